Context: an optimization exercise on an open-source flow, tuned for small area. The choices shown serve that exercise and are no tape-out recipe.
The RTL was checked by simulation tests, not by an equivalence proof against the original design.
Runs are listed by start time; runs that overlapped did not see each other's results, and the first one shown may already differ from the original design.
Some runs may be left out. An edit can pass the tests and still lose a function that they never use.
The clock port is modelled as an ideal driver; clocking choices that lean on that would not hold on a real chip.

**design/flow/config.mk**
```make
export PLATFORM = sky130hd
export DESIGN_NAME = audio_engine
export DESIGN_NICKNAME = audio_engine
export VERILOG_FILES = /design/flow/design.v
export SDC_FILE = /design/flow/constraint.sdc
export NUM_CORES = 4
export LEC_CHECK = 0
export CAP_MARGIN = 20
export CORE_MARGIN = 2
export CORE_UTILIZATION = 40
export PLACE_DENSITY = 0.6
export SLEW_MARGIN = 20
```
**design/flow/constraint.sdc**
```tcl
create_clock -name core_clock -period 30.0 [get_ports {clk}]
set_input_delay 6.0000 -clock core_clock [delete_from_list [all_inputs] [get_ports {clk}]]
set_output_delay 6.0000 -clock core_clock [all_outputs]
set_load 0.01 [all_outputs]
```
**design/flow/design.v**
```verilog
module audio_engine (
    input  wire        clk,
    input  wire        rst,          
    input  wire        set_mode,
    input  wire [1:0]  mode_in,      
    input  wire        set_volume,
    input  wire [7:0]  volume_in,
    input  wire        tick,
    input  wire [1:0]  src,          
    input  wire [11:0] adc0,
    input  wire [11:0] adc1,
    input  wire        tone_phase,   
    output reg  [11:0] dac_out,
    output reg  [9:0]  pwm_duty,
    output reg         pwm_en,
    output reg         tone_stop,    
    output reg         halted,
    output reg         tick_done
);
    localparam [10:0] PWM_PERIOD = 11'd1000;
    localparam [11:0] DAC_MID    = 12'd2048;
    localparam [10:0] DAC_HALF   = 11'd2047;
    localparam [10:0] PMID       = PWM_PERIOD / 2;
    localparam [10:0] PHALF      = PMID - 11'd1;
    localparam [1:0] M_OFF = 2'd0, M_PASS = 2'd1;
    reg [1:0]  mode;
    reg [7:0]  volume;
    reg        t_valid;
    reg [1:0]  t_mode;
    reg [7:0]  t_vol;
    reg        t_ph;
    reg [11:0] t_adc0, t_adc1;
    wire [12:0] sum       = {1'b0, t_adc0} + {1'b0, t_adc1};
    wire [23:0] sum_scl   = sum * PWM_PERIOD;
    wire [10:0] pduty_raw = sum_scl[23:13];
    wire [10:0] pduty     = (pduty_raw < 11'd1) ? 11'd1 :
                            (pduty_raw > PWM_PERIOD - 11'd1) ? PWM_PERIOD - 11'd1 : pduty_raw;
    wire [18:0] off_num   = DAC_HALF * t_vol;
    wire [10:0] off       = off_num / 19'd255;
    wire [11:0] tdac      = t_ph ? (DAC_MID + {1'b0, off}) : (DAC_MID - {1'b0, off});
    wire [21:0] poff_num  = off * PHALF;
    wire [10:0] poff      = poff_num / 22'd2047;
    wire [11:0] tduty_raw = t_ph ? ({1'b0, PMID} + {1'b0, poff}) : ({1'b0, PMID} - {1'b0, poff});
    wire [11:0] tduty     = (tduty_raw < 12'd1) ? 12'd1 :
                            (tduty_raw > {1'b0, PWM_PERIOD} - 12'd1) ? {1'b0, PWM_PERIOD} - 12'd1 : tduty_raw;
    always @(posedge clk) begin
        if (rst) begin
            mode      <= M_OFF;
            volume    <= 8'd0;
            pwm_en    <= 1'b0;
            tone_stop <= 1'b0;
            halted    <= 1'b0;
            t_valid   <= 1'b0;
            tick_done <= 1'b0;
        end else begin
            tone_stop <= 1'b0;
            tick_done <= 1'b0;
            t_valid   <= 1'b0;
            if (!halted) begin
                if (tick) begin
                    if (src != 2'd0) begin
                        halted <= 1'b1;
                    end else begin
                        t_valid <= 1'b1;
                        t_mode  <= mode;
                        t_vol   <= volume;
                        t_ph    <= tone_phase;
                        t_adc0  <= adc0;
                        t_adc1  <= adc1;
                    end
                end
                if (set_mode && !(tick && src != 2'd0)) begin
                    if (mode_in != mode) begin
                        tone_stop <= 1'b1;
                        mode      <= mode_in;
                        pwm_en    <= (mode_in != M_OFF);
                    end
                end
                if (set_volume && !(tick && src != 2'd0))
                    volume <= volume_in;
            end
            if (t_valid) begin
                tick_done <= 1'b1;
                if (t_mode == M_PASS) begin
                    dac_out  <= sum[12:1];
                    pwm_duty <= pduty[9:0];
                end else if (t_mode != M_OFF) begin
                    dac_out  <= tdac;
                    pwm_duty <= tduty[9:0];
                end
            end
        end
    end
endmodule
```
**design/flow/run.sh**
```bash
#!/bin/bash
# synth_recipe.tcl (not shown) runs the flow's synth.tcl, then flattens the netlist and writes it again
# the make line also repeats each setting of config.mk as NAME=value (left out here)
make -C /OpenROAD-flow-scripts/flow DESIGN_CONFIG=/design/flow/config.mk WORK_HOME=/design/flow/orfs CLKGATE_MAP_FILE= SYNTH_SCRIPT=/design/flow/synth_recipe.tcl finish
```
==> results.json, run 1 <==
{
  "grt_pass1_wl_um": 73200,
  "hold_depth": 0,
  "hold_end": "t_vol[2]$_DFFE_PP_",
  "critPathKind": "reg -> reg",
  "post_cts_resized": 0,
  "synthCells": 1932,
  "clock_sinks": 72,
  "cts_setup_buffers": 0,
  "r2r_cells": 92,
  "synth_comb_area_leader": "compound AO/OA/AOI/OAI gates",
  "slew_headroom_pct": 29.8,
  "cts_max_path_buffers": 2,
  "area_growth_pct": 8.75,
  "async_flop_share_pct": 0,
  "fin_crit_sh_pct": 90.6,
  "die-area_um2": 42700,
  "min-delay-start": "volume[2]$_SDFFE_PP0P_",
  "die_h_um": 207,
  "cts_tree": "built",
  "io_pins": 68,
  "synth_compound_gate_area_share_pct": 26.8,
  "h-tree-depth": 3,
  "max_clock_freq_mhz": 36.8,
  "drv_slew": 0,
  "port_buffers": 67,
  "tns_ns": 0,
  "numCtsBuffers": 9,
  "start_util_pct": 40.4,
  "drtIter0Drc": 1105,
  "critPathCaptureType": "flop",
  "critical_path_required_ns": 30.09,
  "rsz0062_at_grt": "false",
  "ys_seq_area_share_pct": 12.3,
  "tightestPinTransition_ns": 1.04,
  "synth_fp_nets": 2249,
  "cpPeakStageDelay_ns": 0.86,
  "ys_warn_count": 1,
  "wl_per_cell_um": 17.8,
  "period_minus_slack_ns": 27.19,
  "die-width_um": 207,
  "slowest_stage": "o311ai_1",
  "reg2reg_from": "t_vol[5]$_DFFE_PP_",
  "maxCapViolCount": 0,
  "grt_pass1_vias": 14500,
  "yosys.area_share.xor_xnor_pct": 6.09,
  "fillers": 3980,
  "cts-root-buf": "clkbuf_16",
  "viasPerCell": 5.98,
  "critPathMaxFanout": 18,
  "layout.nets": 2284,
  "dp_hpwl_um": 36500,
  "ys.flop_type": "edfxtp_1",
  "synth_edf_count": 57,
  "cp-start-kind": "flop",
  "core_um2": 40600,
  "num_vias": 15000,
  "synth_cell_types": 133,
  "drcViolationCount": 0,
  "antenna_found_initial": 0,
  "crit_arrival_ns": 27.28,
  "outcome": "timing/DRC/antenna clean",
  "grt_max_degree": 36,
  "hold_path_class": "reg -> reg",
  "grtUsageTotal_pct": 20.7,
  "fin_worst_skew_ns": 0.0107,
  "cts.clk_slew.worst_paths_ns": 0.06,
  "gp_congestion": 0.936,
  "hold_viol": 0,
  "rows": 74,
  "synthSimpleGateAreaFrac_pct": 20.8,
  "critPathMostFrequentCell": "ha_1",
  "syn_area_um2": 16400,
  "setup_viol": 0,
  "yosys.area_share.adder_pct": 25.9,
  "syn_area_per_cell_um2": 8.49,
  "cts_hold_buf": 0,
  "ys_ff_latch": 72,
  "grt.overflow.total": 0,
  "n_antenna_cell": 0,
  "insertion_delay_ns": 0.34,
  "regToRegSetupSlack_ns": 2.81,
  "reg2reg_to": "pwm_duty[2]$_DFFE_PP_",
  "synthMuxAreaShare_pct": 2.23,
  "routed_wl_um": 44500,
  "dr.pass1.iters": 5,
  "antenna_left": 0,
  "drive_gt1_share_pct": 8.27
}
-- cell type report --
cell class                 count  area, um^2  share of cell area (%)
inverter                     196         738                    4.14
sequential                    72        2010                    11.3
timing repair buffer          70         693                    3.88
clock buffer                  10         229                    1.28
tap                          532         666                    3.73
clock inverter                 6        67.6                   0.379
multi-input combinational   1618       13400                    75.3
-- cells in the final DEF (no fill, tap or decap), drive strengths merged, types with 10 or more instances in the layout --
cell           instances
a31oi                 30
nand2b                13
inv                  198
or3                   24
o31a                  10
nand4                 33
o211ai                41
or2                   22
nor3                  68
clkdlybuf4s50         67
o21bai                17
nor4                  22
a21o                  28
fa                   105
and4                  12
a211oi                21
o211a                 21
o31ai                 19
a21oi                132
xnor2                 75
nand2                126
o22ai                 11
o21ai                100
and3                  27
clkbuf                10
xor2                  34
nand3                 64
or4                   11
and2                  30
nor2                 119
ha                   170
dfxtp                 15
o21a                  30
nor2b                 13
mux2i                 22
mux2                  12
edfxtp                57
-- worst max-delay path, delay by kind of cell (launching register included) --
kind	cells	cell delay, ns
AOI/OAI and AO/OA	28	8.97
xor gates and xnor gates	8	2.17
adders and majority gates	13	5.08
buffers and inverters	6	0.80
DFF	1	0.47
muxes	3	0.79
and+or+nand+nor	34	8.67
-- cells in the mapped netlist (20+ instances only) --
master | number | area (um^2)
xnor2_1 | 72 | 631
edfxtp_1 | 57 | 1710
a21oi_1 | 124 | 621
a31oi_1 | 29 | 181
and3_1 | 27 | 169
mux2i_1 | 20 | 200
nand3_1 | 63 | 315
nor2_1 | 116 | 435
o21ai_0 | 59 | 295
nand4_1 | 31 | 194
xor2_1 | 34 | 298
a21o_1 | 28 | 210
o211ai_1 | 35 | 263
nor3_1 | 55 | 275
or3_1 | 22 | 138
fa_1 | 105 | 2100
o21ai_1 | 31 | 155
nand2_1 | 126 | 473
inv_1 | 193 | 724
ha_1 | 170 | 2130
clkbuf_1 | 23 | 86.3
and2_1 | 29 | 181
o21a_1 | 28 | 210
-- worst max path at each step --
stage	from	to	slack [ns]	cells past startpoint
after floorplan	t_vol[6]$_DFFE_PP_	pwm_duty[1]$_DFFE_PP_	7.17	94
after CTS	t_vol[6]$_DFFE_PP_	pwm_duty[1]$_DFFE_PP_	3.14	92
after detailed placement	t_vol[5]$_DFFE_PP_	pwm_duty[1]$_DFFE_PP_	3.28	92
after global routing	t_vol[6]$_DFFE_PP_	pwm_duty[2]$_DFFE_PP_	0.58	94
after global placement	t_vol[6]$_DFFE_PP_	pwm_duty[2]$_DFFE_PP_	3.77	94
final	t_vol[5]$_DFFE_PP_	pwm_duty[2]$_DFFE_PP_	2.81	92
-- routing by layer --
layer,vias to the layer above,global-route usage [%],part of all wire (%)
met4,0,4.41,1.8
met5,-,0,0
li1,7259,-,-
met3,66,1.48,4.8
met1,7212,29.0,47
met2,441,35.0,46
-- sequential cells by signal, summed over array words and instances (netlist names) --
register	cells
dac_out	12
halted	1
t_vol	8
tick_done	1
t_adc1	12
tone_stop	1
pwm_duty	10
pwm_en	1
t_valid	1
mode	2
t_adc0	12
t_ph	1
volume	8
t_mode	2
-- through the flow --
stage | instances | setup WS, ns | utilization, % | hold slack (ns) | cell area [um^2]
2_1_floorplan | 1932 | 7.17 | - | 0.408 | 16400
3_3_place_gp | 2488 | 3.77 | 43.2 | 0.422 | 17600
3_5_place_dp | 2488 | 3.28 | 43.2 | 0.419 | 17600
4_1_cts | 2504 | 3.14 | 43.9 | 0.437 | 17800
5_1_grt | 2504 | 0.584 | 43.9 | 0.446 | 17800
6_report | 2504 | 2.81 | 43.9 | 0.430 | 17800
-- kinds of logic (layout without fill, tap and decap cells) --
logic type | after synthesis | after routing
xor+xnor | 110 | 110
buf+inv | 242 | 282
mux | 34 | 34
fa+ha+maj | 277 | 277
compound gates | 588 | 588
simple gates | 609 | 609
flops | 72 | 72
Power of run 1 is not shown: default switching activity piles up to over one toggle a cycle in this logic, so the estimate is an artifact.
==> run 2, diff against run 1 <==
==> design/flow/design.v (replaced) <==
module audio_engine (
    input  wire        clk,
    input  wire        rst,          
    input  wire        set_mode,
    input  wire [1:0]  mode_in,      
    input  wire        set_volume,
    input  wire [7:0]  volume_in,
    input  wire        tick,
    input  wire [1:0]  src,          
    input  wire [11:0] adc0,
    input  wire [11:0] adc1,
    input  wire        tone_phase,   
    output wire [11:0] dac_out,
    output wire [9:0]  pwm_duty,
    output wire        pwm_en,
    output reg         tone_stop,    
    output reg         halted,
    output reg         tick_done
);
    reg [1:0]  mode;
    reg [7:0]  volume;
    reg [12:0] s;       
    reg        k;       
    wire bad    = tick && (src != 2'd0);
    wire live   = !halted && !bad;
    wire accept = live && tick;
    wire [12:0] sum;
    rca #(12) u_sum (.a(adc0), .b(adc1), .ci(1'b0), .s(sum[11:0]), .co(sum[12]));
    always @(posedge clk) begin
        if (rst) begin
            mode      <= 2'd0;
            volume    <= 8'd0;
            tone_stop <= 1'b0;
            halted    <= 1'b0;
            tick_done <= 1'b0;
        end else begin
            tone_stop <= live && set_mode && (mode_in != mode);
            tick_done <= accept;
            if (bad) halted <= 1'b1;
            if (live && set_mode) mode <= mode_in;
            if (live && set_volume) volume <= volume_in;
        end
        if (accept && mode != 2'd0) begin
            k <= !mode[1];
            s <= mode[1] ? {tone_phase, volume, sum[3:0]} : sum;
        end
    end
    assign pwm_en = mode != 2'd0;
    wire [9:0]  a = s[12:3];
    wire [11:0] a3;
    rca #(11) u_a3 (.a({1'b0, a}), .b({a, 1'b0}), .ci(1'b0), .s(a3[10:0]), .co(a3[11]));
    reg  [9:0]  lim;
    always @(*) begin
        case (s[2:0])
            3'd0: lim = 10'd0;   3'd1: lim = 10'd125; 3'd2: lim = 10'd250; 3'd3: lim = 10'd375;
            3'd4: lim = 10'd500; 3'd5: lim = 10'd625; 3'd6: lim = 10'd750; default: lim = 10'd875;
        endcase
    end
    wire        bor = {a3[6:0], 3'd0} > lim;
    wire [9:0]  praw;
    rca #(10) u_pd (.a(a), .b({5'b11111, ~a3[11:7]}), .ci(~bor), .s(praw), .co());
    wire [9:0]  pduty = {praw[9:1], praw[0] | (praw[9:1] == 9'd0)};
    wire        ph = s[12];
    wire [7:0]  v  = s[11:4];
    localparam [255:0] F_0 = 256'h8000000007ffffffff8000000003ffffffffc000000001ffffffffe000000000;
    localparam [255:0] F_1 = 256'hfffffffff8000000000000000003fffffffffffffffffe000000000000000000;
    localparam [255:0] F_2 = 256'hfffffffffffffffffffffffffffc000000000000000000000000000000000000;
    wire [2:0]  f = {F_2[v], F_1[v], F_0[v]};
    localparam [255:0] H_0 = 256'h87ffff8000003ffffc600001ffffff00000ffffff8000003ffffc000001ffffe;
    localparam [255:0] H_1 = 256'h87ffffffffffc00000000001fffffffffff0000000000003ffffffffffe00000;
    localparam [255:0] H_2 = 256'h780000000000000000000001fffffffffffffffffffffffc0000000000000000;
    localparam [255:0] H_3 = 256'hfffffffffffffffffffffffe0000000000000000000000000000000000000000;
    wire [3:0]  h = {H_3[v], H_2[v], H_1[v], H_0[v]};
    wire [10:0] off = {v, f};
    wire [10:0] tlo;
    wire        tco;
    rca #(11) u_td (.a(off ^ {11{~ph}}), .b(11'd0), .ci(~ph), .s(tlo), .co(tco));
    wire [11:0] tdac = {ph | tco, tlo};
    wire [8:0]  poff;
    rca #(9) u_po (.a({v, 1'b0}), .b({5'b11111, ~h}), .ci(1'b1), .s(poff), .co());
    wire [9:0]  tduty;
    rca #(10) u_tdu (.a(10'd500), .b({1'b0, poff} ^ {10{~ph}}), .ci(~ph), .s(tduty), .co());
    assign dac_out  = k ? s[12:1] : tdac;
    assign pwm_duty = k ? pduty : tduty;
endmodule
module rca #(parameter N = 4) (
    input  wire [N-1:0] a,
    input  wire [N-1:0] b,
    input  wire         ci,
    output wire [N-1:0] s,
    output wire         co
);
    wire [N:0] c;
    assign c[0] = ci;
    genvar i;
    generate
        for (i = 0; i < N; i = i + 1) begin : g
            assign s[i]   = a[i] ^ b[i] ^ c[i];
            assign c[i+1] = (a[i] & b[i]) | (a[i] & c[i]) | (b[i] & c[i]);
        end
    endgenerate
    assign co = c[N];
endmodule
==> results.json, run 2 <==
{
  "outcome": "timing/DRC/antenna clean",
  "drcViolationCount": 0,
  "area_growth_pct": 23.8,
  "port_buffers": 67,
  "grt_pass1_wl_um": 13100,
  "ys_ff_latch": 27,
  "async_flop_share_pct": 0,
  "dr.pass1.iters": 4,
  "synth_compound_gate_area_share_pct": 12.3,
  "layout.nets": 512,
  "viasPerCell": 5.35,
  "routed_wl_um": 7630,
  "yosys.area_share.xor_xnor_pct": 6.97,
  "critical_path_required_ns": 24.00,
  "setup_viol": 0,
  "dp_hpwl_um": 6280,
  "cts.clk_slew.worst_paths_ns": 0.09,
  "syn_area_per_cell_um2": 9.67,
  "maxCapViolCount": 0,
  "h-tree-depth": 1,
  "slew_headroom_pct": 47.3,
  "io_pins": 68,
  "crit_arrival_ns": 7.37,
  "synth_fp_nets": 454,
  "layout_commonest_cell": "clkdlybuf4s50_1",
  "post-place-ws_ns": 16.93,
  "ys.flop_type": "edfxtp_1",
  "syn_area_um2": 3270,
  "die-width_um": 94.4,
  "core_um2": 7810,
  "critPathMostFrequentCell": "fa_1",
  "fin_ws_ns": 16.63,
  "cts_setup_buffers": 0,
  "cpPeakStageDelay_ns": 0.57,
  "largest_reg_flops": 13,
  "antenna_found_initial": 0,
  "rsz0062_at_grt": "false",
  "synthCells": 338,
  "critPathCaptureType": "output port",
  "yosys.area_share.adder_pct": 34.1,
  "start_util_pct": 41.9,
  "ys_seq_area_share_pct": 20.8,
  "synthMuxAreaShare_pct": 6.78,
  "rows": 32,
  "synthTopCellsByArea": "ha_1 (19%), fa_1 (15%), edfxtp_1 (13%), dfxtp_1 (8.0%), mux2_2 (5.9%)",
  "grt.overflow.total": 0,
  "synth_comb_area_leader": "adder cells",
  "final_cell_area_um2": 4050,
  "wl_per_cell_um": 15.4,
  "drive_gt1_share_pct": 7.85,
  "ys_warn_count": 1,
  "yosys.area.top_type": "ha_1",
  "cts_tree": "built",
  "critPathMaxFanout": 10,
  "synth_cell_types": 55,
  "slowest_stage": "edfxtp_1",
  "synthSimpleGateAreaFrac_pct": 12.9,
  "max_clock_freq_mhz": 74.8,
  "layout_common_cells": "clkdlybuf4s50_1 (67), ha_1 (49), inv_1 (29)",
  "tightestPinTransition_ns": 0.790,
  "hold_slack_ns": 0.457,
  "yosys-top-cells-count": "ha_1 (49), inv_1 (29), fa_1 (25), nand2_1 (25), a21oi_1 (22)",
  "cts_max_path_buffers": 2,
  "tns_ns": 0,
  "insertion_delay_ns": 0.28,
  "cp-start-kind": "flop",
  "hold_path_class": "reg -> reg",
  "dpl_cell_area_um2": 4000,
  "grt_max_degree": 25,
  "die_h_um": 94.4,
  "cts-root-buf": "clkbuf_8",
  "grtUsageTotal_pct": 18.4,
  "crit_family": "adder cells",
  "hold_viol": 0,
  "n_antenna_cell": 0,
  "synth_edf_count": 14,
  "fin_crit_sh_pct": 44.6,
  "grt_pass1_vias": 2728,
  "drv_slew": 0,
  "period_minus_slack_ns": 13.37,
  "fin_worst_skew_ns": 0.00859,
  "crit_buf_inv": 7,
  "synth_most_common_cell": "ha_1",
  "post_cts_resized": 0,
  "num_vias": 2658,
  "drtIter0Drc": 150,
  "fillers": 737,
  "yosysTopAreaCellShare_pct": 18.8,
  "antenna_left": 0,
  "clock_sinks": 27,
  "numCtsBuffers": 3,
  "die-area_um2": 8910,
  "gp_congestion": 0.870,
  "critPathKind": "reg -> out",
  "cts_hold_buf": 0
}
## run 2: per-stage QoR
stage | cells | util, %
2_1_floorplan | 338 | -
3_3_place_gp | 493 | 51.2
3_5_place_dp | 493 | 51.2
4_1_cts | 497 | 51.8
5_1_grt | 497 | 51.8
6_report | 497 | 51.8
## run 2: per-layer routing
layer  GRT usage (%)  vias to the layer above  wire, um
met5               0                        -         0
met4            5.43                        0       170
met3            2.08                       19       314
met2            33.5                       85      3910
met1            22.9                     1254      3240
li1                -                     1300         -
## run 2: final timing paths
check	slack [ns]	depth (start not counted)	end	start
worst max-delay path	16.63	28	pwm_duty[0]	s[6]$_DFFE_PP_
worst min-delay path	0.46	2	volume[6]$_SDFFE_PP0P_	volume[6]$_SDFFE_PP0P_
worst max register to register	27.96	2	s[7]$_DFFE_PP_	halted$_SDFFE_PP0P_
worst min register to register	0.46	2	volume[6]$_SDFFE_PP0P_	volume[6]$_SDFFE_PP0P_
## run 2: area by class of cell
| cell class | count | area [um^2] | area share [%] |
|---|---|---|---|
| Clock buffer | 3 | 41.3 | 1.02 |
| Clock inverter | 1 | 5.00 | 0.124 |
| Inverter | 32 | 120 | 2.97 |
| Multi-Input combinational cell | 263 | 2390 | 59.0 |
| Sequential cell | 27 | 681 | 16.8 |
| Tap cell | 102 | 128 | 3.15 |
| Timing Repair Buffer | 69 | 686 | 16.9 |
## run 2: cell families after synthesis
family,count (synthesis)
compound gates,62
simple gates,81
xor+xnor,26
mux,20
buf+inv,48
flops,27
fa+ha+maj,74
## run 2: worst min-delay path: cells and delay by family, from the launching register on
kind,cells,cell delay [ns]
flops,1,0.32
compound gates,1,0.05
simple gates,1,0.05
Power of run 2 is not shown: the default activity estimate is doubtful for this run.
==> run 3, diff against run 2 <==
==> design/flow/design.v (replaced) <==
module audio_engine (
    input  wire        clk,
    input  wire        rst,          
    input  wire        set_mode,
    input  wire [1:0]  mode_in,      
    input  wire        set_volume,
    input  wire [7:0]  volume_in,
    input  wire        tick,
    input  wire [1:0]  src,          
    input  wire [11:0] adc0,
    input  wire [11:0] adc1,
    input  wire        tone_phase,   
    output reg  [11:0] dac_out,
    output wire [9:0]  pwm_duty,
    output wire        pwm_en,
    output reg         tone_stop,    
    output reg         halted,
    output reg         tick_done
);
    reg [1:0]  mode;
    reg [7:0]  volume;
    reg        s0;      
    wire [12:0] s = {dac_out, s0};
    reg        k;       
    wire bad    = tick && (src != 2'd0);
    wire live   = !halted && !bad;
    wire accept = live && tick;
    wire wr_p = accept && mode == 2'd1;    
    wire wr_t = accept && mode[1];         
    wire [12:0] sum;
    add #(12) u_sum (.a(adc0), .b(adc1), .s(sum[11:0]), .co(sum[12]));
    localparam [255:0] FT_0 = 256'h8000000007ffffffff8000000003ffffffffc000000001ffffffffe000000000;
    localparam [255:0] FT_1 = 256'hfffffffff8000000000000000003fffffffffffffffffe000000000000000000;
    localparam [255:0] FT_2 = 256'hfffffffffffffffffffffffffffc000000000000000000000000000000000000;
    wire [2:0]  f  = {FT_2[volume], FT_1[volume], FT_0[volume]};
    wire        ph = tone_phase;
    wire [7:0]  vx = volume ^ {8{~ph}};
    wire [5:0]  thi;
    wire        tco;
    inc #(6) u_thi (.a(vx[5:0]), .ci(~ph & (f == 3'd0)), .s(thi), .co(tco));
    wire [2:0]  tlo = ph ? f : (3'd0 - f);
    wire [11:0] tdac = {ph | tco, vx[7:6] & {2{~tco}}, thi, tlo};
    always @(posedge clk) begin
        if (rst) begin
            mode      <= 2'd0;
            volume    <= 8'd0;
            tone_stop <= 1'b0;
            halted    <= 1'b0;
            tick_done <= 1'b0;
        end else begin
            tone_stop <= live && set_mode && (mode_in != mode);
            tick_done <= accept;
            if (bad) halted <= 1'b1;
            if (live && set_mode) mode <= mode_in;
            if (live && set_volume) volume <= volume_in;
        end
        k <= (wr_p | (k & ~wr_t));
        {dac_out, s0} <= ({13{wr_p}} & sum) | ({13{wr_t}} & {tdac, sum[0]}) | ({13{~wr_p & ~wr_t}} & {dac_out, s0});
    end
    assign pwm_en  = mode != 2'd0;
    wire [9:0]  a = s[12:3];
    wire [6:2]  c3;     
    assign c3[2] = s[1] & s[0];
    genvar j;
    generate
        for (j = 2; j < 6; j = j + 1) begin : g_c3
            assign c3[j+1] = (s[j] & s[j-1]) | (s[j] & c3[j]) | (s[j-1] & c3[j]);
        end
    endgenerate
    wire [14:7] t3;     
    wire        c7 = (s[6] & s[5]) | (s[6] & c3[6]) | (s[5] & c3[6]);
    wire        t3c;
    rca #(6) u_t3 (.a(s[12:7]), .b(s[11:6]), .ci(c7), .s(t3[12:7]), .co(t3c));
    ha_cell u_t3h (.A(s[12]), .B(t3c), .COUT(t3[14]), .SUM(t3[13]));
    wire [2:0]  b = s[2:0];
    wire        bor = (t3[9:7] > b) | ((t3[9:7] == b) & (s[6:0] != 7'd0));
    localparam [255:0] XP_0 = 256'h87ffff8000003ffffc600001ffffff00000ffffff8000003ffffc000001ffffe;
    localparam [255:0] XP_1 = 256'h87ffffffffffc00000000001fffffffffff0000000000003ffffffffffe00000;
    localparam [255:0] XP_2 = 256'h87fffffffffffffffffffffe000000000000000000000003ffffffffffffffff;
    localparam [255:0] XP_3 = 256'h780000000000000000000000000000000000000000000003ffffffffffffffff;
    localparam [255:0] XP_4 = 256'hfffffffffffffffffffffffffffffffffffffffffffffffc0000000000000000;
    localparam [255:0] XP_5 = 256'h0000000000000000000000000000000000000000000000000000000000000000;
    localparam [255:0] XN_0 = 256'hfffff0000003ffffc000001ffffff00000ffffff8000063ffffc000001ffffe1;
    localparam [255:0] XN_1 = 256'hfffffffff003ffffffffffe00000000000fffffffffff9c00000000001ffffff;
    localparam [255:0] XN_2 = 256'h000000000003ffffffffffffffffffffff000000000000000000000001ffffff;
    localparam [255:0] XN_3 = 256'hfffffffffffc0000000000000000000000000000000000000000000001ffffff;
    localparam [255:0] XN_4 = 256'h0000000000000000000000000000000000000000000000000000000001ffffff;
    localparam [255:0] XN_5 = 256'h0000000000000000000000000000000000000000000000000000000001ffffff;
    wire [7:0]  u  = s[11:4];
    wire [5:0]  xp = {XP_5[u], XP_4[u], XP_3[u], XP_2[u], XP_1[u], XP_0[u]};
    wire [5:0]  xn = {XN_5[u], XN_4[u], XN_3[u], XN_2[u], XN_1[u], XN_0[u]};
    wire [5:0]  x  = s[12] ? xp : xn;
    wire [5:0]  c  = k ? {1'b0, t3[14:10]} : x;
    wire        ci = k ? ~bor : ~s[3];
    wire        p0;
    rca #(10) u_pd (.a(a), .b(~{{4{c[5]}}, c}), .ci(ci), .s({pwm_duty[9:1], p0}), .co());
    assign pwm_duty[0] = p0 | (pwm_duty[9:1] == 9'd0);
endmodule
module add #(parameter N = 4) (
    input  wire [N-1:0] a,
    input  wire [N-1:0] b,
    output wire [N-1:0] s,
    output wire         co
);
    wire [N:0] c;
    ha_cell u0 (.A(a[0]), .B(b[0]), .COUT(c[1]), .SUM(s[0]));
    genvar i;
    generate
        for (i = 1; i < N; i = i + 1) begin : g
            fa_cell u (.A(a[i]), .B(b[i]), .CIN(c[i]), .COUT(c[i+1]), .SUM(s[i]));
        end
    endgenerate
    assign co = c[N];
endmodule
module rca #(parameter N = 4) (
    input  wire [N-1:0] a,
    input  wire [N-1:0] b,
    input  wire         ci,
    output wire [N-1:0] s,
    output wire         co
);
    wire [N:0] c;
    assign c[0] = ci;
    genvar i;
    generate
        for (i = 0; i < N; i = i + 1) begin : g
            fa_cell u (.A(a[i]), .B(b[i]), .CIN(c[i]), .COUT(c[i+1]), .SUM(s[i]));
        end
    endgenerate
    assign co = c[N];
endmodule
module inc #(parameter N = 4) (
    input  wire [N-1:0] a,
    input  wire         ci,
    output wire [N-1:0] s,
    output wire         co
);
    wire [N:0] c;
    assign c[0] = ci;
    genvar i;
    generate
        for (i = 0; i < N; i = i + 1) begin : g
            ha_cell u (.A(a[i]), .B(c[i]), .COUT(c[i+1]), .SUM(s[i]));
        end
    endgenerate
    assign co = c[N];
endmodule
module fa_cell (input wire A, input wire B, input wire CIN, output wire COUT, output wire SUM);
    assign SUM  = A ^ B ^ CIN;
    assign COUT = (A & B) | (A & CIN) | (B & CIN);
endmodule
module ha_cell (input wire A, input wire B, output wire COUT, output wire SUM);
    assign SUM  = A ^ B;
    assign COUT = A & B;
endmodule
==> design/flow/flow/run.sh (new file) <==
#!/bin/bash
# Layout flow: the standard ORFS flow (standard.sh) with
#  - port buffers of the smallest buffer (buf_1) instead of clkdlybuf4s50_1;
#  - buffers inserted by yosys/abc removed at floorplan;
#  - the clock: one clkbuf_16 at the flip-flops' centroid drives every flip-flop
#    (flow/pre_cts.tcl), so CTS has no tree left to build.
# Each tool's output goes to ORFS's logs under orfs/logs; make's output to flow.log.
set -euo pipefail
W=$(pwd)
F=$W/flow
export SYNTH_NETLIST_FILES=$F/netlist.v
export BUFFER_PORTS_ARGS="-buffer_cell sky130_fd_sc_hd__buf_1"
export REMOVE_ABC_BUFFERS=1
export PRE_CTS_TCL=$F/pre_cts.tcl
bash standard.sh > flow.log 2>&1
==> design/flow/flow/netlist.v (new file) <==
/* Generated by Yosys 0.63+post (git sha1 UNKNOWN-dirty, g++ 11.4.0-1ubuntu1~22.04.3 -fPIC -O3) */

module audio_engine(clk, rst, set_mode, mode_in, set_volume, volume_in, tick, src, adc0, adc1, tone_phase, dac_out, pwm_duty, pwm_en, tone_stop, halted, tick_done);
  input clk;
  wire clk;
  input rst;
  wire rst;
  input set_mode;
  wire set_mode;
  input [1:0] mode_in;
  wire [1:0] mode_in;
  input set_volume;
  wire set_volume;
  input [7:0] volume_in;
  wire [7:0] volume_in;
  input tick;
  wire tick;
  input [1:0] src;
  wire [1:0] src;
  input [11:0] adc0;
  wire [11:0] adc0;
  input [11:0] adc1;
  wire [11:0] adc1;
  input tone_phase;
  wire tone_phase;
  output [11:0] dac_out;
  wire [11:0] dac_out;
  output [9:0] pwm_duty;
  wire [9:0] pwm_duty;
  output pwm_en;
  wire pwm_en;
  output tone_stop;
  wire tone_stop;
  output halted;
  wire halted;
  output tick_done;
  wire tick_done;
  wire _000_;
  wire _001_;
  wire _002_;
  wire _003_;
  wire _004_;
  wire _005_;
  wire _006_;
  wire _007_;
  wire _008_;
  wire _009_;
  wire _010_;
  wire _011_;
  wire _012_;
  wire _013_;
  wire _014_;
  wire _015_;
  wire _016_;
  wire _017_;
  wire _018_;
  wire _019_;
  wire _020_;
  wire _021_;
  wire _022_;
  wire _023_;
  wire _024_;
  wire _025_;
  wire _026_;
  wire _027_;
  wire _028_;
  wire _029_;
  wire _030_;
  wire _031_;
  wire _032_;
  wire _033_;
  wire _034_;
  wire _035_;
  wire _036_;
  wire _037_;
  wire _038_;
  wire _039_;
  wire _040_;
  wire _041_;
  wire _042_;
  wire _043_;
  wire _044_;
  wire _045_;
  wire _046_;
  wire _047_;
  wire _048_;
  wire _049_;
  wire _050_;
  wire _051_;
  wire _052_;
  wire _053_;
  wire _054_;
  wire _055_;
  wire _056_;
  wire _057_;
  wire _058_;
  wire _059_;
  wire _060_;
  wire _061_;
  wire _062_;
  wire _063_;
  wire _064_;
  wire _065_;
  wire _066_;
  wire _067_;
  wire _068_;
  wire _069_;
  wire _070_;
  wire _071_;
  wire _072_;
  wire _073_;
  wire _074_;
  wire _075_;
  wire _076_;
  wire _077_;
  wire _078_;
  wire _079_;
  wire _080_;
  wire _081_;
  wire _082_;
  wire _083_;
  wire _084_;
  wire _085_;
  wire _086_;
  wire _087_;
  wire _088_;
  wire _089_;
  wire _090_;
  wire _091_;
  wire _092_;
  wire _093_;
  wire _094_;
  wire _095_;
  wire _096_;
  wire _097_;
  wire _098_;
  wire _099_;
  wire _100_;
  wire _101_;
  wire _102_;
  wire _103_;
  wire _104_;
  wire _105_;
  wire _106_;
  wire _107_;
  wire _108_;
  wire _109_;
  wire _110_;
  wire _111_;
  wire _112_;
  wire _113_;
  wire _114_;
  wire _115_;
  wire _116_;
  wire _117_;
  wire _118_;
  wire _119_;
  wire _120_;
  wire _121_;
  wire _122_;
  wire _123_;
  wire _124_;
  wire _125_;
  wire _126_;
  wire _127_;
  wire _128_;
  wire _129_;
  wire _130_;
  wire _131_;
  wire _132_;
  wire _133_;
  wire _134_;
  wire _135_;
  wire _136_;
  wire _137_;
  wire _138_;
  wire _139_;
  wire _140_;
  wire _141_;
  wire _142_;
  wire _143_;
  wire _144_;
  wire _145_;
  wire _146_;
  wire _147_;
  wire _148_;
  wire _149_;
  wire _150_;
  wire _151_;
  wire _152_;
  wire _153_;
  wire _154_;
  wire _155_;
  wire _156_;
  wire _157_;
  wire _158_;
  wire _159_;
  wire _160_;
  wire _161_;
  wire _162_;
  wire _163_;
  wire _164_;
  wire _165_;
  wire _166_;
  wire _167_;
  wire _168_;
  wire _169_;
  wire _170_;
  wire _171_;
  wire _172_;
  wire _173_;
  wire _174_;
  wire _175_;
  wire _176_;
  wire _177_;
  wire _178_;
  wire _179_;
  wire _180_;
  wire _181_;
  wire _182_;
  wire c7;
  wire ci;
  wire k;
  wire \mode[0] ;
  wire \mode[1] ;
  wire p0;
  wire s0;
  wire \sum[0] ;
  wire \sum[10] ;
  wire \sum[11] ;
  wire \sum[12] ;
  wire \sum[1] ;
  wire \sum[2] ;
  wire \sum[3] ;
  wire \sum[4] ;
  wire \sum[5] ;
  wire \sum[6] ;
  wire \sum[7] ;
  wire \sum[8] ;
  wire \sum[9] ;
  wire \t3[10] ;
  wire \t3[11] ;
  wire \t3[12] ;
  wire \t3[13] ;
  wire \t3[14] ;
  wire \t3[7] ;
  wire \t3[8] ;
  wire \t3[9] ;
  wire t3c;
  wire tco;
  wire \tdac[3] ;
  wire \tdac[4] ;
  wire \tdac[5] ;
  wire \tdac[6] ;
  wire \tdac[7] ;
  wire \tdac[8] ;
  wire \u_pd.b[0] ;
  wire \u_pd.b[1] ;
  wire \u_pd.b[2] ;
  wire \u_pd.b[3] ;
  wire \u_pd.b[4] ;
  wire \u_pd.b[5] ;
  wire \u_pd.c[10] ;
  wire \u_pd.c[1] ;
  wire \u_pd.c[2] ;
  wire \u_pd.c[3] ;
  wire \u_pd.c[4] ;
  wire \u_pd.c[5] ;
  wire \u_pd.c[6] ;
  wire \u_pd.c[7] ;
  wire \u_pd.c[8] ;
  wire \u_pd.c[9] ;
  wire \u_sum.c[10] ;
  wire \u_sum.c[11] ;
  wire \u_sum.c[1] ;
  wire \u_sum.c[2] ;
  wire \u_sum.c[3] ;
  wire \u_sum.c[4] ;
  wire \u_sum.c[5] ;
  wire \u_sum.c[6] ;
  wire \u_sum.c[7] ;
  wire \u_sum.c[8] ;
  wire \u_sum.c[9] ;
  wire \u_t3.c[1] ;
  wire \u_t3.c[2] ;
  wire \u_t3.c[3] ;
  wire \u_t3.c[4] ;
  wire \u_t3.c[5] ;
  wire \u_thi.a[0] ;
  wire \u_thi.a[1] ;
  wire \u_thi.a[2] ;
  wire \u_thi.a[3] ;
  wire \u_thi.a[4] ;
  wire \u_thi.a[5] ;
  wire \u_thi.c[0] ;
  wire \u_thi.c[1] ;
  wire \u_thi.c[2] ;
  wire \u_thi.c[3] ;
  wire \u_thi.c[4] ;
  wire \u_thi.c[5] ;
  wire \volume[0] ;
  wire \volume[1] ;
  wire \volume[2] ;
  wire \volume[3] ;
  wire \volume[4] ;
  wire \volume[5] ;
  wire \volume[6] ;
  wire \volume[7] ;
  sky130_fd_sc_hd__clkinv_1 _183_ (
    .A(\mode[1] ),
    .Y(_027_)
  );
  sky130_fd_sc_hd__o21a_1 _184_ (
    .A1(src[1]),
    .A2(src[0]),
    .B1(tick),
    .X(_028_)
  );
  sky130_fd_sc_hd__nor2_1 _185_ (
    .A(halted),
    .B(_028_),
    .Y(_029_)
  );
  sky130_fd_sc_hd__nand2_1 _186_ (
    .A(tick),
    .B(_029_),
    .Y(_030_)
  );
  sky130_fd_sc_hd__nor2_1 _187_ (
    .A(_027_),
    .B(_030_),
    .Y(_031_)
  );
  sky130_fd_sc_hd__nand2b_1 _188_ (
    .A_N(tco),
    .B(_031_),
    .Y(_032_)
  );
  sky130_fd_sc_hd__clkinv_1 _189_ (
    .A(\volume[7] ),
    .Y(_033_)
  );
  sky130_fd_sc_hd__clkinv_1 _190_ (
    .A(tone_phase),
    .Y(_034_)
  );
  sky130_fd_sc_hd__a22oi_1 _191_ (
    .A1(_033_),
    .A2(_034_),
    .B1(\volume[7] ),
    .B2(tone_phase),
    .Y(_035_)
  );
  sky130_fd_sc_hd__clkinv_1 _192_ (
    .A(\mode[0] ),
    .Y(_036_)
  );
  sky130_fd_sc_hd__a21oi_1 _193_ (
    .A1(_027_),
    .A2(_036_),
    .B1(_030_),
    .Y(_037_)
  );
  sky130_fd_sc_hd__clkinv_1 _194_ (
    .A(_037_),
    .Y(_038_)
  );
  sky130_fd_sc_hd__nor2_1 _195_ (
    .A(\mode[1] ),
    .B(_038_),
    .Y(_039_)
  );
  sky130_fd_sc_hd__a22oi_1 _196_ (
    .A1(dac_out[10]),
    .A2(_038_),
    .B1(\sum[11] ),
    .B2(_039_),
    .Y(_040_)
  );
  sky130_fd_sc_hd__o21ai_0 _197_ (
    .A1(_032_),
    .A2(_035_),
    .B1(_040_),
    .Y(_001_)
  );
  sky130_fd_sc_hd__clkinv_1 _198_ (
    .A(dac_out[9]),
    .Y(_041_)
  );
  sky130_fd_sc_hd__clkinv_1 _199_ (
    .A(\volume[6] ),
    .Y(_042_)
  );
  sky130_fd_sc_hd__nor2_1 _200_ (
    .A(tone_phase),
    .B(_032_),
    .Y(_043_)
  );
  sky130_fd_sc_hd__nor3_1 _201_ (
    .A(_042_),
    .B(_034_),
    .C(_032_),
    .Y(_044_)
  );
  sky130_fd_sc_hd__a221oi_1 _202_ (
    .A1(\sum[10] ),
    .A2(_039_),
    .B1(_042_),
    .B2(_043_),
    .C1(_044_),
    .Y(_045_)
  );
  sky130_fd_sc_hd__o21ai_0 _203_ (
    .A1(_041_),
    .A2(_037_),
    .B1(_045_),
    .Y(_011_)
  );
  sky130_fd_sc_hd__a222oi_1 _204_ (
    .A1(\sum[9] ),
    .A2(_039_),
    .B1(dac_out[8]),
    .B2(_038_),
    .C1(\tdac[8] ),
    .C2(_031_),
    .Y(_046_)
  );
  sky130_fd_sc_hd__clkinv_1 _205_ (
    .A(_046_),
    .Y(_010_)
  );
  sky130_fd_sc_hd__a222oi_1 _206_ (
    .A1(\sum[8] ),
    .A2(_039_),
    .B1(dac_out[7]),
    .B2(_038_),
    .C1(\tdac[7] ),
    .C2(_031_),
    .Y(_047_)
  );
  sky130_fd_sc_hd__clkinv_1 _207_ (
    .A(_047_),
    .Y(_009_)
  );
  sky130_fd_sc_hd__a222oi_1 _208_ (
    .A1(\sum[7] ),
    .A2(_039_),
    .B1(dac_out[6]),
    .B2(_038_),
    .C1(\tdac[6] ),
    .C2(_031_),
    .Y(_048_)
  );
  sky130_fd_sc_hd__clkinv_1 _209_ (
    .A(_048_),
    .Y(_008_)
  );
  sky130_fd_sc_hd__a222oi_1 _210_ (
    .A1(\sum[6] ),
    .A2(_039_),
    .B1(dac_out[5]),
    .B2(_038_),
    .C1(\tdac[5] ),
    .C2(_031_),
    .Y(_049_)
  );
  sky130_fd_sc_hd__clkinv_1 _211_ (
    .A(_049_),
    .Y(_007_)
  );
  sky130_fd_sc_hd__a222oi_1 _212_ (
    .A1(\sum[5] ),
    .A2(_039_),
    .B1(dac_out[4]),
    .B2(_038_),
    .C1(\tdac[4] ),
    .C2(_031_),
    .Y(_050_)
  );
  sky130_fd_sc_hd__clkinv_1 _213_ (
    .A(_050_),
    .Y(_006_)
  );
  sky130_fd_sc_hd__a222oi_1 _214_ (
    .A1(\sum[4] ),
    .A2(_039_),
    .B1(dac_out[3]),
    .B2(_038_),
    .C1(\tdac[3] ),
    .C2(_031_),
    .Y(_051_)
  );
  sky130_fd_sc_hd__clkinv_1 _215_ (
    .A(_051_),
    .Y(_005_)
  );
  sky130_fd_sc_hd__clkinv_1 _216_ (
    .A(\volume[4] ),
    .Y(_052_)
  );
  sky130_fd_sc_hd__clkinv_1 _217_ (
    .A(\volume[2] ),
    .Y(_053_)
  );
  sky130_fd_sc_hd__clkinv_1 _218_ (
    .A(\volume[3] ),
    .Y(_054_)
  );
  sky130_fd_sc_hd__clkinv_1 _219_ (
    .A(\volume[1] ),
    .Y(_055_)
  );
  sky130_fd_sc_hd__a31oi_1 _220_ (
    .A1(_053_),
    .A2(_054_),
    .A3(_055_),
    .B1(_052_),
    .Y(_056_)
  );
  sky130_fd_sc_hd__o21ai_0 _221_ (
    .A1(\volume[0] ),
    .A2(_033_),
    .B1(\volume[1] ),
    .Y(_057_)
  );
  sky130_fd_sc_hd__clkinv_1 _222_ (
    .A(\volume[0] ),
    .Y(_058_)
  );
  sky130_fd_sc_hd__nor2_1 _223_ (
    .A(_058_),
    .B(\volume[7] ),
    .Y(_059_)
  );
  sky130_fd_sc_hd__nor2_1 _224_ (
    .A(\volume[2] ),
    .B(_059_),
    .Y(_060_)
  );
  sky130_fd_sc_hd__a21oi_1 _225_ (
    .A1(_057_),
    .A2(_060_),
    .B1(_054_),
    .Y(_061_)
  );
  sky130_fd_sc_hd__o22ai_1 _226_ (
    .A1(_033_),
    .A2(_056_),
    .B1(_042_),
    .B2(_061_),
    .Y(_062_)
  );
  sky130_fd_sc_hd__o21a_1 _227_ (
    .A1(_052_),
    .A2(\volume[7] ),
    .B1(_062_),
    .X(_063_)
  );
  sky130_fd_sc_hd__o221ai_1 _228_ (
    .A1(\volume[2] ),
    .A2(\volume[3] ),
    .B1(\volume[3] ),
    .B2(_059_),
    .C1(_042_),
    .Y(_064_)
  );
  sky130_fd_sc_hd__o21a_1 _229_ (
    .A1(_053_),
    .A2(_057_),
    .B1(_064_),
    .X(_065_)
  );
  sky130_fd_sc_hd__o221ai_1 _230_ (
    .A1(_052_),
    .A2(\volume[7] ),
    .B1(_062_),
    .B2(_065_),
    .C1(\volume[5] ),
    .Y(_066_)
  );
  sky130_fd_sc_hd__o21ai_0 _231_ (
    .A1(\volume[5] ),
    .A2(_063_),
    .B1(_066_),
    .Y(_067_)
  );
  sky130_fd_sc_hd__clkinv_1 _232_ (
    .A(\volume[5] ),
    .Y(_068_)
  );
  sky130_fd_sc_hd__o22ai_1 _233_ (
    .A1(\volume[5] ),
    .A2(tone_phase),
    .B1(_068_),
    .B2(_034_),
    .Y(\u_thi.a[5] )
  );
  sky130_fd_sc_hd__o21ai_0 _234_ (
    .A1(_067_),
    .A2(\u_thi.a[5] ),
    .B1(_042_),
    .Y(_069_)
  );
  sky130_fd_sc_hd__o21ai_0 _235_ (
    .A1(_042_),
    .A2(_034_),
    .B1(_069_),
    .Y(_070_)
  );
  sky130_fd_sc_hd__or2_0 _236_ (
    .A(\volume[7] ),
    .B(_070_),
    .X(_071_)
  );
  sky130_fd_sc_hd__nand2_1 _237_ (
    .A(\volume[7] ),
    .B(_070_),
    .Y(_072_)
  );
  sky130_fd_sc_hd__clkinv_1 _238_ (
    .A(_039_),
    .Y(_073_)
  );
  sky130_fd_sc_hd__o22ai_1 _239_ (
    .A1(dac_out[2]),
    .A2(_037_),
    .B1(\sum[3] ),
    .B2(_073_),
    .Y(_074_)
  );
  sky130_fd_sc_hd__a31oi_1 _240_ (
    .A1(_031_),
    .A2(_071_),
    .A3(_072_),
    .B1(_074_),
    .Y(_004_)
  );
  sky130_fd_sc_hd__clkinv_1 _241_ (
    .A(\sum[2] ),
    .Y(_075_)
  );
  sky130_fd_sc_hd__clkinv_1 _242_ (
    .A(dac_out[1]),
    .Y(_076_)
  );
  sky130_fd_sc_hd__o311ai_0 _243_ (
    .A1(_067_),
    .A2(\u_thi.a[5] ),
    .A3(_042_),
    .B1(_069_),
    .C1(_031_),
    .Y(_077_)
  );
  sky130_fd_sc_hd__o221ai_1 _244_ (
    .A1(_075_),
    .A2(_073_),
    .B1(_076_),
    .B2(_037_),
    .C1(_077_),
    .Y(_003_)
  );
  sky130_fd_sc_hd__clkinv_1 _245_ (
    .A(dac_out[0]),
    .Y(_078_)
  );
  sky130_fd_sc_hd__nor2_1 _246_ (
    .A(\sum[1] ),
    .B(_073_),
    .Y(_079_)
  );
  sky130_fd_sc_hd__a221oi_1 _247_ (
    .A1(_031_),
    .A2(_067_),
    .B1(_078_),
    .B2(_038_),
    .C1(_079_),
    .Y(_000_)
  );
  sky130_fd_sc_hd__clkinv_1 _248_ (
    .A(s0),
    .Y(_080_)
  );
  sky130_fd_sc_hd__nand2_1 _249_ (
    .A(\sum[0] ),
    .B(_037_),
    .Y(_081_)
  );
  sky130_fd_sc_hd__o21ai_0 _250_ (
    .A1(_080_),
    .A2(_037_),
    .B1(_081_),
    .Y(_013_)
  );
  sky130_fd_sc_hd__o22ai_1 _251_ (
    .A1(\volume[4] ),
    .A2(tone_phase),
    .B1(_052_),
    .B2(_034_),
    .Y(\u_thi.a[4] )
  );
  sky130_fd_sc_hd__o22ai_1 _252_ (
    .A1(\volume[3] ),
    .A2(tone_phase),
    .B1(_054_),
    .B2(_034_),
    .Y(\u_thi.a[3] )
  );
  sky130_fd_sc_hd__o22ai_1 _253_ (
    .A1(\volume[2] ),
    .A2(tone_phase),
    .B1(_053_),
    .B2(_034_),
    .Y(\u_thi.a[2] )
  );
  sky130_fd_sc_hd__o22ai_1 _254_ (
    .A1(\volume[1] ),
    .A2(tone_phase),
    .B1(_055_),
    .B2(_034_),
    .Y(\u_thi.a[1] )
  );
  sky130_fd_sc_hd__o22ai_1 _255_ (
    .A1(\volume[0] ),
    .A2(tone_phase),
    .B1(_058_),
    .B2(_034_),
    .Y(\u_thi.a[0] )
  );
  sky130_fd_sc_hd__clkinv_1 _256_ (
    .A(dac_out[8]),
    .Y(_082_)
  );
  sky130_fd_sc_hd__nor2_1 _257_ (
    .A(dac_out[5]),
    .B(dac_out[11]),
    .Y(_083_)
  );
  sky130_fd_sc_hd__clkinv_1 _258_ (
    .A(_083_),
    .Y(_084_)
  );
  sky130_fd_sc_hd__nand2_1 _259_ (
    .A(dac_out[6]),
    .B(_084_),
    .Y(_085_)
  );
  sky130_fd_sc_hd__nand2_1 _260_ (
    .A(_082_),
    .B(_085_),
    .Y(_086_)
  );
  sky130_fd_sc_hd__nor2_1 _261_ (
    .A(dac_out[6]),
    .B(_084_),
    .Y(_087_)
  );
  sky130_fd_sc_hd__clkinv_1 _262_ (
    .A(_087_),
    .Y(_088_)
  );
  sky130_fd_sc_hd__o21ai_0 _263_ (
    .A1(dac_out[4]),
    .A2(_088_),
    .B1(dac_out[7]),
    .Y(_089_)
  );
  sky130_fd_sc_hd__nor2_1 _264_ (
    .A(_086_),
    .B(_089_),
    .Y(_090_)
  );
  sky130_fd_sc_hd__nor2_1 _265_ (
    .A(dac_out[4]),
    .B(dac_out[3]),
    .Y(_091_)
  );
  sky130_fd_sc_hd__clkinv_1 _266_ (
    .A(dac_out[6]),
    .Y(_092_)
  );
  sky130_fd_sc_hd__clkinv_1 _267_ (
    .A(dac_out[5]),
    .Y(_093_)
  );
  sky130_fd_sc_hd__clkinv_1 _268_ (
    .A(dac_out[11]),
    .Y(_094_)
  );
  sky130_fd_sc_hd__nor2_1 _269_ (
    .A(_093_),
    .B(_094_),
    .Y(_095_)
  );
  sky130_fd_sc_hd__clkinv_1 _270_ (
    .A(_095_),
    .Y(_096_)
  );
  sky130_fd_sc_hd__clkinv_1 _271_ (
    .A(dac_out[4]),
    .Y(_097_)
  );
  sky130_fd_sc_hd__nand3_1 _272_ (
    .A(_092_),
    .B(_096_),
    .C(_097_),
    .Y(_098_)
  );
  sky130_fd_sc_hd__clkinv_1 _273_ (
    .A(_091_),
    .Y(_099_)
  );
  sky130_fd_sc_hd__nand2_1 _274_ (
    .A(dac_out[4]),
    .B(dac_out[3]),
    .Y(_100_)
  );
  sky130_fd_sc_hd__nand3_1 _275_ (
    .A(_099_),
    .B(_100_),
    .C(_083_),
    .Y(_101_)
  );
  sky130_fd_sc_hd__a31oi_1 _276_ (
    .A1(_098_),
    .A2(_088_),
    .A3(_101_),
    .B1(dac_out[7]),
    .Y(_102_)
  );
  sky130_fd_sc_hd__o21a_1 _277_ (
    .A1(_091_),
    .A2(_087_),
    .B1(_102_),
    .X(_103_)
  );
  sky130_fd_sc_hd__nor2_1 _278_ (
    .A(_082_),
    .B(_103_),
    .Y(_104_)
  );
  sky130_fd_sc_hd__nor2_1 _279_ (
    .A(dac_out[9]),
    .B(_104_),
    .Y(_105_)
  );
  sky130_fd_sc_hd__nand2_1 _280_ (
    .A(dac_out[6]),
    .B(_095_),
    .Y(_106_)
  );
  sky130_fd_sc_hd__nor2_1 _281_ (
    .A(_097_),
    .B(_085_),
    .Y(_107_)
  );
  sky130_fd_sc_hd__a311oi_1 _282_ (
    .A1(_099_),
    .A2(_100_),
    .A3(_095_),
    .B1(_082_),
    .C1(_107_),
    .Y(_108_)
  );
  sky130_fd_sc_hd__clkinv_1 _283_ (
    .A(dac_out[7]),
    .Y(_109_)
  );
  sky130_fd_sc_hd__a21oi_1 _284_ (
    .A1(_106_),
    .A2(_108_),
    .B1(_109_),
    .Y(_110_)
  );
  sky130_fd_sc_hd__a211oi_1 _285_ (
    .A1(_100_),
    .A2(_096_),
    .B1(_109_),
    .C1(_085_),
    .Y(_111_)
  );
  sky130_fd_sc_hd__o21ai_0 _286_ (
    .A1(_093_),
    .A2(_100_),
    .B1(_111_),
    .Y(_112_)
  );
  sky130_fd_sc_hd__clkinv_1 _287_ (
    .A(_104_),
    .Y(_113_)
  );
  sky130_fd_sc_hd__a222oi_1 _288_ (
    .A1(_041_),
    .A2(_110_),
    .B1(dac_out[9]),
    .B2(_112_),
    .C1(_086_),
    .C2(_113_),
    .Y(_114_)
  );
  sky130_fd_sc_hd__nor2_1 _289_ (
    .A(_094_),
    .B(_114_),
    .Y(_115_)
  );
  sky130_fd_sc_hd__clkinv_1 _290_ (
    .A(_115_),
    .Y(_116_)
  );
  sky130_fd_sc_hd__o21ai_0 _291_ (
    .A1(_097_),
    .A2(_106_),
    .B1(_089_),
    .Y(_117_)
  );
  sky130_fd_sc_hd__o21ai_0 _292_ (
    .A1(dac_out[8]),
    .A2(_117_),
    .B1(dac_out[9]),
    .Y(_118_)
  );
  sky130_fd_sc_hd__o32ai_1 _293_ (
    .A1(dac_out[11]),
    .A2(_090_),
    .A3(_105_),
    .B1(_116_),
    .B2(_118_),
    .Y(_119_)
  );
  sky130_fd_sc_hd__a21oi_1 _294_ (
    .A1(_092_),
    .A2(_096_),
    .B1(_109_),
    .Y(_120_)
  );
  sky130_fd_sc_hd__o22ai_1 _295_ (
    .A1(dac_out[8]),
    .A2(_120_),
    .B1(_086_),
    .B2(_099_),
    .Y(_121_)
  );
  sky130_fd_sc_hd__nor2_1 _296_ (
    .A(dac_out[11]),
    .B(_121_),
    .Y(_122_)
  );
  sky130_fd_sc_hd__nor2_1 _297_ (
    .A(dac_out[8]),
    .B(_111_),
    .Y(_123_)
  );
  sky130_fd_sc_hd__a21oi_1 _298_ (
    .A1(dac_out[8]),
    .A2(_120_),
    .B1(_123_),
    .Y(_124_)
  );
  sky130_fd_sc_hd__or2_0 _299_ (
    .A(_102_),
    .B(_124_),
    .X(_125_)
  );
  sky130_fd_sc_hd__nor2_1 _300_ (
    .A(dac_out[10]),
    .B(k),
    .Y(_126_)
  );
  sky130_fd_sc_hd__o21ai_0 _301_ (
    .A1(_041_),
    .A2(_125_),
    .B1(_126_),
    .Y(_127_)
  );
  sky130_fd_sc_hd__nor3_1 _302_ (
    .A(_119_),
    .B(_122_),
    .C(_127_),
    .Y(_128_)
  );
  sky130_fd_sc_hd__clkinv_1 _303_ (
    .A(k),
    .Y(_129_)
  );
  sky130_fd_sc_hd__o22ai_1 _304_ (
    .A1(dac_out[11]),
    .A2(k),
    .B1(\t3[14] ),
    .B2(_129_),
    .Y(_130_)
  );
  sky130_fd_sc_hd__nand2_1 _305_ (
    .A(_094_),
    .B(_128_),
    .Y(\u_pd.b[5] )
  );
  sky130_fd_sc_hd__o21a_1 _306_ (
    .A1(_128_),
    .A2(_130_),
    .B1(\u_pd.b[5] ),
    .X(\u_pd.b[4] )
  );
  sky130_fd_sc_hd__nor2_1 _307_ (
    .A(_115_),
    .B(_118_),
    .Y(_131_)
  );
  sky130_fd_sc_hd__nand2_1 _308_ (
    .A(dac_out[10]),
    .B(_129_),
    .Y(_132_)
  );
  sky130_fd_sc_hd__clkinv_1 _309_ (
    .A(_132_),
    .Y(_133_)
  );
  sky130_fd_sc_hd__a221oi_1 _310_ (
    .A1(_131_),
    .A2(_133_),
    .B1(k),
    .B2(\t3[13] ),
    .C1(_128_),
    .Y(\u_pd.b[3] )
  );
  sky130_fd_sc_hd__a21oi_1 _311_ (
    .A1(dac_out[11]),
    .A2(_121_),
    .B1(_122_),
    .Y(_134_)
  );
  sky130_fd_sc_hd__o21ai_0 _312_ (
    .A1(_084_),
    .A2(_099_),
    .B1(_103_),
    .Y(_135_)
  );
  sky130_fd_sc_hd__a22oi_1 _313_ (
    .A1(_121_),
    .A2(_135_),
    .B1(dac_out[8]),
    .B2(_117_),
    .Y(_136_)
  );
  sky130_fd_sc_hd__o21ai_0 _314_ (
    .A1(_125_),
    .A2(_136_),
    .B1(dac_out[9]),
    .Y(_137_)
  );
  sky130_fd_sc_hd__nor2_1 _315_ (
    .A(_134_),
    .B(_137_),
    .Y(_138_)
  );
  sky130_fd_sc_hd__a2111oi_0 _316_ (
    .A1(_134_),
    .A2(_137_),
    .B1(dac_out[10]),
    .C1(k),
    .D1(_138_),
    .Y(_139_)
  );
  sky130_fd_sc_hd__nand2_1 _317_ (
    .A(dac_out[11]),
    .B(_105_),
    .Y(_140_)
  );
  sky130_fd_sc_hd__nand2_1 _318_ (
    .A(_133_),
    .B(_140_),
    .Y(_141_)
  );
  sky130_fd_sc_hd__nand2_1 _319_ (
    .A(k),
    .B(\t3[12] ),
    .Y(_142_)
  );
  sky130_fd_sc_hd__o21ai_0 _320_ (
    .A1(_131_),
    .A2(_141_),
    .B1(_142_),
    .Y(_143_)
  );
  sky130_fd_sc_hd__a211oi_1 _321_ (
    .A1(_131_),
    .A2(_139_),
    .B1(_128_),
    .C1(_143_),
    .Y(\u_pd.b[2] )
  );
  sky130_fd_sc_hd__nor2_1 _322_ (
    .A(_119_),
    .B(_141_),
    .Y(_144_)
  );
  sky130_fd_sc_hd__nor2_1 _323_ (
    .A(_139_),
    .B(_144_),
    .Y(_145_)
  );
  sky130_fd_sc_hd__o21ai_0 _324_ (
    .A1(_129_),
    .A2(\t3[11] ),
    .B1(_145_),
    .Y(\u_pd.b[1] )
  );
  sky130_fd_sc_hd__o211ai_1 _325_ (
    .A1(_100_),
    .A2(_096_),
    .B1(_085_),
    .C1(_109_),
    .Y(_146_)
  );
  sky130_fd_sc_hd__a21oi_1 _326_ (
    .A1(dac_out[8]),
    .A2(_146_),
    .B1(_118_),
    .Y(_147_)
  );
  sky130_fd_sc_hd__nor3_1 _327_ (
    .A(_132_),
    .B(_147_),
    .C(_114_),
    .Y(_148_)
  );
  sky130_fd_sc_hd__a21oi_1 _328_ (
    .A1(_041_),
    .A2(_136_),
    .B1(_127_),
    .Y(_149_)
  );
  sky130_fd_sc_hd__a211oi_1 _329_ (
    .A1(k),
    .A2(\t3[10] ),
    .B1(_148_),
    .C1(_149_),
    .Y(\u_pd.b[0] )
  );
  sky130_fd_sc_hd__nand2_1 _330_ (
    .A(_027_),
    .B(_036_),
    .Y(pwm_en)
  );
  sky130_fd_sc_hd__a21oi_1 _331_ (
    .A1(_129_),
    .A2(_038_),
    .B1(_031_),
    .Y(_012_)
  );
  sky130_fd_sc_hd__nor2_1 _332_ (
    .A(\sum[12] ),
    .B(_073_),
    .Y(_150_)
  );
  sky130_fd_sc_hd__a211oi_1 _333_ (
    .A1(_094_),
    .A2(_038_),
    .B1(_043_),
    .C1(_150_),
    .Y(_002_)
  );
  sky130_fd_sc_hd__a21oi_1 _334_ (
    .A1(dac_out[0]),
    .A2(s0),
    .B1(dac_out[1]),
    .Y(_151_)
  );
  sky130_fd_sc_hd__nand2_1 _335_ (
    .A(dac_out[4]),
    .B(dac_out[2]),
    .Y(_152_)
  );
  sky130_fd_sc_hd__nor2_1 _336_ (
    .A(_076_),
    .B(_078_),
    .Y(_153_)
  );
  sky130_fd_sc_hd__nand2_1 _337_ (
    .A(_093_),
    .B(_100_),
    .Y(_154_)
  );
  sky130_fd_sc_hd__o311ai_0 _338_ (
    .A1(dac_out[4]),
    .A2(dac_out[2]),
    .A3(_153_),
    .B1(_099_),
    .C1(_154_),
    .Y(_155_)
  );
  sky130_fd_sc_hd__o21ai_0 _339_ (
    .A1(_151_),
    .A2(_152_),
    .B1(_155_),
    .Y(c7)
  );
  sky130_fd_sc_hd__nor2_1 _340_ (
    .A(pwm_duty[2]),
    .B(pwm_duty[1]),
    .Y(_156_)
  );
  sky130_fd_sc_hd__nor4_1 _341_ (
    .A(pwm_duty[4]),
    .B(pwm_duty[3]),
    .C(pwm_duty[6]),
    .D(pwm_duty[5]),
    .Y(_157_)
  );
  sky130_fd_sc_hd__nor3_1 _342_ (
    .A(pwm_duty[8]),
    .B(pwm_duty[9]),
    .C(pwm_duty[7]),
    .Y(_158_)
  );
  sky130_fd_sc_hd__a31o_1 _343_ (
    .A1(_156_),
    .A2(_157_),
    .A3(_158_),
    .B1(p0),
    .X(pwm_duty[0])
  );
  sky130_fd_sc_hd__nor3_1 _344_ (
    .A(\volume[7] ),
    .B(tone_phase),
    .C(_069_),
    .Y(\u_thi.c[0] )
  );
  sky130_fd_sc_hd__clkinv_1 _345_ (
    .A(\t3[9] ),
    .Y(_159_)
  );
  sky130_fd_sc_hd__nor2_1 _346_ (
    .A(\t3[8] ),
    .B(\t3[7] ),
    .Y(_160_)
  );
  sky130_fd_sc_hd__a41oi_1 _347_ (
    .A1(_093_),
    .A2(_159_),
    .A3(_160_),
    .A4(_091_),
    .B1(_129_),
    .Y(_161_)
  );
  sky130_fd_sc_hd__o22a_1 _348_ (
    .A1(_080_),
    .A2(\t3[7] ),
    .B1(_078_),
    .B2(\t3[8] ),
    .X(_162_)
  );
  sky130_fd_sc_hd__a221oi_1 _349_ (
    .A1(_078_),
    .A2(\t3[8] ),
    .B1(_076_),
    .B2(\t3[9] ),
    .C1(_162_),
    .Y(_163_)
  );
  sky130_fd_sc_hd__a21oi_1 _350_ (
    .A1(dac_out[1]),
    .A2(_159_),
    .B1(_163_),
    .Y(_164_)
  );
  sky130_fd_sc_hd__o22ai_1 _351_ (
    .A1(dac_out[2]),
    .A2(_161_),
    .B1(_129_),
    .B2(_164_),
    .Y(ci)
  );
  sky130_fd_sc_hd__clkinv_1 _352_ (
    .A(mode_in[0]),
    .Y(_165_)
  );
  sky130_fd_sc_hd__nand2_1 _353_ (
    .A(set_mode),
    .B(_029_),
    .Y(_166_)
  );
  sky130_fd_sc_hd__or2_0 _354_ (
    .A(rst),
    .B(_166_),
    .X(_167_)
  );
  sky130_fd_sc_hd__nand2b_1 _355_ (
    .A_N(rst),
    .B(_166_),
    .Y(_168_)
  );
  sky130_fd_sc_hd__o22ai_1 _356_ (
    .A1(_165_),
    .A2(_167_),
    .B1(_036_),
    .B2(_168_),
    .Y(_014_)
  );
  sky130_fd_sc_hd__clkinv_1 _357_ (
    .A(mode_in[1]),
    .Y(_169_)
  );
  sky130_fd_sc_hd__o22ai_1 _358_ (
    .A1(_036_),
    .A2(mode_in[0]),
    .B1(\mode[0] ),
    .B2(_165_),
    .Y(_170_)
  );
  sky130_fd_sc_hd__a221oi_1 _359_ (
    .A1(\mode[1] ),
    .A2(_169_),
    .B1(_027_),
    .B2(mode_in[1]),
    .C1(_170_),
    .Y(_171_)
  );
  sky130_fd_sc_hd__nor2_1 _360_ (
    .A(_167_),
    .B(_171_),
    .Y(_015_)
  );
  sky130_fd_sc_hd__nor2_1 _361_ (
    .A(rst),
    .B(_029_),
    .Y(_016_)
  );
  sky130_fd_sc_hd__nor2_1 _362_ (
    .A(rst),
    .B(_030_),
    .Y(_017_)
  );
  sky130_fd_sc_hd__o22ai_1 _363_ (
    .A1(_169_),
    .A2(_167_),
    .B1(_027_),
    .B2(_168_),
    .Y(_018_)
  );
  sky130_fd_sc_hd__clkinv_1 _364_ (
    .A(volume_in[7]),
    .Y(_172_)
  );
  sky130_fd_sc_hd__nand2_1 _365_ (
    .A(set_volume),
    .B(_029_),
    .Y(_173_)
  );
  sky130_fd_sc_hd__or2_0 _366_ (
    .A(rst),
    .B(_173_),
    .X(_174_)
  );
  sky130_fd_sc_hd__nand2b_1 _367_ (
    .A_N(rst),
    .B(_173_),
    .Y(_175_)
  );
  sky130_fd_sc_hd__o22ai_1 _368_ (
    .A1(_172_),
    .A2(_174_),
    .B1(_033_),
    .B2(_175_),
    .Y(_019_)
  );
  sky130_fd_sc_hd__clkinv_1 _369_ (
    .A(volume_in[6]),
    .Y(_176_)
  );
  sky130_fd_sc_hd__o22ai_1 _370_ (
    .A1(_176_),
    .A2(_174_),
    .B1(_042_),
    .B2(_175_),
    .Y(_020_)
  );
  sky130_fd_sc_hd__clkinv_1 _371_ (
    .A(volume_in[5]),
    .Y(_177_)
  );
  sky130_fd_sc_hd__o22ai_1 _372_ (
    .A1(_177_),
    .A2(_174_),
    .B1(_068_),
    .B2(_175_),
    .Y(_021_)
  );
  sky130_fd_sc_hd__clkinv_1 _373_ (
    .A(volume_in[4]),
    .Y(_178_)
  );
  sky130_fd_sc_hd__o22ai_1 _374_ (
    .A1(_178_),
    .A2(_174_),
    .B1(_052_),
    .B2(_175_),
    .Y(_022_)
  );
  sky130_fd_sc_hd__clkinv_1 _375_ (
    .A(volume_in[3]),
    .Y(_179_)
  );
  sky130_fd_sc_hd__o22ai_1 _376_ (
    .A1(_179_),
    .A2(_174_),
    .B1(_054_),
    .B2(_175_),
    .Y(_023_)
  );
  sky130_fd_sc_hd__clkinv_1 _377_ (
    .A(volume_in[2]),
    .Y(_180_)
  );
  sky130_fd_sc_hd__o22ai_1 _378_ (
    .A1(_180_),
    .A2(_174_),
    .B1(_053_),
    .B2(_175_),
    .Y(_024_)
  );
  sky130_fd_sc_hd__clkinv_1 _379_ (
    .A(volume_in[1]),
    .Y(_181_)
  );
  sky130_fd_sc_hd__o22ai_1 _380_ (
    .A1(_181_),
    .A2(_174_),
    .B1(_055_),
    .B2(_175_),
    .Y(_025_)
  );
  sky130_fd_sc_hd__clkinv_1 _381_ (
    .A(volume_in[0]),
    .Y(_182_)
  );
  sky130_fd_sc_hd__o22ai_1 _382_ (
    .A1(_182_),
    .A2(_174_),
    .B1(_058_),
    .B2(_175_),
    .Y(_026_)
  );
  sky130_fd_sc_hd__dfxtp_1 \dac_out[0]$_DFF_P_  (
    .CLK(clk),
    .D(_000_),
    .Q(dac_out[0])
  );
  sky130_fd_sc_hd__dfxtp_1 \dac_out[10]$_DFF_P_  (
    .CLK(clk),
    .D(_001_),
    .Q(dac_out[10])
  );
  sky130_fd_sc_hd__dfxtp_1 \dac_out[11]$_DFF_P_  (
    .CLK(clk),
    .D(_002_),
    .Q(dac_out[11])
  );
  sky130_fd_sc_hd__dfxtp_1 \dac_out[1]$_DFF_P_  (
    .CLK(clk),
    .D(_003_),
    .Q(dac_out[1])
  );
  sky130_fd_sc_hd__dfxtp_1 \dac_out[2]$_DFF_P_  (
    .CLK(clk),
    .D(_004_),
    .Q(dac_out[2])
  );
  sky130_fd_sc_hd__dfxtp_1 \dac_out[3]$_DFF_P_  (
    .CLK(clk),
    .D(_005_),
    .Q(dac_out[3])
  );
  sky130_fd_sc_hd__dfxtp_1 \dac_out[4]$_DFF_P_  (
    .CLK(clk),
    .D(_006_),
    .Q(dac_out[4])
  );
  sky130_fd_sc_hd__dfxtp_1 \dac_out[5]$_DFF_P_  (
    .CLK(clk),
    .D(_007_),
    .Q(dac_out[5])
  );
  sky130_fd_sc_hd__dfxtp_1 \dac_out[6]$_DFF_P_  (
    .CLK(clk),
    .D(_008_),
    .Q(dac_out[6])
  );
  sky130_fd_sc_hd__dfxtp_1 \dac_out[7]$_DFF_P_  (
    .CLK(clk),
    .D(_009_),
    .Q(dac_out[7])
  );
  sky130_fd_sc_hd__dfxtp_1 \dac_out[8]$_DFF_P_  (
    .CLK(clk),
    .D(_010_),
    .Q(dac_out[8])
  );
  sky130_fd_sc_hd__dfxtp_1 \dac_out[9]$_DFF_P_  (
    .CLK(clk),
    .D(_011_),
    .Q(dac_out[9])
  );
  sky130_fd_sc_hd__dfxtp_1 \halted$_SDFFE_PP0P_  (
    .CLK(clk),
    .D(_016_),
    .Q(halted)
  );
  sky130_fd_sc_hd__dfxtp_1 \k$_DFF_P_  (
    .CLK(clk),
    .D(_012_),
    .Q(k)
  );
  sky130_fd_sc_hd__dfxtp_1 \mode[0]$_SDFFE_PP0P_  (
    .CLK(clk),
    .D(_014_),
    .Q(\mode[0] )
  );
  sky130_fd_sc_hd__dfxtp_1 \mode[1]$_SDFFE_PP0P_  (
    .CLK(clk),
    .D(_018_),
    .Q(\mode[1] )
  );
  sky130_fd_sc_hd__dfxtp_1 \s0$_DFF_P_  (
    .CLK(clk),
    .D(_013_),
    .Q(s0)
  );
  sky130_fd_sc_hd__dfxtp_1 \tick_done$_SDFF_PP0_  (
    .CLK(clk),
    .D(_017_),
    .Q(tick_done)
  );
  sky130_fd_sc_hd__dfxtp_1 \tone_stop$_SDFF_PP0_  (
    .CLK(clk),
    .D(_015_),
    .Q(tone_stop)
  );
  sky130_fd_sc_hd__fa_1 \u_pd.g[0].u  (
    .A(dac_out[2]),
    .B(\u_pd.b[0] ),
    .CIN(ci),
    .COUT(\u_pd.c[1] ),
    .SUM(p0)
  );
  sky130_fd_sc_hd__fa_1 \u_pd.g[1].u  (
    .A(dac_out[3]),
    .B(\u_pd.b[1] ),
    .CIN(\u_pd.c[1] ),
    .COUT(\u_pd.c[2] ),
    .SUM(pwm_duty[1])
  );
  sky130_fd_sc_hd__fa_1 \u_pd.g[2].u  (
    .A(dac_out[4]),
    .B(\u_pd.b[2] ),
    .CIN(\u_pd.c[2] ),
    .COUT(\u_pd.c[3] ),
    .SUM(pwm_duty[2])
  );
  sky130_fd_sc_hd__fa_1 \u_pd.g[3].u  (
    .A(dac_out[5]),
    .B(\u_pd.b[3] ),
    .CIN(\u_pd.c[3] ),
    .COUT(\u_pd.c[4] ),
    .SUM(pwm_duty[3])
  );
  sky130_fd_sc_hd__fa_1 \u_pd.g[4].u  (
    .A(dac_out[6]),
    .B(\u_pd.b[4] ),
    .CIN(\u_pd.c[4] ),
    .COUT(\u_pd.c[5] ),
    .SUM(pwm_duty[4])
  );
  sky130_fd_sc_hd__fa_1 \u_pd.g[5].u  (
    .A(dac_out[7]),
    .B(\u_pd.b[5] ),
    .CIN(\u_pd.c[5] ),
    .COUT(\u_pd.c[6] ),
    .SUM(pwm_duty[5])
  );
  sky130_fd_sc_hd__fa_1 \u_pd.g[6].u  (
    .A(dac_out[8]),
    .B(\u_pd.b[5] ),
    .CIN(\u_pd.c[6] ),
    .COUT(\u_pd.c[7] ),
    .SUM(pwm_duty[6])
  );
  sky130_fd_sc_hd__fa_1 \u_pd.g[7].u  (
    .A(dac_out[9]),
    .B(\u_pd.b[5] ),
    .CIN(\u_pd.c[7] ),
    .COUT(\u_pd.c[8] ),
    .SUM(pwm_duty[7])
  );
  sky130_fd_sc_hd__fa_1 \u_pd.g[8].u  (
    .A(dac_out[10]),
    .B(\u_pd.b[5] ),
    .CIN(\u_pd.c[8] ),
    .COUT(\u_pd.c[9] ),
    .SUM(pwm_duty[8])
  );
  sky130_fd_sc_hd__fa_1 \u_pd.g[9].u  (
    .A(dac_out[11]),
    .B(\u_pd.b[5] ),
    .CIN(\u_pd.c[9] ),
    .COUT(\u_pd.c[10] ),
    .SUM(pwm_duty[9])
  );
  sky130_fd_sc_hd__fa_1 \u_sum.g[10].u  (
    .A(adc0[10]),
    .B(adc1[10]),
    .CIN(\u_sum.c[10] ),
    .COUT(\u_sum.c[11] ),
    .SUM(\sum[10] )
  );
  sky130_fd_sc_hd__fa_1 \u_sum.g[11].u  (
    .A(adc0[11]),
    .B(adc1[11]),
    .CIN(\u_sum.c[11] ),
    .COUT(\sum[12] ),
    .SUM(\sum[11] )
  );
  sky130_fd_sc_hd__fa_1 \u_sum.g[1].u  (
    .A(adc0[1]),
    .B(adc1[1]),
    .CIN(\u_sum.c[1] ),
    .COUT(\u_sum.c[2] ),
    .SUM(\sum[1] )
  );
  sky130_fd_sc_hd__fa_1 \u_sum.g[2].u  (
    .A(adc0[2]),
    .B(adc1[2]),
    .CIN(\u_sum.c[2] ),
    .COUT(\u_sum.c[3] ),
    .SUM(\sum[2] )
  );
  sky130_fd_sc_hd__fa_1 \u_sum.g[3].u  (
    .A(adc0[3]),
    .B(adc1[3]),
    .CIN(\u_sum.c[3] ),
    .COUT(\u_sum.c[4] ),
    .SUM(\sum[3] )
  );
  sky130_fd_sc_hd__fa_1 \u_sum.g[4].u  (
    .A(adc0[4]),
    .B(adc1[4]),
    .CIN(\u_sum.c[4] ),
    .COUT(\u_sum.c[5] ),
    .SUM(\sum[4] )
  );
  sky130_fd_sc_hd__fa_1 \u_sum.g[5].u  (
    .A(adc0[5]),
    .B(adc1[5]),
    .CIN(\u_sum.c[5] ),
    .COUT(\u_sum.c[6] ),
    .SUM(\sum[5] )
  );
  sky130_fd_sc_hd__fa_1 \u_sum.g[6].u  (
    .A(adc0[6]),
    .B(adc1[6]),
    .CIN(\u_sum.c[6] ),
    .COUT(\u_sum.c[7] ),
    .SUM(\sum[6] )
  );
  sky130_fd_sc_hd__fa_1 \u_sum.g[7].u  (
    .A(adc0[7]),
    .B(adc1[7]),
    .CIN(\u_sum.c[7] ),
    .COUT(\u_sum.c[8] ),
    .SUM(\sum[7] )
  );
  sky130_fd_sc_hd__fa_1 \u_sum.g[8].u  (
    .A(adc0[8]),
    .B(adc1[8]),
    .CIN(\u_sum.c[8] ),
    .COUT(\u_sum.c[9] ),
    .SUM(\sum[8] )
  );
  sky130_fd_sc_hd__fa_1 \u_sum.g[9].u  (
    .A(adc0[9]),
    .B(adc1[9]),
    .CIN(\u_sum.c[9] ),
    .COUT(\u_sum.c[10] ),
    .SUM(\sum[9] )
  );
  sky130_fd_sc_hd__ha_1 \u_sum.u0  (
    .A(adc0[0]),
    .B(adc1[0]),
    .COUT(\u_sum.c[1] ),
    .SUM(\sum[0] )
  );
  sky130_fd_sc_hd__fa_1 \u_t3.g[0].u  (
    .A(dac_out[6]),
    .B(dac_out[5]),
    .CIN(c7),
    .COUT(\u_t3.c[1] ),
    .SUM(\t3[7] )
  );
  sky130_fd_sc_hd__fa_1 \u_t3.g[1].u  (
    .A(dac_out[7]),
    .B(dac_out[6]),
    .CIN(\u_t3.c[1] ),
    .COUT(\u_t3.c[2] ),
    .SUM(\t3[8] )
  );
  sky130_fd_sc_hd__fa_1 \u_t3.g[2].u  (
    .A(dac_out[8]),
    .B(dac_out[7]),
    .CIN(\u_t3.c[2] ),
    .COUT(\u_t3.c[3] ),
    .SUM(\t3[9] )
  );
  sky130_fd_sc_hd__fa_1 \u_t3.g[3].u  (
    .A(dac_out[9]),
    .B(dac_out[8]),
    .CIN(\u_t3.c[3] ),
    .COUT(\u_t3.c[4] ),
    .SUM(\t3[10] )
  );
  sky130_fd_sc_hd__fa_1 \u_t3.g[4].u  (
    .A(dac_out[10]),
    .B(dac_out[9]),
    .CIN(\u_t3.c[4] ),
    .COUT(\u_t3.c[5] ),
    .SUM(\t3[11] )
  );
  sky130_fd_sc_hd__fa_1 \u_t3.g[5].u  (
    .A(dac_out[11]),
    .B(dac_out[10]),
    .CIN(\u_t3.c[5] ),
    .COUT(t3c),
    .SUM(\t3[12] )
  );
  sky130_fd_sc_hd__ha_1 u_t3h (
    .A(dac_out[11]),
    .B(t3c),
    .COUT(\t3[14] ),
    .SUM(\t3[13] )
  );
  sky130_fd_sc_hd__ha_1 \u_thi.g[0].u  (
    .A(\u_thi.a[0] ),
    .B(\u_thi.c[0] ),
    .COUT(\u_thi.c[1] ),
    .SUM(\tdac[3] )
  );
  sky130_fd_sc_hd__ha_1 \u_thi.g[1].u  (
    .A(\u_thi.a[1] ),
    .B(\u_thi.c[1] ),
    .COUT(\u_thi.c[2] ),
    .SUM(\tdac[4] )
  );
  sky130_fd_sc_hd__ha_1 \u_thi.g[2].u  (
    .A(\u_thi.a[2] ),
    .B(\u_thi.c[2] ),
    .COUT(\u_thi.c[3] ),
    .SUM(\tdac[5] )
  );
  sky130_fd_sc_hd__ha_1 \u_thi.g[3].u  (
    .A(\u_thi.a[3] ),
    .B(\u_thi.c[3] ),
    .COUT(\u_thi.c[4] ),
    .SUM(\tdac[6] )
  );
  sky130_fd_sc_hd__ha_1 \u_thi.g[4].u  (
    .A(\u_thi.a[4] ),
    .B(\u_thi.c[4] ),
    .COUT(\u_thi.c[5] ),
    .SUM(\tdac[7] )
  );
  sky130_fd_sc_hd__ha_1 \u_thi.g[5].u  (
    .A(\u_thi.a[5] ),
    .B(\u_thi.c[5] ),
    .COUT(tco),
    .SUM(\tdac[8] )
  );
  sky130_fd_sc_hd__dfxtp_1 \volume[0]$_SDFFE_PP0P_  (
    .CLK(clk),
    .D(_026_),
    .Q(\volume[0] )
  );
  sky130_fd_sc_hd__dfxtp_1 \volume[1]$_SDFFE_PP0P_  (
    .CLK(clk),
    .D(_025_),
    .Q(\volume[1] )
  );
  sky130_fd_sc_hd__dfxtp_1 \volume[2]$_SDFFE_PP0P_  (
    .CLK(clk),
    .D(_024_),
    .Q(\volume[2] )
  );
  sky130_fd_sc_hd__dfxtp_1 \volume[3]$_SDFFE_PP0P_  (
    .CLK(clk),
    .D(_023_),
    .Q(\volume[3] )
  );
  sky130_fd_sc_hd__dfxtp_1 \volume[4]$_SDFFE_PP0P_  (
    .CLK(clk),
    .D(_022_),
    .Q(\volume[4] )
  );
  sky130_fd_sc_hd__dfxtp_1 \volume[5]$_SDFFE_PP0P_  (
    .CLK(clk),
    .D(_021_),
    .Q(\volume[5] )
  );
  sky130_fd_sc_hd__dfxtp_1 \volume[6]$_SDFFE_PP0P_  (
    .CLK(clk),
    .D(_020_),
    .Q(\volume[6] )
  );
  sky130_fd_sc_hd__dfxtp_1 \volume[7]$_SDFFE_PP0P_  (
    .CLK(clk),
    .D(_019_),
    .Q(\volume[7] )
  );
endmodule
==> design/flow/flow/pre_cts.tcl (new file) <==
# Drive all flip-flop clock pins from one clock buffer placed at their centroid
# (the clock port then feeds only that buffer); CTS finds nothing left to build.
set block [ord::get_db_block]
set sx 0
set sy 0
set n 0
foreach inst [$block getInsts] {
  set m [[$inst getMaster] getName]
  if { [string match "*__df*" $m] || [string match "*__edf*" $m] } {
    set bb [$inst getBBox]
    set sx [expr { $sx + ([$bb xMin] + [$bb xMax]) / 2.0 }]
    set sy [expr { $sy + ([$bb yMin] + [$bb yMax]) / 2.0 }]
    incr n
  }
}
set dbu [$block getDbUnitsPerMicron]
set x [expr { $sx / $n / $dbu }]
set y [expr { $sy / $n / $dbu }]
puts "Clock root buffer at ($x, $y) for $n flip-flops"
insert_buffer -buffer_cell sky130_fd_sc_hd__clkbuf_16 -net clk -buffer_name clkbuf_root -location [list $x $y]
==> design/flow/standard.sh (new file) <==
#!/bin/bash
# synth_recipe.tcl (not shown) runs the flow's synth.tcl, then flattens the netlist and writes it again
# the make line also repeats each setting of config.mk as NAME=value (left out here)
make -C /OpenROAD-flow-scripts/flow DESIGN_CONFIG=/design/flow/config.mk WORK_HOME=/design/flow/orfs CLKGATE_MAP_FILE= SYNTH_SCRIPT=/design/flow/synth_recipe.tcl "${@:-finish}"
removed: design/flow/run.sh
==> results.json, run 3 <==
{
  "drv_slew": 0,
  "die_h_um": 78.7,
  "dr_wl_met2_um": 2630,
  "syn_area_um2": 2230,
  "grt_max_degree": 28,
  "topRoutingLayerUsed": "met4",
  "fin_ws_ns": 16.36,
  "largest_reg_flops": 12,
  "cts.clk_slew.worst_paths_ns": 0.10,
  "io_pins": 68,
  "ys_warn_count": 0,
  "viasPerCell": 5.35,
  "wl_per_cell_um": 13.9,
  "cts_setup_buffers": 0,
  "n_antenna_cell": 0,
  "grt.overflow.total": 0,
  "die-width_um": 78.7,
  "fillers": 567,
  "grtUsageTotal_pct": 18.6,
  "cts_hold_buf": 0,
  "port_buffers": 67,
  "syn_area_per_cell_um2": 8.51,
  "rsz0062_at_grt": "false",
  "layout_common_cells": "buf_1 (67), clkinv_1 (49), nor2_1 (30)",
  "core_um2": 5440,
  "drtIter0Drc": 120,
  "drcViolationCount": 0,
  "start_util_pct": 41.0,
  "area_growth_pct": 16.4,
  "antenna_left": 0,
  "grt_pass1_wl_um": 9680,
  "dp_hpwl_um": 4720,
  "post_cts_resized": 0,
  "fin_crit_sh_pct": 45.5,
  "synthCells": 262,
  "setup_viol": 0,
  "slew_headroom_pct": 49.5,
  "critical_path_required_ns": 24.00,
  "die-area_um2": 6190,
  "regArea_um2": 541,
  "m1WireLength_um": 2590,
  "grt_pass1_vias": 2176,
  "rows": 27,
  "maxCapViolCount": 0,
  "gp_congestion": 0.902,
  "critPathCaptureType": "output port",
  "num_vias": 2149,
  "hold_viol": 0,
  "route.met3.wl_um": 366,
  "cp-start-kind": "flop",
  "tightestPinTransition_ns": 0.755,
  "layout.nets": 409,
  "max_clock_freq_mhz": 73.3,
  "fin_worst_skew_ns": 0.00491,
  "tns_ns": 0,
  "insertion_delay_ns": 0.16,
  "outcome": "timing/DRC/antenna clean",
  "antenna_found_initial": 0,
  "layout_commonest_cell": "buf_1",
  "period_minus_slack_ns": 13.64,
  "hold_path_class": "reg -> reg",
  "post-place-ws_ns": 16.55,
  "critPathMaxFanout": 9,
  "dr.pass1.iters": 5,
  "drive_gt1_share_pct": 0.303,
  "hold_depth": 2,
  "routed_wl_um": 5600,
  "r2r_cells": 18,
  "critPathKind": "reg -> out",
  "crit_arrival_ns": 7.64,
  "multi_input_area_um2": 1510
}
==> run 3: cell types whose count changed in the layout (fill, tap and decap cells not counted), moves of 11 or more <==
cell,delta
buf_1,+67
clkdlybuf4s50_1,-67
clkinv_1,+49
ha_1,-41
inv_1,-29
xnor2_1,-21
o22ai_1,+20
mux2_2,-17
nor2_1,+15
dfxtp_1,+14
edfxtp_1,-14
a21oi_1,-11
==> run 3: per-stage QoR <==
stage	hold WS, ns	std cells	area [um^2]	util (%)
after global placement	0.476	401	2570	47.3
final	0.487	402	2600	47.8
after CTS	0.477	402	2600	47.8
after global routing	0.534	402	2600	47.8
after detailed placement	0.477	401	2570	47.3
after floorplan	0.456	262	2230	-
==> run 3: path summary, 6_finish.rpt <==
kind | slack (ns) | start | end
max | 16.36 | dac_out[4]$_DFF_P_ | pwm_duty[0]
min | 0.49 | s0$_DFF_P_ | s0$_DFF_P_
max reg2reg | 26.39 | volume[7]$_SDFFE_PP0P_ | dac_out[9]$_DFF_P_
min reg2reg | 0.49 | s0$_DFF_P_ | s0$_DFF_P_
==> run 3: final cells by class, clock buffers not listed <==
| cell class | instances | share of cell area (%) |
|---|---|---|
| well taps | 72 | 3.47 |
| repair buffers | 67 | 9.68 |
| inverters | 49 | 7.08 |
| multi-input cells | 186 | 58.0 |
| flip-flops and latches | 27 | 20.8 |
==> run 3: layer usage <==
layer | global-route usage (%) | vias up
li1 | - | 1086
met2 | 32.6 | 68
met5 | 0 | -
met1 | 25.6 | 993
met3 | 2.64 | 2
met4 | 1.23 | 0
==> run 3: worst max-delay path, stage by stage, from the launching register on <==
cell      delay, ns
dfxtp_1        0.42
nor2_1         0.22
clkinv_1       0.18
o311ai_0       0.13
o21ai_0        0.17
fa_1           0.40
fa_1           0.39
fa_1           0.39
fa_1           0.39
fa_1           0.39
fa_1           0.48
nand2_1        0.05
o21ai_0        0.08
a211oi_1       0.08
fa_1           0.43
fa_1           0.39
fa_1           0.38
fa_1           0.38
fa_1           0.39
fa_1           0.39
fa_1           0.39
fa_1           0.45
nor3_1         0.19
a31o_1         0.16
buf_1          0.14
Power of run 3 is not shown: the default activity estimate is doubtful for this run.
==> run 4, diff against run 3 <==
==> design/flow/flow/netlist.v (replaced) <==
/* Generated by Yosys 0.63+post (git sha1 UNKNOWN-dirty, g++ 11.4.0-1ubuntu1~22.04.3 -fPIC -O3) */

module audio_engine(clk, rst, set_mode, mode_in, set_volume, volume_in, tick, src, adc0, adc1, tone_phase, dac_out, pwm_duty, pwm_en, tone_stop, halted, tick_done);
  input clk;
  wire clk;
  input rst;
  wire rst;
  input set_mode;
  wire set_mode;
  input [1:0] mode_in;
  wire [1:0] mode_in;
  input set_volume;
  wire set_volume;
  input [7:0] volume_in;
  wire [7:0] volume_in;
  input tick;
  wire tick;
  input [1:0] src;
  wire [1:0] src;
  input [11:0] adc0;
  wire [11:0] adc0;
  input [11:0] adc1;
  wire [11:0] adc1;
  input tone_phase;
  wire tone_phase;
  output [11:0] dac_out;
  wire [11:0] dac_out;
  output [9:0] pwm_duty;
  wire [9:0] pwm_duty;
  output pwm_en;
  wire pwm_en;
  output tone_stop;
  wire tone_stop;
  output halted;
  wire halted;
  output tick_done;
  wire tick_done;
  wire _383_;
  wire _384_;
  wire _385_;
  wire _386_;
  wire _387_;
  wire _388_;
  wire _389_;
  wire _390_;
  wire _391_;
  wire _392_;
  wire _393_;
  wire _394_;
  wire _395_;
  wire _396_;
  wire _397_;
  wire _398_;
  wire _399_;
  wire _400_;
  wire _401_;
  wire _402_;
  wire _403_;
  wire _404_;
  wire _405_;
  wire _406_;
  wire _407_;
  wire _408_;
  wire _409_;
  wire _410_;
  wire _411_;
  wire _412_;
  wire _413_;
  wire _414_;
  wire _415_;
  wire _416_;
  wire _417_;
  wire _418_;
  wire _419_;
  wire _420_;
  wire _421_;
  wire _422_;
  wire _423_;
  wire _424_;
  wire _425_;
  wire _426_;
  wire _427_;
  wire _428_;
  wire _429_;
  wire _430_;
  wire _431_;
  wire _432_;
  wire _433_;
  wire _434_;
  wire _435_;
  wire _436_;
  wire _437_;
  wire _438_;
  wire _439_;
  wire _440_;
  wire _441_;
  wire _442_;
  wire _443_;
  wire _444_;
  wire _445_;
  wire _446_;
  wire _447_;
  wire _448_;
  wire _449_;
  wire _450_;
  wire _451_;
  wire _452_;
  wire _453_;
  wire _454_;
  wire _455_;
  wire _456_;
  wire _457_;
  wire _458_;
  wire _459_;
  wire _460_;
  wire _461_;
  wire _462_;
  wire _463_;
  wire _464_;
  wire _465_;
  wire _466_;
  wire _467_;
  wire _468_;
  wire _469_;
  wire _470_;
  wire _471_;
  wire _472_;
  wire _473_;
  wire _474_;
  wire _475_;
  wire _476_;
  wire _477_;
  wire _478_;
  wire _479_;
  wire _480_;
  wire _481_;
  wire _482_;
  wire _483_;
  wire _484_;
  wire _485_;
  wire _486_;
  wire _487_;
  wire _488_;
  wire _489_;
  wire _490_;
  wire _491_;
  wire _492_;
  wire _493_;
  wire _494_;
  wire _495_;
  wire _496_;
  wire _497_;
  wire _498_;
  wire _499_;
  wire _500_;
  wire _501_;
  wire _502_;
  wire _503_;
  wire _504_;
  wire _505_;
  wire _506_;
  wire _507_;
  wire _508_;
  wire _509_;
  wire _510_;
  wire _511_;
  wire _512_;
  wire _513_;
  wire _514_;
  wire _515_;
  wire _516_;
  wire _517_;
  wire _518_;
  wire _519_;
  wire _520_;
  wire _521_;
  wire _522_;
  wire _523_;
  wire _524_;
  wire _525_;
  wire _526_;
  wire _527_;
  wire _528_;
  wire _529_;
  wire _530_;
  wire _531_;
  wire _532_;
  wire _533_;
  wire _534_;
  wire _535_;
  wire _536_;
  wire _537_;
  wire _538_;
  wire _539_;
  wire _540_;
  wire _541_;
  wire _542_;
  wire _543_;
  wire _544_;
  wire _545_;
  wire _546_;
  wire _547_;
  wire _548_;
  wire _549_;
  wire _550_;
  wire _551_;
  wire _552_;
  wire _553_;
  wire _554_;
  wire _555_;
  wire _556_;
  wire _557_;
  wire _558_;
  wire _559_;
  wire _560_;
  wire _561_;
  wire _562_;
  wire _563_;
  wire _564_;
  wire _565_;
  wire _566_;
  wire _567_;
  wire _568_;
  wire _569_;
  wire _570_;
  wire _571_;
  wire _572_;
  wire _573_;
  wire _574_;
  wire _575_;
  wire _576_;
  wire _577_;
  wire _578_;
  wire _579_;
  wire _580_;
  wire _581_;
  wire _582_;
  wire _583_;
  wire _584_;
  wire _585_;
  wire _586_;
  wire _587_;
  wire _588_;
  wire _589_;
  wire _590_;
  wire _591_;
  wire _592_;
  wire _593_;
  wire _594_;
  wire _595_;
  wire _596_;
  wire _597_;
  wire _598_;
  wire _599_;
  wire _600_;
  wire _601_;
  wire _602_;
  wire _603_;
  wire _604_;
  wire _605_;
  wire _606_;
  wire _607_;
  wire _608_;
  wire _609_;
  wire _610_;
  wire _611_;
  wire _612_;
  wire _613_;
  wire \volume[6] ;
  wire \volume[7] ;
  wire \volume[5] ;
  wire _617_;
  wire \volume[4] ;
  wire \volume[3] ;
  wire \volume[2] ;
  wire \volume[1] ;
  wire _622_;
  wire \volume[0] ;
  wire _624_;
  wire _625_;
  wire _626_;
  wire _627_;
  wire _628_;
  wire _629_;
  wire _630_;
  wire _631_;
  wire _632_;
  wire _633_;
  wire _634_;
  wire _635_;
  wire _636_;
  wire _637_;
  wire _638_;
  wire _639_;
  wire _640_;
  wire _641_;
  wire _642_;
  wire _643_;
  wire _644_;
  wire _645_;
  wire k;
  wire _647_;
  wire _648_;
  wire \mode[0] ;
  wire _650_;
  wire \mode[1] ;
  wire _652_;
  wire s0;
  sky130_fd_sc_hd__clkinv_1 _183_ (
    .A(tone_phase),
    .Y(_588_)
  );
  sky130_fd_sc_hd__clkinv_1 _184_ (
    .A(\volume[6] ),
    .Y(_587_)
  );
  sky130_fd_sc_hd__clkinv_1 _185_ (
    .A(\volume[5] ),
    .Y(_586_)
  );
  sky130_fd_sc_hd__clkinv_1 _186_ (
    .A(\volume[4] ),
    .Y(_584_)
  );
  sky130_fd_sc_hd__nor2_1 _187_ (
    .A(\volume[7] ),
    .B(_584_),
    .Y(_583_)
  );
  sky130_fd_sc_hd__clkinv_1 _188_ (
    .A(\volume[2] ),
    .Y(_582_)
  );
  sky130_fd_sc_hd__clkinv_1 _189_ (
    .A(\volume[7] ),
    .Y(_581_)
  );
  sky130_fd_sc_hd__a21oi_1 _190_ (
    .A1(\volume[1] ),
    .A2(_581_),
    .B1(\volume[0] ),
    .Y(_580_)
  );
  sky130_fd_sc_hd__clkinv_1 _191_ (
    .A(\volume[3] ),
    .Y(_579_)
  );
  sky130_fd_sc_hd__a21oi_1 _192_ (
    .A1(_582_),
    .A2(_580_),
    .B1(_579_),
    .Y(_578_)
  );
  sky130_fd_sc_hd__nor2_1 _193_ (
    .A(\volume[6] ),
    .B(_579_),
    .Y(_577_)
  );
  sky130_fd_sc_hd__nor3_1 _194_ (
    .A(\volume[1] ),
    .B(\volume[2] ),
    .C(_577_),
    .Y(_576_)
  );
  sky130_fd_sc_hd__nor2_1 _195_ (
    .A(_584_),
    .B(_576_),
    .Y(_575_)
  );
  sky130_fd_sc_hd__o32ai_1 _196_ (
    .A1(_587_),
    .A2(_583_),
    .A3(_578_),
    .B1(_581_),
    .B2(_575_),
    .Y(_573_)
  );
  sky130_fd_sc_hd__a21oi_1 _197_ (
    .A1(_587_),
    .A2(_581_),
    .B1(\volume[1] ),
    .Y(_572_)
  );
  sky130_fd_sc_hd__nor3_1 _198_ (
    .A(_582_),
    .B(_580_),
    .C(_572_),
    .Y(_571_)
  );
  sky130_fd_sc_hd__nor3_1 _199_ (
    .A(_577_),
    .B(_583_),
    .C(_571_),
    .Y(_570_)
  );
  sky130_fd_sc_hd__nor3_1 _200_ (
    .A(_586_),
    .B(_570_),
    .C(_573_),
    .Y(_569_)
  );
  sky130_fd_sc_hd__a21oi_1 _201_ (
    .A1(_586_),
    .A2(_573_),
    .B1(_569_),
    .Y(_568_)
  );
  sky130_fd_sc_hd__o22ai_1 _202_ (
    .A1(tone_phase),
    .A2(\volume[5] ),
    .B1(_588_),
    .B2(_586_),
    .Y(_609_)
  );
  sky130_fd_sc_hd__o21ai_0 _203_ (
    .A1(_568_),
    .A2(_609_),
    .B1(_587_),
    .Y(_567_)
  );
  sky130_fd_sc_hd__o21ai_0 _204_ (
    .A1(_588_),
    .A2(_587_),
    .B1(_567_),
    .Y(_566_)
  );
  sky130_fd_sc_hd__nand2_1 _205_ (
    .A(\volume[7] ),
    .B(_566_),
    .Y(_565_)
  );
  sky130_fd_sc_hd__clkinv_1 _206_ (
    .A(\mode[1] ),
    .Y(_564_)
  );
  sky130_fd_sc_hd__o21a_1 _207_ (
    .A1(src[1]),
    .A2(src[0]),
    .B1(tick),
    .X(_562_)
  );
  sky130_fd_sc_hd__nor2_1 _208_ (
    .A(halted),
    .B(_562_),
    .Y(_561_)
  );
  sky130_fd_sc_hd__nand2_1 _209_ (
    .A(tick),
    .B(_561_),
    .Y(_560_)
  );
  sky130_fd_sc_hd__nor2_1 _210_ (
    .A(_564_),
    .B(_560_),
    .Y(_559_)
  );
  sky130_fd_sc_hd__or2_0 _211_ (
    .A(\volume[7] ),
    .B(_566_),
    .X(_558_)
  );
  sky130_fd_sc_hd__clkinv_1 _212_ (
    .A(\mode[0] ),
    .Y(_557_)
  );
  sky130_fd_sc_hd__a21oi_1 _213_ (
    .A1(_564_),
    .A2(_557_),
    .B1(_560_),
    .Y(_556_)
  );
  sky130_fd_sc_hd__clkinv_1 _214_ (
    .A(_556_),
    .Y(_555_)
  );
  sky130_fd_sc_hd__nor2_1 _215_ (
    .A(\mode[1] ),
    .B(_555_),
    .Y(_554_)
  );
  sky130_fd_sc_hd__clkinv_1 _216_ (
    .A(_554_),
    .Y(_553_)
  );
  sky130_fd_sc_hd__o22ai_1 _217_ (
    .A1(dac_out[2]),
    .A2(_556_),
    .B1(_608_),
    .B2(_553_),
    .Y(_551_)
  );
  sky130_fd_sc_hd__a31oi_1 _218_ (
    .A1(_565_),
    .A2(_559_),
    .A3(_558_),
    .B1(_551_),
    .Y(_411_)
  );
  sky130_fd_sc_hd__o311a_1 _219_ (
    .A1(_568_),
    .A2(_609_),
    .A3(_587_),
    .B1(_567_),
    .C1(_559_),
    .X(_550_)
  );
  sky130_fd_sc_hd__a221o_1 _220_ (
    .A1(_610_),
    .A2(_554_),
    .B1(dac_out[1]),
    .B2(_555_),
    .C1(_550_),
    .X(_412_)
  );
  sky130_fd_sc_hd__clkinv_1 _221_ (
    .A(volume_in[2]),
    .Y(_549_)
  );
  sky130_fd_sc_hd__nand2_1 _222_ (
    .A(set_volume),
    .B(_561_),
    .Y(_548_)
  );
  sky130_fd_sc_hd__or2_0 _223_ (
    .A(rst),
    .B(_548_),
    .X(_547_)
  );
  sky130_fd_sc_hd__nand2b_1 _224_ (
    .A_N(rst),
    .B(_548_),
    .Y(_546_)
  );
  sky130_fd_sc_hd__o22ai_1 _225_ (
    .A1(_549_),
    .A2(_547_),
    .B1(_582_),
    .B2(_546_),
    .Y(_389_)
  );
  sky130_fd_sc_hd__clkinv_1 _226_ (
    .A(volume_in[7]),
    .Y(_545_)
  );
  sky130_fd_sc_hd__o22ai_1 _227_ (
    .A1(_545_),
    .A2(_547_),
    .B1(_581_),
    .B2(_546_),
    .Y(_394_)
  );
  sky130_fd_sc_hd__clkinv_1 _228_ (
    .A(volume_in[4]),
    .Y(_544_)
  );
  sky130_fd_sc_hd__o22ai_1 _229_ (
    .A1(_544_),
    .A2(_547_),
    .B1(_584_),
    .B2(_546_),
    .Y(_391_)
  );
  sky130_fd_sc_hd__clkinv_1 _230_ (
    .A(_559_),
    .Y(_543_)
  );
  sky130_fd_sc_hd__clkinv_1 _231_ (
    .A(dac_out[0]),
    .Y(_542_)
  );
  sky130_fd_sc_hd__nand2_1 _232_ (
    .A(_613_),
    .B(_554_),
    .Y(_540_)
  );
  sky130_fd_sc_hd__o221ai_1 _233_ (
    .A1(_568_),
    .A2(_543_),
    .B1(_542_),
    .B2(_556_),
    .C1(_540_),
    .Y(_415_)
  );
  sky130_fd_sc_hd__or2_0 _234_ (
    .A(_647_),
    .B(_543_),
    .X(_539_)
  );
  sky130_fd_sc_hd__a22oi_1 _235_ (
    .A1(tone_phase),
    .A2(\volume[6] ),
    .B1(_588_),
    .B2(_587_),
    .Y(_538_)
  );
  sky130_fd_sc_hd__clkinv_1 _236_ (
    .A(dac_out[9]),
    .Y(_537_)
  );
  sky130_fd_sc_hd__nand2_1 _237_ (
    .A(_607_),
    .B(_554_),
    .Y(_536_)
  );
  sky130_fd_sc_hd__o221ai_1 _238_ (
    .A1(_539_),
    .A2(_538_),
    .B1(_537_),
    .B2(_556_),
    .C1(_536_),
    .Y(_403_)
  );
  sky130_fd_sc_hd__clkinv_1 _239_ (
    .A(s0),
    .Y(_535_)
  );
  sky130_fd_sc_hd__nor2_1 _240_ (
    .A(_617_),
    .B(_555_),
    .Y(_534_)
  );
  sky130_fd_sc_hd__a21oi_1 _241_ (
    .A1(_535_),
    .A2(_555_),
    .B1(_534_),
    .Y(_401_)
  );
  sky130_fd_sc_hd__o22ai_1 _242_ (
    .A1(tone_phase),
    .A2(\volume[4] ),
    .B1(_588_),
    .B2(_584_),
    .Y(_645_)
  );
  sky130_fd_sc_hd__o22ai_1 _243_ (
    .A1(tone_phase),
    .A2(\volume[3] ),
    .B1(_588_),
    .B2(_579_),
    .Y(_643_)
  );
  sky130_fd_sc_hd__o22ai_1 _244_ (
    .A1(tone_phase),
    .A2(\volume[2] ),
    .B1(_588_),
    .B2(_582_),
    .Y(_642_)
  );
  sky130_fd_sc_hd__clkinv_1 _245_ (
    .A(volume_in[1]),
    .Y(_533_)
  );
  sky130_fd_sc_hd__clkinv_1 _246_ (
    .A(\volume[1] ),
    .Y(_532_)
  );
  sky130_fd_sc_hd__o22ai_1 _247_ (
    .A1(_533_),
    .A2(_547_),
    .B1(_532_),
    .B2(_546_),
    .Y(_388_)
  );
  sky130_fd_sc_hd__o22ai_1 _248_ (
    .A1(tone_phase),
    .A2(\volume[1] ),
    .B1(_588_),
    .B2(_532_),
    .Y(_641_)
  );
  sky130_fd_sc_hd__clkinv_1 _249_ (
    .A(\volume[0] ),
    .Y(_531_)
  );
  sky130_fd_sc_hd__o22ai_1 _250_ (
    .A1(tone_phase),
    .A2(\volume[0] ),
    .B1(_588_),
    .B2(_531_),
    .Y(_640_)
  );
  sky130_fd_sc_hd__nand2_1 _251_ (
    .A(set_mode),
    .B(_561_),
    .Y(_529_)
  );
  sky130_fd_sc_hd__nand2b_1 _252_ (
    .A_N(rst),
    .B(_529_),
    .Y(_528_)
  );
  sky130_fd_sc_hd__clkinv_1 _253_ (
    .A(mode_in[1]),
    .Y(_527_)
  );
  sky130_fd_sc_hd__or2_0 _254_ (
    .A(rst),
    .B(_529_),
    .X(_526_)
  );
  sky130_fd_sc_hd__o22ai_1 _255_ (
    .A1(_564_),
    .A2(_528_),
    .B1(_527_),
    .B2(_526_),
    .Y(_395_)
  );
  sky130_fd_sc_hd__nor2_1 _256_ (
    .A(rst),
    .B(_560_),
    .Y(_396_)
  );
  sky130_fd_sc_hd__nor2_1 _257_ (
    .A(rst),
    .B(_561_),
    .Y(_398_)
  );
  sky130_fd_sc_hd__clkinv_1 _258_ (
    .A(mode_in[0]),
    .Y(_525_)
  );
  sky130_fd_sc_hd__o22ai_1 _259_ (
    .A1(\mode[0] ),
    .A2(_525_),
    .B1(_557_),
    .B2(mode_in[0]),
    .Y(_524_)
  );
  sky130_fd_sc_hd__a221oi_1 _260_ (
    .A1(mode_in[1]),
    .A2(_564_),
    .B1(_527_),
    .B2(\mode[1] ),
    .C1(_524_),
    .Y(_523_)
  );
  sky130_fd_sc_hd__nor2_1 _261_ (
    .A(_526_),
    .B(_523_),
    .Y(_399_)
  );
  sky130_fd_sc_hd__clkinv_1 _262_ (
    .A(dac_out[11]),
    .Y(_522_)
  );
  sky130_fd_sc_hd__clkinv_1 _263_ (
    .A(dac_out[6]),
    .Y(_521_)
  );
  sky130_fd_sc_hd__nand2_1 _264_ (
    .A(dac_out[11]),
    .B(dac_out[5]),
    .Y(_520_)
  );
  sky130_fd_sc_hd__clkinv_1 _265_ (
    .A(dac_out[7]),
    .Y(_518_)
  );
  sky130_fd_sc_hd__a21oi_1 _266_ (
    .A1(_521_),
    .A2(_520_),
    .B1(_518_),
    .Y(_517_)
  );
  sky130_fd_sc_hd__nor2_1 _267_ (
    .A(dac_out[4]),
    .B(dac_out[3]),
    .Y(_516_)
  );
  sky130_fd_sc_hd__clkinv_1 _268_ (
    .A(_516_),
    .Y(_515_)
  );
  sky130_fd_sc_hd__nor2_1 _269_ (
    .A(dac_out[11]),
    .B(dac_out[5]),
    .Y(_514_)
  );
  sky130_fd_sc_hd__nor2_1 _270_ (
    .A(_521_),
    .B(_514_),
    .Y(_513_)
  );
  sky130_fd_sc_hd__nor2_1 _271_ (
    .A(dac_out[8]),
    .B(_513_),
    .Y(_512_)
  );
  sky130_fd_sc_hd__clkinv_1 _272_ (
    .A(_512_),
    .Y(_511_)
  );
  sky130_fd_sc_hd__o22ai_1 _273_ (
    .A1(dac_out[8]),
    .A2(_517_),
    .B1(_515_),
    .B2(_511_),
    .Y(_510_)
  );
  sky130_fd_sc_hd__nor2_1 _274_ (
    .A(dac_out[11]),
    .B(_510_),
    .Y(_509_)
  );
  sky130_fd_sc_hd__clkinv_1 _275_ (
    .A(dac_out[4]),
    .Y(_507_)
  );
  sky130_fd_sc_hd__nor2b_1 _276_ (
    .A(_507_),
    .B_N(dac_out[3]),
    .Y(_506_)
  );
  sky130_fd_sc_hd__clkinv_1 _277_ (
    .A(_520_),
    .Y(_505_)
  );
  sky130_fd_sc_hd__o211ai_1 _278_ (
    .A1(_506_),
    .A2(_505_),
    .B1(dac_out[7]),
    .C1(_513_),
    .Y(_504_)
  );
  sky130_fd_sc_hd__clkinv_1 _279_ (
    .A(dac_out[8]),
    .Y(_503_)
  );
  sky130_fd_sc_hd__nor2_1 _280_ (
    .A(_516_),
    .B(_506_),
    .Y(_502_)
  );
  sky130_fd_sc_hd__o21ai_0 _281_ (
    .A1(_521_),
    .A2(_502_),
    .B1(_514_),
    .Y(_501_)
  );
  sky130_fd_sc_hd__o31ai_1 _282_ (
    .A1(dac_out[6]),
    .A2(_505_),
    .A3(dac_out[4]),
    .B1(_501_),
    .Y(_500_)
  );
  sky130_fd_sc_hd__nand2_1 _283_ (
    .A(_518_),
    .B(_500_),
    .Y(_499_)
  );
  sky130_fd_sc_hd__o221ai_1 _284_ (
    .A1(dac_out[8]),
    .A2(_504_),
    .B1(_503_),
    .B2(_517_),
    .C1(_499_),
    .Y(_498_)
  );
  sky130_fd_sc_hd__clkinv_1 _285_ (
    .A(k),
    .Y(_496_)
  );
  sky130_fd_sc_hd__clkinv_1 _286_ (
    .A(dac_out[10]),
    .Y(_495_)
  );
  sky130_fd_sc_hd__o211ai_1 _287_ (
    .A1(_537_),
    .A2(_498_),
    .B1(_496_),
    .C1(_495_),
    .Y(_494_)
  );
  sky130_fd_sc_hd__nand2_1 _288_ (
    .A(_521_),
    .B(_514_),
    .Y(_493_)
  );
  sky130_fd_sc_hd__a21oi_1 _289_ (
    .A1(_515_),
    .A2(_493_),
    .B1(_499_),
    .Y(_492_)
  );
  sky130_fd_sc_hd__nor2_1 _290_ (
    .A(_503_),
    .B(_492_),
    .Y(_491_)
  );
  sky130_fd_sc_hd__nor2_1 _291_ (
    .A(dac_out[9]),
    .B(_491_),
    .Y(_490_)
  );
  sky130_fd_sc_hd__nor3_1 _292_ (
    .A(_507_),
    .B(_521_),
    .C(_520_),
    .Y(_489_)
  );
  sky130_fd_sc_hd__o22ai_1 _293_ (
    .A1(dac_out[4]),
    .A2(_493_),
    .B1(dac_out[7]),
    .B2(_489_),
    .Y(_488_)
  );
  sky130_fd_sc_hd__o21ai_0 _294_ (
    .A1(_511_),
    .A2(_488_),
    .B1(_522_),
    .Y(_487_)
  );
  sky130_fd_sc_hd__o21ai_0 _295_ (
    .A1(dac_out[6]),
    .A2(_502_),
    .B1(_505_),
    .Y(_484_)
  );
  sky130_fd_sc_hd__o311ai_0 _296_ (
    .A1(_507_),
    .A2(_521_),
    .A3(_514_),
    .B1(dac_out[8]),
    .C1(_484_),
    .Y(_483_)
  );
  sky130_fd_sc_hd__nand2_1 _297_ (
    .A(dac_out[5]),
    .B(dac_out[3]),
    .Y(_482_)
  );
  sky130_fd_sc_hd__nor2_1 _298_ (
    .A(_507_),
    .B(_482_),
    .Y(_481_)
  );
  sky130_fd_sc_hd__nor2_1 _299_ (
    .A(_504_),
    .B(_481_),
    .Y(_480_)
  );
  sky130_fd_sc_hd__nor2_1 _300_ (
    .A(_537_),
    .B(_480_),
    .Y(_479_)
  );
  sky130_fd_sc_hd__nor2_1 _301_ (
    .A(_491_),
    .B(_512_),
    .Y(_478_)
  );
  sky130_fd_sc_hd__a311oi_1 _302_ (
    .A1(dac_out[7]),
    .A2(_483_),
    .A3(_537_),
    .B1(_479_),
    .C1(_478_),
    .Y(_477_)
  );
  sky130_fd_sc_hd__nor2_1 _303_ (
    .A(_522_),
    .B(_477_),
    .Y(_476_)
  );
  sky130_fd_sc_hd__a21oi_1 _304_ (
    .A1(_503_),
    .A2(_488_),
    .B1(_537_),
    .Y(_475_)
  );
  sky130_fd_sc_hd__nand2_1 _305_ (
    .A(_476_),
    .B(_475_),
    .Y(_473_)
  );
  sky130_fd_sc_hd__o21ai_0 _306_ (
    .A1(_490_),
    .A2(_487_),
    .B1(_473_),
    .Y(_472_)
  );
  sky130_fd_sc_hd__nor3_1 _307_ (
    .A(_509_),
    .B(_494_),
    .C(_472_),
    .Y(_471_)
  );
  sky130_fd_sc_hd__nand2_1 _308_ (
    .A(_522_),
    .B(_471_),
    .Y(_625_)
  );
  sky130_fd_sc_hd__o22ai_1 _309_ (
    .A1(_626_),
    .A2(_496_),
    .B1(dac_out[11]),
    .B2(k),
    .Y(_470_)
  );
  sky130_fd_sc_hd__o21a_1 _310_ (
    .A1(_471_),
    .A2(_470_),
    .B1(_625_),
    .X(_624_)
  );
  sky130_fd_sc_hd__o22ai_1 _311_ (
    .A1(_557_),
    .A2(_528_),
    .B1(_525_),
    .B2(_526_),
    .Y(_400_)
  );
  sky130_fd_sc_hd__nor2b_1 _312_ (
    .A(_476_),
    .B_N(_475_),
    .Y(_469_)
  );
  sky130_fd_sc_hd__nor2_1 _313_ (
    .A(k),
    .B(_495_),
    .Y(_468_)
  );
  sky130_fd_sc_hd__a221oi_1 _314_ (
    .A1(k),
    .A2(_628_),
    .B1(_469_),
    .B2(_468_),
    .C1(_471_),
    .Y(_627_)
  );
  sky130_fd_sc_hd__nor4_1 _315_ (
    .A(_630_),
    .B(_631_),
    .C(dac_out[5]),
    .D(_632_),
    .Y(_467_)
  );
  sky130_fd_sc_hd__a21oi_1 _316_ (
    .A1(_516_),
    .A2(_467_),
    .B1(_496_),
    .Y(_466_)
  );
  sky130_fd_sc_hd__nor2b_1 _317_ (
    .A(dac_out[0]),
    .B_N(_632_),
    .Y(_465_)
  );
  sky130_fd_sc_hd__o32ai_1 _318_ (
    .A1(_630_),
    .A2(_535_),
    .A3(_465_),
    .B1(_542_),
    .B2(_632_),
    .Y(_464_)
  );
  sky130_fd_sc_hd__a21boi_0 _319_ (
    .A1(dac_out[1]),
    .A2(_464_),
    .B1_N(_631_),
    .Y(_462_)
  );
  sky130_fd_sc_hd__o21ai_0 _320_ (
    .A1(dac_out[1]),
    .A2(_464_),
    .B1(k),
    .Y(_461_)
  );
  sky130_fd_sc_hd__o22ai_1 _321_ (
    .A1(dac_out[2]),
    .A2(_466_),
    .B1(_462_),
    .B2(_461_),
    .Y(_629_)
  );
  sky130_fd_sc_hd__a22oi_1 _322_ (
    .A1(tone_phase),
    .A2(\volume[7] ),
    .B1(_588_),
    .B2(_581_),
    .Y(_460_)
  );
  sky130_fd_sc_hd__nand2_1 _323_ (
    .A(_606_),
    .B(_554_),
    .Y(_459_)
  );
  sky130_fd_sc_hd__o221ai_1 _324_ (
    .A1(_539_),
    .A2(_460_),
    .B1(_495_),
    .B2(_556_),
    .C1(_459_),
    .Y(_414_)
  );
  sky130_fd_sc_hd__nor2_1 _325_ (
    .A(_503_),
    .B(_488_),
    .Y(_458_)
  );
  sky130_fd_sc_hd__clkinv_1 _326_ (
    .A(_492_),
    .Y(_457_)
  );
  sky130_fd_sc_hd__nor3_1 _327_ (
    .A(dac_out[11]),
    .B(dac_out[5]),
    .C(_515_),
    .Y(_456_)
  );
  sky130_fd_sc_hd__o22ai_1 _328_ (
    .A1(_510_),
    .A2(_458_),
    .B1(_457_),
    .B2(_456_),
    .Y(_455_)
  );
  sky130_fd_sc_hd__o21ai_0 _329_ (
    .A1(_498_),
    .A2(_455_),
    .B1(dac_out[9]),
    .Y(_454_)
  );
  sky130_fd_sc_hd__a21oi_1 _330_ (
    .A1(dac_out[11]),
    .A2(_510_),
    .B1(_509_),
    .Y(_453_)
  );
  sky130_fd_sc_hd__nor2_1 _331_ (
    .A(_454_),
    .B(_453_),
    .Y(_451_)
  );
  sky130_fd_sc_hd__a2111oi_0 _332_ (
    .A1(_454_),
    .A2(_453_),
    .B1(k),
    .C1(dac_out[10]),
    .D1(_451_),
    .Y(_450_)
  );
  sky130_fd_sc_hd__nand2_1 _333_ (
    .A(dac_out[11]),
    .B(_490_),
    .Y(_449_)
  );
  sky130_fd_sc_hd__nand2_1 _334_ (
    .A(_468_),
    .B(_449_),
    .Y(_448_)
  );
  sky130_fd_sc_hd__nand2_1 _335_ (
    .A(k),
    .B(_635_),
    .Y(_447_)
  );
  sky130_fd_sc_hd__o21ai_0 _336_ (
    .A1(_469_),
    .A2(_448_),
    .B1(_447_),
    .Y(_446_)
  );
  sky130_fd_sc_hd__a211oi_1 _337_ (
    .A1(_469_),
    .A2(_450_),
    .B1(_471_),
    .C1(_446_),
    .Y(_634_)
  );
  sky130_fd_sc_hd__clkinv_1 _338_ (
    .A(volume_in[5]),
    .Y(_445_)
  );
  sky130_fd_sc_hd__o22ai_1 _339_ (
    .A1(_445_),
    .A2(_547_),
    .B1(_586_),
    .B2(_546_),
    .Y(_392_)
  );
  sky130_fd_sc_hd__nor3_1 _340_ (
    .A(tone_phase),
    .B(\volume[7] ),
    .C(_567_),
    .Y(_612_)
  );
  sky130_fd_sc_hd__nor2_1 _341_ (
    .A(_472_),
    .B(_448_),
    .Y(_444_)
  );
  sky130_fd_sc_hd__nor2_1 _342_ (
    .A(_450_),
    .B(_444_),
    .Y(_443_)
  );
  sky130_fd_sc_hd__o21ai_0 _343_ (
    .A1(_496_),
    .A2(_637_),
    .B1(_443_),
    .Y(_636_)
  );
  sky130_fd_sc_hd__clkinv_1 _344_ (
    .A(volume_in[3]),
    .Y(_442_)
  );
  sky130_fd_sc_hd__o22ai_1 _345_ (
    .A1(_442_),
    .A2(_547_),
    .B1(_579_),
    .B2(_546_),
    .Y(_390_)
  );
  sky130_fd_sc_hd__clkinv_1 _346_ (
    .A(volume_in[0]),
    .Y(_440_)
  );
  sky130_fd_sc_hd__o22ai_1 _347_ (
    .A1(_440_),
    .A2(_547_),
    .B1(_531_),
    .B2(_546_),
    .Y(_387_)
  );
  sky130_fd_sc_hd__a21oi_1 _348_ (
    .A1(_537_),
    .A2(_455_),
    .B1(_494_),
    .Y(_439_)
  );
  sky130_fd_sc_hd__a211oi_1 _349_ (
    .A1(dac_out[11]),
    .A2(_481_),
    .B1(dac_out[7]),
    .C1(_513_),
    .Y(_438_)
  );
  sky130_fd_sc_hd__o21a_1 _350_ (
    .A1(_503_),
    .A2(_438_),
    .B1(_475_),
    .X(_437_)
  );
  sky130_fd_sc_hd__nor4_1 _351_ (
    .A(k),
    .B(_495_),
    .C(_437_),
    .D(_477_),
    .Y(_436_)
  );
  sky130_fd_sc_hd__a211oi_1 _352_ (
    .A1(k),
    .A2(_639_),
    .B1(_439_),
    .C1(_436_),
    .Y(_638_)
  );
  sky130_fd_sc_hd__nor2_1 _353_ (
    .A(_604_),
    .B(_543_),
    .Y(_435_)
  );
  sky130_fd_sc_hd__o22ai_1 _354_ (
    .A1(_605_),
    .A2(_553_),
    .B1(dac_out[3]),
    .B2(_556_),
    .Y(_434_)
  );
  sky130_fd_sc_hd__nor2_1 _355_ (
    .A(_435_),
    .B(_434_),
    .Y(_410_)
  );
  sky130_fd_sc_hd__o22ai_1 _356_ (
    .A1(_603_),
    .A2(_553_),
    .B1(_602_),
    .B2(_543_),
    .Y(_433_)
  );
  sky130_fd_sc_hd__a21oi_1 _357_ (
    .A1(_507_),
    .A2(_555_),
    .B1(_433_),
    .Y(_409_)
  );
  sky130_fd_sc_hd__clkinv_1 _358_ (
    .A(volume_in[6]),
    .Y(_432_)
  );
  sky130_fd_sc_hd__o22ai_1 _359_ (
    .A1(_587_),
    .A2(_546_),
    .B1(_432_),
    .B2(_547_),
    .Y(_393_)
  );
  sky130_fd_sc_hd__nor2_1 _360_ (
    .A(_601_),
    .B(_543_),
    .Y(_431_)
  );
  sky130_fd_sc_hd__o22ai_1 _361_ (
    .A1(_599_),
    .A2(_553_),
    .B1(dac_out[5]),
    .B2(_556_),
    .Y(_429_)
  );
  sky130_fd_sc_hd__nor2_1 _362_ (
    .A(_431_),
    .B(_429_),
    .Y(_407_)
  );
  sky130_fd_sc_hd__nand2_1 _363_ (
    .A(_564_),
    .B(_557_),
    .Y(pwm_en)
  );
  sky130_fd_sc_hd__a21oi_1 _364_ (
    .A1(_496_),
    .A2(_555_),
    .B1(_559_),
    .Y(_402_)
  );
  sky130_fd_sc_hd__o22ai_1 _365_ (
    .A1(_597_),
    .A2(_553_),
    .B1(_598_),
    .B2(_543_),
    .Y(_428_)
  );
  sky130_fd_sc_hd__a21oi_1 _366_ (
    .A1(_521_),
    .A2(_555_),
    .B1(_428_),
    .Y(_406_)
  );
  sky130_fd_sc_hd__nor2_1 _367_ (
    .A(_648_),
    .B(_553_),
    .Y(_427_)
  );
  sky130_fd_sc_hd__nor2_1 _368_ (
    .A(tone_phase),
    .B(_539_),
    .Y(_426_)
  );
  sky130_fd_sc_hd__a211oi_1 _369_ (
    .A1(_522_),
    .A2(_555_),
    .B1(_427_),
    .C1(_426_),
    .Y(_413_)
  );
  sky130_fd_sc_hd__o22ai_1 _370_ (
    .A1(_596_),
    .A2(_553_),
    .B1(_595_),
    .B2(_543_),
    .Y(_425_)
  );
  sky130_fd_sc_hd__a21oi_1 _371_ (
    .A1(_518_),
    .A2(_555_),
    .B1(_425_),
    .Y(_405_)
  );
  sky130_fd_sc_hd__nor2_1 _372_ (
    .A(_542_),
    .B(_535_),
    .Y(_424_)
  );
  sky130_fd_sc_hd__o21a_1 _373_ (
    .A1(dac_out[1]),
    .A2(_424_),
    .B1(dac_out[2]),
    .X(_423_)
  );
  sky130_fd_sc_hd__nor3_1 _374_ (
    .A(dac_out[5]),
    .B(dac_out[3]),
    .C(_423_),
    .Y(_422_)
  );
  sky130_fd_sc_hd__a21oi_1 _375_ (
    .A1(dac_out[1]),
    .A2(dac_out[0]),
    .B1(dac_out[2]),
    .Y(_421_)
  );
  sky130_fd_sc_hd__o22ai_1 _376_ (
    .A1(_507_),
    .A2(_422_),
    .B1(_482_),
    .B2(_421_),
    .Y(_652_)
  );
  sky130_fd_sc_hd__nor2_1 _377_ (
    .A(pwm_duty[2]),
    .B(pwm_duty[4]),
    .Y(_420_)
  );
  sky130_fd_sc_hd__nor4_1 _378_ (
    .A(pwm_duty[6]),
    .B(pwm_duty[5]),
    .C(pwm_duty[1]),
    .D(pwm_duty[7]),
    .Y(_418_)
  );
  sky130_fd_sc_hd__nor3_1 _379_ (
    .A(pwm_duty[8]),
    .B(pwm_duty[9]),
    .C(pwm_duty[3]),
    .Y(_417_)
  );
  sky130_fd_sc_hd__a31o_1 _380_ (
    .A1(_420_),
    .A2(_418_),
    .A3(_417_),
    .B1(_385_),
    .X(pwm_duty[0])
  );
  sky130_fd_sc_hd__o22ai_1 _381_ (
    .A1(_593_),
    .A2(_553_),
    .B1(_594_),
    .B2(_543_),
    .Y(_416_)
  );
  sky130_fd_sc_hd__a21oi_1 _382_ (
    .A1(_503_),
    .A2(_555_),
    .B1(_416_),
    .Y(_404_)
  );
  sky130_fd_sc_hd__dfxtp_1 \dac_out[0]$_DFF_P_  (
    .CLK(clk),
    .D(_415_),
    .Q(dac_out[0])
  );
  sky130_fd_sc_hd__dfxtp_1 \dac_out[10]$_DFF_P_  (
    .CLK(clk),
    .D(_414_),
    .Q(dac_out[10])
  );
  sky130_fd_sc_hd__dfxtp_1 \dac_out[11]$_DFF_P_  (
    .CLK(clk),
    .D(_413_),
    .Q(dac_out[11])
  );
  sky130_fd_sc_hd__dfxtp_1 \dac_out[1]$_DFF_P_  (
    .CLK(clk),
    .D(_412_),
    .Q(dac_out[1])
  );
  sky130_fd_sc_hd__dfxtp_1 \dac_out[2]$_DFF_P_  (
    .CLK(clk),
    .D(_411_),
    .Q(dac_out[2])
  );
  sky130_fd_sc_hd__dfxtp_1 \dac_out[3]$_DFF_P_  (
    .CLK(clk),
    .D(_410_),
    .Q(dac_out[3])
  );
  sky130_fd_sc_hd__dfxtp_1 \dac_out[4]$_DFF_P_  (
    .CLK(clk),
    .D(_409_),
    .Q(dac_out[4])
  );
  sky130_fd_sc_hd__dfxtp_1 \dac_out[5]$_DFF_P_  (
    .CLK(clk),
    .D(_407_),
    .Q(dac_out[5])
  );
  sky130_fd_sc_hd__dfxtp_1 \dac_out[6]$_DFF_P_  (
    .CLK(clk),
    .D(_406_),
    .Q(dac_out[6])
  );
  sky130_fd_sc_hd__dfxtp_1 \dac_out[7]$_DFF_P_  (
    .CLK(clk),
    .D(_405_),
    .Q(dac_out[7])
  );
  sky130_fd_sc_hd__dfxtp_1 \dac_out[8]$_DFF_P_  (
    .CLK(clk),
    .D(_404_),
    .Q(dac_out[8])
  );
  sky130_fd_sc_hd__dfxtp_1 \dac_out[9]$_DFF_P_  (
    .CLK(clk),
    .D(_403_),
    .Q(dac_out[9])
  );
  sky130_fd_sc_hd__dfxtp_1 \halted$_SDFFE_PP0P_  (
    .CLK(clk),
    .D(_398_),
    .Q(halted)
  );
  sky130_fd_sc_hd__dfxtp_1 \k$_DFF_P_  (
    .CLK(clk),
    .D(_402_),
    .Q(k)
  );
  sky130_fd_sc_hd__dfxtp_1 \mode[0]$_SDFFE_PP0P_  (
    .CLK(clk),
    .D(_400_),
    .Q(\mode[0] )
  );
  sky130_fd_sc_hd__dfxtp_1 \mode[1]$_SDFFE_PP0P_  (
    .CLK(clk),
    .D(_395_),
    .Q(\mode[1] )
  );
  sky130_fd_sc_hd__dfxtp_1 \s0$_DFF_P_  (
    .CLK(clk),
    .D(_401_),
    .Q(s0)
  );
  sky130_fd_sc_hd__dfxtp_1 \tick_done$_SDFF_PP0_  (
    .CLK(clk),
    .D(_396_),
    .Q(tick_done)
  );
  sky130_fd_sc_hd__dfxtp_1 \tone_stop$_SDFF_PP0_  (
    .CLK(clk),
    .D(_399_),
    .Q(tone_stop)
  );
  sky130_fd_sc_hd__fa_1 \u_pd.g[0].u  (
    .A(dac_out[2]),
    .B(_638_),
    .CIN(_629_),
    .COUT(_590_),
    .SUM(_385_)
  );
  sky130_fd_sc_hd__fa_1 \u_pd.g[1].u  (
    .A(dac_out[3]),
    .B(_636_),
    .CIN(_590_),
    .COUT(_585_),
    .SUM(pwm_duty[1])
  );
  sky130_fd_sc_hd__fa_1 \u_pd.g[2].u  (
    .A(dac_out[4]),
    .B(_634_),
    .CIN(_585_),
    .COUT(_574_),
    .SUM(pwm_duty[2])
  );
  sky130_fd_sc_hd__fa_1 \u_pd.g[3].u  (
    .A(dac_out[5]),
    .B(_627_),
    .CIN(_574_),
    .COUT(_563_),
    .SUM(pwm_duty[3])
  );
  sky130_fd_sc_hd__fa_1 \u_pd.g[4].u  (
    .A(dac_out[6]),
    .B(_624_),
    .CIN(_563_),
    .COUT(_552_),
    .SUM(pwm_duty[4])
  );
  sky130_fd_sc_hd__fa_1 \u_pd.g[5].u  (
    .A(dac_out[7]),
    .B(_625_),
    .CIN(_552_),
    .COUT(_541_),
    .SUM(pwm_duty[5])
  );
  sky130_fd_sc_hd__fa_1 \u_pd.g[6].u  (
    .A(dac_out[8]),
    .B(_625_),
    .CIN(_541_),
    .COUT(_530_),
    .SUM(pwm_duty[6])
  );
  sky130_fd_sc_hd__fa_1 \u_pd.g[7].u  (
    .A(dac_out[9]),
    .B(_625_),
    .CIN(_530_),
    .COUT(_519_),
    .SUM(pwm_duty[7])
  );
  sky130_fd_sc_hd__fa_1 \u_pd.g[8].u  (
    .A(dac_out[10]),
    .B(_625_),
    .CIN(_519_),
    .COUT(_508_),
    .SUM(pwm_duty[8])
  );
  sky130_fd_sc_hd__fa_1 \u_pd.g[9].u  (
    .A(dac_out[11]),
    .B(_625_),
    .CIN(_508_),
    .COUT(_591_),
    .SUM(pwm_duty[9])
  );
  sky130_fd_sc_hd__fa_1 \u_sum.g[10].u  (
    .A(adc0[10]),
    .B(adc1[10]),
    .CIN(_497_),
    .COUT(_486_),
    .SUM(_607_)
  );
  sky130_fd_sc_hd__fa_1 \u_sum.g[11].u  (
    .A(adc0[11]),
    .B(adc1[11]),
    .CIN(_486_),
    .COUT(_648_),
    .SUM(_606_)
  );
  sky130_fd_sc_hd__fa_1 \u_sum.g[1].u  (
    .A(adc0[1]),
    .B(adc1[1]),
    .CIN(_474_),
    .COUT(_463_),
    .SUM(_613_)
  );
  sky130_fd_sc_hd__fa_1 \u_sum.g[2].u  (
    .A(adc0[2]),
    .B(adc1[2]),
    .CIN(_463_),
    .COUT(_452_),
    .SUM(_610_)
  );
  sky130_fd_sc_hd__fa_1 \u_sum.g[3].u  (
    .A(adc0[3]),
    .B(adc1[3]),
    .CIN(_452_),
    .COUT(_441_),
    .SUM(_608_)
  );
  sky130_fd_sc_hd__fa_1 \u_sum.g[4].u  (
    .A(adc0[4]),
    .B(adc1[4]),
    .CIN(_441_),
    .COUT(_430_),
    .SUM(_605_)
  );
  sky130_fd_sc_hd__fa_1 \u_sum.g[5].u  (
    .A(adc0[5]),
    .B(adc1[5]),
    .CIN(_430_),
    .COUT(_419_),
    .SUM(_603_)
  );
  sky130_fd_sc_hd__fa_1 \u_sum.g[6].u  (
    .A(adc0[6]),
    .B(adc1[6]),
    .CIN(_419_),
    .COUT(_408_),
    .SUM(_599_)
  );
  sky130_fd_sc_hd__fa_1 \u_sum.g[7].u  (
    .A(adc0[7]),
    .B(adc1[7]),
    .CIN(_408_),
    .COUT(_397_),
    .SUM(_597_)
  );
  sky130_fd_sc_hd__fa_1 \u_sum.g[8].u  (
    .A(adc0[8]),
    .B(adc1[8]),
    .CIN(_397_),
    .COUT(_386_),
    .SUM(_596_)
  );
  sky130_fd_sc_hd__fa_1 \u_sum.g[9].u  (
    .A(adc0[9]),
    .B(adc1[9]),
    .CIN(_386_),
    .COUT(_497_),
    .SUM(_593_)
  );
  sky130_fd_sc_hd__ha_1 \u_sum.u0  (
    .A(adc0[0]),
    .B(adc1[0]),
    .COUT(_474_),
    .SUM(_617_)
  );
  sky130_fd_sc_hd__fa_1 \u_t3.g[0].u  (
    .A(dac_out[6]),
    .B(dac_out[5]),
    .CIN(_652_),
    .COUT(_384_),
    .SUM(_630_)
  );
  sky130_fd_sc_hd__fa_1 \u_t3.g[1].u  (
    .A(dac_out[7]),
    .B(dac_out[6]),
    .CIN(_384_),
    .COUT(_650_),
    .SUM(_632_)
  );
  sky130_fd_sc_hd__fa_1 \u_t3.g[2].u  (
    .A(dac_out[8]),
    .B(dac_out[7]),
    .CIN(_650_),
    .COUT(_644_),
    .SUM(_631_)
  );
  sky130_fd_sc_hd__fa_1 \u_t3.g[3].u  (
    .A(dac_out[9]),
    .B(dac_out[8]),
    .CIN(_644_),
    .COUT(_633_),
    .SUM(_639_)
  );
  sky130_fd_sc_hd__fa_1 \u_t3.g[4].u  (
    .A(dac_out[10]),
    .B(dac_out[9]),
    .CIN(_633_),
    .COUT(_622_),
    .SUM(_637_)
  );
  sky130_fd_sc_hd__fa_1 \u_t3.g[5].u  (
    .A(dac_out[11]),
    .B(dac_out[10]),
    .CIN(_622_),
    .COUT(_592_),
    .SUM(_635_)
  );
  sky130_fd_sc_hd__ha_1 u_t3h (
    .A(dac_out[11]),
    .B(_592_),
    .COUT(_626_),
    .SUM(_628_)
  );
  sky130_fd_sc_hd__ha_1 \u_thi.g[0].u  (
    .A(_640_),
    .B(_612_),
    .COUT(_611_),
    .SUM(_604_)
  );
  sky130_fd_sc_hd__ha_1 \u_thi.g[1].u  (
    .A(_641_),
    .B(_611_),
    .COUT(_600_),
    .SUM(_602_)
  );
  sky130_fd_sc_hd__ha_1 \u_thi.g[2].u  (
    .A(_642_),
    .B(_600_),
    .COUT(_589_),
    .SUM(_601_)
  );
  sky130_fd_sc_hd__ha_1 \u_thi.g[3].u  (
    .A(_643_),
    .B(_589_),
    .COUT(_485_),
    .SUM(_598_)
  );
  sky130_fd_sc_hd__ha_1 \u_thi.g[4].u  (
    .A(_645_),
    .B(_485_),
    .COUT(_383_),
    .SUM(_595_)
  );
  sky130_fd_sc_hd__ha_1 \u_thi.g[5].u  (
    .A(_609_),
    .B(_383_),
    .COUT(_647_),
    .SUM(_594_)
  );
  sky130_fd_sc_hd__dfxtp_1 \volume[0]$_SDFFE_PP0P_  (
    .CLK(clk),
    .D(_387_),
    .Q(\volume[0] )
  );
  sky130_fd_sc_hd__dfxtp_1 \volume[1]$_SDFFE_PP0P_  (
    .CLK(clk),
    .D(_388_),
    .Q(\volume[1] )
  );
  sky130_fd_sc_hd__dfxtp_1 \volume[2]$_SDFFE_PP0P_  (
    .CLK(clk),
    .D(_389_),
    .Q(\volume[2] )
  );
  sky130_fd_sc_hd__dfxtp_1 \volume[3]$_SDFFE_PP0P_  (
    .CLK(clk),
    .D(_390_),
    .Q(\volume[3] )
  );
  sky130_fd_sc_hd__dfxtp_1 \volume[4]$_SDFFE_PP0P_  (
    .CLK(clk),
    .D(_391_),
    .Q(\volume[4] )
  );
  sky130_fd_sc_hd__dfxtp_1 \volume[5]$_SDFFE_PP0P_  (
    .CLK(clk),
    .D(_392_),
    .Q(\volume[5] )
  );
  sky130_fd_sc_hd__dfxtp_1 \volume[6]$_SDFFE_PP0P_  (
    .CLK(clk),
    .D(_393_),
    .Q(\volume[6] )
  );
  sky130_fd_sc_hd__dfxtp_1 \volume[7]$_SDFFE_PP0P_  (
    .CLK(clk),
    .D(_394_),
    .Q(\volume[7] )
  );
endmodule
==> results.json, run 4 <==
{
  "outcome": "timing/DRC/antenna clean",
  "setup_viol": 0,
  "synthCells": 262,
  "die-width_um": 78.4,
  "port_buffers": 67,
  "drive_gt1_share_pct": 0.303,
  "max_clock_freq_mhz": 73.9,
  "maxCapViolCount": 0,
  "insertion_delay_ns": 0.16,
  "critical_path.startpoint": "dac_out[0]$_DFF_P_",
  "viasPerCell": 5.40,
  "die-area_um2": 6140,
  "dr.pass1.iters": 4,
  "wl_per_cell_um": 14.1,
  "grtUsageTotal_pct": 18.8,
  "layout_commonest_cell": "buf_1",
  "regArea_um2": 541,
  "critPathCaptureType": "output port",
  "grt_pass1_vias": 2033,
  "post_cts_resized": 0,
  "slew_headroom_pct": 49.7,
  "period_minus_slack_ns": 13.53,
  "io_pins": 68,
  "hold_slack_ns": 0.465,
  "syn_area_per_cell_um2": 8.44,
  "min-delay-start": "s0$_DFF_P_",
  "antenna_left": 0,
  "fin_worst_skew_ns": 0.00233,
  "dp_hpwl_um": 4670,
  "n_antenna_cell": 0,
  "start_util_pct": 40.7,
  "grt_pass1_wl_um": 9560,
  "multi_input_area_um2": 1530,
  "drv_slew": 0,
  "cts_hold_buf": 0,
  "largest_reg_flops": 12,
  "ys_warn_count": 0,
  "layout_common_cells": "buf_1 (67), clkinv_1 (38), nor2_1 (36)",
  "tightestPinTransition_ns": 0.735,
  "rsz0062_at_grt": "false",
  "die_h_um": 78.4,
  "syn_area_um2": 2210,
  "num_vias": 2169,
  "routed_wl_um": 5660,
  "critPathKind": "reg -> out",
  "layout.nets": 409,
  "gp_congestion": 0.983,
  "drtIter0Drc": 119,
  "grt_max_degree": 28,
  "cp-start-kind": "flop",
  "cts_setup_buffers": 0,
  "drcViolationCount": 0,
  "critPathMaxFanout": 4,
  "crit_arrival_ns": 7.53,
  "reg2reg_from": "volume[7]$_SDFFE_PP0P_",
  "grt.overflow.total": 0,
  "rows": 27,
  "hold_path_class": "reg -> reg",
  "hold_viol": 0,
  "antenna_found_initial": 0,
  "tns_ns": 0,
  "cts.clk_slew.worst_paths_ns": 0.10,
  "core_um2": 5440,
  "critical_path_required_ns": 24.00,
  "area_growth_pct": 16.6,
  "fillers": 580,
  "fin_crit_sh_pct": 45.1
}
## run 4: final timing paths
kind | endpoint | slack (ns) | cells past startpoint
min reg2reg | s0$_DFF_P_ | 0.47 | 2
min | s0$_DFF_P_ | 0.47 | 2
max | pwm_duty[0] | 16.47 | 25
max reg2reg | dac_out[10]$_DFF_P_ | 26.51 | 15
## run 4: metrics by stage
step                      setup slack, ns  utilization [%]  cells  instance area, um^2
after global placement              16.85             47.0    401                 2550
after global routing                16.12             47.4    402                 2580
after floorplan                     17.03                -    262                 2210
final                               16.47             47.4    402                 2580
after detailed placement            16.70             47.0    401                 2550
after CTS                           16.69             47.4    402                 2580
## run 4: layout make-up, clock buffers not listed
| class | count | area share [%] |
|---|---|---|
| tap | 72 | 3.49 |
| sequential | 27 | 21.0 |
| multi-input combinational | 197 | 59.3 |
| inverter | 38 | 5.53 |
| timing repair buffer | 67 | 9.75 |
## run 4: critical path, stage by stage (launching register included)
cell and delay (ns):
dfxtp_1 0.35, clkinv_1 0.08, nor2_1 0.05, o21a_1 0.16, nor3_1 0.14, o22ai_1 0.12, fa_1 0.39, fa_1 0.39
fa_1 0.40, fa_1 0.39, fa_1 0.39, fa_1 0.48, nand2_1 0.05, o21ai_0 0.08, a211oi_1 0.08, fa_1 0.44
fa_1 0.39, fa_1 0.40, fa_1 0.42, fa_1 0.40, fa_1 0.39, fa_1 0.39, fa_1 0.46, nor3_1 0.21
a31o_1 0.17, buf_1 0.14
## run 4: layer usage
metal / global-route usage, % / routed length [um]
met1: 26.6 / 2670
met2: 32.8 / 2670
met3: 0.920 / 287
met4: 2.46 / 37
met5: 0 / 0
Power of run 4 is not shown: the default activity estimate is doubtful for this run.
==> run 5, diff against run 4 <==
--- a/design/flow/design.v
+++ b/design/flow/design.v
@@ -18,7 +18,8 @@
     output reg         tick_done
 );
     reg [1:0]  mode;
-    reg [7:0]  volume;
+    reg [7:0]  volume_n;    
+    wire [7:0] volume = ~volume_n;
     reg        s0;      
     wire [12:0] s = {dac_out, s0};
     reg        k;       
@@ -43,7 +44,7 @@
     always @(posedge clk) begin
         if (rst) begin
             mode      <= 2'd0;
-            volume    <= 8'd0;
+            volume_n  <= 8'hff;
             tone_stop <= 1'b0;
             halted    <= 1'b0;
             tick_done <= 1'b0;
@@ -52,7 +53,7 @@
             tick_done <= accept;
             if (bad) halted <= 1'b1;
             if (live && set_mode) mode <= mode_in;
-            if (live && set_volume) volume <= volume_in;
+            if (live && set_volume) volume_n <= ~volume_in;
         end
         k <= (wr_p | (k & ~wr_t));
         {dac_out, s0} <= ({13{wr_p}} & sum) | ({13{wr_t}} & {tdac, sum[0]}) | ({13{~wr_p & ~wr_t}} & {dac_out, s0});
==> design/flow/flow/netlist.v (replaced) <==
/* Generated by Yosys 0.63+post (git sha1 UNKNOWN-dirty, g++ 11.4.0-1ubuntu1~22.04.3 -fPIC -O3) */

module audio_engine(clk, rst, set_mode, mode_in, set_volume, volume_in, tick, src, adc0, adc1, tone_phase, dac_out, pwm_duty, pwm_en, tone_stop, halted, tick_done);
  input clk;
  wire clk;
  input rst;
  wire rst;
  input set_mode;
  wire set_mode;
  input [1:0] mode_in;
  wire [1:0] mode_in;
  input set_volume;
  wire set_volume;
  input [7:0] volume_in;
  wire [7:0] volume_in;
  input tick;
  wire tick;
  input [1:0] src;
  wire [1:0] src;
  input [11:0] adc0;
  wire [11:0] adc0;
  input [11:0] adc1;
  wire [11:0] adc1;
  input tone_phase;
  wire tone_phase;
  output [11:0] dac_out;
  wire [11:0] dac_out;
  output [9:0] pwm_duty;
  wire [9:0] pwm_duty;
  output pwm_en;
  wire pwm_en;
  output tone_stop;
  wire tone_stop;
  output halted;
  wire halted;
  output tick_done;
  wire tick_done;
  wire _389_;
  wire _390_;
  wire k;
  wire _392_;
  wire _393_;
  wire \mode[0] ;
  wire \mode[1] ;
  wire _396_;
  wire _397_;
  wire _398_;
  wire _399_;
  wire _400_;
  wire _401_;
  wire _402_;
  wire _403_;
  wire _404_;
  wire _405_;
  wire _406_;
  wire _407_;
  wire _408_;
  wire _409_;
  wire _410_;
  wire _411_;
  wire _412_;
  wire _413_;
  wire _414_;
  wire _415_;
  wire _416_;
  wire _417_;
  wire _418_;
  wire _419_;
  wire _420_;
  wire _421_;
  wire _422_;
  wire _423_;
  wire _424_;
  wire _425_;
  wire _426_;
  wire _427_;
  wire _428_;
  wire _429_;
  wire _430_;
  wire _431_;
  wire _432_;
  wire _433_;
  wire _434_;
  wire _435_;
  wire _436_;
  wire _437_;
  wire _438_;
  wire _439_;
  wire _440_;
  wire _441_;
  wire _442_;
  wire _443_;
  wire _444_;
  wire _445_;
  wire _446_;
  wire _447_;
  wire _448_;
  wire _449_;
  wire _450_;
  wire _451_;
  wire _452_;
  wire _453_;
  wire _454_;
  wire _455_;
  wire _456_;
  wire _457_;
  wire _458_;
  wire _459_;
  wire _460_;
  wire _461_;
  wire _462_;
  wire _463_;
  wire _464_;
  wire _465_;
  wire _466_;
  wire _467_;
  wire _468_;
  wire _469_;
  wire _470_;
  wire _471_;
  wire _472_;
  wire _473_;
  wire _474_;
  wire _475_;
  wire _476_;
  wire _477_;
  wire _478_;
  wire _479_;
  wire _480_;
  wire _481_;
  wire _482_;
  wire _483_;
  wire _484_;
  wire _485_;
  wire _486_;
  wire _487_;
  wire _488_;
  wire _489_;
  wire _490_;
  wire _491_;
  wire _492_;
  wire _493_;
  wire _494_;
  wire _495_;
  wire _496_;
  wire _497_;
  wire _498_;
  wire _499_;
  wire _500_;
  wire _501_;
  wire _502_;
  wire _503_;
  wire _504_;
  wire _505_;
  wire _506_;
  wire _507_;
  wire _508_;
  wire _509_;
  wire _510_;
  wire _511_;
  wire _512_;
  wire _513_;
  wire _514_;
  wire _515_;
  wire _516_;
  wire _517_;
  wire _518_;
  wire _519_;
  wire _520_;
  wire _521_;
  wire _522_;
  wire _523_;
  wire _524_;
  wire _525_;
  wire _526_;
  wire _527_;
  wire _528_;
  wire _529_;
  wire _530_;
  wire _531_;
  wire _532_;
  wire _533_;
  wire _534_;
  wire _535_;
  wire _536_;
  wire _537_;
  wire _538_;
  wire _539_;
  wire _540_;
  wire _541_;
  wire _542_;
  wire _543_;
  wire _544_;
  wire _545_;
  wire _546_;
  wire _547_;
  wire _548_;
  wire _549_;
  wire _550_;
  wire _551_;
  wire _552_;
  wire _553_;
  wire _554_;
  wire _555_;
  wire _556_;
  wire _557_;
  wire _558_;
  wire _559_;
  wire _560_;
  wire _561_;
  wire _562_;
  wire _563_;
  wire _564_;
  wire _565_;
  wire _566_;
  wire _567_;
  wire _568_;
  wire _569_;
  wire _570_;
  wire _571_;
  wire _572_;
  wire _573_;
  wire _574_;
  wire _575_;
  wire _576_;
  wire _577_;
  wire _578_;
  wire _579_;
  wire _580_;
  wire _581_;
  wire _582_;
  wire _583_;
  wire _584_;
  wire _585_;
  wire _586_;
  wire _587_;
  wire _588_;
  wire _589_;
  wire _590_;
  wire _591_;
  wire _592_;
  wire _593_;
  wire _594_;
  wire _595_;
  wire _596_;
  wire _597_;
  wire _598_;
  wire _599_;
  wire _600_;
  wire _601_;
  wire _602_;
  wire _603_;
  wire _604_;
  wire _605_;
  wire _606_;
  wire _607_;
  wire _608_;
  wire _609_;
  wire _610_;
  wire _611_;
  wire _612_;
  wire _613_;
  wire _614_;
  wire _615_;
  wire _616_;
  wire _617_;
  wire _618_;
  wire _619_;
  wire _620_;
  wire _621_;
  wire _622_;
  wire _623_;
  wire _624_;
  wire _625_;
  wire _626_;
  wire _627_;
  wire _628_;
  wire _629_;
  wire _630_;
  wire _631_;
  wire _632_;
  wire _633_;
  wire _634_;
  wire _635_;
  wire _636_;
  wire _637_;
  wire _638_;
  wire _639_;
  wire _640_;
  wire _641_;
  wire _642_;
  wire _643_;
  wire _644_;
  wire _645_;
  wire \volume_n[5] ;
  wire \volume_n[0] ;
  wire \volume_n[1] ;
  wire \volume_n[2] ;
  wire \volume_n[4] ;
  wire \volume_n[3] ;
  wire _652_;
  wire \volume_n[6] ;
  wire \volume_n[7] ;
  wire _655_;
  wire _656_;
  wire _657_;
  wire _658_;
  wire _659_;
  wire _660_;
  wire s0;
  wire _662_;
  sky130_fd_sc_hd__clkinv_1 _186_ (
    .A(\volume_n[7] ),
    .Y(_601_)
  );
  sky130_fd_sc_hd__clkinv_1 _187_ (
    .A(tone_phase),
    .Y(_600_)
  );
  sky130_fd_sc_hd__clkinv_1 _188_ (
    .A(\volume_n[6] ),
    .Y(_599_)
  );
  sky130_fd_sc_hd__nor2_1 _189_ (
    .A(_599_),
    .B(\volume_n[3] ),
    .Y(_598_)
  );
  sky130_fd_sc_hd__clkinv_1 _190_ (
    .A(\volume_n[4] ),
    .Y(_597_)
  );
  sky130_fd_sc_hd__o21ai_0 _191_ (
    .A1(\volume_n[7] ),
    .A2(_598_),
    .B1(_597_),
    .Y(_596_)
  );
  sky130_fd_sc_hd__a21oi_1 _192_ (
    .A1(\volume_n[2] ),
    .A2(\volume_n[1] ),
    .B1(\volume_n[4] ),
    .Y(_594_)
  );
  sky130_fd_sc_hd__o21a_1 _193_ (
    .A1(\volume_n[1] ),
    .A2(_601_),
    .B1(\volume_n[0] ),
    .X(_593_)
  );
  sky130_fd_sc_hd__a21oi_1 _194_ (
    .A1(\volume_n[2] ),
    .A2(_593_),
    .B1(\volume_n[3] ),
    .Y(_592_)
  );
  sky130_fd_sc_hd__o22ai_1 _195_ (
    .A1(\volume_n[7] ),
    .A2(_594_),
    .B1(\volume_n[6] ),
    .B2(_592_),
    .Y(_591_)
  );
  sky130_fd_sc_hd__clkinv_1 _196_ (
    .A(\volume_n[1] ),
    .Y(_590_)
  );
  sky130_fd_sc_hd__a21oi_1 _197_ (
    .A1(\volume_n[3] ),
    .A2(\volume_n[7] ),
    .B1(_590_),
    .Y(_589_)
  );
  sky130_fd_sc_hd__nor3_1 _198_ (
    .A(_593_),
    .B(_589_),
    .C(\volume_n[2] ),
    .Y(_588_)
  );
  sky130_fd_sc_hd__o21bai_1 _199_ (
    .A1(_598_),
    .A2(_588_),
    .B1_N(_591_),
    .Y(_587_)
  );
  sky130_fd_sc_hd__a21oi_1 _200_ (
    .A1(_596_),
    .A2(_587_),
    .B1(\volume_n[5] ),
    .Y(_586_)
  );
  sky130_fd_sc_hd__a31oi_1 _201_ (
    .A1(\volume_n[5] ),
    .A2(_596_),
    .A3(_591_),
    .B1(_586_),
    .Y(_585_)
  );
  sky130_fd_sc_hd__nand2_1 _202_ (
    .A(_600_),
    .B(\volume_n[5] ),
    .Y(_583_)
  );
  sky130_fd_sc_hd__o21ai_0 _203_ (
    .A1(_600_),
    .A2(\volume_n[5] ),
    .B1(_583_),
    .Y(_645_)
  );
  sky130_fd_sc_hd__nor2_1 _204_ (
    .A(_585_),
    .B(_645_),
    .Y(_582_)
  );
  sky130_fd_sc_hd__clkinv_1 _205_ (
    .A(_582_),
    .Y(_581_)
  );
  sky130_fd_sc_hd__nand2_1 _206_ (
    .A(\volume_n[6] ),
    .B(_581_),
    .Y(_580_)
  );
  sky130_fd_sc_hd__o21ai_0 _207_ (
    .A1(\volume_n[6] ),
    .A2(_600_),
    .B1(_580_),
    .Y(_579_)
  );
  sky130_fd_sc_hd__nand2_1 _208_ (
    .A(_601_),
    .B(_579_),
    .Y(_578_)
  );
  sky130_fd_sc_hd__clkinv_1 _209_ (
    .A(\mode[1] ),
    .Y(_577_)
  );
  sky130_fd_sc_hd__o21a_1 _210_ (
    .A1(src[0]),
    .A2(src[1]),
    .B1(tick),
    .X(_576_)
  );
  sky130_fd_sc_hd__nor2_1 _211_ (
    .A(halted),
    .B(_576_),
    .Y(_575_)
  );
  sky130_fd_sc_hd__nand2_1 _212_ (
    .A(tick),
    .B(_575_),
    .Y(_574_)
  );
  sky130_fd_sc_hd__nor2_1 _213_ (
    .A(_577_),
    .B(_574_),
    .Y(_572_)
  );
  sky130_fd_sc_hd__or2_0 _214_ (
    .A(_601_),
    .B(_579_),
    .X(_571_)
  );
  sky130_fd_sc_hd__clkinv_1 _215_ (
    .A(\mode[0] ),
    .Y(_570_)
  );
  sky130_fd_sc_hd__a21oi_1 _216_ (
    .A1(_577_),
    .A2(_570_),
    .B1(_574_),
    .Y(_569_)
  );
  sky130_fd_sc_hd__clkinv_1 _217_ (
    .A(_569_),
    .Y(_568_)
  );
  sky130_fd_sc_hd__nor2_1 _218_ (
    .A(\mode[1] ),
    .B(_568_),
    .Y(_567_)
  );
  sky130_fd_sc_hd__clkinv_1 _219_ (
    .A(_567_),
    .Y(_566_)
  );
  sky130_fd_sc_hd__o22ai_1 _220_ (
    .A1(dac_out[2]),
    .A2(_569_),
    .B1(_621_),
    .B2(_566_),
    .Y(_565_)
  );
  sky130_fd_sc_hd__a31oi_1 _221_ (
    .A1(_578_),
    .A2(_572_),
    .A3(_571_),
    .B1(_565_),
    .Y(_421_)
  );
  sky130_fd_sc_hd__nand2_1 _222_ (
    .A(set_volume),
    .B(_575_),
    .Y(_564_)
  );
  sky130_fd_sc_hd__nor2_1 _223_ (
    .A(rst),
    .B(_564_),
    .Y(_563_)
  );
  sky130_fd_sc_hd__or2_0 _224_ (
    .A(rst),
    .B(_563_),
    .X(_561_)
  );
  sky130_fd_sc_hd__nor2_1 _225_ (
    .A(\volume_n[6] ),
    .B(_561_),
    .Y(_560_)
  );
  sky130_fd_sc_hd__a21oi_1 _226_ (
    .A1(volume_in[6]),
    .A2(_563_),
    .B1(_560_),
    .Y(_403_)
  );
  sky130_fd_sc_hd__clkinv_1 _227_ (
    .A(dac_out[1]),
    .Y(_559_)
  );
  sky130_fd_sc_hd__clkinv_1 _228_ (
    .A(_572_),
    .Y(_558_)
  );
  sky130_fd_sc_hd__a22oi_1 _229_ (
    .A1(\volume_n[6] ),
    .A2(_581_),
    .B1(_599_),
    .B2(_582_),
    .Y(_557_)
  );
  sky130_fd_sc_hd__nor2_1 _230_ (
    .A(_558_),
    .B(_557_),
    .Y(_556_)
  );
  sky130_fd_sc_hd__nor2_1 _231_ (
    .A(_622_),
    .B(_566_),
    .Y(_555_)
  );
  sky130_fd_sc_hd__a211oi_1 _232_ (
    .A1(_559_),
    .A2(_568_),
    .B1(_556_),
    .C1(_555_),
    .Y(_422_)
  );
  sky130_fd_sc_hd__clkinv_1 _233_ (
    .A(dac_out[0]),
    .Y(_554_)
  );
  sky130_fd_sc_hd__nand2_1 _234_ (
    .A(_623_),
    .B(_567_),
    .Y(_553_)
  );
  sky130_fd_sc_hd__o221ai_1 _235_ (
    .A1(_585_),
    .A2(_558_),
    .B1(_554_),
    .B2(_569_),
    .C1(_553_),
    .Y(_425_)
  );
  sky130_fd_sc_hd__clkinv_1 _236_ (
    .A(s0),
    .Y(_552_)
  );
  sky130_fd_sc_hd__nor2_1 _237_ (
    .A(_625_),
    .B(_568_),
    .Y(_550_)
  );
  sky130_fd_sc_hd__a21oi_1 _238_ (
    .A1(_552_),
    .A2(_568_),
    .B1(_550_),
    .Y(_411_)
  );
  sky130_fd_sc_hd__nor2_1 _239_ (
    .A(dac_out[4]),
    .B(_569_),
    .Y(_549_)
  );
  sky130_fd_sc_hd__o22ai_1 _240_ (
    .A1(_617_),
    .A2(_566_),
    .B1(_618_),
    .B2(_558_),
    .Y(_548_)
  );
  sky130_fd_sc_hd__nor2_1 _241_ (
    .A(_549_),
    .B(_548_),
    .Y(_419_)
  );
  sky130_fd_sc_hd__o22ai_1 _242_ (
    .A1(_597_),
    .A2(tone_phase),
    .B1(\volume_n[4] ),
    .B2(_600_),
    .Y(_642_)
  );
  sky130_fd_sc_hd__nor2_1 _243_ (
    .A(\volume_n[7] ),
    .B(_561_),
    .Y(_547_)
  );
  sky130_fd_sc_hd__a21oi_1 _244_ (
    .A1(volume_in[7]),
    .A2(_563_),
    .B1(_547_),
    .Y(_404_)
  );
  sky130_fd_sc_hd__nor2_1 _245_ (
    .A(\volume_n[3] ),
    .B(_561_),
    .Y(_546_)
  );
  sky130_fd_sc_hd__a21oi_1 _246_ (
    .A1(volume_in[3]),
    .A2(_563_),
    .B1(_546_),
    .Y(_400_)
  );
  sky130_fd_sc_hd__nand2_1 _247_ (
    .A(\volume_n[3] ),
    .B(_600_),
    .Y(_545_)
  );
  sky130_fd_sc_hd__o21ai_0 _248_ (
    .A1(\volume_n[3] ),
    .A2(_600_),
    .B1(_545_),
    .Y(_641_)
  );
  sky130_fd_sc_hd__nand2_1 _249_ (
    .A(\volume_n[2] ),
    .B(_600_),
    .Y(_544_)
  );
  sky130_fd_sc_hd__o21ai_0 _250_ (
    .A1(\volume_n[2] ),
    .A2(_600_),
    .B1(_544_),
    .Y(_640_)
  );
  sky130_fd_sc_hd__o22ai_1 _251_ (
    .A1(_590_),
    .A2(tone_phase),
    .B1(\volume_n[1] ),
    .B2(_600_),
    .Y(_639_)
  );
  sky130_fd_sc_hd__nand2_1 _252_ (
    .A(\volume_n[0] ),
    .B(_600_),
    .Y(_543_)
  );
  sky130_fd_sc_hd__o21ai_0 _253_ (
    .A1(\volume_n[0] ),
    .A2(_600_),
    .B1(_543_),
    .Y(_638_)
  );
  sky130_fd_sc_hd__nand2_1 _254_ (
    .A(set_mode),
    .B(_575_),
    .Y(_542_)
  );
  sky130_fd_sc_hd__nand2b_1 _255_ (
    .A_N(rst),
    .B(_542_),
    .Y(_541_)
  );
  sky130_fd_sc_hd__clkinv_1 _256_ (
    .A(mode_in[1]),
    .Y(_539_)
  );
  sky130_fd_sc_hd__or2_0 _257_ (
    .A(rst),
    .B(_542_),
    .X(_538_)
  );
  sky130_fd_sc_hd__o22ai_1 _258_ (
    .A1(_577_),
    .A2(_541_),
    .B1(_539_),
    .B2(_538_),
    .Y(_405_)
  );
  sky130_fd_sc_hd__nor2_1 _259_ (
    .A(rst),
    .B(_574_),
    .Y(_406_)
  );
  sky130_fd_sc_hd__nor2_1 _260_ (
    .A(rst),
    .B(_575_),
    .Y(_408_)
  );
  sky130_fd_sc_hd__clkinv_1 _261_ (
    .A(mode_in[0]),
    .Y(_537_)
  );
  sky130_fd_sc_hd__o22ai_1 _262_ (
    .A1(\mode[0] ),
    .A2(_537_),
    .B1(_570_),
    .B2(mode_in[0]),
    .Y(_536_)
  );
  sky130_fd_sc_hd__a221oi_1 _263_ (
    .A1(mode_in[1]),
    .A2(_577_),
    .B1(_539_),
    .B2(\mode[1] ),
    .C1(_536_),
    .Y(_535_)
  );
  sky130_fd_sc_hd__nor2_1 _264_ (
    .A(_538_),
    .B(_535_),
    .Y(_409_)
  );
  sky130_fd_sc_hd__clkinv_1 _265_ (
    .A(dac_out[9]),
    .Y(_534_)
  );
  sky130_fd_sc_hd__clkinv_1 _266_ (
    .A(dac_out[5]),
    .Y(_533_)
  );
  sky130_fd_sc_hd__clkinv_1 _267_ (
    .A(dac_out[6]),
    .Y(_532_)
  );
  sky130_fd_sc_hd__clkinv_1 _268_ (
    .A(dac_out[11]),
    .Y(_531_)
  );
  sky130_fd_sc_hd__nor3_1 _269_ (
    .A(_533_),
    .B(_532_),
    .C(_531_),
    .Y(_530_)
  );
  sky130_fd_sc_hd__clkinv_1 _270_ (
    .A(dac_out[7]),
    .Y(_528_)
  );
  sky130_fd_sc_hd__nand2_1 _271_ (
    .A(_531_),
    .B(_533_),
    .Y(_527_)
  );
  sky130_fd_sc_hd__nor2_1 _272_ (
    .A(dac_out[6]),
    .B(_527_),
    .Y(_526_)
  );
  sky130_fd_sc_hd__nor2_1 _273_ (
    .A(_528_),
    .B(_526_),
    .Y(_525_)
  );
  sky130_fd_sc_hd__o22ai_1 _274_ (
    .A1(dac_out[7]),
    .A2(_530_),
    .B1(dac_out[4]),
    .B2(_525_),
    .Y(_524_)
  );
  sky130_fd_sc_hd__or3_1 _275_ (
    .A(_534_),
    .B(dac_out[8]),
    .C(_524_),
    .X(_523_)
  );
  sky130_fd_sc_hd__nand2_1 _276_ (
    .A(dac_out[9]),
    .B(dac_out[8]),
    .Y(_522_)
  );
  sky130_fd_sc_hd__nor2_1 _277_ (
    .A(_534_),
    .B(dac_out[8]),
    .Y(_521_)
  );
  sky130_fd_sc_hd__nor2_1 _278_ (
    .A(_531_),
    .B(_533_),
    .Y(_520_)
  );
  sky130_fd_sc_hd__o21ai_0 _279_ (
    .A1(dac_out[4]),
    .A2(_520_),
    .B1(_527_),
    .Y(_519_)
  );
  sky130_fd_sc_hd__nor2_1 _280_ (
    .A(dac_out[3]),
    .B(dac_out[4]),
    .Y(_517_)
  );
  sky130_fd_sc_hd__a21oi_1 _281_ (
    .A1(dac_out[3]),
    .A2(dac_out[4]),
    .B1(_517_),
    .Y(_516_)
  );
  sky130_fd_sc_hd__nor2_1 _282_ (
    .A(_532_),
    .B(_516_),
    .Y(_515_)
  );
  sky130_fd_sc_hd__nand2_1 _283_ (
    .A(dac_out[6]),
    .B(_527_),
    .Y(_514_)
  );
  sky130_fd_sc_hd__nand2_1 _284_ (
    .A(_528_),
    .B(_514_),
    .Y(_513_)
  );
  sky130_fd_sc_hd__nor2_1 _285_ (
    .A(_515_),
    .B(_513_),
    .Y(_512_)
  );
  sky130_fd_sc_hd__nand2_1 _286_ (
    .A(_519_),
    .B(_512_),
    .Y(_511_)
  );
  sky130_fd_sc_hd__o21ai_0 _287_ (
    .A1(dac_out[6]),
    .A2(_520_),
    .B1(dac_out[7]),
    .Y(_510_)
  );
  sky130_fd_sc_hd__nor2_1 _288_ (
    .A(_519_),
    .B(_510_),
    .Y(_509_)
  );
  sky130_fd_sc_hd__o21ai_0 _289_ (
    .A1(_530_),
    .A2(_515_),
    .B1(_509_),
    .Y(_508_)
  );
  sky130_fd_sc_hd__a31oi_1 _290_ (
    .A1(_521_),
    .A2(_511_),
    .A3(_508_),
    .B1(dac_out[10]),
    .Y(_506_)
  );
  sky130_fd_sc_hd__nand3_1 _291_ (
    .A(_523_),
    .B(_522_),
    .C(_506_),
    .Y(_505_)
  );
  sky130_fd_sc_hd__nor2_1 _292_ (
    .A(_531_),
    .B(k),
    .Y(_504_)
  );
  sky130_fd_sc_hd__clkinv_1 _293_ (
    .A(k),
    .Y(_503_)
  );
  sky130_fd_sc_hd__clkinv_1 _294_ (
    .A(dac_out[8]),
    .Y(_502_)
  );
  sky130_fd_sc_hd__nor2_1 _295_ (
    .A(dac_out[9]),
    .B(_502_),
    .Y(_501_)
  );
  sky130_fd_sc_hd__a31oi_1 _296_ (
    .A1(_502_),
    .A2(_517_),
    .A3(_514_),
    .B1(_510_),
    .Y(_500_)
  );
  sky130_fd_sc_hd__nor2_1 _297_ (
    .A(_501_),
    .B(_500_),
    .Y(_499_)
  );
  sky130_fd_sc_hd__nor2_1 _298_ (
    .A(_521_),
    .B(_499_),
    .Y(_498_)
  );
  sky130_fd_sc_hd__a311oi_1 _299_ (
    .A1(_519_),
    .A2(_512_),
    .A3(_521_),
    .B1(_498_),
    .C1(dac_out[10]),
    .Y(_497_)
  );
  sky130_fd_sc_hd__nor2_1 _300_ (
    .A(dac_out[11]),
    .B(_497_),
    .Y(_494_)
  );
  sky130_fd_sc_hd__nor2_1 _301_ (
    .A(_505_),
    .B(_494_),
    .Y(_493_)
  );
  sky130_fd_sc_hd__nand3_1 _302_ (
    .A(_503_),
    .B(_493_),
    .C(_531_),
    .Y(_628_)
  );
  sky130_fd_sc_hd__clkinv_1 _303_ (
    .A(_628_),
    .Y(_492_)
  );
  sky130_fd_sc_hd__a221oi_1 _304_ (
    .A1(_627_),
    .A2(k),
    .B1(_505_),
    .B2(_504_),
    .C1(_492_),
    .Y(_626_)
  );
  sky130_fd_sc_hd__o22ai_1 _305_ (
    .A1(_615_),
    .A2(_566_),
    .B1(_616_),
    .B2(_558_),
    .Y(_491_)
  );
  sky130_fd_sc_hd__a21oi_1 _306_ (
    .A1(_533_),
    .A2(_568_),
    .B1(_491_),
    .Y(_417_)
  );
  sky130_fd_sc_hd__nand2_1 _307_ (
    .A(_523_),
    .B(_522_),
    .Y(_490_)
  );
  sky130_fd_sc_hd__o21a_1 _308_ (
    .A1(_531_),
    .A2(_508_),
    .B1(_513_),
    .X(_489_)
  );
  sky130_fd_sc_hd__a311oi_1 _309_ (
    .A1(dac_out[3]),
    .A2(dac_out[4]),
    .A3(_520_),
    .B1(_522_),
    .C1(_489_),
    .Y(_488_)
  );
  sky130_fd_sc_hd__nand3_1 _310_ (
    .A(dac_out[10]),
    .B(_500_),
    .C(_488_),
    .Y(_487_)
  );
  sky130_fd_sc_hd__nand2_1 _311_ (
    .A(_503_),
    .B(_487_),
    .Y(_486_)
  );
  sky130_fd_sc_hd__a31oi_1 _312_ (
    .A1(_531_),
    .A2(dac_out[10]),
    .A3(_490_),
    .B1(_486_),
    .Y(_485_)
  );
  sky130_fd_sc_hd__clkinv_1 _313_ (
    .A(_485_),
    .Y(_483_)
  );
  sky130_fd_sc_hd__o22ai_1 _314_ (
    .A1(_493_),
    .A2(_483_),
    .B1(_630_),
    .B2(_503_),
    .Y(_629_)
  );
  sky130_fd_sc_hd__clkinv_1 _315_ (
    .A(_501_),
    .Y(_482_)
  );
  sky130_fd_sc_hd__nor2_1 _316_ (
    .A(_526_),
    .B(_517_),
    .Y(_481_)
  );
  sky130_fd_sc_hd__nor2_1 _317_ (
    .A(_511_),
    .B(_481_),
    .Y(_480_)
  );
  sky130_fd_sc_hd__nor2_1 _318_ (
    .A(_482_),
    .B(_480_),
    .Y(_479_)
  );
  sky130_fd_sc_hd__o21ai_0 _319_ (
    .A1(dac_out[9]),
    .A2(_479_),
    .B1(dac_out[10]),
    .Y(_478_)
  );
  sky130_fd_sc_hd__clkinv_1 _320_ (
    .A(_478_),
    .Y(_477_)
  );
  sky130_fd_sc_hd__o21a_1 _321_ (
    .A1(_494_),
    .A2(_477_),
    .B1(_505_),
    .X(_476_)
  );
  sky130_fd_sc_hd__o21ai_0 _322_ (
    .A1(_493_),
    .A2(_476_),
    .B1(_485_),
    .Y(_475_)
  );
  sky130_fd_sc_hd__a21boi_0 _323_ (
    .A1(k),
    .A2(_632_),
    .B1_N(_475_),
    .Y(_631_)
  );
  sky130_fd_sc_hd__o22ai_1 _324_ (
    .A1(_537_),
    .A2(_538_),
    .B1(_570_),
    .B2(_541_),
    .Y(_410_)
  );
  sky130_fd_sc_hd__nor2_1 _325_ (
    .A(_614_),
    .B(_558_),
    .Y(_474_)
  );
  sky130_fd_sc_hd__o22ai_1 _326_ (
    .A1(_612_),
    .A2(_566_),
    .B1(dac_out[6]),
    .B2(_569_),
    .Y(_472_)
  );
  sky130_fd_sc_hd__nor2_1 _327_ (
    .A(_474_),
    .B(_472_),
    .Y(_416_)
  );
  sky130_fd_sc_hd__nor2_1 _328_ (
    .A(\volume_n[4] ),
    .B(_561_),
    .Y(_471_)
  );
  sky130_fd_sc_hd__a21oi_1 _329_ (
    .A1(volume_in[4]),
    .A2(_563_),
    .B1(_471_),
    .Y(_401_)
  );
  sky130_fd_sc_hd__a31oi_1 _330_ (
    .A1(_523_),
    .A2(_522_),
    .A3(_477_),
    .B1(_497_),
    .Y(_470_)
  );
  sky130_fd_sc_hd__nor2_1 _331_ (
    .A(_531_),
    .B(_470_),
    .Y(_469_)
  );
  sky130_fd_sc_hd__a21oi_1 _332_ (
    .A1(dac_out[5]),
    .A2(dac_out[6]),
    .B1(_523_),
    .Y(_468_)
  );
  sky130_fd_sc_hd__o21a_1 _333_ (
    .A1(_478_),
    .A2(_468_),
    .B1(_494_),
    .X(_467_)
  );
  sky130_fd_sc_hd__nor3_1 _334_ (
    .A(_486_),
    .B(_469_),
    .C(_467_),
    .Y(_466_)
  );
  sky130_fd_sc_hd__a21oi_1 _335_ (
    .A1(k),
    .A2(_634_),
    .B1(_466_),
    .Y(_633_)
  );
  sky130_fd_sc_hd__clkinv_1 _336_ (
    .A(dac_out[3]),
    .Y(_465_)
  );
  sky130_fd_sc_hd__o22ai_1 _337_ (
    .A1(_620_),
    .A2(_566_),
    .B1(_619_),
    .B2(_558_),
    .Y(_464_)
  );
  sky130_fd_sc_hd__a21oi_1 _338_ (
    .A1(_465_),
    .A2(_568_),
    .B1(_464_),
    .Y(_420_)
  );
  sky130_fd_sc_hd__o22ai_1 _339_ (
    .A1(_611_),
    .A2(_566_),
    .B1(_610_),
    .B2(_558_),
    .Y(_463_)
  );
  sky130_fd_sc_hd__a21oi_1 _340_ (
    .A1(_528_),
    .A2(_568_),
    .B1(_463_),
    .Y(_415_)
  );
  sky130_fd_sc_hd__o311ai_0 _341_ (
    .A1(dac_out[3]),
    .A2(dac_out[4]),
    .A3(_527_),
    .B1(_534_),
    .C1(_480_),
    .Y(_461_)
  );
  sky130_fd_sc_hd__o21ai_0 _342_ (
    .A1(_524_),
    .A2(_482_),
    .B1(_498_),
    .Y(_460_)
  );
  sky130_fd_sc_hd__o21a_1 _343_ (
    .A1(dac_out[6]),
    .A2(_516_),
    .B1(_509_),
    .X(_459_)
  );
  sky130_fd_sc_hd__nor3_1 _344_ (
    .A(_482_),
    .B(_480_),
    .C(_459_),
    .Y(_458_)
  );
  sky130_fd_sc_hd__o311ai_0 _345_ (
    .A1(dac_out[9]),
    .A2(dac_out[8]),
    .A3(_513_),
    .B1(dac_out[10]),
    .C1(_523_),
    .Y(_457_)
  );
  sky130_fd_sc_hd__nor3_1 _346_ (
    .A(_458_),
    .B(_457_),
    .C(_488_),
    .Y(_456_)
  );
  sky130_fd_sc_hd__a31oi_1 _347_ (
    .A1(_461_),
    .A2(_460_),
    .A3(_506_),
    .B1(_456_),
    .Y(_455_)
  );
  sky130_fd_sc_hd__nor2_1 _348_ (
    .A(k),
    .B(_455_),
    .Y(_454_)
  );
  sky130_fd_sc_hd__a21oi_1 _349_ (
    .A1(k),
    .A2(_637_),
    .B1(_454_),
    .Y(_636_)
  );
  sky130_fd_sc_hd__nor2_1 _350_ (
    .A(\volume_n[2] ),
    .B(_561_),
    .Y(_453_)
  );
  sky130_fd_sc_hd__a21oi_1 _351_ (
    .A1(volume_in[2]),
    .A2(_563_),
    .B1(_453_),
    .Y(_399_)
  );
  sky130_fd_sc_hd__o22ai_1 _352_ (
    .A1(_609_),
    .A2(_566_),
    .B1(_608_),
    .B2(_558_),
    .Y(_452_)
  );
  sky130_fd_sc_hd__a21oi_1 _353_ (
    .A1(_502_),
    .A2(_568_),
    .B1(_452_),
    .Y(_414_)
  );
  sky130_fd_sc_hd__nor3_1 _354_ (
    .A(tone_phase),
    .B(_601_),
    .C(_580_),
    .Y(_644_)
  );
  sky130_fd_sc_hd__or2_0 _355_ (
    .A(_393_),
    .B(_558_),
    .X(_450_)
  );
  sky130_fd_sc_hd__a22oi_1 _356_ (
    .A1(_599_),
    .A2(tone_phase),
    .B1(\volume_n[6] ),
    .B2(_600_),
    .Y(_449_)
  );
  sky130_fd_sc_hd__nand2_1 _357_ (
    .A(_607_),
    .B(_567_),
    .Y(_448_)
  );
  sky130_fd_sc_hd__o221ai_1 _358_ (
    .A1(_450_),
    .A2(_449_),
    .B1(_534_),
    .B2(_569_),
    .C1(_448_),
    .Y(_413_)
  );
  sky130_fd_sc_hd__nor4_1 _359_ (
    .A(dac_out[5]),
    .B(_656_),
    .C(_657_),
    .D(_658_),
    .Y(_447_)
  );
  sky130_fd_sc_hd__a21oi_1 _360_ (
    .A1(_517_),
    .A2(_447_),
    .B1(_503_),
    .Y(_446_)
  );
  sky130_fd_sc_hd__nor2b_1 _361_ (
    .A(dac_out[0]),
    .B_N(_658_),
    .Y(_445_)
  );
  sky130_fd_sc_hd__o32ai_1 _362_ (
    .A1(_657_),
    .A2(_552_),
    .A3(_445_),
    .B1(_658_),
    .B2(_554_),
    .Y(_444_)
  );
  sky130_fd_sc_hd__a21boi_0 _363_ (
    .A1(dac_out[1]),
    .A2(_444_),
    .B1_N(_656_),
    .Y(_443_)
  );
  sky130_fd_sc_hd__o21ai_0 _364_ (
    .A1(dac_out[1]),
    .A2(_444_),
    .B1(k),
    .Y(_442_)
  );
  sky130_fd_sc_hd__o22ai_1 _365_ (
    .A1(dac_out[2]),
    .A2(_446_),
    .B1(_443_),
    .B2(_442_),
    .Y(_655_)
  );
  sky130_fd_sc_hd__nor2_1 _366_ (
    .A(\volume_n[5] ),
    .B(_561_),
    .Y(_441_)
  );
  sky130_fd_sc_hd__a21oi_1 _367_ (
    .A1(volume_in[5]),
    .A2(_563_),
    .B1(_441_),
    .Y(_402_)
  );
  sky130_fd_sc_hd__a22oi_1 _368_ (
    .A1(_600_),
    .A2(\volume_n[7] ),
    .B1(tone_phase),
    .B2(_601_),
    .Y(_439_)
  );
  sky130_fd_sc_hd__a22oi_1 _369_ (
    .A1(_606_),
    .A2(_567_),
    .B1(dac_out[10]),
    .B2(_568_),
    .Y(_438_)
  );
  sky130_fd_sc_hd__o21ai_0 _370_ (
    .A1(_450_),
    .A2(_439_),
    .B1(_438_),
    .Y(_424_)
  );
  sky130_fd_sc_hd__o21bai_1 _371_ (
    .A1(_559_),
    .A2(_554_),
    .B1_N(dac_out[2]),
    .Y(_437_)
  );
  sky130_fd_sc_hd__nor2_1 _372_ (
    .A(_554_),
    .B(_552_),
    .Y(_436_)
  );
  sky130_fd_sc_hd__o21ai_0 _373_ (
    .A1(dac_out[1]),
    .A2(_436_),
    .B1(dac_out[2]),
    .Y(_435_)
  );
  sky130_fd_sc_hd__nand3_1 _374_ (
    .A(_465_),
    .B(_533_),
    .C(_435_),
    .Y(_434_)
  );
  sky130_fd_sc_hd__a32o_1 _375_ (
    .A1(dac_out[3]),
    .A2(dac_out[5]),
    .A3(_437_),
    .B1(dac_out[4]),
    .B2(_434_),
    .X(_659_)
  );
  sky130_fd_sc_hd__nor2_1 _376_ (
    .A(pwm_duty[2]),
    .B(pwm_duty[4]),
    .Y(_433_)
  );
  sky130_fd_sc_hd__nor4_1 _377_ (
    .A(pwm_duty[6]),
    .B(pwm_duty[5]),
    .C(pwm_duty[1]),
    .D(pwm_duty[7]),
    .Y(_432_)
  );
  sky130_fd_sc_hd__nor3_1 _378_ (
    .A(pwm_duty[8]),
    .B(pwm_duty[9]),
    .C(pwm_duty[3]),
    .Y(_431_)
  );
  sky130_fd_sc_hd__a31o_1 _379_ (
    .A1(_433_),
    .A2(_432_),
    .A3(_431_),
    .B1(_662_),
    .X(pwm_duty[0])
  );
  sky130_fd_sc_hd__nor2_1 _380_ (
    .A(\volume_n[1] ),
    .B(_561_),
    .Y(_430_)
  );
  sky130_fd_sc_hd__a21oi_1 _381_ (
    .A1(volume_in[1]),
    .A2(_563_),
    .B1(_430_),
    .Y(_398_)
  );
  sky130_fd_sc_hd__a21oi_1 _382_ (
    .A1(_503_),
    .A2(_568_),
    .B1(_572_),
    .Y(_412_)
  );
  sky130_fd_sc_hd__nor2_1 _383_ (
    .A(_392_),
    .B(_566_),
    .Y(_428_)
  );
  sky130_fd_sc_hd__nor2_1 _384_ (
    .A(tone_phase),
    .B(_450_),
    .Y(_427_)
  );
  sky130_fd_sc_hd__a211oi_1 _385_ (
    .A1(_531_),
    .A2(_568_),
    .B1(_428_),
    .C1(_427_),
    .Y(_423_)
  );
  sky130_fd_sc_hd__nand2_1 _386_ (
    .A(_577_),
    .B(_570_),
    .Y(pwm_en)
  );
  sky130_fd_sc_hd__nor2_1 _387_ (
    .A(\volume_n[0] ),
    .B(_561_),
    .Y(_426_)
  );
  sky130_fd_sc_hd__a21oi_1 _388_ (
    .A1(volume_in[0]),
    .A2(_563_),
    .B1(_426_),
    .Y(_397_)
  );
  sky130_fd_sc_hd__dfxtp_1 \dac_out[0]$_DFF_P_  (
    .CLK(clk),
    .D(_425_),
    .Q(dac_out[0])
  );
  sky130_fd_sc_hd__dfxtp_1 \dac_out[10]$_DFF_P_  (
    .CLK(clk),
    .D(_424_),
    .Q(dac_out[10])
  );
  sky130_fd_sc_hd__dfxtp_1 \dac_out[11]$_DFF_P_  (
    .CLK(clk),
    .D(_423_),
    .Q(dac_out[11])
  );
  sky130_fd_sc_hd__dfxtp_1 \dac_out[1]$_DFF_P_  (
    .CLK(clk),
    .D(_422_),
    .Q(dac_out[1])
  );
  sky130_fd_sc_hd__dfxtp_1 \dac_out[2]$_DFF_P_  (
    .CLK(clk),
    .D(_421_),
    .Q(dac_out[2])
  );
  sky130_fd_sc_hd__dfxtp_1 \dac_out[3]$_DFF_P_  (
    .CLK(clk),
    .D(_420_),
    .Q(dac_out[3])
  );
  sky130_fd_sc_hd__dfxtp_1 \dac_out[4]$_DFF_P_  (
    .CLK(clk),
    .D(_419_),
    .Q(dac_out[4])
  );
  sky130_fd_sc_hd__dfxtp_1 \dac_out[5]$_DFF_P_  (
    .CLK(clk),
    .D(_417_),
    .Q(dac_out[5])
  );
  sky130_fd_sc_hd__dfxtp_1 \dac_out[6]$_DFF_P_  (
    .CLK(clk),
    .D(_416_),
    .Q(dac_out[6])
  );
  sky130_fd_sc_hd__dfxtp_1 \dac_out[7]$_DFF_P_  (
    .CLK(clk),
    .D(_415_),
    .Q(dac_out[7])
  );
  sky130_fd_sc_hd__dfxtp_1 \dac_out[8]$_DFF_P_  (
    .CLK(clk),
    .D(_414_),
    .Q(dac_out[8])
  );
  sky130_fd_sc_hd__dfxtp_1 \dac_out[9]$_DFF_P_  (
    .CLK(clk),
    .D(_413_),
    .Q(dac_out[9])
  );
  sky130_fd_sc_hd__dfxtp_1 \halted$_SDFFE_PP0P_  (
    .CLK(clk),
    .D(_408_),
    .Q(halted)
  );
  sky130_fd_sc_hd__dfxtp_1 \k$_DFF_P_  (
    .CLK(clk),
    .D(_412_),
    .Q(k)
  );
  sky130_fd_sc_hd__dfxtp_1 \mode[0]$_SDFFE_PP0P_  (
    .CLK(clk),
    .D(_410_),
    .Q(\mode[0] )
  );
  sky130_fd_sc_hd__dfxtp_1 \mode[1]$_SDFFE_PP0P_  (
    .CLK(clk),
    .D(_405_),
    .Q(\mode[1] )
  );
  sky130_fd_sc_hd__dfxtp_1 \s0$_DFF_P_  (
    .CLK(clk),
    .D(_411_),
    .Q(s0)
  );
  sky130_fd_sc_hd__dfxtp_1 \tick_done$_SDFF_PP0_  (
    .CLK(clk),
    .D(_406_),
    .Q(tick_done)
  );
  sky130_fd_sc_hd__dfxtp_1 \tone_stop$_SDFF_PP0_  (
    .CLK(clk),
    .D(_409_),
    .Q(tone_stop)
  );
  sky130_fd_sc_hd__fa_1 \u_pd.g[0].u  (
    .A(dac_out[2]),
    .B(_636_),
    .CIN(_655_),
    .COUT(_603_),
    .SUM(_662_)
  );
  sky130_fd_sc_hd__fa_1 \u_pd.g[1].u  (
    .A(dac_out[3]),
    .B(_633_),
    .CIN(_603_),
    .COUT(_595_),
    .SUM(pwm_duty[1])
  );
  sky130_fd_sc_hd__fa_1 \u_pd.g[2].u  (
    .A(dac_out[4]),
    .B(_631_),
    .CIN(_595_),
    .COUT(_584_),
    .SUM(pwm_duty[2])
  );
  sky130_fd_sc_hd__fa_1 \u_pd.g[3].u  (
    .A(dac_out[5]),
    .B(_629_),
    .CIN(_584_),
    .COUT(_573_),
    .SUM(pwm_duty[3])
  );
  sky130_fd_sc_hd__fa_1 \u_pd.g[4].u  (
    .A(dac_out[6]),
    .B(_626_),
    .CIN(_573_),
    .COUT(_562_),
    .SUM(pwm_duty[4])
  );
  sky130_fd_sc_hd__fa_1 \u_pd.g[5].u  (
    .A(dac_out[7]),
    .B(_628_),
    .CIN(_562_),
    .COUT(_551_),
    .SUM(pwm_duty[5])
  );
  sky130_fd_sc_hd__fa_1 \u_pd.g[6].u  (
    .A(dac_out[8]),
    .B(_628_),
    .CIN(_551_),
    .COUT(_540_),
    .SUM(pwm_duty[6])
  );
  sky130_fd_sc_hd__fa_1 \u_pd.g[7].u  (
    .A(dac_out[9]),
    .B(_628_),
    .CIN(_540_),
    .COUT(_529_),
    .SUM(pwm_duty[7])
  );
  sky130_fd_sc_hd__fa_1 \u_pd.g[8].u  (
    .A(dac_out[10]),
    .B(_628_),
    .CIN(_529_),
    .COUT(_518_),
    .SUM(pwm_duty[8])
  );
  sky130_fd_sc_hd__fa_1 \u_pd.g[9].u  (
    .A(dac_out[11]),
    .B(_628_),
    .CIN(_518_),
    .COUT(_604_),
    .SUM(pwm_duty[9])
  );
  sky130_fd_sc_hd__fa_1 \u_sum.g[10].u  (
    .A(adc0[10]),
    .B(adc1[10]),
    .CIN(_507_),
    .COUT(_496_),
    .SUM(_607_)
  );
  sky130_fd_sc_hd__fa_1 \u_sum.g[11].u  (
    .A(adc0[11]),
    .B(adc1[11]),
    .CIN(_496_),
    .COUT(_392_),
    .SUM(_606_)
  );
  sky130_fd_sc_hd__fa_1 \u_sum.g[1].u  (
    .A(adc0[1]),
    .B(adc1[1]),
    .CIN(_484_),
    .COUT(_473_),
    .SUM(_623_)
  );
  sky130_fd_sc_hd__fa_1 \u_sum.g[2].u  (
    .A(adc0[2]),
    .B(adc1[2]),
    .CIN(_473_),
    .COUT(_462_),
    .SUM(_622_)
  );
  sky130_fd_sc_hd__fa_1 \u_sum.g[3].u  (
    .A(adc0[3]),
    .B(adc1[3]),
    .CIN(_462_),
    .COUT(_451_),
    .SUM(_621_)
  );
  sky130_fd_sc_hd__fa_1 \u_sum.g[4].u  (
    .A(adc0[4]),
    .B(adc1[4]),
    .CIN(_451_),
    .COUT(_440_),
    .SUM(_620_)
  );
  sky130_fd_sc_hd__fa_1 \u_sum.g[5].u  (
    .A(adc0[5]),
    .B(adc1[5]),
    .CIN(_440_),
    .COUT(_429_),
    .SUM(_617_)
  );
  sky130_fd_sc_hd__fa_1 \u_sum.g[6].u  (
    .A(adc0[6]),
    .B(adc1[6]),
    .CIN(_429_),
    .COUT(_418_),
    .SUM(_615_)
  );
  sky130_fd_sc_hd__fa_1 \u_sum.g[7].u  (
    .A(adc0[7]),
    .B(adc1[7]),
    .CIN(_418_),
    .COUT(_407_),
    .SUM(_612_)
  );
  sky130_fd_sc_hd__fa_1 \u_sum.g[8].u  (
    .A(adc0[8]),
    .B(adc1[8]),
    .CIN(_407_),
    .COUT(_396_),
    .SUM(_611_)
  );
  sky130_fd_sc_hd__fa_1 \u_sum.g[9].u  (
    .A(adc0[9]),
    .B(adc1[9]),
    .CIN(_396_),
    .COUT(_507_),
    .SUM(_609_)
  );
  sky130_fd_sc_hd__ha_1 \u_sum.u0  (
    .A(adc0[0]),
    .B(adc1[0]),
    .COUT(_484_),
    .SUM(_625_)
  );
  sky130_fd_sc_hd__fa_1 \u_t3.g[0].u  (
    .A(dac_out[6]),
    .B(dac_out[5]),
    .CIN(_659_),
    .COUT(_390_),
    .SUM(_657_)
  );
  sky130_fd_sc_hd__fa_1 \u_t3.g[1].u  (
    .A(dac_out[7]),
    .B(dac_out[6]),
    .CIN(_390_),
    .COUT(_660_),
    .SUM(_658_)
  );
  sky130_fd_sc_hd__fa_1 \u_t3.g[2].u  (
    .A(dac_out[8]),
    .B(dac_out[7]),
    .CIN(_660_),
    .COUT(_652_),
    .SUM(_656_)
  );
  sky130_fd_sc_hd__fa_1 \u_t3.g[3].u  (
    .A(dac_out[9]),
    .B(dac_out[8]),
    .CIN(_652_),
    .COUT(_643_),
    .SUM(_637_)
  );
  sky130_fd_sc_hd__fa_1 \u_t3.g[4].u  (
    .A(dac_out[10]),
    .B(dac_out[9]),
    .CIN(_643_),
    .COUT(_635_),
    .SUM(_634_)
  );
  sky130_fd_sc_hd__fa_1 \u_t3.g[5].u  (
    .A(dac_out[11]),
    .B(dac_out[10]),
    .CIN(_635_),
    .COUT(_605_),
    .SUM(_632_)
  );
  sky130_fd_sc_hd__ha_1 u_t3h (
    .A(dac_out[11]),
    .B(_605_),
    .COUT(_627_),
    .SUM(_630_)
  );
  sky130_fd_sc_hd__ha_1 \u_thi.g[0].u  (
    .A(_638_),
    .B(_644_),
    .COUT(_624_),
    .SUM(_619_)
  );
  sky130_fd_sc_hd__ha_1 \u_thi.g[1].u  (
    .A(_639_),
    .B(_624_),
    .COUT(_613_),
    .SUM(_618_)
  );
  sky130_fd_sc_hd__ha_1 \u_thi.g[2].u  (
    .A(_640_),
    .B(_613_),
    .COUT(_602_),
    .SUM(_616_)
  );
  sky130_fd_sc_hd__ha_1 \u_thi.g[3].u  (
    .A(_641_),
    .B(_602_),
    .COUT(_495_),
    .SUM(_614_)
  );
  sky130_fd_sc_hd__ha_1 \u_thi.g[4].u  (
    .A(_642_),
    .B(_495_),
    .COUT(_389_),
    .SUM(_610_)
  );
  sky130_fd_sc_hd__ha_1 \u_thi.g[5].u  (
    .A(_645_),
    .B(_389_),
    .COUT(_393_),
    .SUM(_608_)
  );
  sky130_fd_sc_hd__dfxtp_1 \volume_n[0]$_SDFFE_PP1P_  (
    .CLK(clk),
    .D(_397_),
    .Q(\volume_n[0] )
  );
  sky130_fd_sc_hd__dfxtp_1 \volume_n[1]$_SDFFE_PP1P_  (
    .CLK(clk),
    .D(_398_),
    .Q(\volume_n[1] )
  );
  sky130_fd_sc_hd__dfxtp_1 \volume_n[2]$_SDFFE_PP1P_  (
    .CLK(clk),
    .D(_399_),
    .Q(\volume_n[2] )
  );
  sky130_fd_sc_hd__dfxtp_1 \volume_n[3]$_SDFFE_PP1P_  (
    .CLK(clk),
    .D(_400_),
    .Q(\volume_n[3] )
  );
  sky130_fd_sc_hd__dfxtp_1 \volume_n[4]$_SDFFE_PP1P_  (
    .CLK(clk),
    .D(_401_),
    .Q(\volume_n[4] )
  );
  sky130_fd_sc_hd__dfxtp_1 \volume_n[5]$_SDFFE_PP1P_  (
    .CLK(clk),
    .D(_402_),
    .Q(\volume_n[5] )
  );
  sky130_fd_sc_hd__dfxtp_1 \volume_n[6]$_SDFFE_PP1P_  (
    .CLK(clk),
    .D(_403_),
    .Q(\volume_n[6] )
  );
  sky130_fd_sc_hd__dfxtp_1 \volume_n[7]$_SDFFE_PP1P_  (
    .CLK(clk),
    .D(_404_),
    .Q(\volume_n[7] )
  );
endmodule
==> results.json, run 5 <==
{
  "outcome": "timing/DRC/antenna clean",
  "post-place-ws_ns": 16.79,
  "drtIter0Drc": 81,
  "grt.overflow.total": 0,
  "antenna_found_initial": 0,
  "dr_wl_met2_um": 2530,
  "gp_congestion": 0.814,
  "dpl_cell_area_um2": 2540,
  "synthCells": 265,
  "r2r_cells": 20,
  "io_pins": 68,
  "syn_area_um2": 2200,
  "drv_slew": 0,
  "critPathCaptureType": "output port",
  "m1WireLength_um": 2760,
  "dr.pass1.iters": 4,
  "antenna_left": 0,
  "fin_crit_sh_pct": 44.8,
  "slew_headroom_pct": 58.5,
  "hold_path_class": "reg -> reg",
  "die-width_um": 78.2,
  "maxCapViolCount": 0,
  "fillers": 563,
  "ys_warn_count": 0,
  "cts.clk_slew.worst_paths_ns": 0.11,
  "layout_commonest_cell": "buf_1",
  "insertion_delay_ns": 0.17,
  "grt_max_degree": 28,
  "dp_hpwl_um": 4620,
  "layout_common_cells": "buf_1 (67), nor2_1 (47), clkinv_1 (28)",
  "n_antenna_cell": 0,
  "core_um2": 5410,
  "syn_area_per_cell_um2": 8.31,
  "area_growth_pct": 16.6,
  "fin_worst_skew_ns": 0.0120,
  "period_minus_slack_ns": 13.44,
  "topRoutingLayerUsed": "met4",
  "drive_gt1_share_pct": 0.300,
  "final_cell_area_um2": 2570,
  "die-area_um2": 6110,
  "cts_setup_buffers": 0,
  "cts_hold_buf": 0,
  "rows": 27,
  "layout.nets": 412,
  "critPathMaxFanout": 4,
  "tns_ns": 0,
  "drcViolationCount": 0,
  "viasPerCell": 5.26,
  "port_buffers": 67,
  "setup_viol": 0,
  "hold_viol": 0,
  "hold_depth": 2,
  "cp-start-kind": "flop",
  "grt_pass1_wl_um": 9520,
  "crit_arrival_ns": 7.44,
  "routed_wl_um": 5530,
  "post_cts_resized": 0,
  "rsz0062_at_grt": "false",
  "max_clock_freq_mhz": 74.4,
  "grtUsageTotal_pct": 18.5,
  "critPathKind": "reg -> out",
  "num_vias": 2132,
  "fin_ws_ns": 16.56,
  "largest_reg_flops": 12,
  "grt_pass1_vias": 2063,
  "critical_path_required_ns": 24.00,
  "start_util_pct": 40.7,
  "route.met3.wl_um": 198,
  "wl_per_cell_um": 13.7,
  "die_h_um": 78.2,
  "tightestPinTransition_ns": 0.622
}
==> run 5: per-stage QoR <==
stage	utilization, %	hold WS (ns)	std cells
3_3_place_gp	47.1	0.451	404
5_1_grt	47.5	0.514	405
3_5_place_dp	47.1	0.454	404
4_1_cts	47.5	0.457	405
6_report	47.5	0.466	405
2_1_floorplan	-	0.434	265
==> run 5: layout make-up, clock buffers not listed <==
class,instances,area [um^2],share of cell area [%]
repair buffers,67,251,9.79
multi-input cells,210,1560,60.6
well taps,72,90.1,3.51
inverters,28,105,4.09
flip-flops and latches,27,541,21.0
==> run 5: path summary, 6_finish.rpt <==
path                            startpoint                  end  slack [ns]
hold reg to reg                 s0$_DFF_P_           s0$_DFF_P_        0.47
setup reg to reg  volume_n[7]$_SDFFE_PP1P_  dac_out[11]$_DFF_P_       26.52
hold / removal                  s0$_DFF_P_           s0$_DFF_P_        0.47
setup / recovery        dac_out[0]$_DFF_P_          pwm_duty[0]       16.56
==> run 5: metal layers <==
layer | global-route usage (%) | up-vias
li1 | - | 1089
met1 | 26.9 | 993
met2 | 31.1 | 44
met3 | 1.61 | 6
met4 | 2.11 | 0
met5 | 0 | -
==> run 5: worst max-delay path, stage by stage (launching register included) <==
cell and delay (ns):
dfxtp_1 0.34, clkinv_1 0.09, nor2_1 0.05, o21ai_0 0.16, nand3_1 0.10, a32o_1 0.23
fa_1 0.37, fa_1 0.38, fa_1 0.40, fa_1 0.39, fa_1 0.39, fa_1 0.48
a21boi_0 0.13, fa_1 0.44, fa_1 0.40, fa_1 0.40, fa_1 0.39, fa_1 0.39
fa_1 0.39, fa_1 0.39, fa_1 0.46, nor3_1 0.18, a31o_1 0.16, buf_1 0.14
Power of run 5 is not shown: the default activity estimate is doubtful for this run.

==> static timing again, ports no longer ideal <==
How much do the figures lean on ideal ports? The routed layouts below were timed once more, with nothing changed but the port constraints.
Step 1: set_driving_cell puts a clkbuf_16 on clk and a buf_2 on each other input, an assumption about the parent block.
Step 2 moves the port delays by t, midway between the first and last clock arrival at a register: inputs arrive t later, outputs are due t later. That takes back most of the time a late clock gives input paths.
Slacks: ideal ports / drivers / drivers and shift; pairs: ideal ports / drivers.
| run | shift t [ns] | slack for setup (ns) | worst setup path after step 2 | worst register clock-pin slew, ns |
|---|---|---|---|---|
| run 1 | 0.364 | 2.812 / 2.812 / 2.812 | register to register | 0.06 / 0.06 |
| run 2 | 0.299 | 16.634 / 16.609 / 16.909 | register to output | 0.10 / 0.10 |
| run 3 | 0.192 | 16.362 / 16.332 / 16.523 | register to output | 0.10 / 0.10 |
| run 4 | 0.194 | 16.466 / 16.435 / 16.629 | register to output | 0.10 / 0.10 |
| run 5 | 0.198 | 16.564 / 16.531 / 16.729 | register to output | 0.11 / 0.11 |
After both steps setup and hold are still met in every run listed.
